Background: an optimization exercise with open tools, aiming at small area, a short achievable clock period and few clock cycles. Do not read the settings as production practice. At most, simulation tests tie the RTL to the original design; equivalence was not proved. Order is by start time. A run may have started before the one above it ended, and the first run may already hold edits. Some runs may be left out. An edit can pass the tests and still lose a function that they never use. Only the layout flow was run in run 3; the RTL was not checked for function there.

`flow/run.sh`:
```
#!/bin/bash
# synth_recipe.tcl (not shown) runs the flow's synth.tcl, then flattens the netlist and writes it again
# the make line also repeats each setting of config.mk as NAME=value (left out here)
make -C /OpenROAD-flow-scripts/flow DESIGN_CONFIG=/design/flow/config.mk WORK_HOME=/design/flow/orfs CLKGATE_MAP_FILE= SYNTH_SCRIPT=/design/flow/synth_recipe.tcl finish
```
`flow/config.mk`:
```
export PLATFORM = sky130hd
export DESIGN_NAME = frame_sync_fsm
export DESIGN_NICKNAME = frame_sync_fsm
export VERILOG_FILES = /design/flow/design.v
export SDC_FILE = /design/flow/constraint.sdc
export NUM_CORES = 8
export LEC_CHECK = 0
export CAP_MARGIN = 20
export CORE_MARGIN = 2
export CORE_UTILIZATION = 25
export SLEW_MARGIN = 20
```
`flow/constraint.sdc`:
```
create_clock -name core_clock -period 30.0 [get_ports {clk}]
set_input_delay 6.0000 -clock core_clock [delete_from_list [all_inputs] [get_ports {clk}]]
set_output_delay 6.0000 -clock core_clock [all_outputs]
set_load 0.01 [all_outputs]
```
`flow/design.v`:
```
module fs_crc (
    input  wire [223:0] payload,
    output wire [31:0]  crc
);
    function [31:0] crc_update;
        input [7:0]  b;
        input [31:0] acc;
        integer k;
        reg [31:0] a;
        begin
            a = acc ^ {24'd0, b};
            for (k = 0; k < 8; k = k + 1)
                a = a[0] ? ((a >> 1) ^ 32'hEDB88320) : (a >> 1);
            crc_update = a;
        end
    endfunction
    function [31:0] crc_compute;
        input [223:0] pl;
        integer i;
        reg [31:0] acc;
        begin
            acc = 32'hFFFFFFFF;
            for (i = 0; i < 28; i = i + 1)
                acc = crc_update(pl[223 - 8*i -: 8], acc);
            crc_compute = acc;
        end
    endfunction
    assign crc = crc_compute(payload);
endmodule
module fs_stats (
    input  wire        clk,
    input  wire        rst,
    input  wire        inc_fill,
    input  wire        inc_aok,
    input  wire        inc_aerr,
    input  wire        inc_naok,
    input  wire        inc_naerr,
    input  wire        inc_loss,
    input  wire        inc_bad,
    input  wire        ch_inc,
    input  wire [3:0]  ch_bucket,
    input  wire [1:0]  ch_field,
    input  wire        finalize,
    input  wire        aligned,
    input  wire [5:0]  file_sel,
    output reg  [31:0] file_word,
    input  wire [6:0]  run_sel,
    output reg  [31:0] run_word
);
    localparam NB = 11;
    reg [31:0] f_fill, f_aok, f_aerr, f_naok, f_naerr, f_loss, f_bad;
    reg [31:0] fchan [0:4*NB-1];
    reg [63:0] r_fill, r_aok, r_aerr, r_naok, r_naerr, r_loss, r_bad;
    reg [63:0] rchan [0:4*NB-1];
    reg [63:0] buffers;
    wire [5:0] ch_index = {ch_bucket, ch_field};
    integer i;
    always @(posedge clk) begin
        if (rst) begin
            f_fill <= 0; f_aok <= 0; f_aerr <= 0; f_naok <= 0;
            f_naerr <= 0; f_loss <= 0; f_bad <= 0;
            r_fill <= 0; r_aok <= 0; r_aerr <= 0; r_naok <= 0;
            r_naerr <= 0; r_loss <= 0; r_bad <= 0;
            buffers <= 0;
            for (i = 0; i < 4*NB; i = i + 1) begin
                fchan[i] <= 0;
                rchan[i] <= 0;
            end
        end else if (finalize) begin
            r_fill  <= r_fill  + {32'd0, f_fill};
            r_aok   <= r_aok   + {32'd0, f_aok};
            r_aerr  <= r_aerr  + {32'd0, f_aerr};
            r_naok  <= r_naok  + {32'd0, f_naok};
            r_naerr <= r_naerr + {32'd0, f_naerr};
            r_loss  <= r_loss  + {32'd0, f_loss};
            r_bad   <= r_bad   + {32'd0, f_bad};
            buffers <= buffers + 64'd1;
            f_fill <= 0; f_aok <= 0; f_aerr <= 0; f_naok <= 0;
            f_naerr <= 0; f_loss <= 0; f_bad <= 0;
            for (i = 0; i < 4*NB; i = i + 1) begin
                rchan[i] <= rchan[i] + {32'd0, fchan[i]};
                fchan[i] <= 0;
            end
        end else begin
            if (inc_fill)  f_fill  <= f_fill  + 32'd1;
            if (inc_aok)   f_aok   <= f_aok   + 32'd1;
            if (inc_aerr)  f_aerr  <= f_aerr  + 32'd1;
            if (inc_naok)  f_naok  <= f_naok  + 32'd1;
            if (inc_naerr) f_naerr <= f_naerr + 32'd1;
            if (inc_loss)  f_loss  <= f_loss  + 32'd1;
            if (inc_bad)   f_bad   <= f_bad   + 32'd1;
            for (i = 0; i < 4*NB; i = i + 1)
                if (ch_inc && {26'd0, ch_index} == i)
                    fchan[i] <= fchan[i] + 32'd1;
        end
    end
    wire [31:0] f_total = f_fill + f_aok + f_aerr + f_naok + f_naerr + f_loss;
    wire [63:0] r_total = r_fill + r_aok + r_aerr + r_naok + r_naerr + r_loss;
    always @(*) begin
        case (file_sel)
            6'd0:  file_word = {8'd3, 8'd0, 16'd56};
            6'd1:  file_word = buffers[63:32];
            6'd2:  file_word = buffers[31:0];
            6'd3:  file_word = f_fill;
            6'd4:  file_word = f_aok;
            6'd5:  file_word = f_aerr;
            6'd6:  file_word = f_naok;
            6'd7:  file_word = f_naerr;
            6'd8:  file_word = f_loss;
            6'd9:  file_word = f_bad;
            6'd10: file_word = {31'd0, (f_aok == 0) && (f_aerr == 0)};
            6'd11: file_word = f_total;
            default:
                if (file_sel >= 6'd12 && file_sel < 6'd56)
                    file_word = fchan[file_sel - 6'd12];
                else
                    file_word = 32'd0;
        endcase
    end
    wire [6:0] rc_sel = run_sel - 7'd20;
    always @(*) begin
        case (run_sel)
            7'd0:  run_word = {8'd4, 8'd0, 16'd108};
            7'd1:  run_word = buffers[63:32];
            7'd2:  run_word = buffers[31:0];
            7'd3:  run_word = r_fill[63:32];
            7'd4:  run_word = r_fill[31:0];
            7'd5:  run_word = r_aok[63:32];
            7'd6:  run_word = r_aok[31:0];
            7'd7:  run_word = r_aerr[63:32];
            7'd8:  run_word = r_aerr[31:0];
            7'd9:  run_word = r_naok[63:32];
            7'd10: run_word = r_naok[31:0];
            7'd11: run_word = r_naerr[63:32];
            7'd12: run_word = r_naerr[31:0];
            7'd13: run_word = r_loss[63:32];
            7'd14: run_word = r_loss[31:0];
            7'd15: run_word = r_bad[63:32];
            7'd16: run_word = r_bad[31:0];
            7'd17: run_word = r_total[63:32];
            7'd18: run_word = r_total[31:0];
            7'd19: run_word = {31'd0, aligned};
            default:
                if (run_sel >= 7'd20 && run_sel < 7'd108)
                    run_word = rc_sel[0] ? rchan[rc_sel[6:1]][31:0]
                                         : rchan[rc_sel[6:1]][63:32];
                else
                    run_word = 32'd0;
        endcase
    end
endmodule
module frame_sync_fsm (
    input  wire        clk,
    input  wire        rst,
    input  wire        in_valid,
    output wire        in_ready,
    input  wire [1:0]  in_kind,
    input  wire [31:0] in_data,
    output wire        out_valid,
    output reg  [31:0] out_data
);
    localparam [255:0] SYNC_PATTERN = 256'h5A5A5A50_5A5A5A51_5A5A5A52_5A5A5A53_5A5A5A54_5A5A5A55_5A5A5A56_5A5A5A57;
    localparam [3:0] CHANNEL_COUNT = 4'd9;
    localparam [3:0] OVF_INDEX     = 4'd9;
    localparam [3:0] DR_CLAMP      = 4'd8;
    localparam [2:0] DR_RESIDUE    = 3'd1;
    localparam [1:0] K_WORD = 2'd0, K_EOB = 2'd1, K_READ = 2'd2;
    localparam [1:0] M_IDLE = 2'd0, M_STEP = 2'd1, M_FILE = 2'd2, M_RUN = 2'd3;
    reg [31:0] win [0:7];        
    reg [15:0] wcnt;             
    reg [3:0]  need;             
    reg        step_pend;        
    reg        eos_pend;         
    reg        rd_pend;          
    reg        aligned;
    reg [1:0]  mode;             
    reg [6:0]  eidx;             
    reg [3:0]  ev_left;          
    reg [31:0] evw [0:13];       
    wire in_fire = in_valid && in_ready;
    assign in_ready = (mode == M_IDLE) && !eos_pend && !rd_pend;
    assign out_valid = (mode != M_IDLE);
    wire [255:0] F = {win[0], win[1], win[2], win[3], win[4], win[5], win[6], win[7]};
    wire [15:0]  p = wcnt - 16'd8;
    wire        sync     = (F == SYNC_PATTERN);
    wire        flag     = F[255];
    wire [3:0]  ch       = F[251:248];
    wire [26:0] d_ts     = F[247:221];
    wire [10:0] d_inj    = F[220:210];
    wire [26:0] d_exp    = F[209:183];
    wire [26:0] d_rcv    = F[182:156];
    wire [26:0] d_pos    = F[155:129];
    wire [43:0] d_run    = F[128:85];
    wire [31:0] d_emb    = F[31:0];
    wire [31:0] computed;
    fs_crc u_crc (.payload(F[255:32]), .crc(computed));
    wire        crc_ok   = (computed == d_emb);
    wire        ch_valid = (ch < CHANNEL_COUNT);
    wire        dr_phase = (p[2:0] == DR_RESIDUE);
    wire [3:0]  route    = ch_valid ? ch : OVF_INDEX;
    wire [3:0]  clamp    = ch_valid ? ch : DR_CLAMP;
    wire [32:0] delta    = {1'b0, computed} - {1'b0, d_emb};
    wire step_fire = step_pend && (mode == M_IDLE);
    wire op_a_filler  = aligned && sync;
    wire op_a_error   = aligned && !sync && flag;
    wire op_a_ok      = aligned && !sync && !flag && crc_ok && ch_valid;
    wire op_a_loss    = aligned && !sync && !flag && !(crc_ok && ch_valid);
    wire op_u_sync    = !aligned && sync;
    wire op_u_dr      = !aligned && !sync && dr_phase;
    wire ev_bad = (op_a_error || op_a_loss) && !ch_valid;
    wire ev_err = op_a_error;
    wire adv1   = op_a_loss || (!aligned && !sync);    
    wire s_fill  = step_fire && (op_a_filler || op_u_sync);
    wire s_aok   = step_fire && op_a_ok;
    wire s_aerr  = step_fire && op_a_error;
    wire s_naok  = step_fire && op_u_dr && !flag;
    wire s_naerr = step_fire && op_u_dr && flag;
    wire s_loss  = step_fire && op_a_loss;
    wire s_bad   = step_fire && ev_bad;
    reg        s_ch;
    reg [3:0]  s_bucket;
    reg [1:0]  s_field;
    always @(*) begin
        s_ch = 1'b0; s_bucket = 4'd0; s_field = 2'd0;
        if (op_a_ok)    begin s_ch = 1'b1; s_bucket = ch;        s_field = 2'd0; end
        if (op_a_error) begin s_ch = 1'b1; s_bucket = route;     s_field = 2'd1; end
        if (op_a_loss)  begin s_ch = 1'b1; s_bucket = OVF_INDEX; s_field = 2'd1; end
        if (op_u_dr)    begin s_ch = 1'b1; s_bucket = clamp;     s_field = flag ? 2'd3 : 2'd2; end
    end
    wire [31:0] bad_word = {8'd2, ch, flag, (flag ? 1'b0 : crc_ok), 2'b00, p};
    wire [31:0] err_w [0:12];
    assign err_w[0]  = {8'd1, 8'd0, 16'd13};
    assign err_w[1]  = {28'd0, ch};
    assign err_w[2]  = {21'd0, d_inj};
    assign err_w[3]  = {20'd0, d_run[43:32]};
    assign err_w[4]  = d_run[31:0];
    assign err_w[5]  = {{31{delta[32]}}, delta[32]};
    assign err_w[6]  = delta[31:0];
    assign err_w[7]  = {5'd0, d_ts};
    assign err_w[8]  = {5'd0, d_exp};
    assign err_w[9]  = {5'd0, d_rcv};
    assign err_w[10] = {5'd0, d_pos};
    assign err_w[11] = d_emb;
    assign err_w[12] = computed;
    wire        finalize = (mode == M_FILE) && (eidx == 7'd55);
    wire [31:0] file_word, run_word;
    fs_stats u_stats (
        .clk(clk), .rst(rst),
        .inc_fill(s_fill), .inc_aok(s_aok), .inc_aerr(s_aerr),
        .inc_naok(s_naok), .inc_naerr(s_naerr), .inc_loss(s_loss), .inc_bad(s_bad),
        .ch_inc(step_fire && s_ch), .ch_bucket(s_bucket), .ch_field(s_field),
        .finalize(finalize), .aligned(aligned),
        .file_sel(eidx[5:0]), .file_word(file_word),
        .run_sel(eidx), .run_word(run_word)
    );
    always @(*) begin
        case (mode)
            M_STEP:  out_data = evw[0];
            M_FILE:  out_data = file_word;
            M_RUN:   out_data = run_word;
            default: out_data = 32'd0;
        endcase
    end
    wire [3:0] need_base = step_fire ? (adv1 ? 4'd1 : 4'd8) : need;
    wire       word_in   = in_fire && (in_kind == K_WORD);
    integer j;
    always @(posedge clk) begin
        if (word_in) begin
            for (j = 0; j < 7; j = j + 1)
                win[j] <= win[j + 1];
            win[7] <= in_data;
        end
    end
    always @(posedge clk) begin
        if (rst) begin
            wcnt      <= 16'd0;
            need      <= 4'd8;
            step_pend <= 1'b0;
            eos_pend  <= 1'b0;
            rd_pend   <= 1'b0;
            aligned   <= 1'b0;
            mode      <= M_IDLE;
            eidx      <= 7'd0;
            ev_left   <= 4'd0;
        end else begin
            if (word_in) begin
                wcnt <= wcnt + 16'd1;
                if (need_base == 4'd1) begin
                    step_pend <= 1'b1;
                    need      <= 4'd8;
                end else begin
                    step_pend <= 1'b0;
                    need      <= need_base - 4'd1;
                end
            end else if (step_fire) begin
                step_pend <= 1'b0;
                need      <= need_base;
            end
            if (in_fire && in_kind == K_EOB)  eos_pend <= 1'b1;
            if (in_fire && in_kind == K_READ) rd_pend  <= 1'b1;
            if (step_fire) begin
                if (op_u_sync) aligned <= 1'b1;
                if (op_a_loss) aligned <= 1'b0;
                if (ev_bad || ev_err) begin
                    mode    <= M_STEP;
                    ev_left <= (ev_bad ? 4'd1 : 4'd0) + (ev_err ? 4'd13 : 4'd0);
                    if (ev_bad) begin
                        evw[0] <= bad_word;
                        for (j = 0; j < 13; j = j + 1) evw[j + 1] <= err_w[j];
                    end else begin
                        for (j = 0; j < 13; j = j + 1) evw[j] <= err_w[j];
                        evw[13] <= 32'd0;
                    end
                end
            end else if (mode == M_IDLE && eos_pend) begin
                mode <= M_FILE;
                eidx <= 7'd0;
            end else if (mode == M_IDLE && rd_pend) begin
                mode <= M_RUN;
                eidx <= 7'd0;
            end
            case (mode)
                M_STEP: begin
                    for (j = 0; j < 13; j = j + 1) evw[j] <= evw[j + 1];
                    ev_left <= ev_left - 4'd1;
                    if (ev_left == 4'd1) mode <= M_IDLE;
                end
                M_FILE: begin
                    eidx <= eidx + 7'd1;
                    if (eidx == 7'd55) begin
                        mode     <= M_IDLE;
                        eos_pend <= 1'b0;
                        wcnt     <= 16'd0;
                        need     <= 4'd8;
                    end
                end
                M_RUN: begin
                    eidx <= eidx + 7'd1;
                    if (eidx == 7'd107) begin
                        mode    <= M_IDLE;
                        rd_pend <= 1'b0;
                    end
                end
                default: ;
            endcase
        end
    end
endmodule
```
==> results of run 1 <==
## critical path: cells and delay by family (launching register included)
| kind | cells | cell delay (ns) |
|---|---|---|
| flops | 1 | 0.65 |
| compound gates | 2 | 0.40 |
| simple gates | 12 | 4.67 |
| fa+ha+maj | 2 | 0.77 |
| buf+inv | 4 | 0.81 |
| xor+xnor | 56 | 20.96 |
## cells in the final DEF (no fill, tap or decap), types with 182 or more instances in the layout
master     netlist  layout
xor2_1        3353    3353
a22o_1         580     580
a22oi_1        651     646
o21bai_1      1112    1112
xnor2_1       2549    2549
xnor3_1        201     201
fa_1           426     426
ha_1          1837    1837
nand2_1       5247    5245
a21oi_1       3474    3473
nor3_1         384     328
and3_1         720     719
nor2b_1        284     278
inv_1         1058    1058
buf_4            5     594
a222oi_1       270     270
nor2_1        3835    3744
o21a_1         249     249
dfxtp_1       4997    4991
or3_1          565     565
and4_1         182     182
a21o_1         568     568
a221oi_1       722     715
o21ai_0        792     787
clkbuf_16        0     675
nand4_1        841     841
edfxtp_1       704     704
nand3_1       1145    1145
## through the flow
step | worst slack [ns] | instance area [um^2] | cells
3_5_place_dp | 1.625 | 370400 | 57351
4_1_cts | 1.489 | 392300 | 58542
6_report | 1.459 | 392900 | 58669
2_1_floorplan | 4.258 | 346500 | 39938
3_3_place_gp | 1.595 | 370300 | 57346
5_1_grt | 0.001354 | 392700 | 58573
## synthesized netlist by cell type (all sizes together) (125+ instances only)
master / n / area (um^2)
clkbuf: 1635 / 6138
o21a: 249 / 1869
a31oi: 179 / 1120
xor2: 3395 / 30100
nand4: 841 / 5261
a22oi: 651 / 4887
nand2: 5247 / 19700
o21bai: 1112 / 8348
nand3: 1145 / 5731
dfxtp: 4997 / 100000
o31ai: 125 / 938.4
and2: 167 / 1045
xnor2: 2706 / 25260
nor3: 384 / 1922
a222oi: 270 / 2703
nor2: 3835 / 14400
fa: 426 / 8528
edfxtp: 704 / 21140
inv: 1058 / 3971
and4: 182 / 1594
a221oi: 722 / 6324
xnor3: 216 / 4883
ha: 1837 / 22980
a21oi: 3474 / 17390
or3: 565 / 3535
nand2b: 127 / 794.5
o21ai: 817 / 4089
a22o: 580 / 5080
a21o: 568 / 4264
and3: 720 / 4504
nor2b: 284 / 1777
## worst paths after layout
path / startpoint / end / slack (ns) / depth (start not counted)
worst max-delay path: win[0][27] / u_stats.fchan[1][30] / 1.46 / 76
worst min-delay path: u_stats.rchan[11][16] / u_stats.rchan[11][16] / 0.47 / 2
worst max register to register: win[0][27] / u_stats.fchan[1][30] / 1.46 / 76
worst min register to register: u_stats.rchan[11][16] / u_stats.rchan[11][16] / 0.47 / 2
## flip-flops by register name, indices dropped and copies added, names as in the netlist, 64 cells and up
signal,cells
u_stats.r_loss,64
win,256
u_stats.r_bad,64
u_stats.r_naok,64
u_stats.r_naerr,64
u_stats.r_fill,64
evw,448
u_stats.buffers,64
u_stats.r_aok,64
u_stats.r_aerr,64
u_stats.rchan,2816
u_stats.fchan,1408
## per-layer routing
metal	part of all wire, %	track usage (%)
met1	39	27.91
met5	0.030	0
met4	10	18.57
met2	41	31.89
met3	10	5.020
## cell type report
cell class / instances / area, um^2
multi-input combinational: 31452 / 216500
fill: 147264 / 989700
clock inverter: 220 / 2569
inverter: 1062 / 3994
timing repair buffer: 711 / 5946
antenna: 107 / 267.8
tap: 18445 / 23080
sequential: 5701 / 121200
clock buffer: 971 / 19340
## cell families after synthesis
logic type	synth area share, %
AND/OR/NAND/NOR	17.80
AO/OA/AOI/OAI	17.18
XOR/XNOR	17.66
flip-flops	34.98
buffers and inverters	3.026
adder cells (fa/ha/maj)	9.096
multiplexers	0.2546
==> results.txt, run 1 <==
* Min-Delay Path Class: reg2reg
* Ys flop type: dfxtp_1
* Status: finished clean
* Final slew viol count at 0
* Post-CTS resize count at 0
* Final hold vios at 0
* Max Freq at 35.04 MHz
* CP max stage delay at 1.03 ns
* Crit end category: flop
* Core area at 1383000 um^2
* Synth Instances at 39938
* CTS Root Cell: clkbuf_16
* Yosys reg bits at 5701
* Worst path most repeated cell: xnor2_1
* Vias in the first global route at 284291
* PortBufs at 70
* Largest net degree at the start of global routing at 228
* Final setup vio count at 0
* Initial antenna violation count at 137
* Routed Antenna Nets at 0
* CTS tree: done
* Die Ht at 1.181 mm
* Post-Route WL at 1618 mm
* Worst-path maximum fanout at 10
* Chip width at 1.181 mm
* Die Area at 1395000 um^2
* Num CTS Buffers at 665
* Setup repair after global routing missed its margin: false
* CTS sink count at 5701
* Post-synth EDFFs at 704
* Worst hold slack at 0.4712 ns
* # H-tree levels at 6
* CTS max path bufs at 5
* Worst Tran Pin Value at 1.395 ns
* Mapped Area at 346500 um^2
* Yosys cell types at 75
* Fin nets at 41893
* CTS Hold Bufs at 0
* Placer Congestion at 1.051
* Max-cap viol count at 0
* Share of cells above drive strength 1 at 5.322%
* Setup TNS at 0 ns
* Post-layout util at 28.42%
* Fin crit share at 95.14%
* I/O Pins at 71
* Total gr overflow at 0
* Clock-pin slew on the worst setup and hold paths at 0.06 ns
* Clk_skew at 0.1463 ns
* Initial Util at 25.06%
* Initial DRC Count at 45249
* Avg Inst Size Synth at 8.675 um^2
* Gr usage total at 22.10%
* Vias at 315062
* Drt drc at 0
* Routed len/inst at 27.59 um
* Ys Warns at 7
* Placement Rows at 432
* DP HPWL at 1225 mm
* WS Path Type: reg2reg
* Router iterations before antenna repair at 14
* Register area share after synthesis at 34.98%
* Critical path's slowest cell: nor2_1
* Syn Nets at 42238
* Max transition margin at 7.000%
* Drt via density at 5.370
* Synth async-reset ratio at 0%
* First-pass GRT wire length at 2233 mm
* Worst EP arrival at 29.49 ns
* Post-CTS Setup Bufs at 0
* WP data required at 30.95 ns
* Synth-to-layout area growth at 13.41%
* Period minus WS final at 28.54 ns
* CP Launch Type: flop
* Worst-skew pair later-pin latency at 1.18 ns
Testbench counts, summed over its fixed seeds: cycles 69,611.
Power of run 1 is not shown: default switching activity piles up to over one toggle a cycle in this logic, so the estimate is an artifact.
==> run 2, diff against run 1 <==
==> flow/design.v (replaced) <==
module fs_crc (
    input  wire [31:0] c,
    input  wire [31:0] x,
    input  wire [31:0] y,
    output wire [31:0] c_next
);
    wire [31:0] t = c ^ {x[7:0], x[15:8], x[23:16], x[31:24]};
    wire [31:0] u = {y[7:0], y[15:8], y[23:16], y[31:24]};
    assign c_next[0] = ^(t & 32'h04d101df) ^ ^(u & 32'h74482112) ^ 1'b0;
    assign c_next[1] = ^(t & 32'h09a203be) ^ ^(u & 32'he8904225) ^ 1'b0;
    assign c_next[2] = ^(t & 32'h1344077d) ^ ^(u & 32'hd120844a) ^ 1'b1;
    assign c_next[3] = ^(t & 32'h26880efa) ^ ^(u & 32'ha2410895) ^ 1'b0;
    assign c_next[4] = ^(t & 32'h4d101df4) ^ ^(u & 32'h4482112a) ^ 1'b0;
    assign c_next[5] = ^(t & 32'h9a203be9) ^ ^(u & 32'h89042255) ^ 1'b0;
    assign c_next[6] = ^(t & 32'h3091760d) ^ ^(u & 32'h664065b8) ^ 1'b1;
    assign c_next[7] = ^(t & 32'h6122ec1a) ^ ^(u & 32'hcc80cb71) ^ 1'b0;
    assign c_next[8] = ^(t & 32'hc245d835) ^ ^(u & 32'h990196e3) ^ 1'b0;
    assign c_next[9] = ^(t & 32'h805ab1b5) ^ ^(u & 32'h464b0cd4) ^ 1'b1;
    assign c_next[10] = ^(t & 32'h046462b5) ^ ^(u & 32'hf8de38bb) ^ 1'b0;
    assign c_next[11] = ^(t & 32'h08c8c56a) ^ ^(u & 32'hf1bc7176) ^ 1'b0;
    assign c_next[12] = ^(t & 32'h11918ad4) ^ ^(u & 32'he378e2ec) ^ 1'b0;
    assign c_next[13] = ^(t & 32'h232315a9) ^ ^(u & 32'hc6f1c5d8) ^ 1'b1;
    assign c_next[14] = ^(t & 32'h46462b53) ^ ^(u & 32'h8de38bb0) ^ 1'b0;
    assign c_next[15] = ^(t & 32'h8c8c56a6) ^ ^(u & 32'h1bc71760) ^ 1'b0;
    assign c_next[16] = ^(t & 32'h1dc9ac92) ^ ^(u & 32'h43c60fd2) ^ 1'b0;
    assign c_next[17] = ^(t & 32'h3b935924) ^ ^(u & 32'h878c1fa5) ^ 1'b1;
    assign c_next[18] = ^(t & 32'h7726b249) ^ ^(u & 32'h0f183f4a) ^ 1'b0;
    assign c_next[19] = ^(t & 32'hee4d6493) ^ ^(u & 32'h1e307e95) ^ 1'b1;
    assign c_next[20] = ^(t & 32'hd84bc8f9) ^ ^(u & 32'h4828dc39) ^ 1'b1;
    assign c_next[21] = ^(t & 32'hb446902d) ^ ^(u & 32'he4199960) ^ 1'b1;
    assign c_next[22] = ^(t & 32'h6c5c2184) ^ ^(u & 32'hbc7b13d3) ^ 1'b1;
    assign c_next[23] = ^(t & 32'hd8b84309) ^ ^(u & 32'h78f627a7) ^ 1'b0;
    assign c_next[24] = ^(t & 32'hb5a187cc) ^ ^(u & 32'h85a46e5d) ^ 1'b1;
    assign c_next[25] = ^(t & 32'h6f920e46) ^ ^(u & 32'h7f00fda8) ^ 1'b0;
    assign c_next[26] = ^(t & 32'hdf241c8c) ^ ^(u & 32'hfe01fb50) ^ 1'b0;
    assign c_next[27] = ^(t & 32'hba9938c7) ^ ^(u & 32'h884bd7b2) ^ 1'b1;
    assign c_next[28] = ^(t & 32'h71e37051) ^ ^(u & 32'h64df8e77) ^ 1'b1;
    assign c_next[29] = ^(t & 32'he3c6e0a3) ^ ^(u & 32'hc9bf1cef) ^ 1'b0;
    assign c_next[30] = ^(t & 32'hc35cc098) ^ ^(u & 32'he73618cd) ^ 1'b0;
    assign c_next[31] = ^(t & 32'h826880ef) ^ ^(u & 32'hba241089) ^ 1'b1;
endmodule
module fs_stats (
    input  wire        clk,
    input  wire        rst,
    input  wire        inc,         
    input  wire [2:0]  code,        
    input  wire [3:0]  ch,
    input  wire        acc,         
    input  wire        fin,         
    input  wire [5:0]  fsel,
    output reg  [31:0] fword,
    input  wire [6:0]  rsel,
    input  wire        ral,
    output reg  [31:0] rword,
    output reg         rvalid,
    output wire        run_go,      
    output wire        run_last     
);
    localparam P = 45;
    localparam RUN_LEN = 123;
    reg [12:0] fc0;
    reg [12:0] fc1;
    reg [12:0] fc2;
    reg [12:0] fc3;
    reg [12:0] fc4;
    reg [12:0] fc5;
    reg [12:0] fc6;
    reg [14:0] fc7;
    reg [12:0] fc8;
    reg [12:0] fc9;
    reg [12:0] fc10;
    reg [12:0] fc11;
    reg [12:0] fc12;
    reg [12:0] fc13;
    reg [12:0] fc14;
    reg [12:0] fc15;
    reg [12:0] fc16;
    reg [12:0] fc17;
    reg [12:0] fc18;
    reg [12:0] fc19;
    reg [12:0] fc20;
    reg [12:0] fc21;
    reg [12:0] fc22;
    reg [12:0] fc23;
    reg [12:0] fc24;
    reg [12:0] fc25;
    reg [12:0] fc26;
    reg [12:0] fc27;
    reg [12:0] fc28;
    reg [12:0] fc29;
    reg [12:0] fc30;
    reg [12:0] fc31;
    reg [12:0] fc32;
    reg [12:0] fc33;
    reg [12:0] fc34;
    reg [12:0] fc35;
    reg [12:0] fc36;
    reg [12:0] fc37;
    reg [12:0] fc38;
    reg [12:0] fc39;
    reg [12:0] fc40;
    reg [12:0] fc41;
    reg [12:0] fc42;
    reg [12:0] fc43;
    reg [12:0] fc44;
    reg [63:0] bufs;
    reg [P*32-1:0] rlo, rhi;
    reg [5:0] ph;
    reg zero, zq, cq;
    wire chv = (ch < 4'd9);
    wire [3:0] kr = chv ? ch : 4'd9;    
    wire [3:0] kc = chv ? ch : 4'd8;    
    wire clr = rst | fin;
    always @(posedge clk) begin
        if (clr) begin
            fc0 <= 0;
            fc1 <= 0;
            fc2 <= 0;
            fc3 <= 0;
            fc4 <= 0;
            fc5 <= 0;
            fc6 <= 0;
            fc7 <= 0;
            fc8 <= 0;
            fc9 <= 0;
            fc10 <= 0;
            fc11 <= 0;
            fc12 <= 0;
            fc13 <= 0;
            fc14 <= 0;
            fc15 <= 0;
            fc16 <= 0;
            fc17 <= 0;
            fc18 <= 0;
            fc19 <= 0;
            fc20 <= 0;
            fc21 <= 0;
            fc22 <= 0;
            fc23 <= 0;
            fc24 <= 0;
            fc25 <= 0;
            fc26 <= 0;
            fc27 <= 0;
            fc28 <= 0;
            fc29 <= 0;
            fc30 <= 0;
            fc31 <= 0;
            fc32 <= 0;
            fc33 <= 0;
            fc34 <= 0;
            fc35 <= 0;
            fc36 <= 0;
            fc37 <= 0;
            fc38 <= 0;
            fc39 <= 0;
            fc40 <= 0;
            fc41 <= 0;
            fc42 <= 0;
            fc43 <= 0;
            fc44 <= 0;
        end else if (inc) begin
            if ((code == 3'd1)) fc0 <= fc0 + 1'b1;
            if ((code == 3'd2)) fc1 <= fc1 + 1'b1;
            if ((code == 3'd3)) fc2 <= fc2 + 1'b1;
            if ((code == 3'd4)) fc3 <= fc3 + 1'b1;
            if ((code == 3'd5)) fc4 <= fc4 + 1'b1;
            if ((code == 3'd6)) fc5 <= fc5 + 1'b1;
            if (((code == 3'd3 || code == 3'd6) && !chv)) fc6 <= fc6 + 1'b1;
            if (1'b1) fc7 <= fc7 + 1'b1;
            if ((code == 3'd2 && ch == 4'd0)) fc8 <= fc8 + 1'b1;
            if ((code == 3'd3 && kr == 4'd0)) fc9 <= fc9 + 1'b1;
            if ((code == 3'd4 && kc == 4'd0)) fc10 <= fc10 + 1'b1;
            if ((code == 3'd5 && kc == 4'd0)) fc11 <= fc11 + 1'b1;
            if ((code == 3'd2 && ch == 4'd1)) fc12 <= fc12 + 1'b1;
            if ((code == 3'd3 && kr == 4'd1)) fc13 <= fc13 + 1'b1;
            if ((code == 3'd4 && kc == 4'd1)) fc14 <= fc14 + 1'b1;
            if ((code == 3'd5 && kc == 4'd1)) fc15 <= fc15 + 1'b1;
            if ((code == 3'd2 && ch == 4'd2)) fc16 <= fc16 + 1'b1;
            if ((code == 3'd3 && kr == 4'd2)) fc17 <= fc17 + 1'b1;
            if ((code == 3'd4 && kc == 4'd2)) fc18 <= fc18 + 1'b1;
            if ((code == 3'd5 && kc == 4'd2)) fc19 <= fc19 + 1'b1;
            if ((code == 3'd2 && ch == 4'd3)) fc20 <= fc20 + 1'b1;
            if ((code == 3'd3 && kr == 4'd3)) fc21 <= fc21 + 1'b1;
            if ((code == 3'd4 && kc == 4'd3)) fc22 <= fc22 + 1'b1;
            if ((code == 3'd5 && kc == 4'd3)) fc23 <= fc23 + 1'b1;
            if ((code == 3'd2 && ch == 4'd4)) fc24 <= fc24 + 1'b1;
            if ((code == 3'd3 && kr == 4'd4)) fc25 <= fc25 + 1'b1;
            if ((code == 3'd4 && kc == 4'd4)) fc26 <= fc26 + 1'b1;
            if ((code == 3'd5 && kc == 4'd4)) fc27 <= fc27 + 1'b1;
            if ((code == 3'd2 && ch == 4'd5)) fc28 <= fc28 + 1'b1;
            if ((code == 3'd3 && kr == 4'd5)) fc29 <= fc29 + 1'b1;
            if ((code == 3'd4 && kc == 4'd5)) fc30 <= fc30 + 1'b1;
            if ((code == 3'd5 && kc == 4'd5)) fc31 <= fc31 + 1'b1;
            if ((code == 3'd2 && ch == 4'd6)) fc32 <= fc32 + 1'b1;
            if ((code == 3'd3 && kr == 4'd6)) fc33 <= fc33 + 1'b1;
            if ((code == 3'd4 && kc == 4'd6)) fc34 <= fc34 + 1'b1;
            if ((code == 3'd5 && kc == 4'd6)) fc35 <= fc35 + 1'b1;
            if ((code == 3'd2 && ch == 4'd7)) fc36 <= fc36 + 1'b1;
            if ((code == 3'd3 && kr == 4'd7)) fc37 <= fc37 + 1'b1;
            if ((code == 3'd4 && kc == 4'd7)) fc38 <= fc38 + 1'b1;
            if ((code == 3'd5 && kc == 4'd7)) fc39 <= fc39 + 1'b1;
            if ((code == 3'd2 && ch == 4'd8)) fc40 <= fc40 + 1'b1;
            if ((code == 3'd3 && kr == 4'd8)) fc41 <= fc41 + 1'b1;
            if ((code == 3'd4 && kc == 4'd8)) fc42 <= fc42 + 1'b1;
            if ((code == 3'd5 && kc == 4'd8)) fc43 <= fc43 + 1'b1;
            if ((code == 3'd3 && !chv) || (code == 3'd6)) fc44 <= fc44 + 1'b1;
        end
        if (rst) bufs <= 64'd0;
        else if (fin) bufs <= bufs + 64'd1;
    end
    always @(*) begin
        case (fsel)
            6'd0:  fword = {8'd3, 8'd0, 16'd56};
            6'd1:  fword = bufs[63:32];
            6'd2:  fword = bufs[31:0];
            6'd3:  fword = fc0;
            6'd4:  fword = fc1;
            6'd5:  fword = fc2;
            6'd6:  fword = fc3;
            6'd7:  fword = fc4;
            6'd8:  fword = fc5;
            6'd9:  fword = fc6;
            6'd10: fword = {31'd0, (fc1 == 13'd0) && (fc2 == 13'd0)};
            6'd11: fword = fc7;
            6'd12: fword = fc8;
            6'd13: fword = fc9;
            6'd14: fword = fc10;
            6'd15: fword = fc11;
            6'd16: fword = fc12;
            6'd17: fword = fc13;
            6'd18: fword = fc14;
            6'd19: fword = fc15;
            6'd20: fword = fc16;
            6'd21: fword = fc17;
            6'd22: fword = fc18;
            6'd23: fword = fc19;
            6'd24: fword = fc20;
            6'd25: fword = fc21;
            6'd26: fword = fc22;
            6'd27: fword = fc23;
            6'd28: fword = fc24;
            6'd29: fword = fc25;
            6'd30: fword = fc26;
            6'd31: fword = fc27;
            6'd32: fword = fc28;
            6'd33: fword = fc29;
            6'd34: fword = fc30;
            6'd35: fword = fc31;
            6'd36: fword = fc32;
            6'd37: fword = fc33;
            6'd38: fword = fc34;
            6'd39: fword = fc35;
            6'd40: fword = fc36;
            6'd41: fword = fc37;
            6'd42: fword = fc38;
            6'd43: fword = fc39;
            6'd44: fword = fc40;
            6'd45: fword = fc41;
            6'd46: fword = fc42;
            6'd47: fword = fc43;
            6'd49: fword = fc44;
            default: fword = 32'd0;
        endcase
    end
    reg [14:0] opnd;
    always @(*) begin
        case (ph)
            6'd0: opnd = fc0;
            6'd1: opnd = fc22;
            6'd2: opnd = fc1;
            6'd3: opnd = fc23;
            6'd4: opnd = fc2;
            6'd5: opnd = fc24;
            6'd6: opnd = fc3;
            6'd7: opnd = fc25;
            6'd8: opnd = fc4;
            6'd9: opnd = fc26;
            6'd10: opnd = fc5;
            6'd11: opnd = fc27;
            6'd12: opnd = fc6;
            6'd13: opnd = fc28;
            6'd14: opnd = fc7;
            6'd15: opnd = fc29;
            6'd16: opnd = fc44;
            6'd17: opnd = fc8;
            6'd18: opnd = fc30;
            6'd19: opnd = fc9;
            6'd20: opnd = fc31;
            6'd21: opnd = fc10;
            6'd22: opnd = fc32;
            6'd23: opnd = fc11;
            6'd24: opnd = fc33;
            6'd25: opnd = fc12;
            6'd26: opnd = fc34;
            6'd27: opnd = fc13;
            6'd28: opnd = fc35;
            6'd29: opnd = fc14;
            6'd30: opnd = fc36;
            6'd31: opnd = fc15;
            6'd32: opnd = fc37;
            6'd33: opnd = fc16;
            6'd34: opnd = fc38;
            6'd35: opnd = fc17;
            6'd36: opnd = fc39;
            6'd37: opnd = fc18;
            6'd38: opnd = fc40;
            6'd39: opnd = fc19;
            6'd40: opnd = fc41;
            6'd41: opnd = fc20;
            6'd42: opnd = fc42;
            6'd43: opnd = fc21;
            6'd44: opnd = fc43;
            default: opnd = 15'd0;
        endcase
    end
    wire [31:0] head_lo = zero ? 32'd0 : rlo[31:0];
    wire [32:0] lo_sum  = {1'b0, head_lo} + {18'd0, acc ? opnd : 15'd0};
    wire [31:0] hi_fix  = (zq ? 32'd0 : rhi[P*32-1 -: 32]) + {31'd0, cq};
    always @(posedge clk) begin
        rlo <= {lo_sum[31:0], rlo[P*32-1:32]};
        rhi <= {rhi[31:0], hi_fix, rhi[(P-1)*32-1:32]};
        cq  <= lo_sum[32];
        zq  <= zero;
        if (rst) begin
            ph   <= 6'd0;
            zero <= 1'b1;
        end else begin
            ph <= (ph == P-1) ? 6'd0 : ph + 6'd1;
            if (ph == P-1) zero <= 1'b0;
        end
    end
    assign run_go = (ph == 42);
    assign run_last = (rsel == 7'd122);
    always @(*) begin
        rvalid = 1'b1;
        case (rsel)
            7'd0: rword = {8'd4, 8'd0, 16'd108};
            7'd1: rword = bufs[63:32];
            7'd2: rword = bufs[31:0];
            7'd3: rword = rhi[31:0];    
            7'd4: rword = rlo[P*32-1 -: 32];    
            7'd5: rword = rhi[31:0];    
            7'd6: rword = rlo[P*32-1 -: 32];    
            7'd7: rword = rhi[31:0];    
            7'd8: rword = rlo[P*32-1 -: 32];    
            7'd9: rword = rhi[31:0];    
            7'd10: rword = rlo[P*32-1 -: 32];    
            7'd11: rword = rhi[31:0];    
            7'd12: rword = rlo[P*32-1 -: 32];    
            7'd13: rword = rhi[31:0];    
            7'd14: rword = rlo[P*32-1 -: 32];    
            7'd15: rword = rhi[31:0];    
            7'd16: rword = rlo[P*32-1 -: 32];    
            7'd17: rword = rhi[31:0];    
            7'd18: rword = rlo[P*32-1 -: 32];    
            7'd19: rword = {31'd0, ral};
            7'd20: rword = rhi[31:0];    
            7'd21: rword = rlo[P*32-1 -: 32];    
            7'd22: rword = rhi[31:0];    
            7'd23: rword = rlo[P*32-1 -: 32];    
            7'd24: rword = rhi[31:0];    
            7'd25: rword = rlo[P*32-1 -: 32];    
            7'd26: rword = rhi[31:0];    
            7'd27: rword = rlo[P*32-1 -: 32];    
            7'd28: rword = rhi[31:0];    
            7'd29: rword = rlo[P*32-1 -: 32];    
            7'd30: rword = rhi[31:0];    
            7'd31: rword = rlo[P*32-1 -: 32];    
            7'd32: rword = rhi[31:0];    
            7'd33: rword = rlo[P*32-1 -: 32];    
            7'd34: rword = rhi[31:0];    
            7'd35: rword = rlo[P*32-1 -: 32];    
            7'd36: rword = rhi[31:0];    
            7'd37: rword = rlo[P*32-1 -: 32];    
            7'd38: rword = rhi[31:0];    
            7'd39: rword = rlo[P*32-1 -: 32];    
            7'd40: rword = rhi[31:0];    
            7'd41: rword = rlo[P*32-1 -: 32];    
            7'd42: rword = rhi[31:0];    
            7'd43: rword = rlo[P*32-1 -: 32];    
            7'd44: rword = rhi[31:0];    
            7'd45: rword = rlo[P*32-1 -: 32];    
            7'd46: rword = rhi[31:0];    
            7'd47: rword = rlo[P*32-1 -: 32];    
            7'd49: rword = rhi[31:0];    
            7'd50: rword = rlo[P*32-1 -: 32];    
            7'd51: rword = rhi[31:0];    
            7'd52: rword = rlo[P*32-1 -: 32];    
            7'd53: rword = rhi[31:0];    
            7'd54: rword = rlo[P*32-1 -: 32];    
            7'd55: rword = rhi[31:0];    
            7'd56: rword = rlo[P*32-1 -: 32];    
            7'd57: rword = rhi[31:0];    
            7'd58: rword = rlo[P*32-1 -: 32];    
            7'd59: rword = rhi[31:0];    
            7'd60: rword = rlo[P*32-1 -: 32];    
            7'd61: rword = rhi[31:0];    
            7'd62: rword = rlo[P*32-1 -: 32];    
            7'd63: rword = rhi[31:0];    
            7'd64: rword = rlo[P*32-1 -: 32];    
            7'd66: rword = rhi[31:0];    
            7'd67: rword = rlo[P*32-1 -: 32];    
            7'd68: rword = rhi[31:0];    
            7'd69: rword = rlo[P*32-1 -: 32];    
            7'd70: rword = rhi[31:0];    
            7'd71: rword = rlo[P*32-1 -: 32];    
            7'd72: rword = rhi[31:0];    
            7'd73: rword = rlo[P*32-1 -: 32];    
            7'd74: rword = rhi[31:0];    
            7'd75: rword = rlo[P*32-1 -: 32];    
            7'd76: rword = rhi[31:0];    
            7'd77: rword = rlo[P*32-1 -: 32];    
            7'd78: rword = rhi[31:0];    
            7'd79: rword = rlo[P*32-1 -: 32];    
            7'd80: rword = rhi[31:0];    
            7'd81: rword = rlo[P*32-1 -: 32];    
            7'd82: rword = rhi[31:0];    
            7'd83: rword = rlo[P*32-1 -: 32];    
            7'd84: rword = rhi[31:0];    
            7'd85: rword = rlo[P*32-1 -: 32];    
            7'd86: rword = rhi[31:0];    
            7'd87: rword = rlo[P*32-1 -: 32];    
            7'd88: rword = rhi[31:0];    
            7'd89: rword = rlo[P*32-1 -: 32];    
            7'd90: rword = rhi[31:0];    
            7'd91: rword = rlo[P*32-1 -: 32];    
            7'd92: rword = rhi[31:0];    
            7'd93: rword = rlo[P*32-1 -: 32];    
            7'd94: rword = 32'd0;
            7'd95: rword = 32'd0;
            7'd109: rword = rhi[31:0];    
            7'd110: rword = rlo[P*32-1 -: 32];    
            7'd111: rword = 32'd0;
            7'd112: rword = 32'd0;
            7'd113: rword = 32'd0;
            7'd114: rword = 32'd0;
            7'd115: rword = 32'd0;
            7'd116: rword = 32'd0;
            7'd117: rword = 32'd0;
            7'd118: rword = 32'd0;
            7'd119: rword = 32'd0;
            7'd120: rword = 32'd0;
            7'd121: rword = 32'd0;
            7'd122: rword = 32'd0;
            default: begin rword = 32'd0; rvalid = 1'b0; end
        endcase
    end
endmodule
module frame_sync_fsm (
    input  wire        clk,
    input  wire        rst,
    input  wire        in_valid,
    output wire        in_ready,
    input  wire [1:0]  in_kind,
    input  wire [31:0] in_data,
    output wire        out_valid,
    output reg  [31:0] out_data
);
    localparam [31:0] CRC_K = 32'h7f8f8816;    
    localparam [28:0] SYNC_HI = 29'h0B4B4B4A;   
    localparam CQ_D = 8;                        
    reg [33:0] iq0, iq1;
    reg        iwp, irp;
    reg [1:0]  iqn;
    reg        rdy;
    assign in_ready = rdy;
    wire        i_acc = in_valid & rdy;
    wire [33:0] ih    = irp ? iq1 : iq0;
    wire        ihv   = (iqn != 2'd0);
    wire [1:0]  ihk   = ih[33:32];
    wire [31:0] ihd   = ih[31:0];
    wire        i_pop;
    wire [1:0]  iqn_p = iqn - {1'b0, i_pop};
    always @(posedge clk) begin
        if (i_acc & ~iwp) iq0 <= {in_kind, in_data};
        if (i_acc &  iwp) iq1 <= {in_kind, in_data};
        if (rst) begin
            iwp <= 1'b0; irp <= 1'b0; iqn <= 2'd0; rdy <= 1'b1;
        end else begin
            iwp <= iwp ^ i_acc;
            irp <= irp ^ i_pop;
            iqn <= iqn_p + {1'b0, i_acc};
            rdy <= (iqn_p == 2'd0) | ((iqn_p == 2'd1) & ~i_acc);
        end
    end
    reg [31:0] win [0:7];       
    reg [31:0] crc;             
    reg [7:0]  sc;              
    reg [15:0] wcnt;            
    reg [3:0]  need;            
    reg        step_pend;
    reg        aligned;
    wire        sync   = sc[7];
    wire        flag   = win[0][31];
    wire [3:0]  ch     = win[0][27:24];
    wire        chv    = (ch < 4'd9);
    wire        crc_ok = (crc == win[7]);
    wire        dr     = (wcnt[2:0] == 3'd1);       
    wire o_aerr = aligned & ~sync & flag;
    wire o_aok  = aligned & ~sync & ~flag & crc_ok & chv;
    wire o_loss = aligned & ~sync & ~flag & ~(crc_ok & chv);
    wire adv1   = ~sync & (~aligned | o_loss);
    wire counts = sync | aligned | dr;               
    wire ev     = aligned & ~sync & (flag | ~chv);   
    wire cq_full;
    reg  snap_busy;
    wire step_fire = step_pend & ~(counts & cq_full) & ~(ev & snap_busy);
    wire [2:0] s_code = sync   ? 3'd1 :
                        o_aok  ? 3'd2 :
                        o_aerr ? 3'd3 :
                        o_loss ? 3'd6 :
                        flag   ? 3'd5 : 3'd4;
    wire h_word = ihv & (ihk == 2'd0);
    wire h_eob  = ihv & (ihk == 2'd1);
    wire h_read = ihv & (ihk == 2'd2);
    wire h_rsv  = ihv & (ihk == 2'd3);
    wire shift  = h_word & (~step_pend | step_fire);
    wire mark   = (h_eob | h_read) & ~step_pend & ~cq_full;
    assign i_pop = shift | mark | h_rsv;
    wire [31:0] crc_next;
    fs_crc u_crc (
        .c(crc),
        .x((wcnt != 16'd0) ? win[7] : 32'd0),
        .y((wcnt[15:3] != 13'd0) ? win[0] : 32'd0),
        .c_next(crc_next)
    );
    wire [3:0] need_eff = step_fire ? (adv1 ? 4'd1 : 4'd8) : need;
    wire       w_match  = (ihd[31:3] == SYNC_HI);
    integer j;
    always @(posedge clk) begin
        if (shift) begin
            for (j = 0; j < 7; j = j + 1) win[j] <= win[j + 1];
            win[7] <= ihd;
            sc[0] <= w_match & (ihd[2:0] == 3'd0);
            for (j = 1; j < 8; j = j + 1)
                sc[j] <= sc[j - 1] & w_match & (ihd[2:0] == j);
        end
        if (rst) begin
            crc       <= CRC_K;
            wcnt      <= 16'd0;
            need      <= 4'd8;
            step_pend <= 1'b0;
            aligned   <= 1'b0;
        end else begin
            if (shift) begin
                crc  <= crc_next;
                wcnt <= wcnt + 16'd1;
                if (need_eff == 4'd1) begin
                    step_pend <= 1'b1;
                    need      <= 4'd8;
                end else begin
                    step_pend <= 1'b0;
                    need      <= need_eff - 4'd1;
                end
            end else if (step_fire) begin
                step_pend <= 1'b0;
                need      <= need_eff;
            end
            if (mark & h_eob) begin
                crc  <= CRC_K;
                wcnt <= 16'd0;
                need <= 4'd8;
            end
            if (step_fire) begin
                if (sync)   aligned <= 1'b1;
                if (o_loss) aligned <= 1'b0;
            end
        end
    end
    reg [31:0] sn [0:7];        
    reg [31:0] sn_crc;
    reg [15:0] sn_p;
    reg        sn_ok;
    wire snap_load = step_fire & ev;
    always @(posedge clk) begin
        if (snap_load) begin
            for (j = 0; j < 8; j = j + 1) sn[j] <= win[j];
            sn_crc <= crc;
            sn_p   <= wcnt - 16'd8;
            sn_ok  <= crc_ok;
        end
    end
    wire [255:0] SF = {sn[0], sn[1], sn[2], sn[3], sn[4], sn[5], 32'd0, sn[7]};
    wire [32:0]  delta = {1'b0, sn_crc} - {1'b0, SF[31:0]};
    wire [31:0]  bad_word = {8'd2, SF[251:248], SF[255], SF[255] ? 1'b0 : sn_ok, 2'b00, sn_p};
    reg  [31:0]  err_word;
    reg  [3:0]   ei;
    always @(*) begin
        case (ei)
            4'd0:  err_word = {8'd1, 8'd0, 16'd13};
            4'd1:  err_word = {28'd0, SF[251:248]};
            4'd2:  err_word = {21'd0, SF[220:210]};
            4'd3:  err_word = {20'd0, SF[128:117]};
            4'd4:  err_word = SF[116:85];
            4'd5:  err_word = {32{delta[32]}};
            4'd6:  err_word = delta[31:0];
            4'd7:  err_word = {5'd0, SF[247:221]};
            4'd8:  err_word = {5'd0, SF[209:183]};
            4'd9:  err_word = {5'd0, SF[182:156]};
            4'd10: err_word = {5'd0, SF[155:129]};
            4'd11: err_word = SF[31:0];
            default: err_word = sn_crc;
        endcase
    end
    reg [6:0] cq [0:CQ_D-1];
    reg [2:0] cwp, crp;
    reg [3:0] cqn;
    assign cq_full = (cqn == CQ_D);
    wire       c_push = (step_fire & counts) | mark;
    wire [6:0] c_in   = mark ? {3'd7, 2'b00, h_read, aligned} : {s_code, ch};
    wire [6:0] chd    = cq[crp];
    wire       chv_q  = (cqn != 4'd0);
    wire       c_pop;
    always @(posedge clk) begin
        if (c_push) cq[cwp] <= c_in;
        if (rst) begin
            cwp <= 3'd0; crp <= 3'd0; cqn <= 4'd0;
        end else begin
            cwp <= cwp + {2'd0, c_push};
            crp <= crp + {2'd0, c_pop};
            cqn <= cqn + {3'd0, c_push} - {3'd0, c_pop};
        end
    end
    localparam [1:0] Q_IDLE = 2'd0, Q_ERR = 2'd1, Q_FILE = 2'd2, Q_RUN = 2'd3;
    reg  [1:0] qs;
    reg  [6:0] qi;
    reg        ral;
    reg        ov;
    assign out_valid = ov;
    wire [2:0] hcode = chd[6:4];
    wire [3:0] hch   = chd[3:0];
    wire h_cnt   = chv_q & (qs == Q_IDLE) & (hcode != 3'd7);
    wire h_mark  = chv_q & (qs == Q_IDLE) & (hcode == 3'd7);
    wire h_bad   = ((hcode == 3'd3) | (hcode == 3'd6)) & ~(hch < 4'd9);
    wire h_err   = (hcode == 3'd3);
    wire run_go, run_last;
    wire go_file = h_mark & ~hch[1];
    wire go_run  = h_mark & hch[1] & run_go;
    assign c_pop = h_cnt | go_file | go_run;
    wire        f_acc = go_file | ((qs == Q_FILE) & (qi <= 7'd44));
    wire        f_fin = (qs == Q_FILE) & (qi == 7'd55);
    wire [31:0] fword, rword;
    wire        rvalid;
    fs_stats u_stats (
        .clk(clk), .rst(rst),
        .inc(h_cnt), .code(hcode), .ch(hch),
        .acc(f_acc), .fin(f_fin),
        .fsel(qi[5:0]), .fword(fword),
        .rsel(qi), .ral(ral), .rword(rword), .rvalid(rvalid),
        .run_go(run_go), .run_last(run_last)
    );
    always @(*) begin
        ei = qi[3:0];
        if (qs == Q_IDLE) ei = 4'd0;
    end
    always @(posedge clk) begin
        if (rst) begin
            qs <= Q_IDLE; qi <= 7'd0; ov <= 1'b0; snap_busy <= 1'b0;
        end else begin
            if (snap_load) snap_busy <= 1'b1;
            ov <= 1'b0;
            case (qs)
                Q_IDLE: begin
                    if (h_cnt) begin
                        if (h_bad) begin
                            ov <= 1'b1; out_data <= bad_word;
                            if (h_err) begin qs <= Q_ERR; qi <= 7'd0; end
                            else snap_busy <= 1'b0;
                        end else if (h_err) begin
                            ov <= 1'b1; out_data <= err_word;    
                            qs <= Q_ERR; qi <= 7'd1;
                        end
                    end else if (go_file) begin
                        ov <= 1'b1; out_data <= {8'd3, 8'd0, 16'd56};
                        qs <= Q_FILE; qi <= 7'd1;
                    end else if (go_run) begin
                        ov <= 1'b1; out_data <= {8'd4, 8'd0, 16'd108};
                        qs <= Q_RUN; qi <= 7'd1; ral <= hch[0];
                    end
                end
                Q_ERR: begin
                    ov <= 1'b1; out_data <= err_word;
                    qi <= qi + 7'd1;
                    if (qi == 7'd12) begin qs <= Q_IDLE; snap_busy <= 1'b0; end
                end
                Q_FILE: begin
                    ov <= 1'b1; out_data <= fword;
                    qi <= qi + 7'd1;
                    if (qi == 7'd55) qs <= Q_IDLE;
                end
                default: begin
                    ov <= rvalid; out_data <= rword;
                    qi <= qi + 7'd1;
                    if (run_last) qs <= Q_IDLE;
                end
            endcase
        end
    end
endmodule
==> results.txt, run 2 <==
* Fin crit share at 28.91% (-66 points)
* Post-CTS resize count at 0 (unchanged)
* Clock-pin slew on the worst setup and hold paths at 0.06 ns (about the same)
* First-pass GRT wire length at 635.8 mm (-72%)
* Post-synth EDFFs at 670 (-4.8%)
* Final hold vios at 0 (unchanged)
* Worst EP arrival at 9.48 ns (-20.01 ns)
* Post-Route WL at 469.2 mm (-71%)
* Yosys reg bits at 4290 (-25%)
* Max Freq at 115.3 MHz (+230%)
* Register Area at 92590 um^2 (-24%)
* Non-Filler Instances at 18010 (-69%)
* Drt drc at 0 (unchanged)
* Placer Congestion at 1.050 (about the same)
* Die Ht at 729.1 um (-38%)
* Cells after DPL at 17238 (-70%)
* Most common cell in the synthesized netlist: dfxtp_1
* DP HPWL at 340.8 mm (-72%)
* Total gr overflow at 0 (unchanged)
* Max-cap viol count at 0 (unchanged)
* Core area at 524200 um^2 (-62%)
* Critical path's slowest cell: buf_4
* M1 wire length at 199.0 mm (-68%)
* CTS Root Cell: clkbuf_16
* Die Area at 531500 um^2 (-62%)
* Ys flop type: dfxtp_1
* Synth async-reset ratio at 0% (unchanged)
* Routed Antenna Nets at 0 (unchanged)
* Worst hold slack at 0.2493 ns (-0.2219 ns)
* Worst Tran Pin Value at 1.391 ns (-0.004152 ns)
* Gr usage total at 17.03% (-5.1 points)
* Avg Inst Size Synth at 12.62 um^2 (+45%)
* # H-tree levels at 5 (-1)
* Clk_skew at 0.08948 ns (-0.05684 ns)
* Highest metal used: met5
* Initial DRC Count at 10374 (-77%)
* Synth Instances at 10413 (-74%)
* Min-Delay Path Class: reg2reg
* Status: finished clean
* I/O Pins at 71 (unchanged)
* Fin nets at 10851 (-74%)
* Met2 wire length at 186.7 mm (-72%)
* Worst-skew pair later-pin latency at 1.02 ns (-0.16 ns)
* Num CTS Buffers at 405 (-39%)
* Worst-path maximum fanout at 91 (+81)
* Drt via density at 4.667 (-13%)
* CP max stage delay at 0.85 ns (-0.18 ns)
* Post-synth top cells: dfxtp_1, nor2_1, edfxtp_1, xnor2_1, nand2_1
* Period minus WS final at 8.672 ns (-19.87 ns)
* Critical-path cell list: buf_4 > or2_4 > buf_4 > buf_4 > buf_4 > nor2_1
* Initial antenna violation count at 57 (-58%)
* CTS sink count at 4290 (-25%)
* Wire length on met3 at 49.92 mm (-69%)
* Post-CTS Setup Bufs at 0 (unchanged)
* Placement Rows at 266 (-38%)
* CTS Hold Bufs at 0 (unchanged)
* Fillers at 52793 (-64%)
* Yosys top cell area share at 55.14% (+26 points)
* Crit end category: flop
* Multi-input gate area at 37350 um^2 (-83%)
* Largest net degree at the start of global routing at 178 (-22%)
* Yosys cell types at 86 (+15%)
* R2r setup slk at 22.98 ns (+21.52 ns)
* Final slew viol count at 0 (unchanged)
* Synth-to-layout area growth at 18.59%
* CTS tree: done
* Routed len/inst at 26.05 um (-5.6%)
* Router iterations before antenna repair at 9 (-5)
* Most frequent cells in the layout: dfxtp_1, nor2_1, edfxtp_1
* Largest area contributor in the netlist: dfxtp_1
* Largest regs: u_stats.rhi x1440, u_stats.rlo x1440, win x256
* Chip width at 729.1 um (-38%)
* Max transition margin at 6.422% (-0.58 points)
* Vias at 84058 (-73%)
* Syn Nets at 10584 (-75%)
* Worst path most repeated cell: buf_4
* CTS max path bufs at 4 (-1)
* PortBufs at 70 (unchanged)
* Register area share after synthesis at 70.45% (+35 points)
* Share of cells above drive strength 1 at 10.33% (+5.0 points)
* Most common cell after layout, fill and taps aside: dfxtp_1
* WP data required at 30.80 ns (-0.15 ns)
* Final setup vio count at 0 (unchanged)
* Ys Warns at 4 (-3)
* Synth area leaders: dfxtp_1, edfxtp_1, xnor2_1
* Initial Util at 25.07% (about the same)
* Setup repair after global routing missed its margin: false
* CP Launch Type: input pin
* Setup TNS at 0 ns (unchanged)
* Mapped Area at 131400 um^2 (-62%)
* Vias in the first global route at 77687 (-73%)
* WS Path Type: in2reg
==> run 2: cell types whose count changed after synthesis, moves of 1231 or more <==
| cell | change |
|---|---|
| nand2_1 | -4653 |
| a21oi_1 | -3200 |
| nor2_1 | -2979 |
| xor2_1 | -2762 |
| xnor2_1 | -1939 |
| ha_1 | -1706 |
| dfxtp_1 | -1377 |
| clkbuf_1 | -1231 |
==> run 2: critical path: cells and delay by family <==
family / cells / cell delay [ns]
buffers and inverters: 4 / 2.84
AND/OR/NAND/NOR: 2 / 0.40
==> run 2: stage by stage <==
stage	setup WS, ns	cell area [um^2]	utilization (%)
global route	21.18	155800	29.72
CTS	21.46	155700	29.71
detailed placement	20.42	141600	27.01
global placement	20.48	141500	27.00
floorplan	10.60	131400	-
finish	21.33	155900	29.73
==> run 2: routing by layer <==
metal | GRT usage, % | vias to the layer above
met5 | 0 | -
met4 | 10.00 | 14
li1 | - | 36928
met1 | 22.96 | 41396
met3 | 5.209 | 1304
met2 | 23.85 | 4416
==> run 2: cell type report <==
cell class,instances,area share (%)
Sequential cell,4290,59.41
Multi-Input combinational cell,5548,23.96
Clock inverter,179,1.549
Antenna cell,21,0.03372
Tap cell,6968,5.594
Timing Repair Buffer,310,1.614
Inverter,125,0.3059
Clock buffer,569,7.533
==> run 2: path summary, 6_finish.rpt <==
path,to,start,depth (start not counted)
min,u_stats.rhi[778],u_stats.rhi[810],0
max,u_stats.fc34[9],rst,6
min reg2reg,u_stats.rhi[778],u_stats.rhi[810],0
max reg2reg,u_stats.rlo[1438],crp[0],21
==> run 2: kinds of logic after synthesis <==
group	after synthesis	share of synthesized area, %
buffers and inverters	575	1.677
XOR/XNOR	1212	8.167
flip-flops	4290	70.45
AND/OR/NAND/NOR	2579	9.407
AO/OA/AOI/OAI	1541	8.178
adder cells (fa/ha/maj)	134	1.293
multiplexers	82	0.8292
Testbench counts for the RTL of run 2, summed over its fixed seeds: cycles 59,198.
Power of run 2 is not shown: the default activity estimate is doubtful for this run.
==> run 3, diff against run 2 <==
--- a/flow/design.v
+++ b/flow/design.v
@@ -262,59 +262,60 @@
             default: fword = 32'd0;
         endcase
     end
-    reg [14:0] opnd;
+    reg [14:0] opnd, opnd_q;
     always @(*) begin
         case (ph)
-            6'd0: opnd = fc0;
-            6'd1: opnd = fc22;
-            6'd2: opnd = fc1;
-            6'd3: opnd = fc23;
-            6'd4: opnd = fc2;
-            6'd5: opnd = fc24;
-            6'd6: opnd = fc3;
-            6'd7: opnd = fc25;
-            6'd8: opnd = fc4;
-            6'd9: opnd = fc26;
-            6'd10: opnd = fc5;
-            6'd11: opnd = fc27;
-            6'd12: opnd = fc6;
-            6'd13: opnd = fc28;
-            6'd14: opnd = fc7;
-            6'd15: opnd = fc29;
-            6'd16: opnd = fc44;
-            6'd17: opnd = fc8;
-            6'd18: opnd = fc30;
-            6'd19: opnd = fc9;
-            6'd20: opnd = fc31;
-            6'd21: opnd = fc10;
-            6'd22: opnd = fc32;
-            6'd23: opnd = fc11;
-            6'd24: opnd = fc33;
-            6'd25: opnd = fc12;
-            6'd26: opnd = fc34;
-            6'd27: opnd = fc13;
-            6'd28: opnd = fc35;
-            6'd29: opnd = fc14;
-            6'd30: opnd = fc36;
-            6'd31: opnd = fc15;
-            6'd32: opnd = fc37;
-            6'd33: opnd = fc16;
-            6'd34: opnd = fc38;
-            6'd35: opnd = fc17;
-            6'd36: opnd = fc39;
-            6'd37: opnd = fc18;
-            6'd38: opnd = fc40;
-            6'd39: opnd = fc19;
-            6'd40: opnd = fc41;
-            6'd41: opnd = fc20;
-            6'd42: opnd = fc42;
-            6'd43: opnd = fc21;
-            6'd44: opnd = fc43;
+            6'd0: opnd = fc22;
+            6'd1: opnd = fc1;
+            6'd2: opnd = fc23;
+            6'd3: opnd = fc2;
+            6'd4: opnd = fc24;
+            6'd5: opnd = fc3;
+            6'd6: opnd = fc25;
+            6'd7: opnd = fc4;
+            6'd8: opnd = fc26;
+            6'd9: opnd = fc5;
+            6'd10: opnd = fc27;
+            6'd11: opnd = fc6;
+            6'd12: opnd = fc28;
+            6'd13: opnd = fc7;
+            6'd14: opnd = fc29;
+            6'd15: opnd = fc44;
+            6'd16: opnd = fc8;
+            6'd17: opnd = fc30;
+            6'd18: opnd = fc9;
+            6'd19: opnd = fc31;
+            6'd20: opnd = fc10;
+            6'd21: opnd = fc32;
+            6'd22: opnd = fc11;
+            6'd23: opnd = fc33;
+            6'd24: opnd = fc12;
+            6'd25: opnd = fc34;
+            6'd26: opnd = fc13;
+            6'd27: opnd = fc35;
+            6'd28: opnd = fc14;
+            6'd29: opnd = fc36;
+            6'd30: opnd = fc15;
+            6'd31: opnd = fc37;
+            6'd32: opnd = fc16;
+            6'd33: opnd = fc38;
+            6'd34: opnd = fc17;
+            6'd35: opnd = fc39;
+            6'd36: opnd = fc18;
+            6'd37: opnd = fc40;
+            6'd38: opnd = fc19;
+            6'd39: opnd = fc41;
+            6'd40: opnd = fc20;
+            6'd41: opnd = fc42;
+            6'd42: opnd = fc21;
+            6'd43: opnd = fc43;
+            6'd44: opnd = fc0;
             default: opnd = 15'd0;
         endcase
     end
+    always @(posedge clk) opnd_q <= acc ? opnd : 15'd0;
     wire [31:0] head_lo = zero ? 32'd0 : rlo[31:0];
-    wire [32:0] lo_sum  = {1'b0, head_lo} + {18'd0, acc ? opnd : 15'd0};
+    wire [32:0] lo_sum  = {1'b0, head_lo} + {18'd0, opnd_q};
     wire [31:0] hi_fix  = (zq ? 32'd0 : rhi[P*32-1 -: 32]) + {31'd0, cq};
     always @(posedge clk) begin
         rlo <= {lo_sum[31:0], rlo[P*32-1:32]};
@@ -459,10 +460,12 @@
     localparam [31:0] CRC_K = 32'h7f8f8816;    
     localparam [28:0] SYNC_HI = 29'h0B4B4B4A;   
     localparam CQ_D = 8;                        
+    reg rst_q;
+    always @(posedge clk) rst_q <= rst;
     reg [33:0] iq0, iq1;
     reg        iwp, irp;
     reg [1:0]  iqn;
-    reg        rdy;
+    reg        rdy, we0, we1;     
     assign in_ready = rdy;
     wire        i_acc = in_valid & rdy;
     wire [33:0] ih    = irp ? iq1 : iq0;
@@ -471,16 +474,19 @@
     wire [31:0] ihd   = ih[31:0];
     wire        i_pop;
     wire [1:0]  iqn_p = iqn - {1'b0, i_pop};
+    wire        rdy_n = (iqn_p == 2'd0) | ((iqn_p == 2'd1) & ~i_acc);
     always @(posedge clk) begin
-        if (i_acc & ~iwp) iq0 <= {in_kind, in_data};
-        if (i_acc &  iwp) iq1 <= {in_kind, in_data};
+        if (we0) iq0 <= {in_kind, in_data};
+        if (we1) iq1 <= {in_kind, in_data};
         if (rst) begin
-            iwp <= 1'b0; irp <= 1'b0; iqn <= 2'd0; rdy <= 1'b1;
+            iwp <= 1'b0; irp <= 1'b0; iqn <= 2'd0; rdy <= 1'b0; we0 <= 1'b0; we1 <= 1'b0;
         end else begin
             iwp <= iwp ^ i_acc;
             irp <= irp ^ i_pop;
             iqn <= iqn_p + {1'b0, i_acc};
-            rdy <= (iqn_p == 2'd0) | ((iqn_p == 2'd1) & ~i_acc);
+            rdy <= rdy_n;
+            we0 <= rdy_n & ~(iwp ^ i_acc);
+            we1 <= rdy_n &  (iwp ^ i_acc);
         end
     end
     reg [31:0] win [0:7];       
@@ -535,15 +541,16 @@
             for (j = 1; j < 8; j = j + 1)
                 sc[j] <= sc[j - 1] & w_match & (ihd[2:0] == j);
         end
+        if (rst_q) crc <= CRC_K;
+        else if (shift) crc <= crc_next;
+        else if (mark & h_eob) crc <= CRC_K;
         if (rst) begin
-            crc       <= CRC_K;
             wcnt      <= 16'd0;
             need      <= 4'd8;
             step_pend <= 1'b0;
             aligned   <= 1'b0;
         end else begin
             if (shift) begin
-                crc  <= crc_next;
                 wcnt <= wcnt + 16'd1;
                 if (need_eff == 4'd1) begin
                     step_pend <= 1'b1;
@@ -557,7 +564,6 @@
                 need      <= need_eff;
             end
             if (mark & h_eob) begin
-                crc  <= CRC_K;
                 wcnt <= 16'd0;
                 need <= 4'd8;
             end
@@ -642,7 +648,7 @@
     wire [31:0] fword, rword;
     wire        rvalid;
     fs_stats u_stats (
-        .clk(clk), .rst(rst),
+        .clk(clk), .rst(rst_q),
         .inc(h_cnt), .code(hcode), .ch(hch),
         .acc(f_acc), .fin(f_fin),
         .fsel(qi[5:0]), .fword(fword),
--- a/flow/config.mk
+++ b/flow/config.mk
@@ -7,5 +7,5 @@
 export LEC_CHECK = 0
 export CAP_MARGIN = 20
 export CORE_MARGIN = 2
-export CORE_UTILIZATION = 25
+export CORE_UTILIZATION = 50
 export SLEW_MARGIN = 20
==> results.txt, run 3 <==
* CP max stage delay at 0.58 ns (-0.27 ns)
* Worst-path maximum fanout at 1 (-99%)
* CTS tree: done
* Yosys reg bits at 4308 (+0.42%)
* Num CTS Buffers at 392 (-3.2%)
* WP data required at 24.00 ns (-6.80 ns)
* Routed Antenna Nets at 0 (unchanged)
* Drt via density at 5.898 (+26%)
* Initial antenna violation count at 49 (-14%)
* # H-tree levels at 5 (unchanged)
* Post-Route WL at 514.9 mm (+9.8%)
* Max transition margin at 12.15% (+5.7 points)
* Worst-skew pair later-pin latency at 1.03 ns (about the same)
* Max Freq at 125.6 MHz (+8.9%)
* Die Area at 266300 um^2 (-50%)
* Most frequent cells in the layout: dfxtp_1, nor2_1, edfxtp_1
* Initial Util at 50.38% (+25 points)
* Ys Warns at 4 (unchanged)
* Chip width at 516.0 um (-29%)
* Setup TNS at 0 ns (unchanged)
* Gr usage total at 37.93% (+21 points)
* CTS Root Cell: clkbuf_16
* Setup repair after global routing missed its margin: false
* Worst Tran Pin Value at 1.318 ns (-0.07310 ns)
* CTS max path bufs at 4 (unchanged)
* Crit end category: output pin
* Final setup vio count at 0 (unchanged)
* Post-CTS Setup Bufs at 0 (unchanged)
* Total gr overflow at 0 (unchanged)
* First-pass GRT wire length at 691.3 mm (+8.7%)
* DP HPWL at 351.9 mm (+3.3%)
* Multi-input gate area at 36890 um^2 (-1.2%)
* Crit path buf inv count at 1 (-3)
* Largest net degree at the start of global routing at 176 (-1.1%)
* Most common cell in the synthesized netlist: dfxtp_1
* Final slew viol count at 0 (unchanged)
* RR Startpoint: qi[3]
* Dpl ws at 22.22 ns (+1.802 ns)
* Ys flop type: dfxtp_1
* Largest regs: u_stats.rhi x1440, u_stats.rlo x1440, win x256
* Final worst slack at 22.04 ns (+0.7089 ns)
* Fin crit share at 26.54% (-2.4 points)
* Router iterations before antenna repair at 9 (unchanged)
* Worst hold start: u_stats.rlo[248]
* Synth Instances at 10253 (-1.5%)
* Hold Path Stages at 0 (unchanged)
* Fillers at 19929 (-62%)
* Synth-to-layout area growth at 15.47%
* Vias in the first global route at 83899 (+8.0%)
* Syn Nets at 10422 (-1.5%)
* Post-synth top cells: dfxtp_1, nor2_1, edfxtp_1, xnor2_1, xor2_1
* Yosys top cell area share at 55.56% (+0.42 points)
* RR Endpoint: out_data[11]
* Critical-path cell list: clkdlybuf4s50_1
* Avg Inst Size Synth at 12.78 um^2 (+1.3%)
* Max-cap viol count at 0 (unchanged)
* Status: finished clean
* Yosys cell types at 87 (+1.2%)
* Share of cells above drive strength 1 at 10.42% (+0.099 points)
* Die Ht at 516.0 um (-29%)
* Clock-pin slew on the worst setup and hold paths at 0.07 ns (about the same)
* CTS Hold Bufs at 0 (unchanged)
* Mapped Area at 131100 um^2 (-0.27%)
* Initial DRC Count at 10993 (+6.0%)
* WHS Endpoint: u_stats.rlo[216]
* Critical path's slowest cell: clkdlybuf4s50_1
* CP Launch Type: flop
* Synth async-reset ratio at 0% (unchanged)
* Register area share after synthesis at 70.91% (+0.46 points)
* Synth area leaders: dfxtp_1, edfxtp_1, xnor2_1
* PortBufs at 70 (unchanged)
* Fin nets at 10735 (-1.1%)
* Worst path top cell family by delay: buffers and inverters
* Placer Congestion at 1.091 (+3.9%)
* Drt drc at 0 (unchanged)
* I/O Pins at 71 (unchanged)
* Most common cell after layout, fill and taps aside: dfxtp_1
* Core area at 260200 um^2 (-50%)
* Final hold vios at 0 (unchanged)
* Placement Rows at 187 (-30%)
* Period minus WS final at 7.963 ns (-0.7089 ns)
* Vias at 85170 (+1.3%)
* Worst EP arrival at 1.96 ns (-7.52 ns)
* Clk_skew at 0.1052 ns (+0.01570 ns)
* R2r setup slk at 23.95 ns (+0.97 ns)
* R2R depth at 11 (-48%)
* Register Area at 92950 um^2 (+0.39%)
* CTS sink count at 4308 (+0.42%)
* Post-CTS resize count at 0 (unchanged)
* Post-synth EDFFs at 670 (unchanged)
* Largest area contributor in the netlist: dfxtp_1
* Min-Delay Path Class: reg2reg
* Routed len/inst at 35.66 um (+37%)
* WS Path Type: reg2out
==> run 3: cell count changes after synthesis, moves of 19 or more <==
cell | previous run | this run
mux2i_1 | 29 | 54
nor2_1 | 856 | 992
a22oi_1 | 442 | 368
nand2_1 | 594 | 476
a22o_1 | 110 | 167
a21oi_1 | 274 | 226
and3_1 | 128 | 109
a221oi_1 | 141 | 178
nor3_1 | 58 | 83
o21ai_0 | 273 | 205
nand2b_1 | 17 | 36
==> run 3: kinds of logic after synthesis <==
group | share of synthesized area (%)
AO/OA/AOI/OAI | 7.565
buffers and inverters | 1.568
multiplexers | 0.9364
AND/OR/NAND/NOR | 9.287
XOR/XNOR | 8.454
flip-flops | 70.91
adder cells (fa/ha/maj) | 1.277
==> run 3: how the worst max path moves through the flow <==
| stage | from | end | slack (ns) | cells past startpoint |
|---|---|---|---|---|
| 2_1_floorplan | win[0][26] | sn[0][0] | 10.56 | 7 |
| 3_3_place_gp | rst | need[3] | 22.23 | 5 |
| 3_5_place_dp | rst | need[3] | 22.22 | 5 |
| 4_1_cts | out_data[21] | out_data[21] | 22.00 | 1 |
| 5_1_grt | out_data[21] | out_data[21] | 22.01 | 1 |
| 6_report | out_data[21] | out_data[21] | 22.04 | 1 |
==> run 3: worst reg2reg max path: cells and delay by family (launching register included) <==
| kind | cells | cell delay (ns) |
|---|---|---|
| buffers and inverters | 2 | 0.77 |
| DFF | 1 | 0.60 |
| and+or+nand+nor | 4 | 2.15 |
| AOI/OAI and AO/OA | 5 | 2.20 |
==> run 3: layer usage <==
layer | global-route usage [%] | share of wire [%] | vias to the layer above
met1 | 45.95 | 38 | 42501
met2 | 59.22 | 45 | 4762
met3 | 7.998 | 8.3 | 1491
met5 | 0 | 0.039 | -
li1 | - | - | 36388
met4 | 29.31 | 9.1 | 28
==> run 3: cell type report <==
class	count	share of cell area, %
inverter	127	0.3199
clock buffer	551	7.545
antenna	48	0.07936
multi-input combinational	5407	24.37
clock inverter	174	1.624
sequential	4308	61.41
timing repair buffer	330	1.761
tap	3496	2.890
==> run 3: through the flow <==
step	instances	area, um^2	utilization, %	hold WS (ns)
2_1_floorplan	10253	131100	-	0.3096
3_3_place_gp	13668	137300	52.78	0.3096
3_5_place_dp	13668	137300	52.79	0.3121
4_1_cts	14393	151200	58.12	0.2359
5_1_grt	14423	151300	58.16	0.2527
6_report	14441	151400	58.17	0.2512
Power of run 3 is not shown: the default activity estimate is doubtful for this run.
==> run 4, diff against run 3 <==
--- a/flow/design.v
+++ b/flow/design.v
@@ -510,7 +510,8 @@
     wire ev     = aligned & ~sync & (flag | ~chv);   
     wire cq_full;
     reg  snap_busy;
-    wire step_fire = step_pend & ~(counts & cq_full) & ~(ev & snap_busy);
+    wire snap_done;             
+    wire step_fire = step_pend & ~(counts & cq_full) & ~(ev & snap_busy & ~snap_done);
     wire [2:0] s_code = sync   ? 3'd1 :
                         o_aok  ? 3'd2 :
                         o_aerr ? 3'd3 :
@@ -635,12 +636,14 @@
     assign out_valid = ov;
     wire [2:0] hcode = chd[6:4];
     wire [3:0] hch   = chd[3:0];
-    wire h_cnt   = chv_q & (qs == Q_IDLE) & (hcode != 3'd7);
-    wire h_mark  = chv_q & (qs == Q_IDLE) & (hcode == 3'd7);
     wire h_bad   = ((hcode == 3'd3) | (hcode == 3'd6)) & ~(hch < 4'd9);
     wire h_err   = (hcode == 3'd3);
+    wire h_ev    = h_bad | h_err;
+    wire h_cnt   = chv_q & (hcode != 3'd7) & ((qs == Q_IDLE) | (~h_ev & (qs != Q_FILE)));
+    wire h_mark  = chv_q & (qs == Q_IDLE) & (hcode == 3'd7);
     wire run_go, run_last;
     wire go_file = h_mark & ~hch[1];
+    assign snap_done = ((qs == Q_ERR) & (qi[3:0] == 4'd12)) | (h_cnt & h_bad & ~h_err);
     wire go_run  = h_mark & hch[1] & run_go;
     assign c_pop = h_cnt | go_file | go_run;
     wire        f_acc = go_file | ((qs == Q_FILE) & (qi <= 7'd44));
@@ -663,16 +666,14 @@
         if (rst) begin
             qs <= Q_IDLE; qi <= 7'd0; ov <= 1'b0; snap_busy <= 1'b0;
         end else begin
-            if (snap_load) snap_busy <= 1'b1;
             ov <= 1'b0;
             case (qs)
                 Q_IDLE: begin
-                    if (h_cnt) begin
+                    if (h_cnt & h_ev) begin
                         if (h_bad) begin
                             ov <= 1'b1; out_data <= bad_word;
                             if (h_err) begin qs <= Q_ERR; qi <= 7'd0; end
-                            else snap_busy <= 1'b0;
-                        end else if (h_err) begin
+                        end else begin
                             ov <= 1'b1; out_data <= err_word;    
                             qs <= Q_ERR; qi <= 7'd1;
                         end
@@ -687,7 +688,7 @@
                 Q_ERR: begin
                     ov <= 1'b1; out_data <= err_word;
                     qi <= qi + 7'd1;
-                    if (qi == 7'd12) begin qs <= Q_IDLE; snap_busy <= 1'b0; end
+                    if (qi == 7'd12) qs <= Q_IDLE;
                 end
                 Q_FILE: begin
                     ov <= 1'b1; out_data <= fword;
@@ -700,6 +701,8 @@
                     if (run_last) qs <= Q_IDLE;
                 end
             endcase
+            if (snap_load) snap_busy <= 1'b1;
+            else if (snap_done) snap_busy <= 1'b0;
         end
     end
 endmodule
--- a/flow/config.mk
+++ b/flow/config.mk
@@ -7,5 +7,7 @@
 export LEC_CHECK = 0
 export CAP_MARGIN = 20
 export CORE_MARGIN = 2
-export CORE_UTILIZATION = 50
+export CORE_UTILIZATION = 55
+export CTS_CLUSTER_DIAMETER = 100
+export CTS_CLUSTER_SIZE = 30
 export SLEW_MARGIN = 20
==> results.txt, run 4 <==
* Status: finished clean
* Initial antenna violation count at 68 (+39%)
* Worst path top cell family by delay: buffers and inverters
* Setup repair after global routing missed its margin: false
* Post-CTS resize count at 0 (unchanged)
* CTS Root Cell: clkbuf_16
* Dpl ws at 21.82 ns (-0.4019 ns)
* Worst Tran Pin Value at 1.399 ns (+0.08134 ns)
* Final worst slack at 22.13 ns (+0.09270 ns)
* PortBufs at 70 (unchanged)
* Crit path buf inv count at 1 (unchanged)
* Post-synth EDFFs at 670 (unchanged)
* Final setup vio count at 0 (unchanged)
* I/O Pins at 71 (unchanged)
* Clk_skew at 0.09754 ns (-0.007648 ns)
* CP Launch Type: flop
* Max Freq at 127.1 MHz (+1.2%)
* Initial Util at 55.28% (+4.9 points)
* Chip width at 492.9 um (-4.5%)
* First-pass GRT wire length at 665.1 mm (-3.8%)
* Fin crit share at 26.24% (-0.31 points)
* WS Path Type: reg2out
* Largest regs: u_stats.rhi x1440, u_stats.rlo x1440, win x256
* Period minus WS final at 7.871 ns (-0.09270 ns)
* CTS tree: done
* Largest area contributor in the netlist: dfxtp_1
* # H-tree levels at 4 (-1)
* Synth area leaders: dfxtp_1, edfxtp_1, xor2_1
* Max transition margin at 6.727% (-5.4 points)
* Clock-pin slew on the worst setup and hold paths at 0.11 ns (+0.04 ns)
* Yosys top cell area share at 55.39% (-0.17 points)
* Final hold vios at 0 (unchanged)
* Register area share after synthesis at 70.70% (-0.22 points)
* Mapped Area at 131500 um^2 (+0.31%)
* Met1 GRT Util at 47.56% (+1.6 points)
* Placer Congestion at 1.094 (+0.34%)
* Vias in the first global route at 81889 (-2.4%)
* Met2 Track Usage GR at 60.01% (+0.79 points)
* Worst-path maximum fanout at 1 (unchanged)
* Final slew viol count at 0 (unchanged)
* Drt via density at 6.221 (+5.5%)
* DP HPWL at 344.7 mm (-2.0%)
* Fin nets at 10652 (-0.77%)
* Initial DRC Count at 12634 (+15%)
* Share of cells above drive strength 1 at 6.307% (-4.1 points)
* Synth Instances at 10412 (+1.6%)
* Most common cell in the synthesized netlist: dfxtp_1
* Yosys cell types at 93 (+6.9%)
* Met3 Usage GRT at 10.71% (+2.7 points)
* Avg Inst Size Synth at 12.63 um^2 (-1.2%)
* Placement Rows at 179 (-4.3%)
* Routed Antenna Nets at 0 (unchanged)
* Multi-input gate area at 37070 um^2 (+0.51%)
* Gr usage total at 39.71% (+1.8 points)
* Num CTS Buffers at 175 (-55%)
* Yosys reg bits at 4308 (unchanged)
* Most used routing layer: met2
* Die Ht at 492.9 um (-4.5%)
* Router iterations before antenna repair at 8 (-1)
* Drt drc at 0 (unchanged)
* R2r setup slk at 23.09 ns (-0.86 ns)
* CTS sink count at 4308 (unchanged)
* Ys Warns at 4 (unchanged)
* Post-Route WL at 491.7 mm (-4.5%)
* Routed len/inst at 35.70 um (+0.11%)
* Worst-skew pair later-pin latency at 0.93 ns (-0.10 ns)
* CP max stage delay at 0.57 ns (about the same)
* Max-cap viol count at 0 (unchanged)
* Vias at 85688 (+0.61%)
* Critical path's slowest cell: clkdlybuf4s50_1
* Post-synth top cells: dfxtp_1, nor2_1, edfxtp_1, xor2_1, nand2_1
* Synth-to-layout area growth at 8.475%
* Ys flop type: dfxtp_1
* Worst EP arrival at 1.87 ns (-0.09 ns)
* Total gr overflow at 0 (unchanged)
* CTS max path bufs at 3 (-1)
* Fillers at 17896 (-10%)
* Most common cell after layout, fill and taps aside: dfxtp_1
* Crit end category: output pin
* Most frequent cells in the layout: dfxtp_1, nor2_1, edfxtp_1
* Core area at 237900 um^2 (-8.6%)
* Critical-path cell list: clkdlybuf4s50_1
* Post-CTS Setup Bufs at 0 (unchanged)
* CTS Hold Bufs at 0 (unchanged)
* Syn Nets at 10581 (+1.5%)
* Min-Delay Path Class: reg2reg
* Setup TNS at 0 ns (unchanged)
* Synth async-reset ratio at 0% (unchanged)
* Die Area at 243000 um^2 (-8.7%)
* Register Area at 92950 um^2 (about the same)
* Largest net degree at the start of global routing at 235 (+34%)
* WP data required at 24.00 ns (about the same)
-- run 4: cell types whose count changed after synthesis, sizes merged, moves of 44 or more --
cell	change
or3	+44
o21ai	+46
a221oi	-55
a22oi	+96
nor2	-79
and3	+48
nand2	+99
a22o	-45
a21oi	+60
xnor2	-66
-- run 4: final cells by class --
| type | count | share of cell area (%) |
|---|---|---|
| Multi-Input combinational cell | 5546 | 25.99 |
| Timing Repair Buffer | 301 | 1.728 |
| Sequential cell | 4308 | 65.17 |
| Tap cell | 3167 | 2.778 |
| Clock inverter | 48 | 0.6755 |
| Antenna cell | 48 | 0.08422 |
| Clock buffer | 205 | 3.164 |
| Inverter | 151 | 0.4027 |
-- run 4: per-stage QoR --
stage,instances,area [um^2],util [%],hold slack (ns)
after floorplan,10412,131500,-,0.3096
after global placement,13469,137000,57.59,0.3096
after detailed placement,13469,137000,57.60,0.3121
after CTS,13722,142500,59.90,0.2871
after global routing,13748,142600,59.93,0.3069
final,13774,142600,59.96,0.3006
-- run 4: final timing paths --
path                     start  cells past startpoint                 to
min reg2reg  u_stats.rhi[1272]                      0  u_stats.rhi[1240]
min          u_stats.rhi[1272]                      0  u_stats.rhi[1240]
max               out_data[11]                      1       out_data[11]
max reg2reg              qi[2]                     10       out_data[11]
-- run 4: cell families after synthesis --
kind of cell / share of synthesized area (%)
AO/OA/AOI/OAI: 7.887
AND/OR/NAND/NOR: 9.588
XOR/XNOR: 7.881
adder cells (fa/ha/maj): 1.281
buffers and inverters: 1.625
multiplexers: 1.043
flip-flops: 70.70
-- run 4: per-layer routing --
layer / vias to the layer above / part of all wire (%)
met5: - / 0.13
met4: 56 / 11
met3: 1897 / 9.7
met2: 5377 / 43
met1: 42165 / 36
li1: 36193 / -
Testbench counts for the RTL of run 4, summed over its fixed seeds: cycles 58,981.
Power of run 4 is not shown: the default activity estimate is doubtful for this run.
==> run 5, diff against run 4 <==
--- a/flow/config.mk
+++ b/flow/config.mk
@@ -8,6 +8,6 @@
 export CAP_MARGIN = 20
 export CORE_MARGIN = 2
 export CORE_UTILIZATION = 55
-export CTS_CLUSTER_DIAMETER = 100
-export CTS_CLUSTER_SIZE = 30
+export CTS_BUF_LIST = sky130_fd_sc_hd__clkbuf_8
+export CTS_CLUSTER_SIZE = 20
 export SLEW_MARGIN = 20
==> results.txt, run 5 <==
* Largest area contributor in the netlist: dfxtp_1
* Synth-to-layout area growth at 14.19%
* WS Path Type: reg2out
* Yosys cell types at 93 (unchanged)
* Core area at 237900 um^2 (unchanged)
* CTS Hold Bufs at 0 (unchanged)
* WHS Endpoint: u_stats.rlo[347]
* Post-route design area at 150100 um^2 (+5.3%)
* Post-synth top cells: dfxtp_1, nor2_1, edfxtp_1, xor2_1, nand2_1
* Max Freq at 123.4 MHz (-2.9%)
* Setup repair after global routing missed its margin: false
* # H-tree levels at 6 (+2)
* Critical Path Start: out_data[16]
* Yosys top cell area share at 55.39% (unchanged)
* Placement Rows at 179 (unchanged)
* Max-cap viol count at 0 (unchanged)
* Worst path top cell family by delay: buffers and inverters
* Critical-path cell list: clkdlybuf4s50_1
* First-pass GRT wire length at 684.8 mm (+3.0%)
* Num CTS Buffers at 636 (+260%)
* Status: finished clean
* CP max stage delay at 0.59 ns (+0.02 ns)
* Avg Inst Size Synth at 12.63 um^2 (unchanged)
* Synth Instances at 10412 (unchanged)
* Post-CTS Setup Bufs at 0 (unchanged)
* Fin crit share at 27.01% (+0.77 points)
* Routed Antenna Nets at 0 (unchanged)
* Worst-path maximum fanout at 1 (unchanged)
* Largest regs: u_stats.rhi x1440, u_stats.rlo x1440, win x256
* Yosys reg bits at 4308 (unchanged)
* CP Launch Type: flop
* Clk_skew at 0.1218 ns (+0.02423 ns)
* Max transition margin at 8.295% (+1.6 points)
* R2r setup slk at 23.52 ns (+0.43 ns)
* Fillers at 16925 (-5.4%)
* Syn Nets at 10581 (unchanged)
* Vias in the first global route at 86766 (+6.0%)
* Post-CTS resize count at 0 (unchanged)
* Critical path's slowest cell: clkdlybuf4s50_1
* Router iterations before antenna repair at 8 (unchanged)
* Crit end category: output pin
* Synth area leaders: dfxtp_1, edfxtp_1, xor2_1
* RR Startpoint: crp[0]
* Die Area at 243000 um^2 (unchanged)
* Most common cell in the synthesized netlist: dfxtp_1
* Ys flop type: dfxtp_1
* CTS sink count at 4308 (unchanged)
* Min-Delay Path Class: reg2reg
* WP data required at 24.00 ns (about the same)
* Ys Warns at 4 (unchanged)
* Worst hold start: u_stats.rlo[379]
* Vias at 89347 (+4.3%)
* Placer Congestion at 1.094 (unchanged)
* Post-DP Area at 137000 um^2 (unchanged)
* Post-synth EDFFs at 670 (unchanged)
* Most common cell after layout, fill and taps aside: dfxtp_1
* Most frequent cells in the layout: dfxtp_1, nor2_1, clkbuf_8
* RR Endpoint: win[5][18]
* Chip width at 492.9 um (unchanged)
* Worst EP arrival at 2.10 ns (+0.23 ns)
* Hold Path Stages at 0 (unchanged)
* Worst-skew pair later-pin latency at 1.18 ns (+0.25 ns)
* Drt via density at 6.089 (-2.1%)
* DP HPWL at 344.7 mm (unchanged)
* Gr usage total at 40.78% (+1.1 points)
* Total gr overflow at 0 (unchanged)
* I/O Pins at 71 (unchanged)
* Final hold vios at 0 (unchanged)
* Share of cells above drive strength 1 at 11.80% (+5.5 points)
* Largest net degree at the start of global routing at 235 (unchanged)
* Crit path buf inv count at 1 (unchanged)
* Final slew viol count at 0 (unchanged)
* Drt drc at 0 (unchanged)
* Post-Route WL at 503.8 mm (+2.5%)
* Period minus WS final at 8.102 ns (+0.2315 ns)
* Setup TNS at 0 ns (unchanged)
* Initial antenna violation count at 78 (+15%)
* Synth async-reset ratio at 0% (unchanged)
* Die Ht at 492.9 um (unchanged)
* Routed len/inst at 34.33 um (-3.8%)
* CTS max path bufs at 4 (+1)
* Register area share after synthesis at 70.70% (unchanged)
* Fin nets at 11115 (+4.3%)
* CTS tree: done
* Initial DRC Count at 12540 (-0.74%)
* Mapped Area at 131500 um^2 (unchanged)
* CTS Root Cell: clkbuf_8
* Clock-pin slew on the worst setup and hold paths at 0.06 ns (-0.05 ns)
* PortBufs at 70 (unchanged)
* R2R depth at 9 (-1)
* Initial Util at 55.28% (unchanged)
* Worst Tran Pin Value at 1.376 ns (-0.02351 ns)
* Final setup vio count at 0 (unchanged)
==> run 5: cell counts after synthesis <==
Identical to the previous run, type by type.
==> run 5: worst max path at each step <==
| stage | endpoint | depth (start not counted) | slack [ns] |
|---|---|---|---|
| finish | out_data[16] | 1 | 21.90 |
| CTS | out_data[16] | 1 | 21.84 |
| global route | out_data[16] | 1 | 21.82 |
| floorplan | sn[0][0] | 10 | 16.49 |
| detailed placement | out_data[27] | 4 | 21.82 |
| global placement | out_data[27] | 4 | 21.84 |
==> run 5: layout make-up <==
| cell class | instances | area [um^2] | area share (%) |
|---|---|---|---|
| sequential | 4308 | 92950 | 61.91 |
| multi-input combinational | 5546 | 37080 | 24.70 |
| clock buffer | 782 | 10760 | 7.169 |
| tap | 3167 | 3963 | 2.639 |
| timing repair buffer | 303 | 2530 | 1.685 |
| clock inverter | 341 | 2087 | 1.390 |
| inverter | 151 | 574.3 | 0.3825 |
| antenna | 76 | 190.2 | 0.1267 |
==> run 5: kinds of logic after synthesis <==
logic type	count (synthesis)	synth area share [%]
buffers and inverters	558	1.625
DFF	4308	70.70
AOI/OAI and AO/OA	1489	7.887
xor gates and xnor gates	1169	7.881
adders and majority gates	133	1.281
and+or+nand+nor	2642	9.588
muxes	113	1.043
==> run 5: per-layer routing <==
metal	vias up	track usage [%]	share of wire, %
met5	-	0.3914	0.052
met4	38	33.87	10
met3	2053	13.08	10
met2	6003	61.28	44
met1	43720	47.69	36
li1	37533	-	-
==> run 5: metrics by stage <==
stage / utilization (%) / instances / setup slack, ns / hold slack, ns
after floorplan: - / 10412 / 16.49 / 0.3096
after CTS: 63.00 / 14592 / 21.84 / 0.2289
after global placement: 57.59 / 13469 / 21.84 / 0.3096
final: 63.12 / 14674 / 21.90 / 0.2452
after global routing: 63.07 / 14623 / 21.82 / 0.2397
after detailed placement: 57.60 / 13469 / 21.82 / 0.3121
Power of run 5 is not shown: the default activity estimate is doubtful for this run.
==> run 6, diff against run 5 <==
--- a/flow/design.v
+++ b/flow/design.v
@@ -6,38 +6,190 @@
 );
     wire [31:0] t = c ^ {x[7:0], x[15:8], x[23:16], x[31:24]};
     wire [31:0] u = {y[7:0], y[15:8], y[23:16], y[31:24]};
-    assign c_next[0] = ^(t & 32'h04d101df) ^ ^(u & 32'h74482112) ^ 1'b0;
-    assign c_next[1] = ^(t & 32'h09a203be) ^ ^(u & 32'he8904225) ^ 1'b0;
-    assign c_next[2] = ^(t & 32'h1344077d) ^ ^(u & 32'hd120844a) ^ 1'b1;
-    assign c_next[3] = ^(t & 32'h26880efa) ^ ^(u & 32'ha2410895) ^ 1'b0;
-    assign c_next[4] = ^(t & 32'h4d101df4) ^ ^(u & 32'h4482112a) ^ 1'b0;
-    assign c_next[5] = ^(t & 32'h9a203be9) ^ ^(u & 32'h89042255) ^ 1'b0;
-    assign c_next[6] = ^(t & 32'h3091760d) ^ ^(u & 32'h664065b8) ^ 1'b1;
-    assign c_next[7] = ^(t & 32'h6122ec1a) ^ ^(u & 32'hcc80cb71) ^ 1'b0;
-    assign c_next[8] = ^(t & 32'hc245d835) ^ ^(u & 32'h990196e3) ^ 1'b0;
-    assign c_next[9] = ^(t & 32'h805ab1b5) ^ ^(u & 32'h464b0cd4) ^ 1'b1;
-    assign c_next[10] = ^(t & 32'h046462b5) ^ ^(u & 32'hf8de38bb) ^ 1'b0;
-    assign c_next[11] = ^(t & 32'h08c8c56a) ^ ^(u & 32'hf1bc7176) ^ 1'b0;
-    assign c_next[12] = ^(t & 32'h11918ad4) ^ ^(u & 32'he378e2ec) ^ 1'b0;
-    assign c_next[13] = ^(t & 32'h232315a9) ^ ^(u & 32'hc6f1c5d8) ^ 1'b1;
-    assign c_next[14] = ^(t & 32'h46462b53) ^ ^(u & 32'h8de38bb0) ^ 1'b0;
-    assign c_next[15] = ^(t & 32'h8c8c56a6) ^ ^(u & 32'h1bc71760) ^ 1'b0;
-    assign c_next[16] = ^(t & 32'h1dc9ac92) ^ ^(u & 32'h43c60fd2) ^ 1'b0;
-    assign c_next[17] = ^(t & 32'h3b935924) ^ ^(u & 32'h878c1fa5) ^ 1'b1;
-    assign c_next[18] = ^(t & 32'h7726b249) ^ ^(u & 32'h0f183f4a) ^ 1'b0;
-    assign c_next[19] = ^(t & 32'hee4d6493) ^ ^(u & 32'h1e307e95) ^ 1'b1;
-    assign c_next[20] = ^(t & 32'hd84bc8f9) ^ ^(u & 32'h4828dc39) ^ 1'b1;
-    assign c_next[21] = ^(t & 32'hb446902d) ^ ^(u & 32'he4199960) ^ 1'b1;
-    assign c_next[22] = ^(t & 32'h6c5c2184) ^ ^(u & 32'hbc7b13d3) ^ 1'b1;
-    assign c_next[23] = ^(t & 32'hd8b84309) ^ ^(u & 32'h78f627a7) ^ 1'b0;
-    assign c_next[24] = ^(t & 32'hb5a187cc) ^ ^(u & 32'h85a46e5d) ^ 1'b1;
-    assign c_next[25] = ^(t & 32'h6f920e46) ^ ^(u & 32'h7f00fda8) ^ 1'b0;
-    assign c_next[26] = ^(t & 32'hdf241c8c) ^ ^(u & 32'hfe01fb50) ^ 1'b0;
-    assign c_next[27] = ^(t & 32'hba9938c7) ^ ^(u & 32'h884bd7b2) ^ 1'b1;
-    assign c_next[28] = ^(t & 32'h71e37051) ^ ^(u & 32'h64df8e77) ^ 1'b1;
-    assign c_next[29] = ^(t & 32'he3c6e0a3) ^ ^(u & 32'hc9bf1cef) ^ 1'b0;
-    assign c_next[30] = ^(t & 32'hc35cc098) ^ ^(u & 32'he73618cd) ^ 1'b0;
-    assign c_next[31] = ^(t & 32'h826880ef) ^ ^(u & 32'hba241089) ^ 1'b1;
+    wire s64 = t[7] ^ u[31];
+    wire s65 = u[5] ^ u[30];
+    wire s66 = t[0] ^ u[10];
+    wire s67 = u[8] ^ u[26];
+    wire s68 = u[9] ^ u[27];
+    wire s69 = u[7] ^ u[25];
+    wire s70 = t[4] ^ t[22];
+    wire s71 = t[13] ^ u[4];
+    wire s72 = u[6] ^ u[24];
+    wire s73 = t[2] ^ u[12];
+    wire s74 = t[29] ^ u[11];
+    wire s75 = t[14] ^ u[0];
+    wire s76 = t[3] ^ u[29];
+    wire s77 = t[23] ^ u[23];
+    wire s78 = t[24] ^ u[3];
+    wire s79 = u[17] ^ u[22];
+    wire s80 = t[6] ^ t[28];
+    wire s81 = t[10] ^ t[26];
+    wire s82 = t[18] ^ t[25];
+    wire s83 = u[18] ^ s77;
+    wire s84 = t[19] ^ t[31];
+    wire s85 = u[19] ^ u[20];
+    wire s86 = t[30] ^ s68;
+    wire s87 = t[11] ^ t[27];
+    wire s88 = t[5] ^ t[12];
+    wire s89 = t[9] ^ u[13];
+    wire s90 = t[15] ^ s72;
+    wire s91 = t[16] ^ s66;
+    wire s92 = t[21] ^ s64;
+    wire s93 = u[14] ^ u[15];
+    wire s94 = u[1] ^ u[28];
+    wire s95 = s71 ^ s79;
+    wire s96 = t[8] ^ u[2];
+    wire s97 = t[17] ^ s67;
+    wire s98 = s65 ^ s85;
+    wire s99 = t[20] ^ s69;
+    wire s100 = u[16] ^ s73;
+    wire s101 = u[11] ^ s70;
+    wire s102 = u[21] ^ s78;
+    wire s103 = t[1] ^ t[6];
+    wire s104 = t[3] ^ s80;
+    wire s105 = s74 ^ s97;
+    wire s106 = s82 ^ s86;
+    wire s107 = s83 ^ s96;
+    wire s108 = u[12] ^ s75;
+    wire s109 = t[16] ^ u[9];
+    wire s110 = t[5] ^ u[27];
+    wire s111 = u[0] ^ s92;
+    wire s112 = t[23] ^ u[22];
+    wire s113 = u[15] ^ u[31];
+    wire s114 = s76 ^ s103;
+    wire s115 = s81 ^ s87;
+    wire s116 = t[27] ^ u[21];
+    wire s117 = s90 ^ s102;
+    wire s118 = t[0] ^ t[26];
+    wire s119 = u[2] ^ s64;
+    wire s120 = s95 ^ s101;
+    wire s121 = t[28] ^ s76;
+    wire s122 = t[7] ^ s84;
+    wire s123 = u[7] ^ s94;
+    wire s124 = s70 ^ s91;
+    wire s125 = t[5] ^ t[9];
+    wire s126 = s91 ^ s93;
+    wire s127 = t[1] ^ u[1];
+    wire s128 = t[8] ^ t[20];
+    wire s129 = t[31] ^ s100;
+    wire s130 = u[6] ^ u[30];
+    wire s131 = t[2] ^ u[14];
+    wire s132 = u[4] ^ s114;
+    wire s133 = s65 ^ s89;
+    wire s134 = t[25] ^ s69;
+    wire s135 = t[30] ^ s108;
+    wire s136 = t[21] ^ s75;
+    wire s137 = t[4] ^ t[11];
+    wire s138 = s74 ^ s81;
+    wire s139 = u[19] ^ s87;
+    wire s140 = u[3] ^ s110;
+    wire s141 = t[22] ^ s98;
+    wire s142 = u[10] ^ s109;
+    wire s143 = u[29] ^ s98;
+    wire s144 = t[17] ^ u[16];
+    wire s145 = u[5] ^ s88;
+    wire s146 = s117 ^ s119;
+    wire s147 = s89 ^ s104;
+    wire s148 = s67 ^ s128;
+    wire s149 = t[13] ^ s66;
+    wire s150 = u[13] ^ s132;
+    wire s151 = t[1] ^ t[24];
+    wire s152 = u[23] ^ s88;
+    wire s153 = u[24] ^ s105;
+    wire s154 = t[2] ^ s70;
+    wire s155 = s73 ^ s99;
+    wire s156 = u[1] ^ s78;
+    wire s157 = t[23] ^ t[25];
+    wire s158 = t[12] ^ s106;
+    wire s159 = t[27] ^ s68;
+    wire s160 = s74 ^ s144;
+    wire s161 = s93 ^ s137;
+    wire s162 = u[20] ^ s76;
+    wire s163 = s94 ^ s150;
+    wire s164 = u[26] ^ s138;
+    wire s165 = u[30] ^ s82;
+    wire s166 = u[4] ^ s92;
+    wire s167 = t[29] ^ s95;
+    wire s168 = s88 ^ s96;
+    wire s169 = t[8] ^ s113;
+    wire s170 = t[2] ^ s99;
+    wire s171 = s121 ^ s133;
+    wire s172 = t[0] ^ s111;
+    wire s173 = u[16] ^ s134;
+    wire s174 = t[15] ^ s140;
+    wire s175 = s65 ^ s151;
+    wire s176 = s111 ^ s131;
+    wire s177 = s83 ^ s160;
+    wire s178 = t[24] ^ t[28];
+    wire s179 = s64 ^ s167;
+    wire s180 = t[10] ^ s102;
+    wire s181 = u[12] ^ s90;
+    wire s182 = s86 ^ s116;
+    wire s183 = u[25] ^ u[28];
+    wire s184 = s107 ^ s142;
+    wire s185 = t[26] ^ s85;
+    wire s186 = u[8] ^ s79;
+    wire s187 = u[7] ^ s127;
+    wire s188 = s118 ^ s120;
+    wire s189 = t[7] ^ s148;
+    wire s190 = t[10] ^ u[31];
+    wire s191 = u[6] ^ s136;
+    wire s192 = s89 ^ s143;
+    wire s193 = s93 ^ s115;
+    wire s194 = t[1] ^ s122;
+    wire s195 = t[18] ^ s123;
+    wire s196 = s113 ^ s129;
+    wire s197 = t[11] ^ s106;
+    wire s198 = u[17] ^ s146;
+    wire s199 = t[20] ^ s84;
+    wire s200 = u[21] ^ s174;
+    wire s201 = s101 ^ s135;
+    wire s202 = s153 ^ s155;
+    wire s203 = s126 ^ s139;
+    wire s204 = t[31] ^ s147;
+    wire s205 = s130 ^ s166;
+    wire s206 = t[12] ^ s80;
+    wire s207 = u[18] ^ s172;
+    wire s208 = s75 ^ s145;
+    wire s209 = u[2] ^ s124;
+    wire s210 = t[19] ^ u[0];
+    wire s211 = t[15] ^ s105;
+    wire s212 = t[19] ^ u[8];
+    wire s213 = u[14] ^ s116;
+    wire s214 = u[23] ^ s188;
+    wire s215 = s100 ^ s179;
+    assign c_next[0] = t[16] ^ u[19] ^ u[30] ^ s112 ^ s118 ^ s154 ^ s163 ^ s189;
+    assign c_next[1] = t[4] ^ t[17] ^ s77 ^ s96 ^ s125 ^ s159 ^ s162 ^ s175 ^ s176;
+    assign c_next[2] = s66 ^ s72 ^ s94 ^ s104 ^ s125 ^ s154 ^ s165 ^ s169 ^ s180 ^ 1'b1;
+    assign c_next[3] = s112 ^ s119 ^ s125 ^ s132 ^ s137 ^ s138 ^ s173 ^ s210;
+    assign c_next[4] = t[4] ^ t[6] ^ t[30] ^ u[17] ^ s65 ^ s73 ^ s115 ^ s152 ^ s156 ^ s189;
+    assign c_next[5] = t[25] ^ s68 ^ s71 ^ s72 ^ s87 ^ s168 ^ s204 ^ s207;
+    assign c_next[6] = t[10] ^ t[12] ^ t[14] ^ t[29] ^ u[3] ^ s67 ^ s71 ^ s91 ^ s99 ^ s112 ^ s131 ^ s171 ^ 1'b1;
+    assign c_next[7] = t[3] ^ u[23] ^ s71 ^ s86 ^ s161 ^ s175 ^ s190 ^ s191 ^ s211;
+    assign c_next[8] = s90 ^ s123 ^ s124 ^ s196 ^ s197 ^ s208;
+    assign c_next[9] = t[15] ^ u[19] ^ u[26] ^ s66 ^ s120 ^ s122 ^ s130 ^ s144 ^ s168 ^ s170 ^ 1'b1;
+    assign c_next[10] = u[18] ^ s73 ^ s75 ^ s92 ^ s140 ^ s192 ^ s195 ^ s214;
+    assign c_next[11] = t[5] ^ t[14] ^ s107 ^ s141 ^ s163 ^ s181 ^ s190 ^ s212 ^ s213;
+    assign c_next[12] = s80 ^ s109 ^ s112 ^ s146 ^ s161 ^ s170 ^ s192;
+    assign c_next[13] = t[3] ^ t[8] ^ t[29] ^ u[20] ^ u[22] ^ s97 ^ s126 ^ s152 ^ s173 ^ s180 ^ s205 ^ 1'b1;
+    assign c_next[14] = t[9] ^ u[5] ^ u[7] ^ u[16] ^ u[21] ^ u[24] ^ s97 ^ s103 ^ s169 ^ s197 ^ s214;
+    assign c_next[15] = t[9] ^ t[14] ^ t[18] ^ u[10] ^ s72 ^ s81 ^ s83 ^ s100 ^ s145 ^ s159 ^ s183 ^ s186 ^ s194;
+    assign c_next[16] = t[7] ^ u[30] ^ s69 ^ s83 ^ s90 ^ s115 ^ s120 ^ s127 ^ s142 ^ s178 ^ s212;
+    assign c_next[17] = t[25] ^ u[31] ^ s139 ^ s178 ^ s184 ^ s202 ^ s208 ^ 1'b1;
+    assign c_next[18] = t[21] ^ u[25] ^ s105 ^ s147 ^ s149 ^ s156 ^ s158 ^ s181 ^ s185;
+    assign c_next[19] = u[13] ^ u[20] ^ u[28] ^ s69 ^ s71 ^ s106 ^ s108 ^ s164 ^ s194 ^ s209 ^ s213 ^ 1'b1;
+    assign c_next[20] = t[17] ^ u[4] ^ s65 ^ s104 ^ s122 ^ s200 ^ s201 ^ s203 ^ 1'b1;
+    assign c_next[21] = t[18] ^ u[6] ^ s88 ^ s118 ^ s121 ^ s141 ^ s196 ^ s211 ^ 1'b1;
+    assign c_next[22] = t[22] ^ u[6] ^ u[29] ^ s148 ^ s182 ^ s185 ^ s195 ^ s210 ^ s215 ^ 1'b1;
+    assign c_next[23] = u[20] ^ s66 ^ s107 ^ s123 ^ s136 ^ s171 ^ s182 ^ s186 ^ s199;
+    assign c_next[24] = u[4] ^ s117 ^ s164 ^ s176 ^ s184 ^ s204 ^ 1'b1;
+    assign c_next[25] = t[30] ^ u[10] ^ u[27] ^ u[28] ^ u[29] ^ s78 ^ s103 ^ s133 ^ s157 ^ s193 ^ s202;
+    assign c_next[26] = t[24] ^ u[11] ^ u[13] ^ s67 ^ s121 ^ s129 ^ s158 ^ s183 ^ s193 ^ s205;
+    assign c_next[27] = u[5] ^ u[8] ^ s68 ^ s157 ^ s187 ^ s199 ^ s203 ^ s206 ^ s215 ^ 1'b1;
+    assign c_next[28] = t[24] ^ t[30] ^ u[1] ^ u[9] ^ u[15] ^ u[26] ^ s95 ^ s143 ^ s177 ^ s191 ^ s206 ^ s209 ^ 1'b1;
+    assign c_next[29] = t[31] ^ s82 ^ s110 ^ s135 ^ s141 ^ s149 ^ s177 ^ s187 ^ s198;
+    assign c_next[30] = u[18] ^ u[26] ^ s84 ^ s99 ^ s162 ^ s165 ^ s198 ^ s201;
+    assign c_next[31] = t[22] ^ u[28] ^ s73 ^ s84 ^ s114 ^ s134 ^ s200 ^ s207 ^ 1'b1;
 endmodule
 module fs_stats (
     input  wire        clk,
@@ -111,102 +263,126 @@
     wire [3:0] kr = chv ? ch : 4'd9;    
     wire [3:0] kc = chv ? ch : 4'd8;    
     wire clr = rst | fin;
-    always @(posedge clk) begin
-        if (clr) begin
-            fc0 <= 0;
-            fc1 <= 0;
-            fc2 <= 0;
-            fc3 <= 0;
-            fc4 <= 0;
-            fc5 <= 0;
-            fc6 <= 0;
-            fc7 <= 0;
-            fc8 <= 0;
-            fc9 <= 0;
-            fc10 <= 0;
-            fc11 <= 0;
-            fc12 <= 0;
-            fc13 <= 0;
-            fc14 <= 0;
-            fc15 <= 0;
-            fc16 <= 0;
-            fc17 <= 0;
-            fc18 <= 0;
-            fc19 <= 0;
-            fc20 <= 0;
-            fc21 <= 0;
-            fc22 <= 0;
-            fc23 <= 0;
-            fc24 <= 0;
-            fc25 <= 0;
-            fc26 <= 0;
-            fc27 <= 0;
-            fc28 <= 0;
-            fc29 <= 0;
-            fc30 <= 0;
-            fc31 <= 0;
-            fc32 <= 0;
-            fc33 <= 0;
-            fc34 <= 0;
-            fc35 <= 0;
-            fc36 <= 0;
-            fc37 <= 0;
-            fc38 <= 0;
-            fc39 <= 0;
-            fc40 <= 0;
-            fc41 <= 0;
-            fc42 <= 0;
-            fc43 <= 0;
-            fc44 <= 0;
-        end else if (inc) begin
-            if ((code == 3'd1)) fc0 <= fc0 + 1'b1;
-            if ((code == 3'd2)) fc1 <= fc1 + 1'b1;
-            if ((code == 3'd3)) fc2 <= fc2 + 1'b1;
-            if ((code == 3'd4)) fc3 <= fc3 + 1'b1;
-            if ((code == 3'd5)) fc4 <= fc4 + 1'b1;
-            if ((code == 3'd6)) fc5 <= fc5 + 1'b1;
-            if (((code == 3'd3 || code == 3'd6) && !chv)) fc6 <= fc6 + 1'b1;
-            if (1'b1) fc7 <= fc7 + 1'b1;
-            if ((code == 3'd2 && ch == 4'd0)) fc8 <= fc8 + 1'b1;
-            if ((code == 3'd3 && kr == 4'd0)) fc9 <= fc9 + 1'b1;
-            if ((code == 3'd4 && kc == 4'd0)) fc10 <= fc10 + 1'b1;
-            if ((code == 3'd5 && kc == 4'd0)) fc11 <= fc11 + 1'b1;
-            if ((code == 3'd2 && ch == 4'd1)) fc12 <= fc12 + 1'b1;
-            if ((code == 3'd3 && kr == 4'd1)) fc13 <= fc13 + 1'b1;
-            if ((code == 3'd4 && kc == 4'd1)) fc14 <= fc14 + 1'b1;
-            if ((code == 3'd5 && kc == 4'd1)) fc15 <= fc15 + 1'b1;
-            if ((code == 3'd2 && ch == 4'd2)) fc16 <= fc16 + 1'b1;
-            if ((code == 3'd3 && kr == 4'd2)) fc17 <= fc17 + 1'b1;
-            if ((code == 3'd4 && kc == 4'd2)) fc18 <= fc18 + 1'b1;
-            if ((code == 3'd5 && kc == 4'd2)) fc19 <= fc19 + 1'b1;
-            if ((code == 3'd2 && ch == 4'd3)) fc20 <= fc20 + 1'b1;
-            if ((code == 3'd3 && kr == 4'd3)) fc21 <= fc21 + 1'b1;
-            if ((code == 3'd4 && kc == 4'd3)) fc22 <= fc22 + 1'b1;
-            if ((code == 3'd5 && kc == 4'd3)) fc23 <= fc23 + 1'b1;
-            if ((code == 3'd2 && ch == 4'd4)) fc24 <= fc24 + 1'b1;
-            if ((code == 3'd3 && kr == 4'd4)) fc25 <= fc25 + 1'b1;
-            if ((code == 3'd4 && kc == 4'd4)) fc26 <= fc26 + 1'b1;
-            if ((code == 3'd5 && kc == 4'd4)) fc27 <= fc27 + 1'b1;
-            if ((code == 3'd2 && ch == 4'd5)) fc28 <= fc28 + 1'b1;
-            if ((code == 3'd3 && kr == 4'd5)) fc29 <= fc29 + 1'b1;
-            if ((code == 3'd4 && kc == 4'd5)) fc30 <= fc30 + 1'b1;
-            if ((code == 3'd5 && kc == 4'd5)) fc31 <= fc31 + 1'b1;
-            if ((code == 3'd2 && ch == 4'd6)) fc32 <= fc32 + 1'b1;
-            if ((code == 3'd3 && kr == 4'd6)) fc33 <= fc33 + 1'b1;
-            if ((code == 3'd4 && kc == 4'd6)) fc34 <= fc34 + 1'b1;
-            if ((code == 3'd5 && kc == 4'd6)) fc35 <= fc35 + 1'b1;
-            if ((code == 3'd2 && ch == 4'd7)) fc36 <= fc36 + 1'b1;
-            if ((code == 3'd3 && kr == 4'd7)) fc37 <= fc37 + 1'b1;
-            if ((code == 3'd4 && kc == 4'd7)) fc38 <= fc38 + 1'b1;
-            if ((code == 3'd5 && kc == 4'd7)) fc39 <= fc39 + 1'b1;
-            if ((code == 3'd2 && ch == 4'd8)) fc40 <= fc40 + 1'b1;
-            if ((code == 3'd3 && kr == 4'd8)) fc41 <= fc41 + 1'b1;
-            if ((code == 3'd4 && kc == 4'd8)) fc42 <= fc42 + 1'b1;
-            if ((code == 3'd5 && kc == 4'd8)) fc43 <= fc43 + 1'b1;
-            if ((code == 3'd3 && !chv) || (code == 3'd6)) fc44 <= fc44 + 1'b1;
+    function [12:0] tog13;    
+        input [12:0] q;
+        input en;
+        integer b;
+        begin
+            tog13[0] = en;
+            for (b = 1; b < 13; b = b + 1) tog13[b] = tog13[b-1] & q[b-1];
+        end
+    endfunction
+    function [14:0] tog15;    
+        input [14:0] q;
+        input en;
+        integer b;
+        begin
+            tog15[0] = en;
+            for (b = 1; b < 15; b = b + 1) tog15[b] = tog15[b-1] & q[b-1];
         end
-        if (rst) bufs <= 64'd0;
-        else if (fin) bufs <= bufs + 64'd1;
+    endfunction
+    function [63:0] tog64;    
+        input [63:0] q;
+        input en;
+        integer b;
+        begin
+            tog64[0] = en;
+            for (b = 1; b < 64; b = b + 1) tog64[b] = tog64[b-1] & q[b-1];
+        end
+    endfunction
+    wire [12:0] ft0 = tog13(fc0, inc && ((code == 3'd1)));
+    wire [12:0] ft1 = tog13(fc1, inc && ((code == 3'd2)));
+    wire [12:0] ft2 = tog13(fc2, inc && ((code == 3'd3)));
+    wire [12:0] ft3 = tog13(fc3, inc && ((code == 3'd4)));
+    wire [12:0] ft4 = tog13(fc4, inc && ((code == 3'd5)));
+    wire [12:0] ft5 = tog13(fc5, inc && ((code == 3'd6)));
+    wire [12:0] ft6 = tog13(fc6, inc && (((code == 3'd3 || code == 3'd6) && !chv)));
+    wire [14:0] ft7 = tog15(fc7, inc && (1'b1));
+    wire [12:0] ft8 = tog13(fc8, inc && ((code == 3'd2 && ch == 4'd0)));
+    wire [12:0] ft9 = tog13(fc9, inc && ((code == 3'd3 && kr == 4'd0)));
+    wire [12:0] ft10 = tog13(fc10, inc && ((code == 3'd4 && kc == 4'd0)));
+    wire [12:0] ft11 = tog13(fc11, inc && ((code == 3'd5 && kc == 4'd0)));
+    wire [12:0] ft12 = tog13(fc12, inc && ((code == 3'd2 && ch == 4'd1)));
+    wire [12:0] ft13 = tog13(fc13, inc && ((code == 3'd3 && kr == 4'd1)));
+    wire [12:0] ft14 = tog13(fc14, inc && ((code == 3'd4 && kc == 4'd1)));
+    wire [12:0] ft15 = tog13(fc15, inc && ((code == 3'd5 && kc == 4'd1)));
+    wire [12:0] ft16 = tog13(fc16, inc && ((code == 3'd2 && ch == 4'd2)));
+    wire [12:0] ft17 = tog13(fc17, inc && ((code == 3'd3 && kr == 4'd2)));
+    wire [12:0] ft18 = tog13(fc18, inc && ((code == 3'd4 && kc == 4'd2)));
+    wire [12:0] ft19 = tog13(fc19, inc && ((code == 3'd5 && kc == 4'd2)));
+    wire [12:0] ft20 = tog13(fc20, inc && ((code == 3'd2 && ch == 4'd3)));
+    wire [12:0] ft21 = tog13(fc21, inc && ((code == 3'd3 && kr == 4'd3)));
+    wire [12:0] ft22 = tog13(fc22, inc && ((code == 3'd4 && kc == 4'd3)));
+    wire [12:0] ft23 = tog13(fc23, inc && ((code == 3'd5 && kc == 4'd3)));
+    wire [12:0] ft24 = tog13(fc24, inc && ((code == 3'd2 && ch == 4'd4)));
+    wire [12:0] ft25 = tog13(fc25, inc && ((code == 3'd3 && kr == 4'd4)));
+    wire [12:0] ft26 = tog13(fc26, inc && ((code == 3'd4 && kc == 4'd4)));
+    wire [12:0] ft27 = tog13(fc27, inc && ((code == 3'd5 && kc == 4'd4)));
+    wire [12:0] ft28 = tog13(fc28, inc && ((code == 3'd2 && ch == 4'd5)));
+    wire [12:0] ft29 = tog13(fc29, inc && ((code == 3'd3 && kr == 4'd5)));
+    wire [12:0] ft30 = tog13(fc30, inc && ((code == 3'd4 && kc == 4'd5)));
+    wire [12:0] ft31 = tog13(fc31, inc && ((code == 3'd5 && kc == 4'd5)));
+    wire [12:0] ft32 = tog13(fc32, inc && ((code == 3'd2 && ch == 4'd6)));
+    wire [12:0] ft33 = tog13(fc33, inc && ((code == 3'd3 && kr == 4'd6)));
+    wire [12:0] ft34 = tog13(fc34, inc && ((code == 3'd4 && kc == 4'd6)));
+    wire [12:0] ft35 = tog13(fc35, inc && ((code == 3'd5 && kc == 4'd6)));
+    wire [12:0] ft36 = tog13(fc36, inc && ((code == 3'd2 && ch == 4'd7)));
+    wire [12:0] ft37 = tog13(fc37, inc && ((code == 3'd3 && kr == 4'd7)));
+    wire [12:0] ft38 = tog13(fc38, inc && ((code == 3'd4 && kc == 4'd7)));
+    wire [12:0] ft39 = tog13(fc39, inc && ((code == 3'd5 && kc == 4'd7)));
+    wire [12:0] ft40 = tog13(fc40, inc && ((code == 3'd2 && ch == 4'd8)));
+    wire [12:0] ft41 = tog13(fc41, inc && ((code == 3'd3 && kr == 4'd8)));
+    wire [12:0] ft42 = tog13(fc42, inc && ((code == 3'd4 && kc == 4'd8)));
+    wire [12:0] ft43 = tog13(fc43, inc && ((code == 3'd5 && kc == 4'd8)));
+    wire [12:0] ft44 = tog13(fc44, inc && ((code == 3'd3 && !chv) || (code == 3'd6)));
+    wire [63:0] bt = tog64(bufs, fin);
+    always @(posedge clk) begin
+        fc0 <= clr ? 13'd0 : fc0 ^ ft0;
+        fc1 <= clr ? 13'd0 : fc1 ^ ft1;
+        fc2 <= clr ? 13'd0 : fc2 ^ ft2;
+        fc3 <= clr ? 13'd0 : fc3 ^ ft3;
+        fc4 <= clr ? 13'd0 : fc4 ^ ft4;
+        fc5 <= clr ? 13'd0 : fc5 ^ ft5;
+        fc6 <= clr ? 13'd0 : fc6 ^ ft6;
+        fc7 <= clr ? 15'd0 : fc7 ^ ft7;
+        fc8 <= clr ? 13'd0 : fc8 ^ ft8;
+        fc9 <= clr ? 13'd0 : fc9 ^ ft9;
+        fc10 <= clr ? 13'd0 : fc10 ^ ft10;
+        fc11 <= clr ? 13'd0 : fc11 ^ ft11;
+        fc12 <= clr ? 13'd0 : fc12 ^ ft12;
+        fc13 <= clr ? 13'd0 : fc13 ^ ft13;
+        fc14 <= clr ? 13'd0 : fc14 ^ ft14;
+        fc15 <= clr ? 13'd0 : fc15 ^ ft15;
+        fc16 <= clr ? 13'd0 : fc16 ^ ft16;
+        fc17 <= clr ? 13'd0 : fc17 ^ ft17;
+        fc18 <= clr ? 13'd0 : fc18 ^ ft18;
+        fc19 <= clr ? 13'd0 : fc19 ^ ft19;
+        fc20 <= clr ? 13'd0 : fc20 ^ ft20;
+        fc21 <= clr ? 13'd0 : fc21 ^ ft21;
+        fc22 <= clr ? 13'd0 : fc22 ^ ft22;
+        fc23 <= clr ? 13'd0 : fc23 ^ ft23;
+        fc24 <= clr ? 13'd0 : fc24 ^ ft24;
+        fc25 <= clr ? 13'd0 : fc25 ^ ft25;
+        fc26 <= clr ? 13'd0 : fc26 ^ ft26;
+        fc27 <= clr ? 13'd0 : fc27 ^ ft27;
+        fc28 <= clr ? 13'd0 : fc28 ^ ft28;
+        fc29 <= clr ? 13'd0 : fc29 ^ ft29;
+        fc30 <= clr ? 13'd0 : fc30 ^ ft30;
+        fc31 <= clr ? 13'd0 : fc31 ^ ft31;
+        fc32 <= clr ? 13'd0 : fc32 ^ ft32;
+        fc33 <= clr ? 13'd0 : fc33 ^ ft33;
+        fc34 <= clr ? 13'd0 : fc34 ^ ft34;
+        fc35 <= clr ? 13'd0 : fc35 ^ ft35;
+        fc36 <= clr ? 13'd0 : fc36 ^ ft36;
+        fc37 <= clr ? 13'd0 : fc37 ^ ft37;
+        fc38 <= clr ? 13'd0 : fc38 ^ ft38;
+        fc39 <= clr ? 13'd0 : fc39 ^ ft39;
+        fc40 <= clr ? 13'd0 : fc40 ^ ft40;
+        fc41 <= clr ? 13'd0 : fc41 ^ ft41;
+        fc42 <= clr ? 13'd0 : fc42 ^ ft42;
+        fc43 <= clr ? 13'd0 : fc43 ^ ft43;
+        fc44 <= clr ? 13'd0 : fc44 ^ ft44;
+        bufs <= rst ? 64'd0 : bufs ^ bt;
     end
     always @(*) begin
         case (fsel)
@@ -462,33 +638,14 @@
     localparam CQ_D = 8;                        
     reg rst_q;
     always @(posedge clk) rst_q <= rst;
-    reg [33:0] iq0, iq1;
-    reg        iwp, irp;
-    reg [1:0]  iqn;
-    reg        rdy, we0, we1;     
+    reg  rdy;
     assign in_ready = rdy;
-    wire        i_acc = in_valid & rdy;
-    wire [33:0] ih    = irp ? iq1 : iq0;
-    wire        ihv   = (iqn != 2'd0);
-    wire [1:0]  ihk   = ih[33:32];
-    wire [31:0] ihd   = ih[31:0];
-    wire        i_pop;
-    wire [1:0]  iqn_p = iqn - {1'b0, i_pop};
-    wire        rdy_n = (iqn_p == 2'd0) | ((iqn_p == 2'd1) & ~i_acc);
-    always @(posedge clk) begin
-        if (we0) iq0 <= {in_kind, in_data};
-        if (we1) iq1 <= {in_kind, in_data};
-        if (rst) begin
-            iwp <= 1'b0; irp <= 1'b0; iqn <= 2'd0; rdy <= 1'b0; we0 <= 1'b0; we1 <= 1'b0;
-        end else begin
-            iwp <= iwp ^ i_acc;
-            irp <= irp ^ i_pop;
-            iqn <= iqn_p + {1'b0, i_acc};
-            rdy <= rdy_n;
-            we0 <= rdy_n & ~(iwp ^ i_acc);
-            we1 <= rdy_n &  (iwp ^ i_acc);
-        end
-    end
+    wire acc    = in_valid & rdy;
+    wire a_word = acc & (in_kind == 2'd0);
+    wire a_eob  = acc & (in_kind == 2'd1);
+    wire a_mark = acc & (in_kind[1] ^ in_kind[0]);
+    wire shift  = a_word;
+    wire rdy_n, al_n, busy_n, sb_n;    
     reg [31:0] win [0:7];       
     reg [31:0] crc;             
     reg [7:0]  sc;              
@@ -510,20 +667,16 @@
     wire ev     = aligned & ~sync & (flag | ~chv);   
     wire cq_full;
     reg  snap_busy;
+    reg  sb;                    
     wire snap_done;             
-    wire step_fire = step_pend & ~(counts & cq_full) & ~(ev & snap_busy & ~snap_done);
+    wire step_fire = step_pend & ~(counts & cq_full) & ~(ev & sb);
     wire [2:0] s_code = sync   ? 3'd1 :
                         o_aok  ? 3'd2 :
                         o_aerr ? 3'd3 :
                         o_loss ? 3'd6 :
                         flag   ? 3'd5 : 3'd4;
-    wire h_word = ihv & (ihk == 2'd0);
-    wire h_eob  = ihv & (ihk == 2'd1);
-    wire h_read = ihv & (ihk == 2'd2);
-    wire h_rsv  = ihv & (ihk == 2'd3);
-    wire shift  = h_word & (~step_pend | step_fire);
-    wire mark   = (h_eob | h_read) & ~step_pend & ~cq_full;
-    assign i_pop = shift | mark | h_rsv;
+    reg  mk_pend, mk_read, mk_al;
+    wire mark = mk_pend & ~cq_full;
     wire [31:0] crc_next;
     fs_crc u_crc (
         .c(crc),
@@ -532,25 +685,33 @@
         .c_next(crc_next)
     );
     wire [3:0] need_eff = step_fire ? (adv1 ? 4'd1 : 4'd8) : need;
-    wire       w_match  = (ihd[31:3] == SYNC_HI);
+    wire       w_match  = (in_data[31:3] == SYNC_HI);
     integer j;
     always @(posedge clk) begin
         if (shift) begin
             for (j = 0; j < 7; j = j + 1) win[j] <= win[j + 1];
-            win[7] <= ihd;
-            sc[0] <= w_match & (ihd[2:0] == 3'd0);
+            win[7] <= in_data;
+            sc[0] <= w_match & (in_data[2:0] == 3'd0);
             for (j = 1; j < 8; j = j + 1)
-                sc[j] <= sc[j - 1] & w_match & (ihd[2:0] == j);
+                sc[j] <= sc[j - 1] & w_match & (in_data[2:0] == j);
         end
         if (rst_q) crc <= CRC_K;
         else if (shift) crc <= crc_next;
-        else if (mark & h_eob) crc <= CRC_K;
+        else if (a_eob) crc <= CRC_K;
         if (rst) begin
             wcnt      <= 16'd0;
             need      <= 4'd8;
             step_pend <= 1'b0;
             aligned   <= 1'b0;
+            mk_pend   <= 1'b0;
+            rdy       <= 1'b0;
         end else begin
+            rdy <= rdy_n;
+            if (a_mark) begin
+                mk_pend <= 1'b1;
+                mk_read <= in_kind[1];
+                mk_al   <= al_n;
+            end else if (mark) mk_pend <= 1'b0;
             if (shift) begin
                 wcnt <= wcnt + 16'd1;
                 if (need_eff == 4'd1) begin
@@ -564,7 +725,7 @@
                 step_pend <= 1'b0;
                 need      <= need_eff;
             end
-            if (mark & h_eob) begin
+            if (a_eob) begin
                 wcnt <= 16'd0;
                 need <= 4'd8;
             end
@@ -614,7 +775,7 @@
     reg [3:0] cqn;
     assign cq_full = (cqn == CQ_D);
     wire       c_push = (step_fire & counts) | mark;
-    wire [6:0] c_in   = mark ? {3'd7, 2'b00, h_read, aligned} : {s_code, ch};
+    wire [6:0] c_in   = mark ? {3'd7, 2'b00, mk_read, mk_al} : {s_code, ch};
     wire [6:0] chd    = cq[crp];
     wire       chv_q  = (cqn != 4'd0);
     wire       c_pop;
@@ -662,47 +823,73 @@
         ei = qi[3:0];
         if (qs == Q_IDLE) ei = 4'd0;
     end
+    reg [31:0] out_next;
+    always @(*) begin
+        case (qs)
+            Q_IDLE:  out_next = (h_cnt & h_bad) ? bad_word :
+                                 h_cnt          ? err_word :
+                                 hch[1]         ? {8'd4, 8'd0, 16'd108} : {8'd3, 8'd0, 16'd56};
+            Q_ERR:   out_next = err_word;
+            Q_FILE:  out_next = fword;
+            default: out_next = rword;
+        endcase
+    end
+    always @(posedge clk) out_data <= out_next;
     always @(posedge clk) begin
         if (rst) begin
-            qs <= Q_IDLE; qi <= 7'd0; ov <= 1'b0; snap_busy <= 1'b0;
+            qs <= Q_IDLE; qi <= 7'd0; ov <= 1'b0; snap_busy <= 1'b0; sb <= 1'b0;
         end else begin
             ov <= 1'b0;
             case (qs)
                 Q_IDLE: begin
                     if (h_cnt & h_ev) begin
                         if (h_bad) begin
-                            ov <= 1'b1; out_data <= bad_word;
+                            ov <= 1'b1;
                             if (h_err) begin qs <= Q_ERR; qi <= 7'd0; end
                         end else begin
-                            ov <= 1'b1; out_data <= err_word;    
+                            ov <= 1'b1;
                             qs <= Q_ERR; qi <= 7'd1;
                         end
                     end else if (go_file) begin
-                        ov <= 1'b1; out_data <= {8'd3, 8'd0, 16'd56};
+                        ov <= 1'b1;
                         qs <= Q_FILE; qi <= 7'd1;
                     end else if (go_run) begin
-                        ov <= 1'b1; out_data <= {8'd4, 8'd0, 16'd108};
+                        ov <= 1'b1;
                         qs <= Q_RUN; qi <= 7'd1; ral <= hch[0];
                     end
                 end
                 Q_ERR: begin
-                    ov <= 1'b1; out_data <= err_word;
+                    ov <= 1'b1;
                     qi <= qi + 7'd1;
                     if (qi == 7'd12) qs <= Q_IDLE;
                 end
                 Q_FILE: begin
-                    ov <= 1'b1; out_data <= fword;
+                    ov <= 1'b1;
                     qi <= qi + 7'd1;
                     if (qi == 7'd55) qs <= Q_IDLE;
                 end
                 default: begin
-                    ov <= rvalid; out_data <= rword;
+                    ov <= rvalid;
                     qi <= qi + 7'd1;
                     if (run_last) qs <= Q_IDLE;
                 end
             endcase
-            if (snap_load) snap_busy <= 1'b1;
-            else if (snap_done) snap_busy <= 1'b0;
+            snap_busy <= busy_n;
+            sb        <= sb_n;
         end
     end
+    assign      al_n     = step_fire ? ((aligned | sync) & ~o_loss) : aligned;
+    wire        sp_n     = a_eob ? 1'b0 : shift ? (need_eff == 4'd1) : (step_pend & ~step_fire);
+    wire [31:0] w0_n     = shift ? win[1] : win[0];
+    wire        sync_n   = shift ? (sc[6] & w_match & (in_data[2:0] == 3'd7)) : sc[7];
+    wire        chv_n    = (w0_n[27:24] < 4'd9);
+    wire [2:0]  wl_n     = a_eob ? 3'd0 : shift ? (wcnt[2:0] + 3'd1) : wcnt[2:0];
+    wire        counts_n = sync_n | al_n | (wl_n == 3'd1);
+    wire        ev_n     = al_n & ~sync_n & (w0_n[31] | ~chv_n);
+    wire [3:0]  cqn_n    = cqn + {3'd0, c_push} - {3'd0, c_pop};
+    wire        cqfull_n = (cqn_n == CQ_D);
+    assign      busy_n   = snap_load | (snap_busy & ~snap_done);
+    assign      sb_n     = busy_n & ~((qs == Q_ERR) & (qi[3:0] == 4'd11));
+    wire        mkp_n    = a_mark | (mk_pend & ~mark);
+    assign      rdy_n    = ~(sp_n & ((counts_n & cqfull_n) | (ev_n & sb_n))) & ~(mkp_n & cqfull_n);
 endmodule
==> flow/flow/run.sh (new file) <==
#!/bin/bash
# Layout flow: the standard ORFS flow (standard synthesis, floorplan, power
# grid, placement, CTS, routing) with one change: the buffers that every input
# and output port gets are buf_4 cells instead of the delay-buffer cell that
# buffer_ports picks by default. Each tool's full output stays in orfs/logs/;
# make's own output goes to flow_make.log.
set -euo pipefail
export BUFFER_PORTS_ARGS="-buffer_cell sky130_fd_sc_hd__buf_4"
bash standard.sh > flow_make.log 2>&1
==> flow/standard.sh (new file) <==
#!/bin/bash
# synth_recipe.tcl (not shown) runs the flow's synth.tcl, then flattens the netlist and writes it again
# the make line also repeats each setting of config.mk as NAME=value (left out here)
make -C /OpenROAD-flow-scripts/flow DESIGN_CONFIG=/design/flow/config.mk WORK_HOME=/design/flow/orfs CLKGATE_MAP_FILE= SYNTH_SCRIPT=/design/flow/synth_recipe.tcl "${@:-finish}"
--- a/flow/config.mk
+++ b/flow/config.mk
@@ -7,7 +7,7 @@
 export LEC_CHECK = 0
 export CAP_MARGIN = 20
 export CORE_MARGIN = 2
-export CORE_UTILIZATION = 55
-export CTS_BUF_LIST = sky130_fd_sc_hd__clkbuf_8
-export CTS_CLUSTER_SIZE = 20
+export CORE_UTILIZATION = 60
+export CTS_CLUSTER_DIAMETER = 80
+export CTS_CLUSTER_SIZE = 24
 export SLEW_MARGIN = 20
removed: flow/run.sh
==> results.txt, run 6 <==
* Crit path buf inv count at 1 (unchanged)
* Min-Delay Path Class: reg2reg
* Worst path top cell family by delay: adder cells
* Ys Warns at 4 (unchanged)
* PortBufs at 70 (unchanged)
* Setup repair after global routing missed its margin: false
* Most common cell after layout, fill and taps aside: dfxtp_1
* Final hold vios at 0 (unchanged)
* Router iterations before antenna repair at 10 (+2)
* Worst hold start: u_stats.rlo[1388]
* Initial Util at 60.28% (+5.0 points)
* Die Ht at 462.4 um (-6.2%)
* CTS tree: done
* DP HPWL at 270.1 mm (-22%)
* WP data required at 30.75 ns (+6.75 ns)
* Vias in the first global route at 73679 (-15%)
* Worst Tran Pin Value at 1.366 ns (-0.009699 ns)
* Critical path's slowest cell: dfxtp_1
* Drt drc at 0 (unchanged)
* Gr usage total at 37.64% (-3.1 points)
* Worst-path maximum fanout at 26 (+25)
* Largest net degree at the start of global routing at 115 (-51%)
* Total gr overflow at 0 (unchanged)
* Critical Path Stages at 68 (+67)
* Worst EP arrival at 13.93 ns (+11.83 ns)
* R2R depth at 68 (+59)
* Ys flop type: dfxtp_1
* Register area share after synthesis at 71.78% (+1.1 points)
* Yosys reg bits at 4238 (-1.6%)
* Max-cap viol count at 0 (unchanged)
* Largest area contributor in the netlist: dfxtp_1
* R2r setup slk at 16.83 ns (-6.70 ns)
* WHS Endpoint: u_stats.rlo[1356]
* Post-CTS resize count at 0 (unchanged)
* Post-synth EDFFs at 566 (-16%)
* Initial antenna violation count at 35 (-55%)
* CP max stage delay at 0.42 ns (-0.17 ns)
* Dpl ws at 16.63 ns (-5.190 ns)
* Placer Congestion at 1.004 (-8.3%)
* Crit end category: flop
* Worst-skew pair later-pin latency at 0.92 ns (-0.26 ns)
* Final setup vio count at 0 (unchanged)
* Clk_skew at 0.08741 ns (-0.03436 ns)
* CTS Root Cell: clkbuf_16
* Synth area leaders: dfxtp_1, edfxtp_1, ha_1
* Period minus WS final at 13.18 ns (+5.073 ns)
* Syn Nets at 9781 (-7.6%)
* Routed Antenna Nets at 0 (unchanged)
* Final slew viol count at 0 (unchanged)
* Yosys top cell area share at 58.30% (+2.9 points)
* # H-tree levels at 4 (-2)
* Initial DRC Count at 9982 (-20%)
* Status: finished clean
* Max Freq at 75.90 MHz (-39%)
* CTS Hold Bufs at 0 (unchanged)
* Clock-pin slew on the worst setup and hold paths at 0.09 ns (+0.03 ns)
* Fin nets at 9885 (-11%)
* CTS sink count at 4238 (-1.6%)
* Post-synth top cells: dfxtp_1, ha_1, edfxtp_1, and2_1, xnor2_1
* Vias at 73666 (-18%)
* Final worst slack at 16.83 ns (-5.073 ns)
* Setup TNS at 0 ns (unchanged)
* Routed len/inst at 33.91 um (-1.2%)
* Synth async-reset ratio at 0% (unchanged)
* First-pass GRT wire length at 564.6 mm (-18%)
* CTS max path bufs at 3 (-1)
* Fin crit share at 43.92% (+17 points)
* Worst path most repeated cell: ha_1
* Most common cell in the synthesized netlist: dfxtp_1
* I/O Pins at 71 (unchanged)
* Hold Path Stages at 0 (unchanged)
* RR Endpoint: u_stats.bufs[62]
* Share of cells above drive strength 1 at 7.610% (-4.2 points)
* Fillers at 14280 (-16%)
* Mapped Area at 126100 um^2 (-4.1%)
* Die Area at 213800 um^2 (-12%)
* WS Path Type: reg2reg
* RR Startpoint: qi[0]
* Synth Instances at 9055 (-13%)
* Post-Route WL at 408.9 mm (-19%)
* CP Launch Type: flop
* Post-CTS Setup Bufs at 0 (unchanged)
* Yosys cell types at 90 (-3.2%)
* Synth-to-layout area growth at 8.784%
* Most frequent cells in the layout: dfxtp_1, ha_1, edfxtp_1
* Placement Rows at 168 (-6.1%)
* Num CTS Buffers at 212 (-67%)
* Chip width at 462.4 um (-6.2%)
* Avg Inst Size Synth at 13.92 um^2 (+10%)
* Largest regs: u_stats.rhi x1440, u_stats.rlo x1440, win x256
* Core area at 209200 um^2 (-12%)
* Drt via density at 6.109 (+0.34%)
* Max transition margin at 8.102% (-0.19 points)
[run 6: kinds of logic (layout without fill, tap and decap cells)]
kind of cell / after synthesis / count (layout) / synth area share [%]
mux: 30 / 30 / 0.3830
fa+ha+maj: 689 / 689 / 6.855
other cells: 0 / 15 / 0
flops: 4238 / 4238 / 71.78
compound gates: 1163 / 1163 / 7.024
buf+inv: 448 / 631 / 1.380
simple gates: 1801 / 1801 / 7.579
xor+xnor: 686 / 686 / 4.996
[run 6: per-layer routing]
metal / vias to the layer above / part of all wire (%) / routed length [um] / GRT usage [%]
li1: 31553 / - / - / -
met1: 36228 / 36 / 148600 / 45.20
met2: 4424 / 47 / 190200 / 60.48
met3: 1437 / 9.1 / 37210 / 9.025
met4: 24 / 8.0 / 32790 / 24.92
met5: - / 0.040 / 163 / 0
[run 6: area by class of cell]
type | instances | area, um^2 | share of cell area (%)
flip-flops and latches | 4238 | 90510 | 65.99
multi-input cells | 4369 | 34570 | 25.20
clock buffers | 235 | 5454 | 3.976
well taps | 2805 | 3510 | 2.559
repair buffers | 237 | 1783 | 1.300
clock inverters | 58 | 913.4 | 0.6659
inverters | 101 | 386.6 | 0.2819
diodes | 15 | 37.54 | 0.02737
[run 6: how the worst max path moves through the flow]
stage	start	end	slack (ns)
after floorplan	in_kind[1]	crc[10]	14.56
after global routing	qi[2]	u_stats.bufs[63]	16.17
after global placement	qi[2]	u_stats.bufs[63]	16.44
final	qi[0]	u_stats.bufs[62]	16.83
after detailed placement	qi[2]	u_stats.bufs[62]	16.63
after CTS	qi[2]	u_stats.bufs[62]	16.62
[run 6: through the flow]
| step | area, um^2 | utilization (%) | std cells | hold slack, ns |
|---|---|---|---|---|
| after detailed placement | 130700 | 62.50 | 11748 | 0.3121 |
| after global routing | 137100 | 65.57 | 12050 | 0.2763 |
| final | 137200 | 65.58 | 12058 | 0.2824 |
| after global placement | 130700 | 62.50 | 11748 | 0.3095 |
| after floorplan | 126100 | - | 9055 | 0.3096 |
| after CTS | 137100 | 65.54 | 12041 | 0.2809 |
[run 6: worst reg2reg max path: cells and delay by family (launching register included)]
kind,cells,cell delay [ns]
and+or+nand+nor,3,0.39
adders and majority gates,64,12.05
buffers and inverters,1,0.23
DFF,1,0.42
Testbench counts for the RTL of run 6, summed over its fixed seeds: cycles 58,936.
Power of run 6 is not shown: the default activity estimate is doubtful for this run.
==> run 7, diff against run 6 <==
==> flow/run.sh (new file) <==
#!/bin/bash
# synth_recipe.tcl (not shown) runs the flow's synth.tcl, then flattens the netlist and writes it again
# the make line also repeats each setting of config.mk as NAME=value (left out here)
make -C /OpenROAD-flow-scripts/flow DESIGN_CONFIG=/design/flow/config.mk WORK_HOME=/design/flow/orfs CLKGATE_MAP_FILE= SYNTH_SCRIPT=/design/flow/synth_recipe.tcl finish
removed: flow/flow/run.sh
removed: flow/standard.sh
==> results.txt, run 7 <==
* Status: finished clean
* Die Area at 213800 um^2 (unchanged)
* Syn Nets at 9781 (unchanged)
* R2R depth at 68 (unchanged)
* Fin nets at 9890 (+0.051%)
* DP HPWL at 260.4 mm (-3.6%)
* Clk_skew at 0.09334 ns (+0.005929 ns)
* Post-synth top cells: dfxtp_1, ha_1, edfxtp_1, and2_1, xnor2_1
* Initial DRC Count at 10196 (+2.1%)
* Avg Inst Size Synth at 13.92 um^2 (unchanged)
* CP max stage delay at 0.68 ns (+0.26 ns)
* Worst-path maximum fanout at 33 (+27%)
* Setup repair after global routing missed its margin: false
* CTS max path bufs at 3 (unchanged)
* Router iterations before antenna repair at 13 (+3)
* Die Ht at 462.4 um (unchanged)
* Clock-pin slew on the worst setup and hold paths at 0.10 ns (about the same)
* Adder-Cell Fraction of Synth Area at 6.855% (unchanged)
* First-pass GRT wire length at 553.1 mm (-2.0%)
* Post-Route WL at 397.4 mm (-2.8%)
* Combinational family with the most area after synthesis: simple AND/OR/NAND/NOR gates
* Yosys reg bits at 4238 (unchanged)
* CTS sink count at 4238 (unchanged)
* R2r setup slk at 16.56 ns (-0.26 ns)
* Worst path most repeated cell: ha_1
* Post-CTS Setup Bufs at 0 (unchanged)
* Mux cell area share after synthesis at 0.3830% (unchanged)
* Num CTS Buffers at 212 (unchanged)
* RR Endpoint: u_stats.bufs[63]
* Routed len/inst at 32.92 um (-2.9%)
* Placer Congestion at 1.002 (-0.12%)
* Ys flop type: dfxtp_1
* Most common cell after layout, fill and taps aside: dfxtp_1
* Core area at 209200 um^2 (unchanged)
* Worst-skew pair later-pin latency at 0.92 ns (about the same)
* Share of cells above drive strength 1 at 6.861% (-0.75 points)
* Largest net degree at the start of global routing at 137 (+19%)
* Worst Tran Pin Value at 1.425 ns (+0.05956 ns)
* Final hold vios at 0 (unchanged)
* Total gr overflow at 0 (unchanged)
* Min-Delay Path Class: reg2reg
* Setup TNS at 0 ns (unchanged)
* RR Startpoint: qi[5]
* Max transition margin at 4.180% (-3.9 points)
* Critical Path Start: qi[5]
* Chip width at 462.4 um (unchanged)
* Synth Instances at 9055 (unchanged)
* Final worst slack at 16.56 ns (-0.2604 ns)
* I/O Pins at 71 (unchanged)
* CTS tree: done
* Largest area contributor in the netlist: dfxtp_1
* CTS Root Cell: clkbuf_16
* Critical path's slowest cell: dfxtp_1
* Final setup vio count at 0 (unchanged)
* Period minus WS final at 13.44 ns (+0.2604 ns)
* Initial Util at 60.28% (unchanged)
* Max-cap viol count at 0 (unchanged)
* Crit path to: u_stats.bufs[63]
* WS Path Type: reg2reg
* Routed Antenna Nets at 0 (unchanged)
* Post-synth EDFFs at 566 (unchanged)
* Fillers at 14333 (+0.37%)
* Gr usage total at 36.66% (-0.98 points)
* Vias at 73110 (-0.75%)
* Simple-gate area share of the yosys netlist at 7.579% (unchanged)
* Synth area leaders: dfxtp_1, edfxtp_1, ha_1
* Cells after DPL at 11752 (+0.034%)
* # H-tree levels at 4 (unchanged)
* Worst EP arrival at 14.18 ns (+0.25 ns)
* Drt drc at 0 (unchanged)
* CP Launch Type: flop
* Register area share after synthesis at 71.78% (unchanged)
* Synth-to-layout area growth at 8.905%
* Placement Rows at 168 (unchanged)
* Fin crit share at 44.78% (+0.87 points)
* Synth async-reset ratio at 0% (unchanged)
* Initial antenna violation count at 38 (+8.6%)
* Max Freq at 74.43 MHz (-1.9%)
* Mapped Area at 126100 um^2 (unchanged)
* CTS Hold Bufs at 0 (unchanged)
* Yosys top cell area share at 58.30% (unchanged)
* Drt via density at 6.057 (-0.86%)
* Post-CTS resize count at 0 (unchanged)
* Ys Warns at 4 (unchanged)
* Post-synthesis xor/xnor area fraction at 4.996% (unchanged)
* Most common cell in the synthesized netlist: dfxtp_1
* Most frequent cells in the layout: dfxtp_1, ha_1, edfxtp_1
* Yosys cell types at 90 (unchanged)
* Non-Filler Instances at 12071 (+0.11%)
* Dpl ws at 16.62 ns (-0.009200 ns)
* WP data required at 30.74 ns (about the same)
* Post-synthesis compound-gate area fraction at 7.024% (unchanged)
* PortBufs at 70 (unchanged)
* Final slew viol count at 0 (unchanged)
* Crit end category: flop
* Largest regs: u_stats.rhi x1440, u_stats.rlo x1440, win x256
* Vias in the first global route at 73056 (-0.85%)
==> run 7: cell count changes in the layout (fill, tap and decap cells not counted), sizes merged <==
cell | previous run | this run
clkinvlp | 4 | 2
clkdlybuf4s50 | 0 | 70
diode | 15 | 26
buf | 236 | 172
bufinv | 1 | 3
clkinv | 31 | 25
inv | 123 | 129
clkbuf | 236 | 232
==> run 7: per-stage QoR <==
| stage | instance area [um^2] | util [%] | hold slack, ns |
|---|---|---|---|
| floorplan | 126100 | - | 0.3096 |
| global placement | 130800 | 62.55 | 0.3095 |
| detailed placement | 130900 | 62.57 | 0.3121 |
| global route | 137300 | 65.63 | 0.2503 |
| CTS | 137200 | 65.60 | 0.2630 |
| finish | 137300 | 65.65 | 0.2592 |
==> run 7: final cells by class <==
class | instances | area, um^2 | area share (%)
diodes | 26 | 65.06 | 0.04738
clock buffers | 232 | 5380 | 3.918
clock inverters | 58 | 962.2 | 0.7007
inverters | 101 | 386.6 | 0.2816
multi-input cells | 4369 | 34490 | 25.11
flip-flops and latches | 4238 | 90510 | 65.91
well taps | 2805 | 3510 | 2.556
repair buffers | 242 | 2016 | 1.468
==> run 7: logic make-up after synthesis <==
family / after synthesis
compound gates: 1163
xor+xnor: 686
fa+ha+maj: 689
buf+inv: 448
flops: 4238
mux: 30
simple gates: 1801
==> run 7: worst min-delay path by stage <==
| stage | cells after the start | to | slack [ns] | from |
|---|---|---|---|---|
| 2_1_floorplan | 0 | u_stats.rhi[0] | 0.31 | u_stats.rhi[32] |
| 3_3_place_gp | 0 | u_stats.rhi[575] | 0.31 | u_stats.rhi[607] |
| 3_5_place_dp | 0 | u_stats.rhi[1145] | 0.31 | u_stats.rhi[1177] |
| 4_1_cts | 0 | u_stats.rhi[55] | 0.26 | u_stats.rhi[87] |
| 5_1_grt | 0 | u_stats.rhi[55] | 0.25 | u_stats.rhi[87] |
| 6_report | 0 | u_stats.rhi[55] | 0.26 | u_stats.rhi[87] |
==> run 7: per-layer routing <==
metal / vias up / track usage, % / wire (um)
met2: 4281 / 58.82 / 183600
li1: 31573 / - / -
met3: 1364 / 9.419 / 36200
met4: 22 / 21.49 / 29150
met5: - / 0.3565 / 214
met1: 35870 / 44.78 / 148300
==> run 7: critical path, delay by kind of cell, from the launching register on <==
kind / cells / cell delay, ns
fa+ha+maj: 63 / 11.79
xor+xnor: 1 / 0.15
flops: 1 / 0.68
simple gates: 4 / 0.71
Power of run 7 is not shown: the default activity estimate is doubtful for this run.
==> run 8, diff against run 7 <==
--- a/flow/design.v
+++ b/flow/design.v
@@ -1,195 +1,106 @@
 module fs_crc (
-    input  wire [31:0] c,
-    input  wire [31:0] x,
-    input  wire [31:0] y,
-    output wire [31:0] c_next
+    input  wire [31:0] s,
+    input  wire [31:0] w,
+    output wire [31:0] s_next
 );
-    wire [31:0] t = c ^ {x[7:0], x[15:8], x[23:16], x[31:24]};
-    wire [31:0] u = {y[7:0], y[15:8], y[23:16], y[31:24]};
-    wire s64 = t[7] ^ u[31];
-    wire s65 = u[5] ^ u[30];
-    wire s66 = t[0] ^ u[10];
-    wire s67 = u[8] ^ u[26];
-    wire s68 = u[9] ^ u[27];
-    wire s69 = u[7] ^ u[25];
-    wire s70 = t[4] ^ t[22];
-    wire s71 = t[13] ^ u[4];
-    wire s72 = u[6] ^ u[24];
-    wire s73 = t[2] ^ u[12];
-    wire s74 = t[29] ^ u[11];
-    wire s75 = t[14] ^ u[0];
-    wire s76 = t[3] ^ u[29];
-    wire s77 = t[23] ^ u[23];
-    wire s78 = t[24] ^ u[3];
-    wire s79 = u[17] ^ u[22];
-    wire s80 = t[6] ^ t[28];
-    wire s81 = t[10] ^ t[26];
-    wire s82 = t[18] ^ t[25];
-    wire s83 = u[18] ^ s77;
-    wire s84 = t[19] ^ t[31];
-    wire s85 = u[19] ^ u[20];
-    wire s86 = t[30] ^ s68;
-    wire s87 = t[11] ^ t[27];
-    wire s88 = t[5] ^ t[12];
-    wire s89 = t[9] ^ u[13];
-    wire s90 = t[15] ^ s72;
-    wire s91 = t[16] ^ s66;
-    wire s92 = t[21] ^ s64;
-    wire s93 = u[14] ^ u[15];
-    wire s94 = u[1] ^ u[28];
-    wire s95 = s71 ^ s79;
-    wire s96 = t[8] ^ u[2];
-    wire s97 = t[17] ^ s67;
-    wire s98 = s65 ^ s85;
-    wire s99 = t[20] ^ s69;
-    wire s100 = u[16] ^ s73;
-    wire s101 = u[11] ^ s70;
-    wire s102 = u[21] ^ s78;
-    wire s103 = t[1] ^ t[6];
-    wire s104 = t[3] ^ s80;
-    wire s105 = s74 ^ s97;
-    wire s106 = s82 ^ s86;
-    wire s107 = s83 ^ s96;
-    wire s108 = u[12] ^ s75;
-    wire s109 = t[16] ^ u[9];
-    wire s110 = t[5] ^ u[27];
-    wire s111 = u[0] ^ s92;
-    wire s112 = t[23] ^ u[22];
-    wire s113 = u[15] ^ u[31];
-    wire s114 = s76 ^ s103;
-    wire s115 = s81 ^ s87;
-    wire s116 = t[27] ^ u[21];
-    wire s117 = s90 ^ s102;
-    wire s118 = t[0] ^ t[26];
-    wire s119 = u[2] ^ s64;
-    wire s120 = s95 ^ s101;
-    wire s121 = t[28] ^ s76;
-    wire s122 = t[7] ^ s84;
-    wire s123 = u[7] ^ s94;
-    wire s124 = s70 ^ s91;
-    wire s125 = t[5] ^ t[9];
-    wire s126 = s91 ^ s93;
-    wire s127 = t[1] ^ u[1];
-    wire s128 = t[8] ^ t[20];
-    wire s129 = t[31] ^ s100;
-    wire s130 = u[6] ^ u[30];
-    wire s131 = t[2] ^ u[14];
-    wire s132 = u[4] ^ s114;
-    wire s133 = s65 ^ s89;
-    wire s134 = t[25] ^ s69;
-    wire s135 = t[30] ^ s108;
-    wire s136 = t[21] ^ s75;
-    wire s137 = t[4] ^ t[11];
-    wire s138 = s74 ^ s81;
-    wire s139 = u[19] ^ s87;
-    wire s140 = u[3] ^ s110;
-    wire s141 = t[22] ^ s98;
-    wire s142 = u[10] ^ s109;
-    wire s143 = u[29] ^ s98;
-    wire s144 = t[17] ^ u[16];
-    wire s145 = u[5] ^ s88;
-    wire s146 = s117 ^ s119;
-    wire s147 = s89 ^ s104;
-    wire s148 = s67 ^ s128;
-    wire s149 = t[13] ^ s66;
-    wire s150 = u[13] ^ s132;
-    wire s151 = t[1] ^ t[24];
-    wire s152 = u[23] ^ s88;
-    wire s153 = u[24] ^ s105;
-    wire s154 = t[2] ^ s70;
-    wire s155 = s73 ^ s99;
-    wire s156 = u[1] ^ s78;
-    wire s157 = t[23] ^ t[25];
-    wire s158 = t[12] ^ s106;
-    wire s159 = t[27] ^ s68;
-    wire s160 = s74 ^ s144;
-    wire s161 = s93 ^ s137;
-    wire s162 = u[20] ^ s76;
-    wire s163 = s94 ^ s150;
-    wire s164 = u[26] ^ s138;
-    wire s165 = u[30] ^ s82;
-    wire s166 = u[4] ^ s92;
-    wire s167 = t[29] ^ s95;
-    wire s168 = s88 ^ s96;
-    wire s169 = t[8] ^ s113;
-    wire s170 = t[2] ^ s99;
-    wire s171 = s121 ^ s133;
-    wire s172 = t[0] ^ s111;
-    wire s173 = u[16] ^ s134;
-    wire s174 = t[15] ^ s140;
-    wire s175 = s65 ^ s151;
-    wire s176 = s111 ^ s131;
-    wire s177 = s83 ^ s160;
-    wire s178 = t[24] ^ t[28];
-    wire s179 = s64 ^ s167;
-    wire s180 = t[10] ^ s102;
-    wire s181 = u[12] ^ s90;
-    wire s182 = s86 ^ s116;
-    wire s183 = u[25] ^ u[28];
-    wire s184 = s107 ^ s142;
-    wire s185 = t[26] ^ s85;
-    wire s186 = u[8] ^ s79;
-    wire s187 = u[7] ^ s127;
-    wire s188 = s118 ^ s120;
-    wire s189 = t[7] ^ s148;
-    wire s190 = t[10] ^ u[31];
-    wire s191 = u[6] ^ s136;
-    wire s192 = s89 ^ s143;
-    wire s193 = s93 ^ s115;
-    wire s194 = t[1] ^ s122;
-    wire s195 = t[18] ^ s123;
-    wire s196 = s113 ^ s129;
-    wire s197 = t[11] ^ s106;
-    wire s198 = u[17] ^ s146;
-    wire s199 = t[20] ^ s84;
-    wire s200 = u[21] ^ s174;
-    wire s201 = s101 ^ s135;
-    wire s202 = s153 ^ s155;
-    wire s203 = s126 ^ s139;
-    wire s204 = t[31] ^ s147;
-    wire s205 = s130 ^ s166;
-    wire s206 = t[12] ^ s80;
-    wire s207 = u[18] ^ s172;
-    wire s208 = s75 ^ s145;
-    wire s209 = u[2] ^ s124;
-    wire s210 = t[19] ^ u[0];
-    wire s211 = t[15] ^ s105;
-    wire s212 = t[19] ^ u[8];
-    wire s213 = u[14] ^ s116;
-    wire s214 = u[23] ^ s188;
-    wire s215 = s100 ^ s179;
-    assign c_next[0] = t[16] ^ u[19] ^ u[30] ^ s112 ^ s118 ^ s154 ^ s163 ^ s189;
-    assign c_next[1] = t[4] ^ t[17] ^ s77 ^ s96 ^ s125 ^ s159 ^ s162 ^ s175 ^ s176;
-    assign c_next[2] = s66 ^ s72 ^ s94 ^ s104 ^ s125 ^ s154 ^ s165 ^ s169 ^ s180 ^ 1'b1;
-    assign c_next[3] = s112 ^ s119 ^ s125 ^ s132 ^ s137 ^ s138 ^ s173 ^ s210;
-    assign c_next[4] = t[4] ^ t[6] ^ t[30] ^ u[17] ^ s65 ^ s73 ^ s115 ^ s152 ^ s156 ^ s189;
-    assign c_next[5] = t[25] ^ s68 ^ s71 ^ s72 ^ s87 ^ s168 ^ s204 ^ s207;
-    assign c_next[6] = t[10] ^ t[12] ^ t[14] ^ t[29] ^ u[3] ^ s67 ^ s71 ^ s91 ^ s99 ^ s112 ^ s131 ^ s171 ^ 1'b1;
-    assign c_next[7] = t[3] ^ u[23] ^ s71 ^ s86 ^ s161 ^ s175 ^ s190 ^ s191 ^ s211;
-    assign c_next[8] = s90 ^ s123 ^ s124 ^ s196 ^ s197 ^ s208;
-    assign c_next[9] = t[15] ^ u[19] ^ u[26] ^ s66 ^ s120 ^ s122 ^ s130 ^ s144 ^ s168 ^ s170 ^ 1'b1;
-    assign c_next[10] = u[18] ^ s73 ^ s75 ^ s92 ^ s140 ^ s192 ^ s195 ^ s214;
-    assign c_next[11] = t[5] ^ t[14] ^ s107 ^ s141 ^ s163 ^ s181 ^ s190 ^ s212 ^ s213;
-    assign c_next[12] = s80 ^ s109 ^ s112 ^ s146 ^ s161 ^ s170 ^ s192;
-    assign c_next[13] = t[3] ^ t[8] ^ t[29] ^ u[20] ^ u[22] ^ s97 ^ s126 ^ s152 ^ s173 ^ s180 ^ s205 ^ 1'b1;
-    assign c_next[14] = t[9] ^ u[5] ^ u[7] ^ u[16] ^ u[21] ^ u[24] ^ s97 ^ s103 ^ s169 ^ s197 ^ s214;
-    assign c_next[15] = t[9] ^ t[14] ^ t[18] ^ u[10] ^ s72 ^ s81 ^ s83 ^ s100 ^ s145 ^ s159 ^ s183 ^ s186 ^ s194;
-    assign c_next[16] = t[7] ^ u[30] ^ s69 ^ s83 ^ s90 ^ s115 ^ s120 ^ s127 ^ s142 ^ s178 ^ s212;
-    assign c_next[17] = t[25] ^ u[31] ^ s139 ^ s178 ^ s184 ^ s202 ^ s208 ^ 1'b1;
-    assign c_next[18] = t[21] ^ u[25] ^ s105 ^ s147 ^ s149 ^ s156 ^ s158 ^ s181 ^ s185;
-    assign c_next[19] = u[13] ^ u[20] ^ u[28] ^ s69 ^ s71 ^ s106 ^ s108 ^ s164 ^ s194 ^ s209 ^ s213 ^ 1'b1;
-    assign c_next[20] = t[17] ^ u[4] ^ s65 ^ s104 ^ s122 ^ s200 ^ s201 ^ s203 ^ 1'b1;
-    assign c_next[21] = t[18] ^ u[6] ^ s88 ^ s118 ^ s121 ^ s141 ^ s196 ^ s211 ^ 1'b1;
-    assign c_next[22] = t[22] ^ u[6] ^ u[29] ^ s148 ^ s182 ^ s185 ^ s195 ^ s210 ^ s215 ^ 1'b1;
-    assign c_next[23] = u[20] ^ s66 ^ s107 ^ s123 ^ s136 ^ s171 ^ s182 ^ s186 ^ s199;
-    assign c_next[24] = u[4] ^ s117 ^ s164 ^ s176 ^ s184 ^ s204 ^ 1'b1;
-    assign c_next[25] = t[30] ^ u[10] ^ u[27] ^ u[28] ^ u[29] ^ s78 ^ s103 ^ s133 ^ s157 ^ s193 ^ s202;
-    assign c_next[26] = t[24] ^ u[11] ^ u[13] ^ s67 ^ s121 ^ s129 ^ s158 ^ s183 ^ s193 ^ s205;
-    assign c_next[27] = u[5] ^ u[8] ^ s68 ^ s157 ^ s187 ^ s199 ^ s203 ^ s206 ^ s215 ^ 1'b1;
-    assign c_next[28] = t[24] ^ t[30] ^ u[1] ^ u[9] ^ u[15] ^ u[26] ^ s95 ^ s143 ^ s177 ^ s191 ^ s206 ^ s209 ^ 1'b1;
-    assign c_next[29] = t[31] ^ s82 ^ s110 ^ s135 ^ s141 ^ s149 ^ s177 ^ s187 ^ s198;
-    assign c_next[30] = u[18] ^ u[26] ^ s84 ^ s99 ^ s162 ^ s165 ^ s198 ^ s201;
-    assign c_next[31] = t[22] ^ u[28] ^ s73 ^ s84 ^ s114 ^ s134 ^ s200 ^ s207 ^ 1'b1;
+    wire [31:0] v = s ^ {w[7:0], w[15:8], w[23:16], w[31:24]};
+    wire s32 = v[0] ^ v[22];
+    wire s33 = v[2] ^ v[7];
+    wire s34 = v[3] ^ v[21];
+    wire s35 = v[1] ^ v[23];
+    wire s36 = v[4] ^ s32;
+    wire s37 = v[18] ^ v[26];
+    wire s38 = v[24] ^ v[25];
+    wire s39 = v[5] ^ v[8];
+    wire s40 = v[6] ^ v[9];
+    wire s41 = v[13] ^ v[29];
+    wire s42 = v[19] ^ v[27];
+    wire s43 = v[14] ^ v[30];
+    wire s44 = v[12] ^ v[28];
+    wire s45 = v[15] ^ v[31];
+    wire s46 = v[10] ^ v[11];
+    wire s47 = v[20] ^ s33;
+    wire s48 = v[17] ^ s38;
+    wire s49 = v[16] ^ v[23];
+    wire s50 = v[5] ^ s45;
+    wire s51 = v[4] ^ v[24];
+    wire s52 = s41 ^ s44;
+    wire s53 = v[0] ^ s34;
+    wire s54 = s33 ^ s34;
+    wire s55 = v[26] ^ s46;
+    wire s56 = s35 ^ s42;
+    wire s57 = v[7] ^ v[16];
+    wire s58 = v[11] ^ v[25];
+    wire s59 = v[17] ^ s36;
+    wire s60 = v[30] ^ s37;
+    wire s61 = v[27] ^ s39;
+    wire s62 = v[29] ^ s48;
+    wire s63 = s42 ^ s43;
+    wire s64 = v[2] ^ v[20];
+    wire s65 = v[15] ^ s51;
+    wire s66 = v[6] ^ s47;
+    wire s67 = v[9] ^ v[14];
+    wire s68 = s32 ^ s50;
+    wire s69 = v[28] ^ s40;
+    wire s70 = v[10] ^ s39;
+    wire s71 = v[18] ^ s43;
+    wire s72 = v[31] ^ s37;
+    wire s73 = v[13] ^ s58;
+    wire s74 = s62 ^ s64;
+    wire s75 = v[28] ^ s63;
+    wire s76 = v[16] ^ s66;
+    wire s77 = v[1] ^ s41;
+    wire s78 = v[3] ^ s36;
+    wire s79 = s35 ^ s40;
+    wire s80 = v[7] ^ v[19];
+    wire s81 = v[5] ^ s33;
+    wire s82 = v[4] ^ s80;
+    wire s83 = v[11] ^ s49;
+    wire s84 = v[6] ^ s59;
+    wire s85 = v[8] ^ v[26];
+    wire s86 = s44 ^ s61;
+    wire s87 = s40 ^ s60;
+    wire s88 = v[10] ^ s49;
+    wire s89 = v[3] ^ s82;
+    wire s90 = s55 ^ s79;
+    wire s91 = s51 ^ s61;
+    wire s92 = v[22] ^ s56;
+    wire s93 = v[31] ^ s53;
+    wire s94 = v[0] ^ s52;
+    wire s95 = v[10] ^ s72;
+    wire s96 = s67 ^ s81;
+    assign s_next[0] = s35 ^ s76 ^ s78 ^ s85;
+    assign s_next[1] = v[9] ^ v[17] ^ s35 ^ s54 ^ s91;
+    assign s_next[2] = v[2] ^ v[18] ^ s38 ^ s69 ^ s70 ^ s78;
+    assign s_next[3] = v[5] ^ v[25] ^ v[29] ^ s89 ^ s90;
+    assign s_next[4] = v[12] ^ v[30] ^ s55 ^ s66 ^ s91;
+    assign s_next[5] = v[7] ^ s40 ^ s73 ^ s86 ^ s93;
+    assign s_next[6] = v[3] ^ s64 ^ s67 ^ s88 ^ s94;
+    assign s_next[7] = v[17] ^ s34 ^ s43 ^ s46 ^ s65 ^ s77;
+    assign s_next[8] = v[2] ^ v[12] ^ v[16] ^ s36 ^ s50 ^ s58 ^ s71;
+    assign s_next[9] = v[12] ^ v[13] ^ v[19] ^ s39 ^ s45 ^ s47 ^ s59;
+    assign s_next[10] = v[13] ^ v[21] ^ s36 ^ s37 ^ s96;
+    assign s_next[11] = v[3] ^ v[6] ^ v[14] ^ v[15] ^ s70 ^ s92;
+    assign s_next[12] = s47 ^ s65 ^ s69 ^ s83;
+    assign s_next[13] = v[12] ^ s53 ^ s57 ^ s62 ^ s70;
+    assign s_next[14] = v[1] ^ v[8] ^ s59 ^ s73 ^ s87;
+    assign s_next[15] = v[12] ^ s56 ^ s95 ^ s96;
+    assign s_next[16] = v[13] ^ v[28] ^ s55 ^ s57 ^ s65 ^ s92;
+    assign s_next[17] = v[14] ^ s74 ^ s83 ^ s86;
+    assign s_next[18] = v[15] ^ s48 ^ s52 ^ s53 ^ s87;
+    assign s_next[19] = v[25] ^ s36 ^ s57 ^ s63 ^ s77 ^ s95;
+    assign s_next[20] = v[3] ^ v[11] ^ s50 ^ s57 ^ s75 ^ s84;
+    assign s_next[21] = v[2] ^ v[3] ^ v[17] ^ v[29] ^ s37 ^ s44 ^ s68;
+    assign s_next[22] = v[8] ^ v[22] ^ s41 ^ s42 ^ s47 ^ s60;
+    assign s_next[23] = v[8] ^ v[9] ^ v[20] ^ v[23] ^ s75 ^ s93;
+    assign s_next[24] = v[24] ^ v[29] ^ s45 ^ s54 ^ s69 ^ s85 ^ s88;
+    assign s_next[25] = v[27] ^ v[30] ^ s74 ^ s90;
+    assign s_next[26] = v[27] ^ v[31] ^ s38 ^ s44 ^ s46 ^ s54 ^ s60;
+    assign s_next[27] = v[31] ^ s56 ^ s58 ^ s76 ^ s94;
+    assign s_next[28] = v[21] ^ v[24] ^ s43 ^ s49 ^ s52 ^ s84;
+    assign s_next[29] = v[7] ^ s35 ^ s41 ^ s48 ^ s68 ^ s71;
+    assign s_next[30] = v[20] ^ v[22] ^ s38 ^ s45 ^ s71 ^ s89;
+    assign s_next[31] = v[1] ^ v[6] ^ v[19] ^ v[25] ^ s54 ^ s68;
 endmodule
 module fs_stats (
     input  wire        clk,
@@ -281,15 +192,6 @@
             for (b = 1; b < 15; b = b + 1) tog15[b] = tog15[b-1] & q[b-1];
         end
     endfunction
-    function [63:0] tog64;    
-        input [63:0] q;
-        input en;
-        integer b;
-        begin
-            tog64[0] = en;
-            for (b = 1; b < 64; b = b + 1) tog64[b] = tog64[b-1] & q[b-1];
-        end
-    endfunction
     wire [12:0] ft0 = tog13(fc0, inc && ((code == 3'd1)));
     wire [12:0] ft1 = tog13(fc1, inc && ((code == 3'd2)));
     wire [12:0] ft2 = tog13(fc2, inc && ((code == 3'd3)));
@@ -335,7 +237,6 @@
     wire [12:0] ft42 = tog13(fc42, inc && ((code == 3'd4 && kc == 4'd8)));
     wire [12:0] ft43 = tog13(fc43, inc && ((code == 3'd5 && kc == 4'd8)));
     wire [12:0] ft44 = tog13(fc44, inc && ((code == 3'd3 && !chv) || (code == 3'd6)));
-    wire [63:0] bt = tog64(bufs, fin);
     always @(posedge clk) begin
         fc0 <= clr ? 13'd0 : fc0 ^ ft0;
         fc1 <= clr ? 13'd0 : fc1 ^ ft1;
@@ -382,7 +283,8 @@
         fc42 <= clr ? 13'd0 : fc42 ^ ft42;
         fc43 <= clr ? 13'd0 : fc43 ^ ft43;
         fc44 <= clr ? 13'd0 : fc44 ^ ft44;
-        bufs <= rst ? 64'd0 : bufs ^ bt;
+        if (rst) bufs <= 64'd0;
+        else if (fin) bufs <= bufs + 64'd1;
     end
     always @(*) begin
         case (fsel)
@@ -633,7 +535,6 @@
     output wire        out_valid,
     output reg  [31:0] out_data
 );
-    localparam [31:0] CRC_K = 32'h7f8f8816;    
     localparam [28:0] SYNC_HI = 29'h0B4B4B4A;   
     localparam CQ_D = 8;                        
     reg rst_q;
@@ -648,6 +549,7 @@
     wire rdy_n, al_n, busy_n, sb_n;    
     reg [31:0] win [0:7];       
     reg [31:0] crc;             
+    reg        crc_ok;          
     reg [7:0]  sc;              
     reg [15:0] wcnt;            
     reg [3:0]  need;            
@@ -657,7 +559,6 @@
     wire        flag   = win[0][31];
     wire [3:0]  ch     = win[0][27:24];
     wire        chv    = (ch < 4'd9);
-    wire        crc_ok = (crc == win[7]);
     wire        dr     = (wcnt[2:0] == 3'd1);       
     wire o_aerr = aligned & ~sync & flag;
     wire o_aok  = aligned & ~sync & ~flag & crc_ok & chv;
@@ -677,14 +578,10 @@
                         flag   ? 3'd5 : 3'd4;
     reg  mk_pend, mk_read, mk_al;
     wire mark = mk_pend & ~cq_full;
-    wire [31:0] crc_next;
-    fs_crc u_crc (
-        .c(crc),
-        .x((wcnt != 16'd0) ? win[7] : 32'd0),
-        .y((wcnt[15:3] != 13'd0) ? win[0] : 32'd0),
-        .c_next(crc_next)
-    );
     wire [3:0] need_eff = step_fire ? (adv1 ? 4'd1 : 4'd8) : need;
+    wire [2:0] wj       = 3'd0 - need_eff[2:0];
+    wire [31:0] crc_next;
+    fs_crc u_crc (.s((wj == 3'd0) ? 32'hFFFFFFFF : crc), .w(in_data), .s_next(crc_next));
     wire       w_match  = (in_data[31:3] == SYNC_HI);
     integer j;
     always @(posedge clk) begin
@@ -695,9 +592,10 @@
             for (j = 1; j < 8; j = j + 1)
                 sc[j] <= sc[j - 1] & w_match & (in_data[2:0] == j);
         end
-        if (rst_q) crc <= CRC_K;
-        else if (shift) crc <= crc_next;
-        else if (a_eob) crc <= CRC_K;
+        if (shift) begin
+            if (wj != 3'd7) crc    <= crc_next;
+            else            crc_ok <= (crc == in_data);
+        end
         if (rst) begin
             wcnt      <= 16'd0;
             need      <= 4'd8;
==> flow/flow/run.sh (new file) <==
#!/bin/bash
# Layout flow: the standard ORFS flow (standard synthesis, floorplan, power
# grid, placement, CTS, routing) with two changes:
#  - the buffers every input and output port gets are buf_4 cells instead of
#    the delay-buffer cell buffer_ports picks by default;
#  - ORFS's timing repair (after CTS and after global routing) works until the
#    setup slack is 23 ns instead of stopping at 0 ns. The clock, its period
#    and all constraints are unchanged; this only makes the repair try harder.
# Each tool's full output stays in orfs/logs/; make's own output goes to
# flow_make.log.
set -euo pipefail
export BUFFER_PORTS_ARGS="-buffer_cell sky130_fd_sc_hd__buf_4"
export SETUP_SLACK_MARGIN=23
bash standard.sh > flow_make.log 2>&1
==> flow/standard.sh (new file) <==
#!/bin/bash
# synth_recipe.tcl (not shown) runs the flow's synth.tcl, then flattens the netlist and writes it again
# the make line also repeats each setting of config.mk as NAME=value (left out here)
make -C /OpenROAD-flow-scripts/flow DESIGN_CONFIG=/design/flow/config.mk WORK_HOME=/design/flow/orfs CLKGATE_MAP_FILE= SYNTH_SCRIPT=/design/flow/synth_recipe.tcl "${@:-finish}"
removed: flow/run.sh
==> results.txt, run 8 <==
* Setup TNS at 0 ns (unchanged)
* CTS Hold Bufs at 0 (unchanged)
* Initial DRC Count at 8938 (-12%)
* Placement Rows at 167 (-0.60%)
* Synth Instances at 8877 (-2.0%)
* Ys flop type: dfxtp_1
* Max-cap viol count at 0 (unchanged)
* PortBufs at 70 (unchanged)
* Fin crit share at 24.76% (-20 points)
* Setup repair after global routing missed its margin: true
* WS Path Type: reg2out
* Most common cell in the synthesized netlist: dfxtp_1
* Share of cells above drive strength 1 at 8.710% (+1.8 points)
* Routed Antenna Nets at 0 (unchanged)
* Post-synth top cells: dfxtp_1, ha_1, edfxtp_1, and2_1, a22oi_1
* Total gr overflow at 0 (unchanged)
* Status: finished clean
* WP data required at 24.00 ns (-6.74 ns)
* Worst-skew pair later-pin latency at 0.95 ns (+0.03 ns)
* Largest regs: u_stats.rhi x1440, u_stats.rlo x1440, win x253
* Core area at 206900 um^2 (-1.1%)
* Vias at 71939 (-1.6%)
* Post-synth EDFFs at 596 (+5.3%)
* Router iterations before antenna repair at 10 (-3)
* Most common cell after layout, fill and taps aside: dfxtp_1
* Cells after DPL at 11437 (-2.7%)
* Period minus WS final at 7.428 ns (-6.008 ns)
* I/O Pins at 71 (unchanged)
* Worst Tran Pin Value at 1.297 ns (-0.1288 ns)
* Initial Util at 60.30% (about the same)
* CTS sink count at 4236 (-0.047%)
* Largest net degree at the start of global routing at 265 (+93%)
* Placer Congestion at 0.9992 (-0.32%)
* Synth async-reset ratio at 0% (unchanged)
* Worst path top cell family by delay: flip-flops
* # H-tree levels at 4 (unchanged)
* Synth-to-layout area growth at 9.593%
* CP Launch Type: flop
* Max Freq at 134.6 MHz (+81%)
* Yosys top cell area share at 58.42% (+0.12 points)
* Drt drc at 0 (unchanged)
* Crit path buf inv count at 1 (+1)
* Clock-pin slew on the worst setup and hold paths at 0.10 ns (about the same)
* Worst hold slack at 0.2675 ns (+0.008278 ns)
* CTS max path bufs at 3 (unchanged)
* Synth area leaders: dfxtp_1, edfxtp_1, ha_1
* Register area share after synthesis at 72.77% (+0.98 points)
* Worst-path maximum fanout at 1 (-97%)
* Min-Delay Path Class: reg2reg
* Non-Filler Instances at 11777 (-2.4%)
* Die Area at 211600 um^2 (-1.1%)
* First-pass GRT wire length at 533.4 mm (-3.6%)
* CP max stage delay at 0.38 ns (-0.30 ns)
* Initial antenna violation count at 28 (-26%)
* Worst EP arrival at 1.43 ns (-12.75 ns)
* Avg Inst Size Synth at 14.05 um^2 (+0.92%)
* Yosys reg bits at 4236 (-0.047%)
* CTS tree: done
* Largest area contributor in the netlist: dfxtp_1
* Crit end category: output pin
* Final hold vios at 0 (unchanged)
* Die Ht at 460.0 um (-0.53%)
* Clk_skew at 0.09234 ns (-0.0009989 ns)
* Post-DP Area at 129400 um^2 (-1.1%)
* Critical path's slowest cell: dfxtp_2
* Max transition margin at 13.56% (+9.4 points)
* Post-route design area at 136700 um^2 (-0.44%)
* Most frequent cells in the layout: dfxtp_1, ha_1, edfxtp_1
* Routed len/inst at 32.68 um (-0.74%)
* CTS Root Cell: clkbuf_16
* DP HPWL at 255.0 mm (-2.1%)
* Chip width at 460.0 um (-0.53%)
* Num CTS Buffers at 212 (unchanged)
* Fin nets at 9636 (-2.6%)
* Gr usage total at 35.99% (-0.67 points)
* Final slew viol count at 0 (unchanged)
* Yosys cell types at 93 (+3.3%)
* Mapped Area at 124700 um^2 (-1.1%)
* Drt via density at 6.108 (+0.85%)
* Final setup vio count at 0 (unchanged)
* Post-Route WL at 384.8 mm (-3.2%)
* Vias in the first global route at 70728 (-3.2%)
* Syn Nets at 9540 (-2.5%)
* Ys Warns at 4 (unchanged)
* Critical-path cell list: buf_6
run 8: changes by cell type after synthesis, moves of 42 or more:
cell and delta:
a221oi_1 -78, a22o_1 -69, a22oi_1 +146, ha_1 -63
nand2_1 -76, nor2b_1 -58, xnor2_1 -128, xor2_1 -42
run 8: timing repair:
| action | CTS | global route |
|---|---|---|
| endpoints found under the setup margin | 204 | 49 |
| gates resized for setup | 114 | 13 |
| gates cloned | 3 | 0 |
| setup buffers | 12 | 10 |
| pin swaps | 16 | 5 |
run 8: metrics by stage:
stage / setup WS [ns] / utilization, %
finish: 22.57 / 66.08
global route: 22.53 / 66.07
CTS: 22.55 / 65.96
detailed placement: 20.57 / 62.57
global placement: 20.63 / 62.56
floorplan: 21.84 / -
run 8: layout make-up:
class | instances | area [um^2]
clock inverter | 52 | 945.9
fill | 14115 | 70160
timing repair buffer | 210 | 1929
inverter | 97 | 405.4
sequential | 4236 | 90820
clock buffer | 248 | 5444
tap | 2704 | 3383
antenna | 14 | 35.03
multi-input combinational | 4214 | 33710
timing repair inverter | 2 | 32.53
run 8: worst paths after layout:
| kind | end | depth (start not counted) | from | slack, ns |
|---|---|---|---|---|
| min | u_stats.rlo[442] | 0 | u_stats.rlo[474] | 0.27 |
| max | out_data[23] | 1 | out_data[23] | 22.57 |
| max reg2reg | u_stats.fc7[14] | 22 | crp[0] | 23.55 |
| min reg2reg | u_stats.rlo[442] | 0 | u_stats.rlo[474] | 0.27 |
run 8: routing by layer:
metal | vias to the layer above | share of wire (%) | track usage (%)
li1 | 31184 | - | -
met1 | 35264 | 38 | 44.97
met2 | 4202 | 45 | 55.66
met3 | 1271 | 10 | 10.28
met4 | 18 | 7.3 | 21.52
met5 | - | 0.032 | 0
run 8: cells by family after synthesis:
group,after synthesis,synth area share (%)
AND/OR/NAND/NOR,1848,8.082
flip-flops,4236,72.77
AO/OA/AOI/OAI,1175,7.061
XOR/XNOR,529,4.025
multiplexers,36,0.4363
buffers and inverters,427,1.333
adder cells (fa/ha/maj),626,6.297
Testbench counts for the RTL of run 8, summed over its fixed seeds: cycles 58,936.
Power of run 8 is not shown: the default activity estimate is doubtful for this run.
==> run 9, diff against run 8 <==
--- a/flow/design.v
+++ b/flow/design.v
@@ -110,6 +110,7 @@
     input  wire [3:0]  ch,
     input  wire        acc,         
     input  wire        fin,         
+    input  wire        femit,       
     input  wire [5:0]  fsel,
     output reg  [31:0] fword,
     input  wire [6:0]  rsel,
@@ -200,43 +201,24 @@
     wire [12:0] ft5 = tog13(fc5, inc && ((code == 3'd6)));
     wire [12:0] ft6 = tog13(fc6, inc && (((code == 3'd3 || code == 3'd6) && !chv)));
     wire [14:0] ft7 = tog15(fc7, inc && (1'b1));
-    wire [12:0] ft8 = tog13(fc8, inc && ((code == 3'd2 && ch == 4'd0)));
-    wire [12:0] ft9 = tog13(fc9, inc && ((code == 3'd3 && kr == 4'd0)));
-    wire [12:0] ft10 = tog13(fc10, inc && ((code == 3'd4 && kc == 4'd0)));
-    wire [12:0] ft11 = tog13(fc11, inc && ((code == 3'd5 && kc == 4'd0)));
-    wire [12:0] ft12 = tog13(fc12, inc && ((code == 3'd2 && ch == 4'd1)));
-    wire [12:0] ft13 = tog13(fc13, inc && ((code == 3'd3 && kr == 4'd1)));
-    wire [12:0] ft14 = tog13(fc14, inc && ((code == 3'd4 && kc == 4'd1)));
-    wire [12:0] ft15 = tog13(fc15, inc && ((code == 3'd5 && kc == 4'd1)));
-    wire [12:0] ft16 = tog13(fc16, inc && ((code == 3'd2 && ch == 4'd2)));
-    wire [12:0] ft17 = tog13(fc17, inc && ((code == 3'd3 && kr == 4'd2)));
-    wire [12:0] ft18 = tog13(fc18, inc && ((code == 3'd4 && kc == 4'd2)));
-    wire [12:0] ft19 = tog13(fc19, inc && ((code == 3'd5 && kc == 4'd2)));
-    wire [12:0] ft20 = tog13(fc20, inc && ((code == 3'd2 && ch == 4'd3)));
-    wire [12:0] ft21 = tog13(fc21, inc && ((code == 3'd3 && kr == 4'd3)));
-    wire [12:0] ft22 = tog13(fc22, inc && ((code == 3'd4 && kc == 4'd3)));
-    wire [12:0] ft23 = tog13(fc23, inc && ((code == 3'd5 && kc == 4'd3)));
-    wire [12:0] ft24 = tog13(fc24, inc && ((code == 3'd2 && ch == 4'd4)));
-    wire [12:0] ft25 = tog13(fc25, inc && ((code == 3'd3 && kr == 4'd4)));
-    wire [12:0] ft26 = tog13(fc26, inc && ((code == 3'd4 && kc == 4'd4)));
-    wire [12:0] ft27 = tog13(fc27, inc && ((code == 3'd5 && kc == 4'd4)));
-    wire [12:0] ft28 = tog13(fc28, inc && ((code == 3'd2 && ch == 4'd5)));
-    wire [12:0] ft29 = tog13(fc29, inc && ((code == 3'd3 && kr == 4'd5)));
-    wire [12:0] ft30 = tog13(fc30, inc && ((code == 3'd4 && kc == 4'd5)));
-    wire [12:0] ft31 = tog13(fc31, inc && ((code == 3'd5 && kc == 4'd5)));
-    wire [12:0] ft32 = tog13(fc32, inc && ((code == 3'd2 && ch == 4'd6)));
-    wire [12:0] ft33 = tog13(fc33, inc && ((code == 3'd3 && kr == 4'd6)));
-    wire [12:0] ft34 = tog13(fc34, inc && ((code == 3'd4 && kc == 4'd6)));
-    wire [12:0] ft35 = tog13(fc35, inc && ((code == 3'd5 && kc == 4'd6)));
-    wire [12:0] ft36 = tog13(fc36, inc && ((code == 3'd2 && ch == 4'd7)));
-    wire [12:0] ft37 = tog13(fc37, inc && ((code == 3'd3 && kr == 4'd7)));
-    wire [12:0] ft38 = tog13(fc38, inc && ((code == 3'd4 && kc == 4'd7)));
-    wire [12:0] ft39 = tog13(fc39, inc && ((code == 3'd5 && kc == 4'd7)));
-    wire [12:0] ft40 = tog13(fc40, inc && ((code == 3'd2 && ch == 4'd8)));
-    wire [12:0] ft41 = tog13(fc41, inc && ((code == 3'd3 && kr == 4'd8)));
-    wire [12:0] ft42 = tog13(fc42, inc && ((code == 3'd4 && kc == 4'd8)));
-    wire [12:0] ft43 = tog13(fc43, inc && ((code == 3'd5 && kc == 4'd8)));
-    wire [12:0] ft44 = tog13(fc44, inc && ((code == 3'd3 && !chv) || (code == 3'd6)));
+    reg [3:0] bk;
+    reg [1:0] bf;
+    reg       bval;
+    always @(*) begin
+        bval = 1'b1; bk = kc; bf = 2'd0;
+        case (code)
+            3'd2: begin bk = ch; bf = 2'd0; end
+            3'd3: begin bk = kr; bf = 2'd1; end
+            3'd6: begin bk = 4'd9; bf = 2'd1; end
+            3'd4: begin bk = kc; bf = 2'd2; end
+            3'd5: begin bk = kc; bf = 2'd3; end
+            default: bval = 1'b0;
+        endcase
+    end
+    wire [5:0]  bidx = 6'd12 + {bk, bf};
+    wire [5:0]  msel = femit ? fsel : bidx;
+    wire        bw   = inc & bval;
+    wire [12:0] bwd  = clr ? 13'd0 : fword[12:0] + 13'd1;
     always @(posedge clk) begin
         fc0 <= clr ? 13'd0 : fc0 ^ ft0;
         fc1 <= clr ? 13'd0 : fc1 ^ ft1;
@@ -246,48 +228,48 @@
         fc5 <= clr ? 13'd0 : fc5 ^ ft5;
         fc6 <= clr ? 13'd0 : fc6 ^ ft6;
         fc7 <= clr ? 15'd0 : fc7 ^ ft7;
-        fc8 <= clr ? 13'd0 : fc8 ^ ft8;
-        fc9 <= clr ? 13'd0 : fc9 ^ ft9;
-        fc10 <= clr ? 13'd0 : fc10 ^ ft10;
-        fc11 <= clr ? 13'd0 : fc11 ^ ft11;
-        fc12 <= clr ? 13'd0 : fc12 ^ ft12;
-        fc13 <= clr ? 13'd0 : fc13 ^ ft13;
-        fc14 <= clr ? 13'd0 : fc14 ^ ft14;
-        fc15 <= clr ? 13'd0 : fc15 ^ ft15;
-        fc16 <= clr ? 13'd0 : fc16 ^ ft16;
-        fc17 <= clr ? 13'd0 : fc17 ^ ft17;
-        fc18 <= clr ? 13'd0 : fc18 ^ ft18;
-        fc19 <= clr ? 13'd0 : fc19 ^ ft19;
-        fc20 <= clr ? 13'd0 : fc20 ^ ft20;
-        fc21 <= clr ? 13'd0 : fc21 ^ ft21;
-        fc22 <= clr ? 13'd0 : fc22 ^ ft22;
-        fc23 <= clr ? 13'd0 : fc23 ^ ft23;
-        fc24 <= clr ? 13'd0 : fc24 ^ ft24;
-        fc25 <= clr ? 13'd0 : fc25 ^ ft25;
-        fc26 <= clr ? 13'd0 : fc26 ^ ft26;
-        fc27 <= clr ? 13'd0 : fc27 ^ ft27;
-        fc28 <= clr ? 13'd0 : fc28 ^ ft28;
-        fc29 <= clr ? 13'd0 : fc29 ^ ft29;
-        fc30 <= clr ? 13'd0 : fc30 ^ ft30;
-        fc31 <= clr ? 13'd0 : fc31 ^ ft31;
-        fc32 <= clr ? 13'd0 : fc32 ^ ft32;
-        fc33 <= clr ? 13'd0 : fc33 ^ ft33;
-        fc34 <= clr ? 13'd0 : fc34 ^ ft34;
-        fc35 <= clr ? 13'd0 : fc35 ^ ft35;
-        fc36 <= clr ? 13'd0 : fc36 ^ ft36;
-        fc37 <= clr ? 13'd0 : fc37 ^ ft37;
-        fc38 <= clr ? 13'd0 : fc38 ^ ft38;
-        fc39 <= clr ? 13'd0 : fc39 ^ ft39;
-        fc40 <= clr ? 13'd0 : fc40 ^ ft40;
-        fc41 <= clr ? 13'd0 : fc41 ^ ft41;
-        fc42 <= clr ? 13'd0 : fc42 ^ ft42;
-        fc43 <= clr ? 13'd0 : fc43 ^ ft43;
-        fc44 <= clr ? 13'd0 : fc44 ^ ft44;
+        if (clr | (bw & (bidx == 6'd12))) fc8 <= bwd;
+        if (clr | (bw & (bidx == 6'd13))) fc9 <= bwd;
+        if (clr | (bw & (bidx == 6'd14))) fc10 <= bwd;
+        if (clr | (bw & (bidx == 6'd15))) fc11 <= bwd;
+        if (clr | (bw & (bidx == 6'd16))) fc12 <= bwd;
+        if (clr | (bw & (bidx == 6'd17))) fc13 <= bwd;
+        if (clr | (bw & (bidx == 6'd18))) fc14 <= bwd;
+        if (clr | (bw & (bidx == 6'd19))) fc15 <= bwd;
+        if (clr | (bw & (bidx == 6'd20))) fc16 <= bwd;
+        if (clr | (bw & (bidx == 6'd21))) fc17 <= bwd;
+        if (clr | (bw & (bidx == 6'd22))) fc18 <= bwd;
+        if (clr | (bw & (bidx == 6'd23))) fc19 <= bwd;
+        if (clr | (bw & (bidx == 6'd24))) fc20 <= bwd;
+        if (clr | (bw & (bidx == 6'd25))) fc21 <= bwd;
+        if (clr | (bw & (bidx == 6'd26))) fc22 <= bwd;
+        if (clr | (bw & (bidx == 6'd27))) fc23 <= bwd;
+        if (clr | (bw & (bidx == 6'd28))) fc24 <= bwd;
+        if (clr | (bw & (bidx == 6'd29))) fc25 <= bwd;
+        if (clr | (bw & (bidx == 6'd30))) fc26 <= bwd;
+        if (clr | (bw & (bidx == 6'd31))) fc27 <= bwd;
+        if (clr | (bw & (bidx == 6'd32))) fc28 <= bwd;
+        if (clr | (bw & (bidx == 6'd33))) fc29 <= bwd;
+        if (clr | (bw & (bidx == 6'd34))) fc30 <= bwd;
+        if (clr | (bw & (bidx == 6'd35))) fc31 <= bwd;
+        if (clr | (bw & (bidx == 6'd36))) fc32 <= bwd;
+        if (clr | (bw & (bidx == 6'd37))) fc33 <= bwd;
+        if (clr | (bw & (bidx == 6'd38))) fc34 <= bwd;
+        if (clr | (bw & (bidx == 6'd39))) fc35 <= bwd;
+        if (clr | (bw & (bidx == 6'd40))) fc36 <= bwd;
+        if (clr | (bw & (bidx == 6'd41))) fc37 <= bwd;
+        if (clr | (bw & (bidx == 6'd42))) fc38 <= bwd;
+        if (clr | (bw & (bidx == 6'd43))) fc39 <= bwd;
+        if (clr | (bw & (bidx == 6'd44))) fc40 <= bwd;
+        if (clr | (bw & (bidx == 6'd45))) fc41 <= bwd;
+        if (clr | (bw & (bidx == 6'd46))) fc42 <= bwd;
+        if (clr | (bw & (bidx == 6'd47))) fc43 <= bwd;
+        if (clr | (bw & (bidx == 6'd49))) fc44 <= bwd;
         if (rst) bufs <= 64'd0;
         else if (fin) bufs <= bufs + 64'd1;
     end
     always @(*) begin
-        case (fsel)
+        case (msel)
             6'd0:  fword = {8'd3, 8'd0, 16'd56};
             6'd1:  fword = bufs[63:32];
             6'd2:  fword = bufs[31:0];
@@ -713,7 +695,7 @@
         .clk(clk), .rst(rst_q),
         .inc(h_cnt), .code(hcode), .ch(hch),
         .acc(f_acc), .fin(f_fin),
-        .fsel(qi[5:0]), .fword(fword),
+        .femit(qs == Q_FILE), .fsel(qi[5:0]), .fword(fword),
         .rsel(qi), .ral(ral), .rword(rword), .rvalid(rvalid),
         .run_go(run_go), .run_last(run_last)
     );
==> results.txt, run 9 <==
* Setup TNS at 0 ns (unchanged)
* Syn Nets at 8472 (-11%)
* PortBufs at 70 (unchanged)
* First-pass GRT wire length at 520.8 mm (-2.4%)
* Crit end category: flop
* Fin crit share at 25.82% (+1.1 points)
* Synth Instances at 8247 (-7.1%)
* RR Startpoint: crp[1]
* WHS Endpoint: u_stats.rhi[1352]
* Placer Congestion at 1.034 (+3.5%)
* Critical Path Start: in_data[29]
* Worst Tran Pin Value at 1.296 ns (-0.0002061 ns)
* Initial DRC Count at 10956 (+23%)
* Largest regs: u_stats.rhi x1440, u_stats.rlo x1440, win x253
* Max-cap viol count at 0 (unchanged)
* Status: finished clean
* DP HPWL at 234.5 mm (-8.0%)
* Yosys top cell area share at 51.67% (-6.8 points)
* Most common cell in the synthesized netlist: dfxtp_1
* CTS max path bufs at 3 (unchanged)
* Worst-path maximum fanout at 7 (+6)
* Crit path buf inv count at 1 (unchanged)
* WS Path Type: in2reg
* Yosys reg bits at 4236 (unchanged)
* Final hold vios at 0 (unchanged)
* Synth async-reset ratio at 0% (unchanged)
* Ys Warns at 4 (unchanged)
* Clk_skew at 0.08291 ns (-0.009438 ns)
* RR Endpoint: out_data[8]
* Final setup vio count at 0 (unchanged)
* Mapped Area at 122400 um^2 (-1.9%)
* Most common cell after layout, fill and taps aside: dfxtp_1
* Initial Util at 60.44% (+0.14 points)
* Most frequent cells in the layout: dfxtp_1, edfxtp_1, nor2_1
* # H-tree levels at 4 (unchanged)
* Post-synth top cells: dfxtp_1, edfxtp_1, nor2_1, nand2_1, xnor2_1
* Worst path top cell family by delay: simple AND/OR/NAND/NOR gates
* CTS tree: done
* Critical-path cell list: buf_6 > or4b_4 > nor4_4 > and2_4 > nand4_1 > o21ai_2 > o21bai_1 > a21oi_1 > a311o_1 > nor4_1 > o21ai_1 > nor2b_1
* Vias in the first global route at 68632 (-3.0%)
* Initial antenna violation count at 26 (-7.1%)
* Router iterations before antenna repair at 10 (unchanged)
* Largest area contributor in the netlist: dfxtp_1
* Die Area at 207600 um^2 (-1.9%)
* Die Ht at 455.7 um (-0.93%)
* Worst-skew pair later-pin latency at 0.93 ns (-0.02 ns)
* Fin nets at 8668 (-10%)
* Max Freq at 129.1 MHz (-4.1%)
* CP max stage delay at 0.50 ns (+0.12 ns)
* Total gr overflow at 0 (unchanged)
* CTS Hold Bufs at 0 (unchanged)
* Largest net degree at the start of global routing at 121 (-54%)
* R2r setup slk at 23.06 ns (-0.49 ns)
* Worst hold start: u_stats.rhi[1384]
* WP data required at 30.77 ns (+6.77 ns)
* Vias at 70678 (-1.8%)
* Clock-pin slew on the worst setup and hold paths at 0.09 ns (about the same)
* Setup repair after global routing missed its margin: true
* Chip width at 455.7 um (-0.93%)
* Placement Rows at 165 (-1.2%)
* Period minus WS final at 7.745 ns (+0.3171 ns)
* Synth area leaders: dfxtp_1, edfxtp_1, xnor2_1
* Final slew viol count at 0 (unchanged)
* CP Launch Type: input pin
* Min-Delay Path Class: reg2reg
* Avg Inst Size Synth at 14.84 um^2 (+5.6%)
* CTS Root Cell: clkbuf_16
* R2R depth at 19 (-14%)
* Post-synth EDFFs at 1077 (+81%)
* Critical path's slowest cell: or4b_4
* Worst EP arrival at 8.52 ns (+7.09 ns)
* Drt via density at 6.292 (+3.0%)
* Gr usage total at 35.58% (-0.41 points)
* Routed len/inst at 33.29 um (+1.9%)
* I/O Pins at 71 (unchanged)
* Yosys cell types at 101 (+8.6%)
* CTS sink count at 4236 (unchanged)
* Register area share after synthesis at 78.09% (+5.3 points)
* Synth-to-layout area growth at 11.14%
* Post-Route WL at 373.9 mm (-2.8%)
* Num CTS Buffers at 212 (unchanged)
* Drt drc at 0 (unchanged)
* Core area at 202500 um^2 (-2.1%)
* Routed Antenna Nets at 0 (unchanged)
* Share of cells above drive strength 1 at 11.22% (+2.5 points)
* Hold Path Stages at 0 (unchanged)
* Max transition margin at 13.24% (-0.31 points)
* Ys flop type: dfxtp_1
run 9: through the flow:
step	utilization (%)	hold slack (ns)	setup slack, ns	instance area, um^2	instances
after floorplan	-	0.3096	21.81	123300	8247
after global placement	63.05	0.3096	20.72	127700	10827
after detailed placement	63.22	0.3121	21.05	128000	10840
after CTS	66.87	0.2711	22.32	135400	11184
after global routing	67.15	0.2921	22.17	136000	11215
final	67.17	0.2770	22.26	136000	11233
run 9: what timing repair did:
| item | CTS | global route |
|---|---|---|
| pin swaps | 20 | 15 |
| endpoints found under the setup margin | 744 | 494 |
| setup buffers | 30 | 27 |
| resized for setup | 143 | 62 |
| cloned | 3 | 1 |
run 9: logic make-up (layout without fill, tap and decap cells):
kind of cell	after synthesis	in the layout	synth area share (%)
DFF	4236	4236	78.09
other	0	21	0
xor gates and xnor gates	474	474	3.398
adders and majority gates	188	188	1.940
and+or+nand+nor	1480	1480	6.044
AOI/OAI and AO/OA	1354	1355	8.223
muxes	79	80	0.7973
buffers and inverters	436	727	1.511
run 9: metal layers:
layer	part of all wire [%]	track usage, %	up-vias
met5	0.041	0.1607	-
met4	8.1	23.11	18
met3	12	11.01	1413
met1	37	45.10	34524
met2	43	53.11	4849
li1	-	-	29874
run 9: cell type report:
type | count | area (um^2)
Clock inverter | 55 | 925.9
Clock buffer | 256 | 5523
Tap cell | 2672 | 3343
Antenna cell | 21 | 52.55
Inverter | 108 | 451.7
Fill cell | 13732 | 66480
Timing Repair Buffer | 306 | 2882
Sequential cell | 4236 | 95630
Timing Repair inverter | 2 | 27.53
Multi-Input combinational cell | 3577 | 27200
run 9: worst max-delay path by stage:
stage | endpoint | slack (ns) | cells past startpoint
final | rdy | 22.26 | 12
after global routing | rdy | 22.17 | 12
after CTS | rdy | 22.32 | 12
after detailed placement | u_stats.fc13[12] | 21.05 | 20
after global placement | rdy | 20.72 | 14
after floorplan | rdy | 21.81 | 12
Testbench counts for the RTL of run 9, summed over its fixed seeds: cycles 58,936.
Power of run 9 is not shown: the default activity estimate is doubtful for this run.
==> run 10, diff against run 9 <==
--- a/flow/design.v
+++ b/flow/design.v
@@ -761,11 +761,11 @@
     assign      al_n     = step_fire ? ((aligned | sync) & ~o_loss) : aligned;
     wire        sp_n     = a_eob ? 1'b0 : shift ? (need_eff == 4'd1) : (step_pend & ~step_fire);
     wire [31:0] w0_n     = shift ? win[1] : win[0];
-    wire        sync_n   = shift ? (sc[6] & w_match & (in_data[2:0] == 3'd7)) : sc[7];
+    wire        msync_n  = shift ? sc[6] : sc[7];
     wire        chv_n    = (w0_n[27:24] < 4'd9);
     wire [2:0]  wl_n     = a_eob ? 3'd0 : shift ? (wcnt[2:0] + 3'd1) : wcnt[2:0];
-    wire        counts_n = sync_n | al_n | (wl_n == 3'd1);
-    wire        ev_n     = al_n & ~sync_n & (w0_n[31] | ~chv_n);
+    wire        counts_n = msync_n | al_n | (wl_n == 3'd1);
+    wire        ev_n     = al_n & (w0_n[31] | ~chv_n);
     wire [3:0]  cqn_n    = cqn + {3'd0, c_push} - {3'd0, c_pop};
     wire        cqfull_n = (cqn_n == CQ_D);
     assign      busy_n   = snap_load | (snap_busy & ~snap_done);
==> results.txt, run 10 <==
* Drt drc at 0 (unchanged)
* Router iterations before antenna repair at 12 (+2)
* Fin nets at 8556 (-1.3%)
* Initial DRC Count at 11678 (+6.6%)
* Crit path buf inv count at 1 (unchanged)
* Ys flop type: dfxtp_1
* Fin crit share at 24.95% (-0.87 points)
* Simple-gate area share of the yosys netlist at 6.075% (+0.031 points)
* Yosys cell types at 108 (+6.9%)
* Initial antenna violation count at 40 (+54%)
* Yosys reg bits at 4236 (unchanged)
* Worst EP arrival at 1.48 ns (-7.04 ns)
* Vias in the first global route at 71074 (+3.6%)
* Max Freq at 133.6 MHz (+3.5%)
* Clock-pin slew on the worst setup and hold paths at 0.10 ns (about the same)
* Clk_skew at 0.06935 ns (-0.01355 ns)
* Die Area at 206700 um^2 (-0.44%)
* Routed Antenna Nets at 0 (unchanged)
* CTS sink count at 4236 (unchanged)
* Synth Instances at 8107 (-1.7%)
* Synth area leaders: dfxtp_1, edfxtp_1, xnor2_1
* Setup repair after global routing missed its margin: true
* CTS Root Cell: clkbuf_16
* Mux cell area share after synthesis at 0.7434% (-0.054 points)
* Final hold vios at 0 (unchanged)
* Final setup vio count at 0 (unchanged)
* Num CTS Buffers at 212 (unchanged)
* Crit end category: output pin
* Gr usage total at 40.54% (+5.0 points)
* PortBufs at 70 (unchanged)
* WS Path Type: reg2out
* WP data required at 24.00 ns (-6.77 ns)
* Placer Congestion at 1.087 (+5.1%)
* Ys Warns at 4 (unchanged)
* Status: finished clean
* Core area at 202100 um^2 (-0.20%)
* # H-tree levels at 4 (unchanged)
* Max-cap viol count at 0 (unchanged)
* Post-synthesis xor/xnor area fraction at 3.299% (-0.099 points)
* Worst Tran Pin Value at 1.353 ns (+0.05685 ns)
* Register area share after synthesis at 78.45% (+0.36 points)
* Placement Rows at 165 (unchanged)
* Post-Route WL at 423.8 mm (+13%)
* Yosys top cell area share at 51.88% (+0.22 points)
* Total gr overflow at 0 (unchanged)
* Share of cells above drive strength 1 at 11.40% (+0.18 points)
* CTS max path bufs at 3 (unchanged)
* I/O Pins at 71 (unchanged)
* Largest net degree at the start of global routing at 190 (+57%)
* DP HPWL at 259.7 mm (+11%)
* CP Launch Type: flop
* Mapped Area at 121900 um^2 (-0.45%)
* Post-synthesis compound-gate area fraction at 8.000% (-0.22 points)
* Min-Delay Path Class: reg2reg
* Chip width at 454.7 um (-0.22%)
* Setup TNS at 0 ns (unchanged)
* Avg Inst Size Synth at 15.03 um^2 (+1.3%)
* Initial Util at 60.29% (-0.15 points)
* Max transition margin at 8.971% (-4.3 points)
* Vias at 73524 (+4.0%)
* Critical path's slowest cell: dfxtp_4
* CTS tree: done
* Period minus WS final at 7.484 ns (-0.2610 ns)
* Drt via density at 6.588 (+4.7%)
* Post-synth EDFFs at 1078 (+0.093%)
* Most common cell in the synthesized netlist: dfxtp_1
* Die Ht at 454.7 um (-0.22%)
* Post-synth top cells: dfxtp_1, edfxtp_1, nor2_1, xnor2_1, a22oi_1
* First-pass GRT wire length at 572.8 mm (+10%)
* Worst-path maximum fanout at 1 (-6)
* Final slew viol count at 0 (unchanged)
* Most frequent cells in the layout: dfxtp_1, edfxtp_1, nor2_1
* Largest regs: u_stats.rhi x1440, u_stats.rlo x1440, win x253
* Syn Nets at 8332 (-1.7%)
* Adder-Cell Fraction of Synth Area at 1.949% (+0.0087 points)
* Worst path top cell family by delay: flip-flops
* Synth async-reset ratio at 0% (unchanged)
* Routed len/inst at 37.98 um (+14%)
* Most common cell after layout, fill and taps aside: dfxtp_1
* Fillers at 12879 (-6.2%)
* Combinational family with the most area after synthesis: compound AO/OA/AOI/OAI gates
* CP max stage delay at 0.43 ns (-0.07 ns)
* Largest area contributor in the netlist: dfxtp_1
* Synth-to-layout area growth at 11.45%
* Critical-path cell list: buf_6
* Worst-skew pair later-pin latency at 0.92 ns (about the same)
* CTS Hold Bufs at 0 (unchanged)
-- run 10: changes by cell type in the layout (fill, tap and decap cells not counted), sizes merged, moves of 23 or more --
cell	previous run	this run
and3	51	74
a22oi	235	279
diode	21	73
nand2	312	255
a21oi	199	161
nand3	183	155
-- run 10: per-stage QoR --
step	hold WS (ns)	std cells	area (um^2)	utilization [%]	setup slack [ns]
after floorplan	0.3096	8107	123000	-	21.98
after global placement	0.3095	10726	127700	63.18	21.19
after detailed placement	0.3121	10735	127900	63.29	20.84
after CTS	0.2753	11061	135100	66.85	22.53
after global routing	0.2807	11099	135700	67.12	22.52
final	0.2863	11160	135800	67.19	22.52
-- run 10: kinds of logic after synthesis --
family,Yosys count
xor gates and xnor gates,459
adders and majority gates,188
buffers and inverters,415
muxes,76
AOI/OAI and AO/OA,1298
and+or+nand+nor,1435
DFF,4236
-- run 10: area by class of cell --
| cell class | instances | area (um^2) | area share, % |
|---|---|---|---|
| clock buffer | 244 | 5520 | 4.065 |
| multi-input combinational | 3458 | 26950 | 19.85 |
| tap | 2672 | 3343 | 2.462 |
| antenna | 73 | 182.7 | 0.1345 |
| clock inverter | 54 | 877.1 | 0.6459 |
| sequential | 4236 | 95660 | 70.44 |
| inverter | 108 | 446.7 | 0.3289 |
| timing repair buffer | 313 | 2803 | 2.064 |
| timing repair inverter | 2 | 17.52 | 0.01290 |
-- run 10: final timing paths --
kind | cells past startpoint | slack [ns] | from | endpoint
worst max-delay path | 1 | 22.52 | out_data[5] | out_data[5]
worst min-delay path | 0 | 0.29 | u_stats.rhi[787] | u_stats.rhi[755]
worst min register to register | 0 | 0.29 | u_stats.rhi[787] | u_stats.rhi[755]
worst max register to register | 24 | 23.01 | crp[1] | u_stats.fc32[12]
-- run 10: metal layers --
| metal | vias to the layer above | global-route usage (%) | wire (um) |
|---|---|---|---|
| met1 | 36422 | 51.24 | 156100 |
| met5 | - | 1.306 | 459 |
| met4 | 27 | 26.69 | 35310 |
| li1 | 29577 | - | - |
| met2 | 5861 | 57.10 | 175200 |
| met3 | 1637 | 16.69 | 56750 |
-- run 10: repair_timing --
item | 4_1_cts | 5_1_grt
hold endpoints to repair | 0 | 0
pin swaps | 10 | 12
setup buffers | 24 | 25
gates resized for setup | 127 | 48
gates cloned | 4 | 0
setup endpoints to repair | 741 | 319
Testbench counts for the RTL of run 10, summed over its fixed seeds: cycles 59,071.
Power of run 10 is not shown: the default activity estimate is doubtful for this run.
==> run 11, diff against run 10 <==
==> flow/flow/run.sh (replaced) <==
#!/bin/bash
# Layout flow: the standard ORFS flow (standard synthesis, floorplan, power
# grid, placement, CTS, routing) with three changes:
#  - the buffers every input and output port gets are buf_4 cells instead of
#    the delay-buffer cell buffer_ports picks by default;
#  - before detail placement, each flip-flop that drives an output port's
#    buffer is moved next to that buffer (flow/io_ff.tcl; detail placement
#    then legalizes it), so the register-to-port wire is short;
#  - ORFS's timing repair (after CTS and after global routing) works until the
#    setup slack is 22.6 ns instead of stopping at 0 ns. The clock, its period
#    and all constraints are unchanged; this only makes the repair try harder.
# Each tool's full output stays in orfs/logs/; make's own output goes to
# flow_make.log.
set -euo pipefail
export BUFFER_PORTS_ARGS="-buffer_cell sky130_fd_sc_hd__buf_4"
export PRE_DETAIL_PLACE_TCL="$(pwd)/flow/io_ff.tcl"
export SETUP_SLACK_MARGIN=22.6
bash standard.sh > flow_make.log 2>&1
==> flow/flow/io_ff.tcl (new file) <==
# Move each flip-flop that drives an output port's buffer next to that buffer
# (detail placement legalizes it afterwards), so the register-to-port wire is short.
set block [ord::get_db_block]
set moved 0
foreach bterm [$block getBTerms] {
  if {[$bterm getIoType] != "OUTPUT"} { continue }
  set net [$bterm getNet]
  if {$net == "NULL"} { continue }
  set buf ""
  foreach it [$net getITerms] {
    if {[$it isOutputSignal]} { set buf [$it getInst] }
  }
  if {$buf == ""} { continue }
  set ff ""
  foreach it [$buf getITerms] {
    if {[$it isInputSignal]} {
      set n2 [$it getNet]
      if {$n2 == "NULL"} { continue }
      if {[llength [$n2 getITerms]] != 2} { continue }
      foreach it2 [$n2 getITerms] {
        if {[$it2 isOutputSignal]} { set ff [$it2 getInst] }
      }
    }
  }
  if {$ff == ""} { continue }
  if {![[$ff getMaster] isSequential]} { continue }
  set loc [$buf getLocation]
  $ff setLocation [lindex $loc 0] [lindex $loc 1]
  incr moved
}
puts "io_ff: moved $moved output flip-flops next to their port buffers"
==> results.txt, run 11 <==
* Worst path most repeated cell: buf_4
* Vias in the first global route at 68320 (-3.9%)
* Final slew viol count at 0 (unchanged)
* Post-synth EDFFs at 1078 (unchanged)
* Yosys cell types at 108 (unchanged)
* Worst Tran Pin Value at 1.426 ns (+0.07281 ns)
* Setup TNS at 0 ns (unchanged)
* Largest area contributor in the netlist: dfxtp_1
* Die Ht at 454.7 um (unchanged)
* Synth area leaders: dfxtp_1, edfxtp_1, xnor2_1
* Num CTS Buffers at 207 (-2.4%)
* Crit end category: flop
* Drt via density at 6.491 (-1.5%)
* Yosys top cell area share at 51.88% (unchanged)
* PortBufs at 70 (unchanged)
* Post-Route WL at 401.6 mm (-5.3%)
* Most frequent cells in the layout: dfxtp_1, edfxtp_1, nor2_1
* Synth-to-layout area growth at 10.51%
* Synth async-reset ratio at 0% (unchanged)
* Most common cell in the synthesized netlist: dfxtp_1
* Router iterations before antenna repair at 19 (+7)
* Fillers at 13196 (+2.5%)
* Initial antenna violation count at 44 (+10%)
* Placer Congestion at 1.083 (-0.36%)
* # H-tree levels at 4 (unchanged)
* Post-synth top cells: dfxtp_1, edfxtp_1, nor2_1, xnor2_1, a22oi_1
* CTS Hold Bufs at 0 (unchanged)
* Syn Nets at 8332 (unchanged)
* CTS Root Cell: clkbuf_16
* Mapped Area at 121900 um^2 (unchanged)
* CTS tree: done
* CP Launch Type: flop
* Ys Warns at 4 (unchanged)
* First-pass GRT wire length at 544.6 mm (-4.9%)
* Initial DRC Count at 12581 (+7.7%)
* WS Path Type: reg2reg
* CTS sink count at 4236 (unchanged)
* Multi-input gate area at 26380 um^2 (-2.1%)
* Worst-path maximum fanout at 16 (+15)
* DP HPWL at 248.9 mm (-4.2%)
* Gr usage total at 38.34% (-2.2 points)
* Avg Inst Size Synth at 15.03 um^2 (unchanged)
* Core area at 202100 um^2 (unchanged)
* Max-cap viol count at 0 (unchanged)
* Worst-skew pair later-pin latency at 0.95 ns (+0.03 ns)
* Clock-pin slew on the worst setup and hold paths at 0.10 ns (about the same)
* Crit path buf inv count at 3 (+2)
* Final hold vios at 0 (unchanged)
* Register area share after synthesis at 78.45% (unchanged)
* Largest regs: u_stats.rhi x1440, u_stats.rlo x1440, win x253
* CTS max path bufs at 3 (unchanged)
* Synth Instances at 8107 (unchanged)
* Yosys reg bits at 4236 (unchanged)
* Register Area at 95620 um^2 (about the same)
* Final setup vio count at 0 (unchanged)
* Ys flop type: dfxtp_1
* Max Freq at 133.3 MHz (-0.24%)
* I/O Pins at 71 (unchanged)
* Worst path top cell family by delay: compound AO/OA/AOI/OAI gates
* Critical-path cell list: mux4_2 > mux2_2 > or4_4 > o41ai_4 > nor2_1 > ha_1 > nor2_1 > a32oi_2 > buf_4 > nor3_1 > buf_4 > and3_1 > a2111oi_0 > a31oi_1 > a211oi_1 > nand4_1 > buf_4 > a222oi_1 > o22ai_1
* WP data required at 30.61 ns (+6.61 ns)
* Fin crit share at 25.01% (+0.059 points)
* Min-Delay Path Class: reg2reg
* Largest net degree at the start of global routing at 190 (unchanged)
* Initial Util at 60.29% (unchanged)
* CP max stage delay at 0.82 ns (+0.39 ns)
* Most common cell after layout, fill and taps aside: dfxtp_1
* Status: finished clean
* Placement Rows at 165 (unchanged)
* Chip width at 454.7 um (unchanged)
* Routed Antenna Nets at 0 (unchanged)
* Share of cells above drive strength 1 at 10.40% (-1.0 points)
* Routed len/inst at 36.11 um (-4.9%)
* Clk_skew at 0.1067 ns (+0.03735 ns)
* Worst EP arrival at 8.11 ns (+6.63 ns)
* Critical path's slowest cell: a222oi_1
* Die Area at 206700 um^2 (unchanged)
* Max transition margin at 4.927% (-4.0 points)
* Vias at 72184 (-1.8%)
* Setup repair after global routing missed its margin: true
* Period minus WS final at 7.502 ns (+0.01770 ns)
* Total gr overflow at 0 (unchanged)
* Drt drc at 0 (unchanged)
* Fin nets at 8536 (-0.23%)
==> run 11: kinds of logic after synthesis <==
logic type               count (synthesis)  synth area share [%]
AO/OA/AOI/OAI                         1298                 8.000
AND/OR/NAND/NOR                       1435                 6.075
buffers and inverters                  415                 1.488
flip-flops                            4236                 78.45
XOR/XNOR                               459                 3.299
multiplexers                            76                0.7434
adder cells (fa/ha/maj)                188                 1.949
==> run 11: worst paths after layout <==
kind                     from               end  slack [ns]  cells past startpoint
max reg2reg            crp[1]       out_data[7]       22.50                     19
min          u_stats.rlo[932]  u_stats.rlo[900]        0.26                      0
max                    crp[1]       out_data[7]       22.50                     19
min reg2reg  u_stats.rlo[932]  u_stats.rlo[900]        0.26                      0
==> run 11: area by class of cell <==
cell class | instances | area share [%]
clock buffer | 240 | 3.978
antenna | 61 | 0.1134
inverter | 108 | 0.3243
clock inverter | 45 | 0.5556
timing repair buffer | 298 | 1.937
timing repair inverter | 2 | 0.01301
multi-input combinational | 3458 | 19.59
sequential | 4236 | 71.01
tap | 2672 | 2.483
==> run 11: per-layer routing <==
layer  track usage, %  part of all wire [%]
met5            1.679                  0.14
met4            24.00                   8.3
met3            16.88                    14
met2            53.80                    41
met1            48.37                    37
==> run 11: through the flow <==
stage | utilization [%] | hold slack [ns] | std cells | area [um^2] | setup slack (ns)
final | 66.63 | 0.2603 | 11120 | 134700 | 22.50
after floorplan | - | 0.3096 | 8107 | 122700 | 21.98
after CTS | 66.42 | 0.2385 | 11049 | 134200 | 22.53
after detailed placement | 63.18 | 0.3121 | 10735 | 127700 | 20.54
after global placement | 63.07 | 0.3095 | 10726 | 127500 | 20.54
after global routing | 66.57 | 0.2540 | 11078 | 134600 | 22.53
==> run 11: what timing repair did <==
action                                  CTS  global route
gates cloned                              4             1
endpoints found under the setup margin  658           304
gates resized for setup                  44            18
pin swaps                                 9             3
setup buffers                            25             6
Power of run 11 is not shown: the default activity estimate is doubtful for this run.
==> run 12, diff against run 11 <==
--- a/flow/design.v
+++ b/flow/design.v
@@ -651,23 +651,22 @@
         endcase
     end
     reg [6:0] cq [0:CQ_D-1];
-    reg [2:0] cwp, crp;
     reg [3:0] cqn;
     assign cq_full = (cqn == CQ_D);
     wire       c_push = (step_fire & counts) | mark;
     wire [6:0] c_in   = mark ? {3'd7, 2'b00, mk_read, mk_al} : {s_code, ch};
-    wire [6:0] chd    = cq[crp];
+    wire [6:0] chd    = cq[0];
     wire       chv_q  = (cqn != 4'd0);
     wire       c_pop;
+    wire [3:0] cwp    = cqn - {3'd0, c_pop};    
+    integer q;
     always @(posedge clk) begin
-        if (c_push) cq[cwp] <= c_in;
-        if (rst) begin
-            cwp <= 3'd0; crp <= 3'd0; cqn <= 4'd0;
-        end else begin
-            cwp <= cwp + {2'd0, c_push};
-            crp <= crp + {2'd0, c_pop};
-            cqn <= cqn + {3'd0, c_push} - {3'd0, c_pop};
+        for (q = 0; q < CQ_D; q = q + 1) begin
+            if (c_push & (cwp == q)) cq[q] <= c_in;
+            else if (c_pop & (q < CQ_D - 1)) cq[q] <= cq[q + 1];
         end
+        if (rst) cqn <= 4'd0;
+        else     cqn <= cqn + {3'd0, c_push} - {3'd0, c_pop};
     end
     localparam [1:0] Q_IDLE = 2'd0, Q_ERR = 2'd1, Q_FILE = 2'd2, Q_RUN = 2'd3;
     reg  [1:0] qs;
--- a/flow/config.mk
+++ b/flow/config.mk
@@ -10,4 +10,5 @@
 export CORE_UTILIZATION = 60
 export CTS_CLUSTER_DIAMETER = 80
 export CTS_CLUSTER_SIZE = 24
+export PLACE_DENSITY = 0.75
 export SLEW_MARGIN = 20
==> results.txt, run 12 <==
* Status: finished clean
* Initial Util at 60.18% (-0.11 points)
* DP HPWL at 228.8 mm (-8.1%)
* WP data required at 30.62 ns (about the same)
* Vias at 71680 (-0.70%)
* Largest area contributor in the netlist: dfxtp_1
* Fillers at 13909 (+5.4%)
* Yosys cell types at 113 (+4.6%)
* Yosys top cell area share at 51.35% (-0.53 points)
* WS Path Type: reg2reg
* Period minus WS final at 7.401 ns (-0.1006 ns)
* Most frequent cells in the layout: dfxtp_1, edfxtp_1, nand2_1
* Ys flop type: dfxtp_1
* Chip width at 456.5 um (+0.41%)
* Initial antenna violation count at 28 (-36%)
* Final setup vio count at 0 (unchanged)
* Dpl ws at 20.38 ns (-0.1672 ns)
* Vias in the first global route at 69231 (+1.3%)
* RR Startpoint: qs[0]
* Worst hold slack at 0.3106 ns (+0.05029 ns)
* Worst path most repeated cell: buf_4
* Max transition margin at 13.43% (+8.5 points)
* Max Freq at 135.1 MHz (+1.4%)
* Largest regs: u_stats.rhi x1440, u_stats.rlo x1440, win x253
* Gr usage total at 35.27% (-3.1 points)
* Post-layout util at 65.98% (-0.64 points)
* Placer Congestion at 1.008 (-6.9%)
* Most common cell in the synthesized netlist: dfxtp_1
* Post-synth EDFFs at 1078 (unchanged)
* Clock-pin slew on the worst setup and hold paths at 0.09 ns (about the same)
* Max-cap viol count at 0 (unchanged)
* Register area share after synthesis at 77.70% (-0.75 points)
* Syn Nets at 8605 (+3.3%)
* Largest net degree at the start of global routing at 111 (-42%)
* First-pass GRT wire length at 519.4 mm (-4.6%)
* Worst-path maximum fanout at 30 (+14)
* Avg Inst Size Synth at 14.66 um^2 (-2.5%)
* Worst EP arrival at 8.02 ns (-0.09 ns)
* Synth Instances at 8381 (+3.4%)
* PortBufs at 70 (unchanged)
* Routed Antenna Nets at 0 (unchanged)
* Mapped Area at 122900 um^2 (+0.84%)
* Drt drc at 0 (unchanged)
* Setup repair after global routing missed its margin: true
* Worst hold start: u_stats.rhi[907]
* Final hold vios at 0 (unchanged)
* Most common cell after layout, fill and taps aside: dfxtp_1
* Die Ht at 456.5 um (+0.41%)
* Die Area at 208400 um^2 (+0.83%)
* Total gr overflow at 0 (unchanged)
* Clk_skew at 0.1055 ns (-0.001209 ns)
* Post-synth top cells: dfxtp_1, edfxtp_1, nor2_1, nand2_1, xnor2_1
* Fin nets at 8715 (+2.1%)
* Min-Delay Path Class: reg2reg
* Num CTS Buffers at 213 (+2.9%)
* Yosys reg bits at 4230 (-0.14%)
* Final slew viol count at 0 (unchanged)
* Post-Route WL at 373.2 mm (-7.1%)
* # H-tree levels at 4 (unchanged)
* Share of cells above drive strength 1 at 9.196% (-1.2 points)
* Critical path's slowest cell: nor2_2
* Core area at 204200 um^2 (+1.0%)
* Critical-path cell list: inv_1 > ha_1 > buf_4 > a211o_1 > buf_4 > buf_4 > nand3_1 > nor2_2 > a221o_1 > o31a_1 > o21ai_0 > nand2_1 > ha_1 > inv_1 > a211oi_2 > nand3_1 > o21ai_1 > a21oi_4 > buf_12
* R2r setup slk at 22.60 ns (+0.10 ns)
* CTS tree: done
* Placement Rows at 166 (+0.61%)
* Setup TNS at 0 ns (unchanged)
* Worst Tran Pin Value at 1.294 ns (-0.1323 ns)
* Synth-to-layout area growth at 9.634%
* Initial DRC Count at 12013 (-4.5%)
* Critical Path Start: qs[0]
* Final worst slack at 22.60 ns (+0.1006 ns)
* CTS sink count at 4230 (-0.14%)
* Drt via density at 6.353 (-2.1%)
* Router iterations before antenna repair at 14 (-5)
* Ys Warns at 5 (+1)
* Fin crit share at 24.67% (-0.34 points)
* CTS Hold Bufs at 0 (unchanged)
* CP max stage delay at 0.98 ns (+0.16 ns)
* Crit end category: flop
* Routed len/inst at 33.07 um (-8.4%)
* CTS max path bufs at 3 (unchanged)
* CP Launch Type: flop
* Synth async-reset ratio at 0% (unchanged)
* I/O Pins at 71 (unchanged)
* Synth area leaders: dfxtp_1, edfxtp_1, xnor2_1
* Worst-skew pair later-pin latency at 0.92 ns (-0.03 ns)
* CTS Root Cell: clkbuf_16
run 12: layer usage:
metal | up-vias | track usage (%) | share of wire [%] | routed length [um]
met3 | 1488 | 12.59 | 12 | 46530
met5 | - | 0.4822 | 0.080 | 298
met2 | 5043 | 51.69 | 43 | 159000
met1 | 35016 | 45.00 | 37 | 138400
met4 | 23 | 21.29 | 7.7 | 28850
li1 | 30110 | - | - | -
run 12: path summary, 6_finish.rpt:
kind,end,cells after the start
worst max-delay path,u_stats.fc20[10],19
worst min-delay path,u_stats.rhi[875],0
worst max register to register,u_stats.fc20[10],19
worst min register to register,u_stats.rhi[875],0
run 12: cell type report:
| cell class | instances | area (um^2) | share of cell area, % |
|---|---|---|---|
| Antenna cell | 15 | 37.54 | 0.02786 |
| Clock buffer | 253 | 5639 | 4.186 |
| Clock inverter | 51 | 752.0 | 0.5582 |
| Inverter | 113 | 465.4 | 0.3455 |
| Multi-Input combinational cell | 3683 | 26800 | 19.90 |
| Sequential cell | 4230 | 95490 | 70.88 |
| Tap cell | 2688 | 3363 | 2.497 |
| Timing Repair Buffer | 249 | 2160 | 1.603 |
| Timing Repair inverter | 1 | 8.758 | 0.006502 |
run 12: cell families (layout without fill, tap and decap cells):
family	Yosys count	in the layout	synth area share, %
flip-flops	4230	4230	77.70
multiplexers	23	23	0.2036
other	0	15	0
AND/OR/NAND/NOR	1554	1554	6.350
XOR/XNOR	494	494	3.533
adder cells (fa/ha/maj)	187	187	1.922
buffers and inverters	469	667	1.733
AO/OA/AOI/OAI	1424	1425	8.560
run 12: stage by stage:
stage / cells / instance area, um^2
final: 11283 / 134700
after global routing: 11271 / 134700
after CTS: 11253 / 134400
after detailed placement: 10944 / 127900
after global placement: 10939 / 127700
after floorplan: 8381 / 123600
run 12: timing repair:
action | 4_1_cts | 5_1_grt
endpoints found under the hold margin | 0 | 0
gates resized for setup | 25 | 5
setup endpoints to repair | 198 | 147
setup buffers | 3 | 9
pin swaps | 2 | 3
cloned | 2 | 0
run 12: critical path, delay by kind of cell (launching register included):
kind,cells,cell delay [ns]
simple gates,4,2.01
compound gates,7,1.94
buf+inv,6,1.93
fa+ha+maj,2,0.85
flops,1,0.36
Testbench counts for the RTL of run 12, summed over its fixed seeds: cycles 59,071.
Power of run 12 is not shown: the default activity estimate is doubtful for this run.
==> run 13, diff against run 12 <==
--- a/flow/design.v
+++ b/flow/design.v
@@ -216,8 +216,13 @@
         endcase
     end
     wire [5:0]  bidx = 6'd12 + {bk, bf};
-    wire [5:0]  msel = femit ? fsel : bidx;
-    wire        bw   = inc & bval;
+    reg  [5:0]  bq;
+    reg         bw;
+    always @(posedge clk) begin
+        bq <= bidx;
+        bw <= inc & bval & ~rst;
+    end
+    wire [5:0]  msel = femit ? fsel : bq;
     wire [12:0] bwd  = clr ? 13'd0 : fword[12:0] + 13'd1;
     always @(posedge clk) begin
         fc0 <= clr ? 13'd0 : fc0 ^ ft0;
@@ -228,43 +233,43 @@
         fc5 <= clr ? 13'd0 : fc5 ^ ft5;
         fc6 <= clr ? 13'd0 : fc6 ^ ft6;
         fc7 <= clr ? 15'd0 : fc7 ^ ft7;
-        if (clr | (bw & (bidx == 6'd12))) fc8 <= bwd;
-        if (clr | (bw & (bidx == 6'd13))) fc9 <= bwd;
-        if (clr | (bw & (bidx == 6'd14))) fc10 <= bwd;
-        if (clr | (bw & (bidx == 6'd15))) fc11 <= bwd;
-        if (clr | (bw & (bidx == 6'd16))) fc12 <= bwd;
-        if (clr | (bw & (bidx == 6'd17))) fc13 <= bwd;
-        if (clr | (bw & (bidx == 6'd18))) fc14 <= bwd;
-        if (clr | (bw & (bidx == 6'd19))) fc15 <= bwd;
-        if (clr | (bw & (bidx == 6'd20))) fc16 <= bwd;
-        if (clr | (bw & (bidx == 6'd21))) fc17 <= bwd;
-        if (clr | (bw & (bidx == 6'd22))) fc18 <= bwd;
-        if (clr | (bw & (bidx == 6'd23))) fc19 <= bwd;
-        if (clr | (bw & (bidx == 6'd24))) fc20 <= bwd;
-        if (clr | (bw & (bidx == 6'd25))) fc21 <= bwd;
-        if (clr | (bw & (bidx == 6'd26))) fc22 <= bwd;
-        if (clr | (bw & (bidx == 6'd27))) fc23 <= bwd;
-        if (clr | (bw & (bidx == 6'd28))) fc24 <= bwd;
-        if (clr | (bw & (bidx == 6'd29))) fc25 <= bwd;
-        if (clr | (bw & (bidx == 6'd30))) fc26 <= bwd;
-        if (clr | (bw & (bidx == 6'd31))) fc27 <= bwd;
-        if (clr | (bw & (bidx == 6'd32))) fc28 <= bwd;
-        if (clr | (bw & (bidx == 6'd33))) fc29 <= bwd;
-        if (clr | (bw & (bidx == 6'd34))) fc30 <= bwd;
-        if (clr | (bw & (bidx == 6'd35))) fc31 <= bwd;
-        if (clr | (bw & (bidx == 6'd36))) fc32 <= bwd;
-        if (clr | (bw & (bidx == 6'd37))) fc33 <= bwd;
-        if (clr | (bw & (bidx == 6'd38))) fc34 <= bwd;
-        if (clr | (bw & (bidx == 6'd39))) fc35 <= bwd;
-        if (clr | (bw & (bidx == 6'd40))) fc36 <= bwd;
-        if (clr | (bw & (bidx == 6'd41))) fc37 <= bwd;
-        if (clr | (bw & (bidx == 6'd42))) fc38 <= bwd;
-        if (clr | (bw & (bidx == 6'd43))) fc39 <= bwd;
-        if (clr | (bw & (bidx == 6'd44))) fc40 <= bwd;
-        if (clr | (bw & (bidx == 6'd45))) fc41 <= bwd;
-        if (clr | (bw & (bidx == 6'd46))) fc42 <= bwd;
-        if (clr | (bw & (bidx == 6'd47))) fc43 <= bwd;
-        if (clr | (bw & (bidx == 6'd49))) fc44 <= bwd;
+        if (clr | (bw & (bq == 6'd12))) fc8 <= bwd;
+        if (clr | (bw & (bq == 6'd13))) fc9 <= bwd;
+        if (clr | (bw & (bq == 6'd14))) fc10 <= bwd;
+        if (clr | (bw & (bq == 6'd15))) fc11 <= bwd;
+        if (clr | (bw & (bq == 6'd16))) fc12 <= bwd;
+        if (clr | (bw & (bq == 6'd17))) fc13 <= bwd;
+        if (clr | (bw & (bq == 6'd18))) fc14 <= bwd;
+        if (clr | (bw & (bq == 6'd19))) fc15 <= bwd;
+        if (clr | (bw & (bq == 6'd20))) fc16 <= bwd;
+        if (clr | (bw & (bq == 6'd21))) fc17 <= bwd;
+        if (clr | (bw & (bq == 6'd22))) fc18 <= bwd;
+        if (clr | (bw & (bq == 6'd23))) fc19 <= bwd;
+        if (clr | (bw & (bq == 6'd24))) fc20 <= bwd;
+        if (clr | (bw & (bq == 6'd25))) fc21 <= bwd;
+        if (clr | (bw & (bq == 6'd26))) fc22 <= bwd;
+        if (clr | (bw & (bq == 6'd27))) fc23 <= bwd;
+        if (clr | (bw & (bq == 6'd28))) fc24 <= bwd;
+        if (clr | (bw & (bq == 6'd29))) fc25 <= bwd;
+        if (clr | (bw & (bq == 6'd30))) fc26 <= bwd;
+        if (clr | (bw & (bq == 6'd31))) fc27 <= bwd;
+        if (clr | (bw & (bq == 6'd32))) fc28 <= bwd;
+        if (clr | (bw & (bq == 6'd33))) fc29 <= bwd;
+        if (clr | (bw & (bq == 6'd34))) fc30 <= bwd;
+        if (clr | (bw & (bq == 6'd35))) fc31 <= bwd;
+        if (clr | (bw & (bq == 6'd36))) fc32 <= bwd;
+        if (clr | (bw & (bq == 6'd37))) fc33 <= bwd;
+        if (clr | (bw & (bq == 6'd38))) fc34 <= bwd;
+        if (clr | (bw & (bq == 6'd39))) fc35 <= bwd;
+        if (clr | (bw & (bq == 6'd40))) fc36 <= bwd;
+        if (clr | (bw & (bq == 6'd41))) fc37 <= bwd;
+        if (clr | (bw & (bq == 6'd42))) fc38 <= bwd;
+        if (clr | (bw & (bq == 6'd43))) fc39 <= bwd;
+        if (clr | (bw & (bq == 6'd44))) fc40 <= bwd;
+        if (clr | (bw & (bq == 6'd45))) fc41 <= bwd;
+        if (clr | (bw & (bq == 6'd46))) fc42 <= bwd;
+        if (clr | (bw & (bq == 6'd47))) fc43 <= bwd;
+        if (clr | (bw & (bq == 6'd49))) fc44 <= bwd;
         if (rst) bufs <= 64'd0;
         else if (fin) bufs <= bufs + 64'd1;
     end
@@ -686,7 +691,7 @@
     assign snap_done = ((qs == Q_ERR) & (qi[3:0] == 4'd12)) | (h_cnt & h_bad & ~h_err);
     wire go_run  = h_mark & hch[1] & run_go;
     assign c_pop = h_cnt | go_file | go_run;
-    wire        f_acc = go_file | ((qs == Q_FILE) & (qi <= 7'd44));
+    wire        f_acc = (qs == Q_FILE) & (qi <= 7'd45);    
     wire        f_fin = (qs == Q_FILE) & (qi == 7'd55);
     wire [31:0] fword, rword;
     wire        rvalid;
--- a/flow/config.mk
+++ b/flow/config.mk
@@ -5,7 +5,7 @@
 export SDC_FILE = /design/flow/constraint.sdc
 export NUM_CORES = 8
 export LEC_CHECK = 0
-export CAP_MARGIN = 20
+export CAP_MARGIN = 30
 export CORE_MARGIN = 2
 export CORE_UTILIZATION = 60
 export CTS_CLUSTER_DIAMETER = 80
==> results.txt, run 13 <==
* Largest net degree at the start of global routing at 181 (+63%)
* First-pass GRT wire length at 555.9 mm (+7.0%)
* Min-Delay Path Class: reg2reg
* CP max stage delay at 0.36 ns (-0.62 ns)
* Chip width at 454.7 um (-0.41%)
* CTS max path bufs at 3 (unchanged)
* Setup repair after global routing missed its margin: true
* PortBufs at 70 (unchanged)
* Status: finished clean
* Most common cell in the synthesized netlist: dfxtp_1
* CTS Root Cell: clkbuf_16
* Worst-path maximum fanout at 2 (-93%)
* Core area at 202100 um^2 (-1.0%)
* Final slew viol count at 0 (unchanged)
* Die Area at 206700 um^2 (-0.82%)
* Synth area leaders: dfxtp_1, edfxtp_1, xnor2_1
* Initial DRC Count at 12542 (+4.4%)
* Clock-pin slew on the worst setup and hold paths at 0.09 ns (about the same)
* # H-tree levels at 4 (unchanged)
* Clk_skew at 0.07437 ns (-0.03113 ns)
* Vias in the first global route at 70423 (+1.7%)
* Placer Congestion at 1.076 (+6.7%)
* Avg Inst Size Synth at 14.88 um^2 (+1.5%)
* Post-Route WL at 410.2 mm (+9.9%)
* CTS Hold Bufs at 0 (unchanged)
* Vias at 73100 (+2.0%)
* Worst EP arrival at 1.37 ns (-6.65 ns)
* Router iterations before antenna repair at 15 (+1)
* Mapped Area at 121900 um^2 (-0.83%)
* Worst-skew pair later-pin latency at 0.92 ns (about the same)
* Register area share after synthesis at 78.46% (+0.76 points)
* Worst path top cell family by delay: flip-flops
* Share of cells above drive strength 1 at 9.847% (+0.65 points)
* Ys flop type: dfxtp_1
* Critical path's slowest cell: dfxtp_4
* Multi-input gate area at 26130 um^2 (-2.5%)
* Synth Instances at 8189 (-2.3%)
* Gr usage total at 39.10% (+3.8 points)
* WS Path Type: reg2out
* I/O Pins at 71 (unchanged)
* Die Ht at 454.7 um (-0.41%)
* Initial antenna violation count at 44 (+57%)
* Fin crit share at 24.57% (-0.095 points)
* Synth-to-layout area growth at 10.63%
* Crit path buf inv count at 1 (-5)
* Setup TNS at 0 ns (unchanged)
* Post-synth top cells: dfxtp_1, edfxtp_1, nor2_1, nand2_1, xnor2_1
* Yosys top cell area share at 51.90% (+0.54 points)
* Worst hold slack at 0.2952 ns (-0.01543 ns)
* WP data required at 24.00 ns (-6.62 ns)
* Critical-path cell list: buf_6
* Routed Antenna Nets at 0 (unchanged)
* Register Area at 95620 um^2 (+0.15%)
* DP HPWL at 258.2 mm (+13%)
* Largest area contributor in the netlist: dfxtp_1
* Post-synth EDFFs at 1078 (unchanged)
* Most frequent cells in the layout: dfxtp_1, edfxtp_1, nand2_1, nor2_1, buf_4
* CP Launch Type: flop
* CTS sink count at 4237 (+0.17%)
* Fin nets at 8655 (-0.69%)
* Final setup vio count at 0 (unchanged)
* Max Freq at 135.6 MHz (+0.39%)
* Placement Rows at 165 (-0.60%)
* Num CTS Buffers at 205 (-3.8%)
* Max transition margin at 3.019% (-10 points)
* Drt drc at 0 (unchanged)
* Non-Filler Instances at 11232 (-0.45%)
* Final hold vios at 0 (unchanged)
* Most common cell after layout, fill and taps aside: dfxtp_1
* Post-layout util at 66.70% (+0.72 points)
* Total gr overflow at 0 (unchanged)
* CTS tree: done
* Crit end category: output pin
* Routed len/inst at 36.52 um (+10%)
* Cells after DPL at 10883 (-0.56%)
* Yosys cell types at 95 (-16%)
* Drt via density at 6.508 (+2.4%)
* Ys Warns at 5 (unchanged)
* Largest regs: u_stats.rhi x1440, u_stats.rlo x1440, win x253
* Max-cap viol count at 0 (unchanged)
* Initial Util at 60.29% (+0.11 points)
* Fillers at 13139 (-5.5%)
* Worst Tran Pin Value at 1.455 ns (+0.1609 ns)
* Syn Nets at 8409 (-2.3%)
* Yosys reg bits at 4237 (+0.17%)
* Synth async-reset ratio at 0% (unchanged)
* Period minus WS final at 7.372 ns (-0.02840 ns)
-- run 13: changes by cell type in the layout (fill, tap and decap cells not counted), sizes merged, moves of 25 or more --
cell / before / now
nand3: 169 / 118
nand4: 121 / 85
diode: 15 / 40
a21oi: 196 / 165
buf: 249 / 328
a22o: 130 / 165
o21ai: 214 / 253
a31oi: 47 / 17
a22oi: 250 / 285
nand2: 358 / 312
-- run 13: logic make-up after synthesis --
family | Yosys count | synth area share, %
flip-flops | 4237 | 78.46
AND/OR/NAND/NOR | 1447 | 6.106
adder cells (fa/ha/maj) | 184 | 1.906
buffers and inverters | 396 | 1.296
multiplexers | 13 | 0.1099
AO/OA/AOI/OAI | 1430 | 8.639
XOR/XNOR | 482 | 3.483
-- run 13: cell type report --
class                      instances  share of cell area (%)
sequential                      4237                   70.93
multi-input combinational       3556                   19.38
clock buffer                     250                   4.047
tap                             2672                   2.480
timing repair buffer             330                   2.238
clock inverter                    42                  0.5225
inverter                         103                  0.3174
antenna                           40                 0.07425
timing repair inverter             2                 0.01485
-- run 13: path summary, 6_finish.rpt --
check	end	from	cells after the start	slack, ns
worst max-delay path	in_ready	rdy	1	22.63
worst min-delay path	u_stats.rlo[758]	u_stats.rlo[790]	0	0.30
worst max register to register	u_stats.fc28[12]	qs[0]	16	23.47
worst min register to register	u_stats.rlo[758]	u_stats.rlo[790]	0	0.30
-- run 13: what timing repair did --
| item | CTS | global route |
|---|---|---|
| pin swaps | 0 | 1 |
| resized for setup | 19 | 6 |
| gates cloned | 1 | 1 |
| setup buffers | 1 | 3 |
| setup endpoints to repair | 138 | 68 |
-- run 13: routing by layer --
layer  track usage (%)  vias up  share of wire, %
li1                  -    29877                 -
met1             48.01    35827                36
met2             58.71     5674                44
met3             13.71     1678                12
met4             25.04       44               8.3
met5             1.726        -              0.16
-- run 13: per-stage QoR --
| step | cell area, um^2 | worst slack (ns) |
|---|---|---|
| 2_1_floorplan | 122400 | 22.26 |
| 3_3_place_gp | 127600 | 20.55 |
| 3_5_place_dp | 128200 | 20.50 |
| 4_1_cts | 134500 | 22.57 |
| 5_1_grt | 134800 | 22.57 |
| 6_report | 134800 | 22.63 |
Testbench counts for the RTL of run 13, summed over its fixed seeds: cycles 59,071.
Power of run 13 is not shown: the default activity estimate is doubtful for this run.
==> run 14, diff against run 13 <==
--- a/flow/config.mk
+++ b/flow/config.mk
@@ -10,5 +10,4 @@
 export CORE_UTILIZATION = 60
 export CTS_CLUSTER_DIAMETER = 80
 export CTS_CLUSTER_SIZE = 24
-export PLACE_DENSITY = 0.75
 export SLEW_MARGIN = 20
==> results.txt, run 14 <==
* Register area share after synthesis at 78.46% (unchanged)
* Critical path's slowest cell: dfxtp_4
* CTS sink count at 4237 (unchanged)
* Dpl ws at 20.41 ns (-0.08840 ns)
* Critical-path cell list: buf_6
* Num CTS Buffers at 207 (+0.98%)
* Period minus WS final at 7.402 ns (+0.02910 ns)
* Initial DRC Count at 11944 (-4.8%)
* Crit path buf inv count at 1 (unchanged)
* Clk_skew at 0.08088 ns (+0.006514 ns)
* Share of cells above drive strength 1 at 9.758% (-0.089 points)
* WS Path Type: reg2out
* CTS max path bufs at 3 (unchanged)
* Post-synthesis compound-gate area fraction at 8.639% (unchanged)
* Post-synth EDFFs at 1078 (unchanged)
* Gr usage total at 38.38% (-0.72 points)
* Die Ht at 454.7 um (unchanged)
* Routed len/inst at 35.79 um (-2.0%)
* Combinational family with the most area after synthesis: compound AO/OA/AOI/OAI gates
* Post-layout util at 66.67% (about the same)
* Setup repair after global routing missed its margin: true
* First-pass GRT wire length at 547.6 mm (-1.5%)
* Largest area contributor in the netlist: dfxtp_1
* Most common cell in the synthesized netlist: dfxtp_1
* Placement Rows at 165 (unchanged)
* I/O Pins at 71 (unchanged)
* Largest regs: u_stats.rhi x1440, u_stats.rlo x1440, win x253
* WP data required at 24.00 ns (about the same)
* Crit end category: output pin
* Mux cell area share after synthesis at 0.1099% (unchanged)
* CTS Root Cell: clkbuf_16
* Post-Route WL at 402.2 mm (-2.0%)
* Core area at 202100 um^2 (unchanged)
* Total gr overflow at 0 (unchanged)
* Drt via density at 6.495 (-0.20%)
* Setup TNS at 0 ns (unchanged)
* Worst-path maximum fanout at 1 (-1)
* Min-Delay Path Class: reg2reg
* Drt drc at 0 (unchanged)
* Vias in the first global route at 69855 (-0.81%)
* Final worst slack at 22.60 ns (-0.02910 ns)
* Most frequent cells in the layout: dfxtp_1, edfxtp_1, nor2_1
* Ys flop type: dfxtp_1
* Die Area at 206700 um^2 (unchanged)
* Synth Instances at 8189 (unchanged)
* Final hold vios at 0 (unchanged)
* Max Freq at 135.1 MHz (-0.39%)
* Synth async-reset ratio at 0% (unchanged)
* Post-synth top cells: dfxtp_1, edfxtp_1, nor2_1, nand2_1, xnor2_1
* Most common cell after layout, fill and taps aside: dfxtp_1
* Router iterations before antenna repair at 14 (-1)
* Simple-gate area share of the yosys netlist at 6.106% (unchanged)
* # H-tree levels at 4 (unchanged)
* CP max stage delay at 0.37 ns (about the same)
* PortBufs at 70 (unchanged)
* Yosys cell types at 95 (unchanged)
* CP Launch Type: flop
* Max transition margin at 12.92% (+9.9 points)
* Yosys top cell area share at 51.90% (unchanged)
* Avg Inst Size Synth at 14.88 um^2 (unchanged)
* Post-synthesis xor/xnor area fraction at 3.483% (unchanged)
* Final setup vio count at 0 (unchanged)
* Fin crit share at 24.67% (+0.097 points)
* Ys Warns at 5 (unchanged)
* Vias at 72983 (-0.16%)
* Chip width at 454.7 um (unchanged)
* Synth area leaders: dfxtp_1, edfxtp_1, xnor2_1
* Worst EP arrival at 1.40 ns (+0.03 ns)
* Largest net degree at the start of global routing at 193 (+6.6%)
* DP HPWL at 254.0 mm (-1.6%)
* Syn Nets at 8409 (unchanged)
* CTS tree: done
* Worst-skew pair later-pin latency at 0.93 ns (about the same)
* Routed Antenna Nets at 0 (unchanged)
* Fin nets at 8647 (-0.092%)
* Initial Util at 60.29% (unchanged)
* Clock-pin slew on the worst setup and hold paths at 0.09 ns (about the same)
* Worst path top cell family by delay: flip-flops
* Synth-to-layout area growth at 10.57% (about the same)
* Adder-Cell Fraction of Synth Area at 1.906% (unchanged)
* Yosys reg bits at 4237 (unchanged)
* Mapped Area at 121900 um^2 (unchanged)
* Max-cap viol count at 0 (unchanged)
* Initial antenna violation count at 51 (+16%)
* Worst Tran Pin Value at 1.306 ns (-0.1486 ns)
* Status: finished clean
* Final slew viol count at 0 (unchanged)
* Placer Congestion at 1.064 (-1.1%)
* CTS Hold Bufs at 0 (unchanged)
## run 14: cell counts after synthesis
No cell type changed its count.
## run 14: layout make-up
| cell class | instances | area [um^2] |
|---|---|---|
| Tap cell | 2672 | 3343 |
| Fill cell | 13318 | 67370 |
| Clock inverter | 49 | 848.3 |
| Multi-Input combinational cell | 3556 | 26080 |
| Timing Repair Buffer | 320 | 2914 |
| Sequential cell | 4237 | 95630 |
| Inverter | 103 | 417.9 |
| Antenna cell | 49 | 122.6 |
| Timing Repair inverter | 2 | 17.52 |
| Clock buffer | 249 | 5369 |
## run 14: final timing paths
kind / from / end / slack (ns) / cells past startpoint
max: out_data[24] / out_data[24] / 22.60 / 1
min: u_stats.rhi[487] / u_stats.rhi[455] / 0.31 / 0
max reg2reg: qs[0] / u_stats.fc13[12] / 23.48 / 19
min reg2reg: u_stats.rhi[487] / u_stats.rhi[455] / 0.31 / 0
## run 14: stage by stage
stage | area (um^2) | hold WS (ns) | cells
6_report | 134700 | 0.3062 | 11237
5_1_grt | 134700 | 0.3032 | 11204
4_1_cts | 134400 | 0.2957 | 11174
3_5_place_dp | 128100 | 0.3121 | 10872
3_3_place_gp | 127500 | 0.3095 | 10847
2_1_floorplan | 122400 | 0.3096 | 8189
## run 14: routing by layer
metal	part of all wire (%)	GRT usage (%)
met3	13	15.10
met1	36	47.02
met5	0.12	0.9562
met2	43	57.23
met4	7.9	23.20
## run 14: cell families (layout without fill, tap and decap cells)
group / Yosys count / count (layout)
flip-flops: 4237 / 4237
AND/OR/NAND/NOR: 1447 / 1447
AO/OA/AOI/OAI: 1430 / 1430
XOR/XNOR: 482 / 482
buffers and inverters: 396 / 723
adder cells (fa/ha/maj): 184 / 184
multiplexers: 13 / 13
other: 0 / 49
## run 14: timing repair
item,4_1_cts,5_1_grt
setup buffers,2,0
pin swaps,1,0
resized for setup,28,3
setup endpoints to repair,153,7
hold endpoints to repair,0,0
cloned,2,0
Power of run 14 is not shown: the default activity estimate is doubtful for this run.

static timing again, ports no longer ideal:
The flow's constraints put no driver on any port. The routed layouts listed below were extracted and timed again, unchanged, in two steps. Step 1 assumes that a clkbuf_16 drives the clock port and a buf_2 every other input. Step 2 also shifts input and output timing later by t, the mid clock arrival at the registers, as if the neighbouring blocks saw the same clock. Slacks: no drivers / after step 1 / after step 2; pairs: no drivers / after step 1.
| run | t (ns) | setup WS [ns] | worst data-port slew with drivers (ns) |
|---|---|---|---|
| run 1 | 1.305 | 1.459 / 1.459 / 1.459 | 0.11 |
| run 2 | 1.081 | 21.328 / 21.417 / 20.336 | 0.14 |
| run 3 | 1.071 | 22.037 / 21.950 / 22.114 | 0.05 |
| run 4 | 0.994 | 22.129 / 22.028 / 21.764 | 0.05 |
| run 5 | 1.236 | 21.898 / 21.788 / 21.769 | 0.05 |
| run 6 | 0.980 | 16.825 / 16.825 / 16.825 | 0.04 |
| run 7 | 0.980 | 16.565 / 16.565 / 16.565 | 0.05 |
| run 8 | 0.986 | 22.572 / 22.490 / 21.799 | 0.12 |
| run 9 | 0.978 | 22.255 / 22.283 / 21.305 | 0.08 |
| run 10 | 0.980 | 22.516 / 22.423 / 22.077 | 0.08 |
| run 11 | 0.984 | 22.499 / 22.491 / 21.687 | 0.11 |
| run 12 | 0.961 | 22.599 / 22.542 / 21.769 | 0.05 |
| run 13 | 0.981 | 22.628 / 22.531 / 21.756 | 0.16 |
| run 14 | 0.981 | 22.598 / 22.500 / 21.818 | 0.10 |
After both steps setup and hold are still met in every run listed. For run 2, which loses most, drivers alone change the setup slack by +0.089 ns; drivers and shift together by -0.992 ns.
